Source: an optimization exercise on an open RTL-to-GDS flow (aim: small area, a short achievable clock period and few clock cycles). Production flows keep margins and buffers that such runs may drop. At most, simulation tests tie the RTL to the original design; equivalence was not proved. Runs are listed by start time; runs that overlapped did not see each other's results, and the first one shown may already differ from the original design. The series may have gaps, and a smaller design here may also do less where the tests do not look. Function not checked in runs 3, 5 and 7: the RTL went through the layout flow alone.

<file path="flow/config.mk">
export PLATFORM = sky130hd
export DESIGN_NAME = rce_codec
export DESIGN_NICKNAME = rce_codec
export VERILOG_FILES = /design/flow/design.v
export SDC_FILE = /design/flow/constraint.sdc
export NUM_CORES = 4
export LEC_CHECK = 0
export CAP_MARGIN = 20
export CORE_MARGIN = 2
export CORE_UTILIZATION = 40
export PLACE_DENSITY = 0.6
export SLEW_MARGIN = 20
</file>
<file path="flow/design.v">
module rce_codec (
    input  wire        clk,
    input  wire        rst,         
    input  wire        start,
    input  wire [31:0] cmd,
    input  wire [4:0]  ilen,
    input  wire        ib_we,
    input  wire [3:0]  ib_addr,
    input  wire [7:0]  ib_wdata,
    input  wire [6:0]  ob_addr,
    output wire [7:0]  ob_rdata,
    output wire        busy,
    output reg         done,
    output reg  [2:0]  err,
    output reg  [7:0]  olen,
    output reg  [7:0]  errchar,
    output reg  [3:0]  errpos
);
    localparam [3:0] OPC_NOP = 4'h0;
    localparam [3:0] OPC_ENC = 4'h1;
    localparam [3:0] OPC_DEC = 4'h2;
    localparam [2:0] ERR_OK      = 3'd0;
    localparam [2:0] ERR_BASE    = 3'd1;
    localparam [2:0] ERR_CHAR    = 3'd2;
    localparam [2:0] ERR_ILLEGAL = 3'd4;
    localparam [2:0] S_IDLE   = 3'd0;
    localparam [2:0] S_DECODE = 3'd1;
    localparam [2:0] S_LOAD   = 3'd2;
    localparam [2:0] S_DIV    = 3'd3;
    localparam [2:0] S_STORE  = 3'd4;
    localparam [2:0] S_REV    = 3'd5;
    function [7:0] sym_for;
        input [6:0] d;
        begin
            if (d < 7'd10)       sym_for = 8'h30 + {1'b0, d};
            else if (d < 7'd36)  sym_for = 8'h61 + {1'b0, d} - 8'd10;
            else if (d < 7'd62)  sym_for = 8'h41 + {1'b0, d} - 8'd36;
            else if (d < 7'd77)  sym_for = 8'h21 + {1'b0, d} - 8'd62;
            else if (d < 7'd84)  sym_for = 8'h3A + {1'b0, d} - 8'd77;
            else if (d < 7'd90)  sym_for = 8'h5B + {1'b0, d} - 8'd84;
            else                 sym_for = 8'h7B + {1'b0, d} - 8'd90;
        end
    endfunction
    function [7:0] dig_for;
        input [7:0] c;
        begin
            if (c >= 8'h30 && c <= 8'h39)      dig_for = c - 8'h30;
            else if (c >= 8'h61 && c <= 8'h7A) dig_for = c - 8'h61 + 8'd10;
            else if (c >= 8'h41 && c <= 8'h5A) dig_for = c - 8'h41 + 8'd36;
            else if (c >= 8'h21 && c <= 8'h2F) dig_for = c - 8'h21 + 8'd62;
            else if (c >= 8'h3A && c <= 8'h40) dig_for = c - 8'h3A + 8'd77;
            else if (c >= 8'h5B && c <= 8'h60) dig_for = c - 8'h5B + 8'd84;
            else if (c >= 8'h7B && c <= 8'h7E) dig_for = c - 8'h7B + 8'd90;
            else                               dig_for = 8'h80;
        end
    endfunction
    reg [7:0]   ibuf [0:15];
    reg [7:0]   obuf [0:127];
    reg [2:0]   state;
    reg [31:0]  cmd_r;
    reg [4:0]   n;           
    reg [4:0]   idx;         
    reg         lead;        
    reg [127:0] acc;
    reg [6:0]   rem;         
    reg [6:0]   bitcnt;      
    reg [7:0]   wp;          
    reg [7:0]   zcnt;        
    reg [7:0]   lo, hi;      
    wire [3:0]  opc  = cmd_r[31:28];
    wire [2:0]  rsv  = cmd_r[27:25];
    wire [8:0]  fa   = cmd_r[24:16];
    wire [15:0] base = cmd_r[15:0];
    wire        is_enc = (opc == OPC_ENC);
    assign busy     = (state != S_IDLE);
    assign ob_rdata = obuf[ob_addr];
    wire [7:0]  in_c  = ibuf[idx[3:0]];
    wire [7:0]  in_d  = dig_for(in_c);
    wire        in_ok = !in_d[7] && ({8'd0, in_d} < base);
    wire [7:0]  dv_t  = {rem, acc[127]};
    wire        dv_q  = (dv_t >= base[7:0]);
    wire [7:0]  dv_r  = dv_q ? (dv_t - base[7:0]) : dv_t;
    wire [127:0] mac  = acc * base[6:0] + {120'd0, in_d};
    always @(posedge clk) begin
        if (ib_we && !busy)
            ibuf[ib_addr] <= ib_wdata;
    end
    always @(posedge clk) begin
        if (rst) begin
            state   <= S_IDLE;
            done    <= 1'b0;
            err     <= ERR_OK;
            olen    <= 8'd0;
            errchar <= 8'd0;
            errpos  <= 4'd0;
        end else begin
            case (state)
            S_IDLE: begin
                if (start) begin
                    cmd_r <= cmd;
                    n     <= ilen;
                    done  <= 1'b0;
                    state <= S_DECODE;
                end
            end
            S_DECODE: begin
                idx  <= 5'd0;
                lead <= 1'b1;
                acc  <= 128'd0;
                wp   <= 8'd0;
                zcnt <= 8'd0;
                if (rsv != 3'd0 || fa != 9'd0 ||
                    !(opc == OPC_NOP || opc == OPC_ENC || opc == OPC_DEC) ||
                    (opc == OPC_NOP && base != 16'd0)) begin
                    err     <= ERR_ILLEGAL;
                    errchar <= 8'd0;
                    errpos  <= 4'd0;
                    done    <= 1'b1;
                    state   <= S_IDLE;
                end else if (opc == OPC_NOP) begin
                    err     <= ERR_OK;
                    errchar <= 8'd0;
                    errpos  <= 4'd0;
                    done    <= 1'b1;
                    state   <= S_IDLE;
                end else if (base < 16'd2 || base > 16'd94) begin
                    err     <= ERR_BASE;
                    errchar <= 8'd0;
                    errpos  <= 4'd0;
                    olen    <= 8'd0;
                    done    <= 1'b1;
                    state   <= S_IDLE;
                end else begin
                    state   <= S_LOAD;
                end
            end
            S_LOAD: begin
                if (idx == n) begin
                    if (is_enc) begin
                        rem    <= 7'd0;
                        bitcnt <= 7'd0;
                        state  <= (acc == 128'd0) ? S_REV : S_DIV;
                    end else begin
                        state  <= S_STORE;
                    end
                    lo <= zcnt;
                    hi <= wp - 8'd1;
                end else if (is_enc) begin
                    if (lead && in_c == 8'd0) begin
                        obuf[wp[6:0]] <= sym_for(7'd0);
                        wp   <= wp + 8'd1;
                        zcnt <= zcnt + 8'd1;
                    end else begin
                        lead <= 1'b0;
                    end
                    acc <= {acc[119:0], in_c};
                    idx <= idx + 5'd1;
                end else begin
                    if (!in_ok) begin
                        err     <= ERR_CHAR;
                        errchar <= in_c;
                        errpos  <= idx[3:0];
                        olen    <= 8'd0;
                        done    <= 1'b1;
                        state   <= S_IDLE;
                    end else begin
                        if (lead && in_d == 8'd0) begin
                            obuf[wp[6:0]] <= 8'h00;
                            wp   <= wp + 8'd1;
                            zcnt <= zcnt + 8'd1;
                        end else begin
                            lead <= 1'b0;
                        end
                        acc <= mac;
                        idx <= idx + 5'd1;
                    end
                end
            end
            S_DIV: begin
                acc    <= {acc[126:0], dv_q};
                rem    <= dv_r[6:0];
                bitcnt <= bitcnt + 7'd1;
                if (bitcnt == 7'd127) begin
                    obuf[wp[6:0]] <= sym_for(dv_r[6:0]);
                    wp     <= wp + 8'd1;
                    hi     <= wp;
                    rem    <= 7'd0;
                    if ({acc[126:0], dv_q} == 128'd0)
                        state <= S_REV;
                end
            end
            S_STORE: begin
                if (acc == 128'd0) begin
                    state <= S_REV;
                end else begin
                    obuf[wp[6:0]] <= acc[7:0];
                    wp  <= wp + 8'd1;
                    hi  <= wp;
                    acc <= {8'd0, acc[127:8]};
                end
            end
            S_REV: begin
                if (lo < hi && hi != 8'hFF) begin
                    obuf[lo[6:0]] <= obuf[hi[6:0]];
                    obuf[hi[6:0]] <= obuf[lo[6:0]];
                    lo <= lo + 8'd1;
                    hi <= hi - 8'd1;
                end else begin
                    err     <= ERR_OK;
                    errchar <= 8'd0;
                    errpos  <= 4'd0;
                    olen    <= wp;
                    done    <= 1'b1;
                    state   <= S_IDLE;
                end
            end
            default: state <= S_IDLE;
            endcase
        end
    end
endmodule
</file>
<file path="flow/constraint.sdc">
create_clock -name core_clock -period 12.0 [get_ports {clk}]
set_input_delay 2.4000 -clock core_clock [delete_from_list [all_inputs] [get_ports {clk}]]
set_output_delay 2.4000 -clock core_clock [all_outputs]
set_load 0.01 [all_outputs]
</file>
<file path="flow/run.sh">
#!/bin/bash
# synth_recipe.tcl (not shown) runs the flow's synth.tcl, then flattens the netlist and writes it again
# the make line also repeats each setting of config.mk as NAME=value (left out here)
make -C /OpenROAD-flow-scripts/flow DESIGN_CONFIG=/design/flow/config.mk WORK_HOME=/design/flow/orfs CLKGATE_MAP_FILE= SYNTH_SCRIPT=/design/flow/synth_recipe.tcl finish
</file>
==> metrics.md, run 1 <==
| Metric | Value |
|---|---|
| Status | timing/DRC/antenna clean |
| Share of cells above drive strength 1 | about 18% |
| Clock buffers created by TritonCTS | roughly 170 |
| R2R setup slack | roughly 0.93 ns |
| Hold Path Origin | errchar[2]$_SDFFE_PP0P_ |
| Clk buf depth | 4 |
| Sequential area share after synthesis | 35.9% |
| Reg-to-reg endpoint | acc[125]$_DFFE_PP_ |
| Initial antenna violation count | 36 |
| RSZ-0062 raised after global routing | no |
| Total die area | slightly below 0.3 mm^2 |
| Setup CP Type | register to register |
| H-tree levels | 4 |
| Setup violators final | 0 |
| Routed via count | ~85000 |
| Critical Path RT | 12.58 ns |
| TritonCTS clock tree | done |
| Starting DRT DRC Count | between 10000 and 15000 |
| Final Hold Fails | 0 |
| Crit-path max FO | 33 |
| Vias in the first global route | approximately 84000 |
| Post-Syn Area | 0.117 mm^2 |
| IO Port Bufs | about 90 |
| Dpl hpwl | roughly 280000 um |
| Die width | 545 um |
| Post-CTS Setup Bufs | 0 |
| Slew HR | ~17% |
| Max-cap violations | 0 |
| Slew @ Worst Pin | between 1 and 1.5 ns |
| Final Cycle Share | a little over 90% |
| R2r worst-path depth | 30 |
| CP most frequent cell | o21ai_0 |
| Routed Antenna Nets | 0 |
| Critical Path End Type | register |
| Post-synthesis cell type count | 86 |
| Final Max Slew Viols | 0 |
| Seq cells post-synth | 1414 |
| Hold Slack | approximately 0.45 ns |
| # rows | 198 |
| WL final | between 400000 and 500000 um |
| RD Place Congestion | 0.955 |
| Num ports | 93 |
| First-pass GRT wire length | approximately 610000 um |
| Initial Util | 40.2% |
| First-pass DRT Iterations | 11 |
| Syn_nets | between 10000 and 15000 |
| Grt met1 use | ~37% |
| End-of-flow core utilization | a little over two fifths |
| Worst EP arrival | 11.65 ns |
| Gr busiest metal | met2 |
| Core box area | slightly below 0.3 mm^2 |
| CTS resizes | 0 |
| Final net count | 9745 |
| Drt wl/cell | 32.9 um |
| Post-synth top flop | edfxtp_1 |
| DP Area | between 0.1 and 0.15 mm^2 |
| Area grow syn2layout | 8.43% |
| Largest net degree at the start of global routing | roughly 130 |
| Fmax achieved | ~90 MHz |
| DR DRC count | 0 |
| EDFF count, synth | ~1400 |
| Drt via density | 6.65 |
| Critical Path Slowest Stage Cell | dfxtp_2 |
| Crit-path max cell delay | roughly 0.9 ns |
| Gr usage total | 28.1% |
| Cells after Synth | 9189 |
| Hold Path Depth | 2 |
| Worst min path class | register to register |
| Clock latency (worst-skew pair) | 0.90 ns |
| Worst setup SP type | register |
| GRT Residual Overflow | 0 |
| Mean Syn Cell Area | around 13 um^2 |
| Clock Tree Root | clkbuf_16 |
| Min-Delay Endpoint | errchar[2]$_SDFFE_PP0P_ |
| CTS Hold Buffers Added | 0 |
| Setup TNS | 0 ns |
| Chip height | 545 um |
| Synth warn | 1 |
| Post-layout instance area | 0.127 mm^2 |
| Met3 GRT Util | between 7 and 8% |
| CTS sink cnt | ~1400 |
| Met2 Track Usage GR | 43.2% |
| Clock transition at path regs | about 0.060 ns |
| Async SR Flop Fraction | 0% |
| Clock Skew | around 0.063 ns |
| Minimum period implied by the final worst setup slack | roughly 11 ns |
[critical path, delay by kind of cell, from the launching register on]
family,cells,cell delay [ns]
DFF,1,0.90
AOI/OAI and AO/OA,16,5.34
adders and majority gates,5,1.94
muxes,1,0.62
and+or+nand+nor,4,1.42
buffers and inverters,4,0.59
[sequential cells by signal, indices dropped and copies added, names as in the netlist, 8 cells and up, named ones only]
name / cells
cmd_r: 32
hi: 8
obuf: 1024
olen: 8
acc: 128
errchar: 8
ibuf: 128
lo: 8
zcnt: 8
wp: 8
[how the worst max path moves through the flow]
stage | to | cells past startpoint
after floorplan | wp[0]$_SDFFCE_PN0P_ | 22
after global placement | acc[125]$_DFFE_PP_ | 30
after detailed placement | acc[125]$_DFFE_PP_ | 30
after CTS | acc[125]$_DFFE_PP_ | 30
after global routing | acc[125]$_DFFE_PP_ | 30
final | acc[125]$_DFFE_PP_ | 30
[area by class of cell]
class | instances | area (um^2)
diodes | 20 | 50.0
flip-flops and latches | 1414 | 42000
multi-input cells | 6314 | 69700
clock inverters | 83 | 721
repair buffers | 286 | 2730
clock buffers | 210 | 4440
fillers | 26562 | 164000
inverters | 580 | 2180
well taps | 3900 | 4880
[per-stage QoR]
stage,cells,worst slack (ns)
2_1_floorplan,9189,1.57
3_3_place_gp,12491,1.25
3_5_place_dp,12492,1.19
4_1_cts,12785,1.07
5_1_grt,12788,0.158
6_report,12807,0.926
[layer usage]
metal	share of wire (%)	wire length, um
met2	45	191000
met3	12	50300
met5	0.062	263
met1	37	156000
met4	5.7	24000
[cells in the mapped netlist (93+ instances only)]
cell type  instances  share of area, %
edfxtp_1        1369                35
clkbuf_1         694               2.2
inv_1            577               1.9
nor2_1           218              0.70
mux2i_1         1059               9.1
nand3_1           93              0.40
and2_1           524               2.8
buf_1            126              0.40
xnor2_1           96              0.72
a222oi_1         111              0.95
nand2_1          768               2.5
ha_1             301               3.2
o21ai_0          395               1.7
mux4_2          1045                20
a21oi_1          230              0.98
fa_1             620                11
[placed cells by master (no fill, tap or decap), types with 29 or more instances in the layout]
cell             netlist  layout
nor3_1                57      48
a21oi_1              230     229
nor2b_1               35      34
clkbuf_16              0     170
mux2i_1             1059    1051
nor2_1               218     213
mux4_2              1045    1045
nand3_1               93      85
xor2_1                81      81
and2_1               524     522
buf_4                 14     167
edfxtp_1            1369    1369
clkdlybuf4s50_1        0      87
nand4_1               54      54
clkbuf_1             694      36
xnor2_1               96      96
mux2_2                34      34
a21o_1                89      89
fa_1                 620     620
dfxtp_1               45      35
o21ai_0              395     327
inv_1                577     577
o21ai_1                1      68
o21bai_1              31      31
ha_1                 301     301
a222oi_1             111     111
nand2_1              768     767
a211oi_1              30      29
clkinv_1               3      36
nor4_1                57      47
[kinds of logic (layout without fill, tap and decap cells)]
family	after synthesis	in the layout	synth area share, %
AOI/OAI and AO/OA	1137	1137	6.36
xor gates and xnor gates	177	177	1.33
adders and majority gates	921	921	13.8
buffers and inverters	1461	1159	4.79
DFF	1414	1414	35.9
muxes	2138	2138	29.5
other	0	20	0
and+or+nand+nor	1941	1941	8.20
Testbench counts, summed over its fixed seeds: cycles 343,371.
Power of run 1 is left out: the tool's default activity adds up to more than one toggle a clock period on the data nets, which glitch-free logic cannot reach.
==> run 2, diff against run 1 <==
==> flow/design.v (replaced) <==
module rce_codec (
    input  wire        clk,
    input  wire        rst,         
    input  wire        start,
    input  wire [31:0] cmd,
    input  wire [4:0]  ilen,
    input  wire        ib_we,
    input  wire [3:0]  ib_addr,
    input  wire [7:0]  ib_wdata,
    input  wire [6:0]  ob_addr,
    output wire [7:0]  ob_rdata,
    output wire        busy,
    output reg         done,
    output reg  [2:0]  err,
    output reg  [7:0]  olen,
    output reg  [7:0]  errchar,
    output reg  [3:0]  errpos
);
    localparam [2:0] ERR_OK      = 3'd0;
    localparam [2:0] ERR_BASE    = 3'd1;
    localparam [2:0] ERR_CHAR    = 3'd2;
    localparam [2:0] ERR_ILLEGAL = 3'd4;
    localparam [2:0] S_IDLE = 3'd0;
    localparam [2:0] S_FIN  = 3'd1;    
    localparam [2:0] S_DIV  = 3'd2;    
    localparam [2:0] S_P2   = 3'd3;    
    localparam [2:0] S_ZER  = 3'd4;    
    localparam [1:0] M_BYTE = 2'd0;
    localparam [1:0] M_NIB  = 2'd1;
    localparam [1:0] M_TWO  = 2'd2;
    localparam [1:0] M_ONE  = 2'd3;
    function [7:0] sym_for;
        input [6:0] d;
        begin
            if (d < 7'd10)       sym_for = 8'h30 + {1'b0, d};
            else if (d < 7'd36)  sym_for = 8'h61 + {1'b0, d} - 8'd10;
            else if (d < 7'd62)  sym_for = 8'h41 + {1'b0, d} - 8'd36;
            else if (d < 7'd77)  sym_for = 8'h21 + {1'b0, d} - 8'd62;
            else if (d < 7'd84)  sym_for = 8'h3A + {1'b0, d} - 8'd77;
            else if (d < 7'd90)  sym_for = 8'h5B + {1'b0, d} - 8'd84;
            else                 sym_for = 8'h7B + {1'b0, d} - 8'd90;
        end
    endfunction
    function [7:0] dig_for;
        input [7:0] c;
        begin
            if (c >= 8'h30 && c <= 8'h39)      dig_for = c - 8'h30;
            else if (c >= 8'h61 && c <= 8'h7A) dig_for = c - 8'h61 + 8'd10;
            else if (c >= 8'h41 && c <= 8'h5A) dig_for = c - 8'h41 + 8'd36;
            else if (c >= 8'h21 && c <= 8'h2F) dig_for = c - 8'h21 + 8'd62;
            else if (c >= 8'h3A && c <= 8'h40) dig_for = c - 8'h3A + 8'd77;
            else if (c >= 8'h5B && c <= 8'h60) dig_for = c - 8'h5B + 8'd84;
            else if (c >= 8'h7B && c <= 8'h7E) dig_for = c - 8'h7B + 8'd90;
            else                               dig_for = 8'h80;
        end
    endfunction
    function [7:0] hex_sym;
        input [3:0] d;
        begin
            hex_sym = (d < 4'd10) ? (8'h30 + {4'd0, d}) : (8'h57 + {4'd0, d});
        end
    endfunction
    reg [7:0]   ibuf [0:15];
    reg [7:0]   acc  [0:15];
    reg [7:0]   st   [0:31];
    reg [2:0]   state;
    reg         is_dec;
    reg [6:0]   bse;
    reg [1:0]   mode;
    reg [2:0]   pw;          
    reg [4:0]   n;
    reg [4:0]   idx;
    reg         p1;          
    reg [7:0]   rem;
    reg         allz;        
    reg [4:0]   fnew;        
    reg [4:0]   zleft;       
    reg [7:0]   cnt;         
    reg [4:0]   nrem;        
    reg [13:0]  bb;          
    reg [3:0]   bc;          
    assign busy = (state != S_IDLE);
    wire [7:0] rd_byte = st[ob_addr[4:0]];
    wire [1:0] rd_f    = ob_addr[6:5];
    reg  [3:0] rd_fld;
    always @(*) begin
        case (mode)
            M_NIB:   rd_fld = rd_f[0] ? rd_byte[7:4] : rd_byte[3:0];
            M_TWO:   rd_fld = {2'b00, rd_byte[{rd_f, 1'b1}], rd_byte[{rd_f, 1'b0}]};
            default: rd_fld = {3'b000, rd_byte[{1'b0, rd_f}]};
        endcase
    end
    assign ob_rdata = (mode == M_BYTE) ? rd_byte : hex_sym(rd_fld);
    wire [3:0]  c_opc  = cmd[31:28];
    wire [15:0] c_base = cmd[15:0];
    wire        c_ill  = (cmd[27:16] != 12'd0) || (c_opc > 4'd2) ||
                         (c_opc == 4'd0 && c_base != 16'd0);
    wire        c_nop  = (c_opc == 4'd0);
    wire        c_badb = (c_base < 16'd2) || (c_base > 16'd94);
    wire        c_dec  = (c_opc == 4'd2);
    wire [6:0]  c_b    = c_base[6:0];
    wire [7:0]  zch = c_dec ? 8'h30 : 8'h00;
    reg  [4:0]  lz;
    integer k;
    always @(*) begin
        lz = 5'd16;
        for (k = 15; k >= 0; k = k - 1)
            if (ibuf[k] != zch) lz = k;
    end
    wire [4:0]  c_z = (lz < ilen) ? lz : ilen;
    reg  [2:0]  c_pw;
    always @(*) begin
        case (c_b)
            7'd2:  c_pw = 3'd1;
            7'd4:  c_pw = 3'd2;
            7'd8:  c_pw = 3'd3;
            7'd16: c_pw = 3'd4;
            7'd32: c_pw = 3'd5;
            7'd64: c_pw = 3'd6;
            default: c_pw = 3'd0;
        endcase
    end
    wire [1:0]  c_mode = c_dec ? M_BYTE :
                         (c_b == 7'd2) ? M_ONE :
                         (c_b <= 7'd4) ? M_TWO :
                         (c_b <= 7'd16) ? M_NIB : M_BYTE;
    wire [7:0]  src_c = ibuf[idx[3:0]];
    wire [7:0]  src_a = acc[idx[3:0]];
    wire [7:0]  src   = p1 ? src_c : src_a;
    wire [7:0]  dg_c  = dig_for(src_c);
    wire [7:0]  dsrc  = p1 ? dg_c : src_a;
    wire        bad_c = p1 && (dg_c[7] || (dg_c[6:0] >= bse));
    reg  [7:0]  eq;
    reg  [6:0]  er;
    reg  [7:0]  et;
    integer j;
    always @(*) begin
        er = rem[6:0];
        for (j = 7; j >= 0; j = j - 1) begin
            et = {er, src[j]};
            if (et >= {1'b0, bse}) begin
                eq[j] = 1'b1;
                et    = et - {1'b0, bse};
            end else begin
                eq[j] = 1'b0;
            end
            er = et[6:0];
        end
    end
    wire [14:0] dx = rem * bse + {8'd0, dsrc[6:0]};
    wire [7:0]  dq = {1'b0, dx[14:8]};
    wire [7:0]  dr = dx[7:0];
    wire [7:0]  q    = is_dec ? dq : eq;
    wire [7:0]  rnew = is_dec ? dr : {1'b0, er};
    wire        last = (idx == n - 5'd1);
    wire [4:0]  fn_n = allz ? ((q == 8'd0) ? idx + 5'd1 : idx) : fnew;
    wire        p_ld  = (bc < {1'b0, pw}) && (nrem != 5'd0);
    wire [7:0]  p_byt = ibuf[idx[3:0]];
    wire [13:0] p_bbx = p_ld ? (bb | ({6'd0, p_byt} << bc)) : bb;
    wire [3:0]  p_bcx = p_ld ? bc + 4'd8 : bc;
    wire [4:0]  p_nr  = p_ld ? nrem - 5'd1 : nrem;
    reg  [6:0]  p_dig;
    always @(*) begin
        case (pw)
            3'd1: p_dig = {6'd0, p_bbx[0]};
            3'd2: p_dig = {5'd0, p_bbx[1:0]};
            3'd3: p_dig = {4'd0, p_bbx[2:0]};
            3'd4: p_dig = {3'd0, p_bbx[3:0]};
            3'd5: p_dig = {2'd0, p_bbx[4:0]};
            default: p_dig = {1'b0, p_bbx[5:0]};
        endcase
    end
    wire [13:0] p_bbn = p_bbx >> pw;
    wire [3:0]  p_bcn = (p_bcx > {1'b0, pw}) ? p_bcx - {1'b0, pw} : 4'd0;
    wire        p_more = (p_bbn != 14'd0) || (p_nr != 5'd0);
    reg         ins;
    reg  [7:0]  ins_d;       
    always @(*) begin
        ins   = 1'b0;
        ins_d = 8'd0;
        case (state)
            S_DIV: begin
                ins   = last && !(is_dec && bad_c);
                ins_d = rnew;
            end
            S_P2: begin
                ins   = 1'b1;
                ins_d = {1'b0, p_dig};
            end
            S_ZER: begin
                ins   = 1'b1;
                ins_d = 8'd0;
            end
            default: ;
        endcase
    end
    reg  [7:0]  ins_b;
    always @(*) begin
        case (mode)
            M_BYTE:  ins_b = is_dec ? ins_d : sym_for(ins_d[6:0]);
            M_NIB:   ins_b = {st[31][3:0], ins_d[3:0]};
            M_TWO:   ins_b = {st[31][5:0], ins_d[1:0]};
            default: ins_b = {st[31][6:0], ins_d[0]};
        endcase
    end
    integer s;
    always @(posedge clk) begin
        if (ins) begin
            st[0] <= ins_b;
            for (s = 1; s < 32; s = s + 1)
                st[s] <= st[s-1];
        end
    end
    always @(posedge clk) begin
        if (ib_we && !busy)
            ibuf[ib_addr] <= ib_wdata;
    end
    always @(posedge clk) begin
        if (state == S_DIV && !(is_dec && bad_c))
            acc[idx[3:0]] <= q;
    end
    always @(posedge clk) begin
        if (rst) begin
            state   <= S_IDLE;
            done    <= 1'b0;
            err     <= ERR_OK;
            olen    <= 8'd0;
            errchar <= 8'd0;
            errpos  <= 4'd0;
        end else begin
            case (state)
            S_IDLE: begin
                if (start) begin
                    done    <= 1'b0;
                    is_dec  <= c_dec;
                    bse     <= c_b;
                    n       <= ilen;
                    idx     <= c_z;
                    p1      <= 1'b1;
                    rem     <= 8'd0;
                    allz    <= 1'b1;
                    zleft   <= c_z;
                    cnt     <= 8'd0;
                    bb      <= 14'd0;
                    bc      <= 4'd0;
                    nrem    <= ilen - c_z;
                    if (c_ill) begin
                        err     <= ERR_ILLEGAL;
                        errchar <= 8'd0;
                        errpos  <= 4'd0;
                        state   <= S_FIN;
                    end else if (c_nop) begin
                        err     <= ERR_OK;
                        errchar <= 8'd0;
                        errpos  <= 4'd0;
                        state   <= S_FIN;
                    end else if (c_badb) begin
                        err     <= ERR_BASE;
                        errchar <= 8'd0;
                        errpos  <= 4'd0;
                        olen    <= 8'd0;
                        state   <= S_FIN;
                    end else begin
                        mode    <= c_mode;
                        pw      <= c_pw;
                        if (c_z == ilen)
                            state <= (c_z == 5'd0) ? S_FIN : S_ZER;
                        else if (!c_dec && c_pw != 3'd0) begin
                            idx   <= ilen - 5'd1;
                            state <= S_P2;
                        end else
                            state <= S_DIV;
                        err     <= ERR_OK;
                        errchar <= 8'd0;
                        errpos  <= 4'd0;
                        olen    <= 8'd0;
                    end
                end
            end
            S_FIN: begin
                done  <= 1'b1;
                state <= S_IDLE;
            end
            S_DIV: begin
                if (is_dec && bad_c) begin
                    err     <= ERR_CHAR;
                    errchar <= src_c;
                    errpos  <= idx[3:0];
                    olen    <= 8'd0;
                    done    <= 1'b1;
                    state   <= S_IDLE;
                end else if (last) begin
                    cnt  <= cnt + 8'd1;
                    rem  <= 8'd0;
                    p1   <= 1'b0;
                    allz <= 1'b1;
                    if (fn_n == n) begin
                        if (zleft == 5'd0) begin
                            olen  <= cnt + 8'd1;
                            done  <= 1'b1;
                            state <= S_IDLE;
                        end else
                            state <= S_ZER;
                    end else
                        idx <= fn_n;
                end else begin
                    rem  <= rnew;
                    idx  <= idx + 5'd1;
                    fnew <= fn_n;
                    if (q != 8'd0) allz <= 1'b0;
                end
            end
            S_P2: begin
                cnt  <= cnt + 8'd1;
                bb   <= p_bbn;
                bc   <= p_bcn;
                nrem <= p_nr;
                if (p_ld) idx <= idx - 5'd1;
                if (!p_more) begin
                    if (zleft == 5'd0) begin
                        olen  <= cnt + 8'd1;
                        done  <= 1'b1;
                        state <= S_IDLE;
                    end else
                        state <= S_ZER;
                end
            end
            S_ZER: begin
                cnt   <= cnt + 8'd1;
                zleft <= zleft - 5'd1;
                if (zleft == 5'd1) begin
                    olen  <= cnt + 8'd1;
                    done  <= 1'b1;
                    state <= S_IDLE;
                end
            end
            default: state <= S_IDLE;
            endcase
        end
    end
endmodule
==> run 2 against run 1 <==
Against the previous run:
- the layout now fails its checks (negative setup slack)
- critical path depth rose by 61
- maximum frequency fell by 32%
- global-route usage fell by 3.3 points
- core utilization rose by 8.2 points
- sequential share of layout area rose by 7.4 points
- non-clock buffer count rose by 348
- die area fell by 70%
- worst setup slack got worse by 5.3 ns
- sequential cell count fell by 797
==> metrics.md, run 2 <==
| Metric | Value |
|---|---|
| Status | finished with violations |
| Violated checks | negative setup slack |
| Synth warn | 2 (+1) |
| CTS sink cnt | 617 (-56%) |
| Ranking of synthesized cells by area | edfxtp_1 50%, ha_1 5.2%, mux4_2 5.1%, fa_1 2.6%, nor2_1 2.3% |
| Placed insts | 4464 (-64%) |
| First-pass DRT Iterations | 8 (-3) |
| Total die area | 0.0900 mm^2 (-70%) |
| Clk buf depth | 3 (-1) |
| # diodes | 0 (-100%) |
| Post-synthesis compound-gate area fraction | 15.0% (+8.7 points) |
| Syn_nets | 3169 (-69%) |
| Critical Path Slowest Stage Cell | or4_1 |
| TritonCTS clock tree | done |
| Clock buffers created by TritonCTS | 68 (-60%) |
| Dpl hpwl | 81200 um (-71%) |
| Post-synthesis cell type count | 113 (+31%) |
| # rows | 108 (-45%) |
| DP Area | 0.0404 mm^2 (-67%) |
| Drt wl/cell | 24.2 um (-26%) |
| Adder-cell area share of the yosys netlist | 7.80% (-6.0 points) |
| Max reg flops | 256 (-75%) |
| Hold Slack | 0.437 ns (-0.0116 ns) |
| Setup CP Type | register to register |
| Drt via density | 5.91 (-11%) |
| Routed via count | 27864 (-67%) |
| Simple logic cell fraction of the synthesized area | 12.3% (+4.1 points) |
| Synth cell count leaders | 586 x edfxtp_1, 212 x nor2_1, 195 x nand2_1, 151 x a21oi_1, 149 x inv_1 |
| Most frequent cells in the layout | 586 x edfxtp_1, 484 x buf_4, 192 x nor2_1 |
| Worst setup SP type | register |
| RD Place Congestion | 0.935 (-2.1%) |
| CP most frequent cell | inv_2 |
| Worst min path class | register to register |
| R2R setup slack | -4.33 ns (-5.26 ns) |
| RSZ-0062 raised after global routing | yes |
| Crit-path max FO | 6 (-82%) |
| Core box area | 0.0868 mm^2 (-70%) |
| Initial Util | 40.4% (+0.21 points) |
| Post-Syn Area | 0.0350 mm^2 (-70%) |
| Starting DRT DRC Count | 2931 (-77%) |
| WL final | 114000 um (-73%) |
| Vias in the first global route | 27930 (-67%) |
| Initial antenna violation count | 0 (-100%) |
| GRT Residual Overflow | 0 (unchanged) |
| Die width | 300 um (-45%) |
| CTS Hold Buffers Added | 0 (unchanged) |
| Xor and xnor area share after synthesis | 2.25% (+0.92 points) |
| Clock Tree Root | clkbuf_16 |
| Area grow syn2layout | 28.1% |
| H-tree levels | 3 (-1) |
| EDFF count, synth | 586 (-57%) |
| Clock transition at path regs | 0.07 ns (about the same) |
| Crit-path max cell delay | 0.55 ns (-0.35 ns) |
| Finished Layout Cells | 4716 (-63%) |
| Async SR Flop Fraction | 0% (unchanged) |
| Critical Path RT | 12.37 ns (-0.21 ns) |
| Clock Skew | 0.0244 ns (-0.0383 ns) |
| Critical Path End Type | register |
| Final Max Slew Viols | 0 (unchanged) |
| Final Hold Fails | 0 (unchanged) |
| Clock latency (worst-skew pair) | 0.62 ns (-0.28 ns) |
| Share of cells above drive strength 1 | 28.6% (+11 points) |
| Final worst slack | -4.33 ns (-5.26 ns) |
| IO Port Bufs | 92 (unchanged) |
| Slew HR | 15.8% (-1.2 points) |
| Multiplexer share of the synthesized area | 7.45% (-22 points) |
| Mean Syn Cell Area | 12.0 um^2 (-5.6%) |
| Chip height | 300 um (-45%) |
| Critical path destination | st[0][3]$_DFFE_PP_ |
| Setup violators final | 78 (+78) |
| DR DRC count | 0 (unchanged) |
| Cells after Synth | 2918 (-68%) |
| Fmax achieved | 61.2 MHz (-32%) |
| Sequential area share after synthesis | 52.0% (+16 points) |
| Synth area leader | edfxtp_1 |
| Slew @ Worst Pin | 1.26 ns (+0.0133 ns) |
| Max-cap violations | 0 (unchanged) |
| First-pass GRT wire length | 170000 um (-72%) |
| Final net count | 3762 (-61%) |
| Area share of the largest cell type after synthesis | 50.2% (+15 points) |
| Largest net degree at the start of global routing | 188 (+46%) |
| Setup WS pre-CTS | -5.12 ns (-6.31 ns) |
| Seq cells post-synth | 617 (-56%) |
| Gr usage total | 24.8% (-3.3 points) |
| Final Cycle Share | 136% (+44 points) |
| Routed Antenna Nets | 0 (unchanged) |
| Worst EP arrival | 16.70 ns (+5.05 ns) |
| Commonest non-fill, non-tap cell in the layout | edfxtp_1 |
| Minimum period implied by the final worst setup slack | 16.33 ns (+5.26 ns) |
| Top-count cell post-synth | edfxtp_1 |
| Reg-to-reg endpoint | st[0][3]$_DFFE_PP_ |
| Post-layout instance area | 0.0449 mm^2 (-65%) |
| Num ports | 93 (unchanged) |
| R2r worst-path depth | 91 (+200%) |
| Largest family of logic cells by synthesized area | compound AO/OA/AOI/OAI gates |
| Post-synth top flop | edfxtp_1 |
## run 2: cell types whose count changed after synthesis, sizes merged, moves of 447 or more
cell / change
edfxtp: -783
mux4: -966
nand2: -572
and2: -447
mux2i: -1003
clkbuf: -615
fa: -574
## run 2: layer usage
metal  global-route usage [%]  share of wire, %
met1                     33.2                41
met5                        0                 0
met3                     4.11               7.7
met4                     9.98               4.2
met2                     40.3                47
## run 2: worst min path at each step
stage / from / endpoint / slack (ns) / depth (start not counted)
floorplan: st[10][0]$_DFFE_PP_ / st[11][0]$_DFFE_PP_ / 0.43 / 0
global placement: st[17][1]$_DFFE_PP_ / st[18][1]$_DFFE_PP_ / 0.43 / 0
detailed placement: st[25][0]$_DFFE_PP_ / st[26][0]$_DFFE_PP_ / 0.43 / 0
CTS: st[19][4]$_DFFE_PP_ / st[20][4]$_DFFE_PP_ / 0.44 / 0
global route: st[11][6]$_DFFE_PP_ / st[12][6]$_DFFE_PP_ / 0.45 / 0
finish: st[19][4]$_DFFE_PP_ / st[20][4]$_DFFE_PP_ / 0.44 / 0
## run 2: logic make-up (layout without fill, tap and decap cells)
| kind of cell | Yosys count | count (layout) |
|---|---|---|
| AOI/OAI and AO/OA | 733 | 733 |
| and+or+nand+nor | 858 | 859 |
| muxes | 158 | 158 |
| xor gates and xnor gates | 90 | 90 |
| adders and majority gates | 191 | 191 |
| buffers and inverters | 271 | 913 |
| DFF | 617 | 617 |
## run 2: repair_timing
item                       in CTS  in global routing
cloned                          2                  1
resized for setup             157                144
setup buffers                  93                 51
pin swaps                      91                 92
setup endpoints to repair      94                 94
## run 2: metrics by stage
stage / utilization, % / TNS (ns)
2_1_floorplan: - / -245.66
3_3_place_gp: 46.5 / -272.01
3_5_place_dp: 46.5 / -319.02
4_1_cts: 50.5 / -263.20
5_1_grt: 51.8 / -321.53
6_report: 51.8 / -253.26
## run 2: final cells by class
cell class	count	area, um^2
fillers	7435	41900
flip-flops and latches	617	18200
multi-input cells	2031	17200
repair buffers	634	5300
clock buffers	81	1750
well taps	1155	1450
inverters	158	619
clock inverters	39	387
repair inverters	1	7.51
## run 2: critical path, delay by kind of cell, from the launching register on
| family | cells | cell delay (ns) |
|---|---|---|
| AOI/OAI and AO/OA | 43 | 7.47 |
| adders and majority gates | 9 | 2.48 |
| buffers and inverters | 13 | 1.34 |
| DFF | 1 | 0.39 |
| muxes | 6 | 1.66 |
| and+or+nand+nor | 20 | 2.67 |
Testbench counts for the RTL of run 2, summed over its fixed seeds: cycles 20,959.
Power of run 2 is left out for the same reason.
==> run 3, diff against run 2 <==
--- a/flow/design.v
+++ b/flow/design.v
@@ -57,7 +57,45 @@
     function [7:0] hex_sym;
         input [3:0] d;
         begin
-            hex_sym = (d < 4'd10) ? (8'h30 + {4'd0, d}) : (8'h57 + {4'd0, d});
+            case (d)
+                4'd0: hex_sym = 8'h30;  4'd1: hex_sym = 8'h31;
+                4'd2: hex_sym = 8'h32;  4'd3: hex_sym = 8'h33;
+                4'd4: hex_sym = 8'h34;  4'd5: hex_sym = 8'h35;
+                4'd6: hex_sym = 8'h36;  4'd7: hex_sym = 8'h37;
+                4'd8: hex_sym = 8'h38;  4'd9: hex_sym = 8'h39;
+                4'd10: hex_sym = 8'h61; 4'd11: hex_sym = 8'h62;
+                4'd12: hex_sym = 8'h63; 4'd13: hex_sym = 8'h64;
+                4'd14: hex_sym = 8'h65; default: hex_sym = 8'h66;
+            endcase
+        end
+    endfunction
+    function [10:0] enc_step;    
+        input [6:0] r;
+        input [3:0] nib;
+        input [6:0] b;
+        reg   [6:0] x;
+        reg   [8:0] t;
+        reg   [3:0] qq;
+        integer m;
+        begin
+            x = r;
+            for (m = 3; m >= 0; m = m - 1) begin
+                t = {1'b0, x, nib[m]} - {2'b00, b};
+                qq[m] = !t[8];
+                if (!t[8]) x = t[6:0];
+                else       x = {x[5:0], nib[m]};
+            end
+            enc_step = {qq, x};
+        end
+    endfunction
+    function [10:0] dec_step;    
+        input [3:0] r;
+        input [6:0] d;
+        input [6:0] b;
+        reg   [10:0] x;
+        begin
+            x = r * b + {4'd0, d};
+            dec_step = x;
         end
     endfunction
     reg [7:0]   ibuf [0:15];
@@ -68,17 +106,28 @@
     reg [6:0]   bse;
     reg [1:0]   mode;
     reg [2:0]   pw;          
-    reg [4:0]   n;
-    reg [4:0]   idx;
-    reg         p1;          
-    reg [7:0]   rem;
-    reg         allz;        
-    reg [4:0]   fnew;        
+    reg [5:0]   ln;          
     reg [4:0]   zleft;       
     reg [7:0]   cnt;         
-    reg [4:0]   nrem;        
-    reg [13:0]  bb;          
-    reg [3:0]   bc;          
+    reg         p1;          
+    reg         s1_act;      
+    reg [4:0]   idx;         
+    reg [6:0]   r1;
+    reg         allz1;       
+    reg [3:0]   lo_nib;      
+    reg         p_v;
+    reg [6:0]   p_q;
+    reg [4:0]   p_e;
+    reg         p_last;
+    reg         p_z1;        
+    reg [6:0]   r2;
+    reg         allz2;
+    reg [4:0]   fnew2;
+    reg [4:0]   fin_f;       
+    reg [4:0]   nrem;
+    reg [4:0]   bidx;
+    reg [13:0]  bb;
+    reg [3:0]   bc;
     assign busy = (state != S_IDLE);
     wire [7:0] rd_byte = st[ob_addr[4:0]];
     wire [1:0] rd_f    = ob_addr[6:5];
@@ -124,38 +173,50 @@
                          (c_b == 7'd2) ? M_ONE :
                          (c_b <= 7'd4) ? M_TWO :
                          (c_b <= 7'd16) ? M_NIB : M_BYTE;
-    wire [7:0]  src_c = ibuf[idx[3:0]];
-    wire [7:0]  src_a = acc[idx[3:0]];
-    wire [7:0]  src   = p1 ? src_c : src_a;
-    wire [7:0]  dg_c  = dig_for(src_c);
-    wire [7:0]  dsrc  = p1 ? dg_c : src_a;
-    wire        bad_c = p1 && (dg_c[7] || (dg_c[6:0] >= bse));
-    reg  [7:0]  eq;
-    reg  [6:0]  er;
-    reg  [7:0]  et;
-    integer j;
+    wire [10:0] s2_e  = enc_step(r2, p_q[3:0], bse);
+    wire [10:0] s2_d  = dec_step(r2[3:0], p_q, bse);
+    wire [6:0]  q2    = is_dec ? s2_d[10:4] : {3'd0, s2_e[10:7]};
+    wire [6:0]  r2n   = is_dec ? {3'd0, s2_d[3:0]} : s2_e[6:0];
+    wire        s2_run  = (state == S_DIV) && p_v;
+    wire        s2_end  = s2_run && p_last;
+    wire        q2z     = (q2 == 7'd0);
+    wire        s2_zero = allz2 && q2z;                 
+    wire [4:0]  s2_ff   = allz2 ? p_e : fnew2;          
+    reg         s1_go;
+    reg  [4:0]  s1_e;
+    reg         s1_wait_done;    
     always @(*) begin
-        er = rem[6:0];
-        for (j = 7; j >= 0; j = j - 1) begin
-            et = {er, src[j]};
-            if (et >= {1'b0, bse}) begin
-                eq[j] = 1'b1;
-                et    = et - {1'b0, bse};
-            end else begin
-                eq[j] = 1'b0;
+        s1_go = 1'b0;
+        s1_e  = idx;
+        if (state == S_DIV) begin
+            if (s1_act) begin
+                s1_go = 1'b1;
+            end else if (s2_end) begin
+                if (!allz2) begin
+                    s1_go = 1'b1;
+                    s1_e  = fnew2;
+                end
+            end else if (!p_v) begin
+                s1_go = 1'b1;
+                s1_e  = fin_f;
             end
-            er = et[6:0];
         end
     end
-    wire [14:0] dx = rem * bse + {8'd0, dsrc[6:0]};
-    wire [7:0]  dq = {1'b0, dx[14:8]};
-    wire [7:0]  dr = dx[7:0];
-    wire [7:0]  q    = is_dec ? dq : eq;
-    wire [7:0]  rnew = is_dec ? dr : {1'b0, er};
-    wire        last = (idx == n - 5'd1);
-    wire [4:0]  fn_n = allz ? ((q == 8'd0) ? idx + 5'd1 : idx) : fnew;
+    wire [3:0]  s1_byte = is_dec ? s1_e[3:0] : s1_e[4:1];
+    wire [7:0]  e_ib  = ibuf[s1_byte];
+    wire [7:0]  e_ac  = acc[s1_byte];
+    wire [7:0]  e_raw = p1 ? e_ib : e_ac;
+    wire [3:0]  e_nib = s1_e[0] ? e_raw[3:0] : e_raw[7:4];
+    wire [7:0]  dg_c  = dig_for(e_ib);
+    wire [6:0]  e_dig = p1 ? dg_c[6:0] : e_ac[6:0];
+    wire        bad_c = is_dec && p1 && s1_go && (dg_c[7] || (dg_c[6:0] >= bse));
+    wire [10:0] s1_en = enc_step(r1, e_nib, bse);
+    wire [10:0] s1_de = dec_step(r1[3:0], e_dig, bse);
+    wire [6:0]  q1    = is_dec ? s1_de[10:4] : {3'd0, s1_en[10:7]};
+    wire [6:0]  r1n   = is_dec ? {3'd0, s1_de[3:0]} : s1_en[6:0];
+    wire        s1_last = (s1_e == ln - 6'd1);
     wire        p_ld  = (bc < {1'b0, pw}) && (nrem != 5'd0);
-    wire [7:0]  p_byt = ibuf[idx[3:0]];
+    wire [7:0]  p_byt = ibuf[bidx[3:0]];
     wire [13:0] p_bbx = p_ld ? (bb | ({6'd0, p_byt} << bc)) : bb;
     wire [3:0]  p_bcx = p_ld ? bc + 4'd8 : bc;
     wire [4:0]  p_nr  = p_ld ? nrem - 5'd1 : nrem;
@@ -180,8 +241,13 @@
         ins_d = 8'd0;
         case (state)
             S_DIV: begin
-                ins   = last && !(is_dec && bad_c);
-                ins_d = rnew;
+                if (s2_end && (is_dec || !p_z1)) begin
+                    ins   = 1'b1;
+                    ins_d = is_dec ? {r2n[3:0], lo_nib} : {1'b0, r2n};
+                end else if (s1_go && s1_last && !is_dec) begin
+                    ins   = 1'b1;
+                    ins_d = {1'b0, r1n};
+                end
             end
             S_P2: begin
                 ins   = 1'b1;
@@ -215,10 +281,18 @@
         if (ib_we && !busy)
             ibuf[ib_addr] <= ib_wdata;
     end
+    wire [3:0]  w_byte = is_dec ? p_e[3:0] : p_e[4:1];
     always @(posedge clk) begin
-        if (state == S_DIV && !(is_dec && bad_c))
-            acc[idx[3:0]] <= q;
+        if (s2_run) begin
+            if (is_dec)
+                acc[w_byte][6:0] <= q2;
+            else if (p_e[0])
+                acc[w_byte][3:0] <= q2[3:0];
+            else
+                acc[w_byte][7:4] <= q2[3:0];
+        end
     end
+    wire [7:0] cnt_n = cnt + {7'd0, ins};
     always @(posedge clk) begin
         if (rst) begin
             state   <= S_IDLE;
@@ -227,6 +301,7 @@
             olen    <= 8'd0;
             errchar <= 8'd0;
             errpos  <= 4'd0;
+            p_v     <= 1'b0;
         end else begin
             case (state)
             S_IDLE: begin
@@ -234,16 +309,21 @@
                     done    <= 1'b0;
                     is_dec  <= c_dec;
                     bse     <= c_b;
-                    n       <= ilen;
-                    idx     <= c_z;
+                    ln      <= c_dec ? {1'b0, ilen} : {ilen, 1'b0};
+                    idx     <= c_dec ? c_z : {c_z[3:0], 1'b0};
+                    s1_act  <= 1'b1;
                     p1      <= 1'b1;
-                    rem     <= 8'd0;
-                    allz    <= 1'b1;
+                    r1      <= 7'd0;
+                    allz1   <= 1'b1;
+                    p_v     <= 1'b0;
+                    r2      <= 7'd0;
+                    allz2   <= 1'b1;
                     zleft   <= c_z;
                     cnt     <= 8'd0;
                     bb      <= 14'd0;
                     bc      <= 4'd0;
                     nrem    <= ilen - c_z;
+                    bidx    <= ilen - 5'd1;
                     if (c_ill) begin
                         err     <= ERR_ILLEGAL;
                         errchar <= 8'd0;
@@ -265,10 +345,9 @@
                         pw      <= c_pw;
                         if (c_z == ilen)
                             state <= (c_z == 5'd0) ? S_FIN : S_ZER;
-                        else if (!c_dec && c_pw != 3'd0) begin
-                            idx   <= ilen - 5'd1;
+                        else if (!c_dec && c_pw != 3'd0)
                             state <= S_P2;
-                        end else
+                        else
                             state <= S_DIV;
                         err     <= ERR_OK;
                         errchar <= 8'd0;
@@ -282,43 +361,67 @@
                 state <= S_IDLE;
             end
             S_DIV: begin
-                if (is_dec && bad_c) begin
+                cnt <= cnt_n;
+                if (s2_run) begin
+                    if (p_last) begin
+                        r2    <= 7'd0;
+                        allz2 <= 1'b1;
+                        fin_f <= s2_ff;
+                    end else begin
+                        r2 <= r2n;
+                        if (allz2) begin
+                            if (q2z) fnew2 <= p_e + 5'd1;
+                            else begin
+                                fnew2 <= p_e;
+                                allz2 <= 1'b0;
+                            end
+                        end
+                    end
+                end
+                p_v <= s1_go && !bad_c;
+                if (s1_go) begin
+                    p_q    <= q1;
+                    p_e    <= s1_e;
+                    p_last <= s1_last;
+                    p_z1   <= allz1 && (q1 == 7'd0);
+                    if (s1_last) begin
+                        s1_act <= 1'b0;
+                        r1     <= 7'd0;
+                        allz1  <= 1'b1;
+                        p1     <= 1'b0;
+                        lo_nib <= r1n[3:0];
+                    end else begin
+                        s1_act <= 1'b1;
+                        idx    <= s1_e + 5'd1;
+                        r1     <= r1n;
+                        if (q1 != 7'd0) allz1 <= 1'b0;
+                    end
+                end
+                if (bad_c) begin
                     err     <= ERR_CHAR;
-                    errchar <= src_c;
-                    errpos  <= idx[3:0];
+                    errchar <= e_ib;
+                    errpos  <= s1_e[3:0];
                     olen    <= 8'd0;
                     done    <= 1'b1;
                     state   <= S_IDLE;
-                end else if (last) begin
-                    cnt  <= cnt + 8'd1;
-                    rem  <= 8'd0;
-                    p1   <= 1'b0;
-                    allz <= 1'b1;
-                    if (fn_n == n) begin
-                        if (zleft == 5'd0) begin
-                            olen  <= cnt + 8'd1;
-                            done  <= 1'b1;
-                            state <= S_IDLE;
-                        end else
-                            state <= S_ZER;
+                end else if (s2_end && s2_zero) begin
+                    if (zleft == 5'd0) begin
+                        olen  <= cnt_n;
+                        done  <= 1'b1;
+                        state <= S_IDLE;
                     end else
-                        idx <= fn_n;
-                end else begin
-                    rem  <= rnew;
-                    idx  <= idx + 5'd1;
-                    fnew <= fn_n;
-                    if (q != 8'd0) allz <= 1'b0;
+                        state <= S_ZER;
                 end
             end
             S_P2: begin
-                cnt  <= cnt + 8'd1;
+                cnt  <= cnt_n;
                 bb   <= p_bbn;
                 bc   <= p_bcn;
                 nrem <= p_nr;
-                if (p_ld) idx <= idx - 5'd1;
+                if (p_ld) bidx <= bidx - 5'd1;
                 if (!p_more) begin
                     if (zleft == 5'd0) begin
-                        olen  <= cnt + 8'd1;
+                        olen  <= cnt_n;
                         done  <= 1'b1;
                         state <= S_IDLE;
                     end else
@@ -326,10 +429,10 @@
                 end
             end
             S_ZER: begin
-                cnt   <= cnt + 8'd1;
+                cnt   <= cnt_n;
                 zleft <= zleft - 5'd1;
                 if (zleft == 5'd1) begin
-                    olen  <= cnt + 8'd1;
+                    olen  <= cnt_n;
                     done  <= 1'b1;
                     state <= S_IDLE;
                 end
==> run 3 against run 2 <==
Against the previous run:
- the run now finishes clean
- maximum frequency is 39% higher
- area after synthesis up 19%
- final area is 9.7% higher
- wire length grew 32%
- sequential cell count up 37
- first-iteration DRC count up 56%
- hold slack improved by 0.0073 ns
- synthesized cell count grew 34%
- count of clock-buffer cells in the layout increased by 13
- worst setup slack gained 4.6 ns
==> metrics.md, run 3 <==
| Metric | Value |
|---|---|
| Status | timing/DRC/antenna clean |
| Slew @ Worst Pin | 1.21 ns (-0.0508 ns) |
| Syn_nets | 4176 (+32%) |
| Clock transition at path regs | 0.07 ns (about the same) |
| CP top delay family | compound AO/OA/AOI/OAI gates |
| # rows | 118 (+9.3%) |
| WL final | 151000 um (+32%) |
| Critical Path End Type | register |
| Worst setup SP type | register |
| Max-cap violations | 0 (unchanged) |
| Register area | 0.0193 mm^2 (+6.0%) |
| Ranking of synthesized cells by area | edfxtp_1 45%, ha_1 4.5%, mux2i_1 3.3%, mux4_2 3.2%, nor2_1 2.8% |
| Commonest non-fill, non-tap cell in the layout | edfxtp_1 |
| Clock Tree Root | clkbuf_16 |
| Drt via density | 6.32 (+6.9%) |
| CP most frequent cell | buf_4 |
| Max reg flops | 256 (unchanged) |
| Critical Path RT | 12.49 ns (+0.12 ns) |
| Post-Syn Area | 0.0417 mm^2 (+19%) |
| Post-synthesis compound-gate area fraction | 20.0% (+4.9 points) |
| Die width | 327 um (+8.9%) |
| DP Area | 0.0461 mm^2 (+14%) |
| Area grow syn2layout | 18.2% |
| Clk buf depth | 3 (unchanged) |
| Starting DRT DRC Count | 4587 (+56%) |
| First-pass DRT Iterations | 6 (-2) |
| Worst EP arrival | 12.23 ns (-4.47 ns) |
| Clock latency (worst-skew pair) | 0.67 ns (+0.05 ns) |
| CP bufs+invs | 8 (-5) |
| IO Port Bufs | 92 (unchanged) |
| Crit-path max FO | 7 (+1) |
| Synth area leader | edfxtp_1 |
| First-pass GRT wire length | 223000 um (+31%) |
| Largest family of logic cells by synthesized area | compound AO/OA/AOI/OAI gates |
| Hold Slack | 0.445 ns (+0.00726 ns) |
| Final net count | 4475 (+19%) |
| Post-synth top flop | edfxtp_1 |
| Seq cells post-synth | 654 (+6.0%) |
| Clock Skew | 0.0266 ns (+0.00215 ns) |
| Crit-path max cell delay | 0.58 ns (+0.03 ns) |
| Routed Antenna Nets | 0 (unchanged) |
| RD Place Congestion | 0.983 (+5.1%) |
| Fmax achieved | 85.1 MHz (+39%) |
| Sequential area share after synthesis | 46.4% (-5.6 points) |
| Setup CP Type | register to register |
| Total die area | 0.107 mm^2 (+19%) |
| End-of-flow core utilization | 47.7% (-4.1 points) |
| Xor and xnor area share after synthesis | 1.59% (-0.66 points) |
| Minimum period implied by the final worst setup slack | 11.74 ns (-4.59 ns) |
| Final Max Slew Viols | 0 (unchanged) |
| Post-layout instance area | 0.0493 mm^2 (+9.7%) |
| Adder-cell area share of the yosys netlist | 6.52% (-1.3 points) |
| Gr usage total | 27.6% (+2.8 points) |
| Share of cells above drive strength 1 | 17.4% (-11 points) |
| Setup violators final | 0 (-100%) |
| DR DRC count | 0 (unchanged) |
| Synth warn | 2 (unchanged) |
| Cells after Synth | 3924 (+34%) |
| Final Hold Fails | 0 (unchanged) |
| Top-count cell post-synth | edfxtp_1 |
| Initial Util | 40.3% (-0.085 points) |
| EDFF count, synth | 622 (+6.1%) |
| Initial antenna violation count | 7 (+7) |
| RSZ-0062 raised after global routing | yes |
| Routed via count | 35775 (+28%) |
| Synth cell count leaders | 622 x edfxtp_1, 311 x nor2_1, 307 x nand2_1, 217 x a21oi_1, 163 x o21ai_0 |
| Num ports | 93 (unchanged) |
| Clock buffers created by TritonCTS | 75 (+10%) |
| Final Cycle Share | 97.9% (-38 points) |
| Async SR Flop Fraction | 0% (unchanged) |
| H-tree levels | 3 (unchanged) |
| CTS Hold Buffers Added | 0 (unchanged) |
| Multiplexer share of the synthesized area | 7.56% (+0.11 points) |
| TritonCTS clock tree | done |
| Area occupied by multi-input gates | 0.0212 mm^2 (+23%) |
| Chip height | 327 um (+8.9%) |
| Slew HR | 19.2% (+3.4 points) |
| Mean Syn Cell Area | 10.6 um^2 (-12%) |
| Area share of the largest cell type after synthesis | 44.8% (-5.4 points) |
| Drt wl/cell | 26.7 um (+10%) |
| Largest net degree at the start of global routing | 208 (+11%) |
| # fillers | 9472 (+27%) |
| Dpl hpwl | 110000 um (+36%) |
| Core box area | 0.103 mm^2 (+19%) |
| Worst min path class | register to register |
| Critical Path Slowest Stage Cell | or4b_4 |
| GRT Residual Overflow | 0 (unchanged) |
| CTS sink cnt | 654 (+6.0%) |
| Simple logic cell fraction of the synthesized area | 13.8% (+1.5 points) |
| Post-synthesis cell type count | 108 (-4.4%) |
| Most frequent cells in the layout | 622 x edfxtp_1, 348 x buf_4, 304 x nand2_1 |
| Vias in the first global route | 34006 (+22%) |
==> run 3: cell count changes in the layout (fill, tap and decap cells not counted), sizes merged, moves of 34 or more <==
cell    delta
nand3     +34
mux2i     +81
edfxtp    +36
nor2      +98
nand2    +111
a21oi     +67
a31oi     +71
o22ai     +44
nor3      +50
buf      -171
a22oi     +37
==> run 3: kinds of logic (layout without fill, tap and decap cells) <==
kind of cell               after synthesis  in the layout
and+or+nand+nor                       1187           1187
DFF                                    654            654
buffers and inverters                  410            770
other                                    0              1
xor gates and xnor gates                74             74
adders and majority gates              192            192
muxes                                  236            236
AOI/OAI and AO/OA                     1171           1171
==> run 3: worst paths after layout <==
path	startpoint	end	slack [ns]	cells past startpoint
min	st[29][4]$_DFFE_PP_	st[30][4]$_DFFE_PP_	0.44	0
min reg2reg	st[29][4]$_DFFE_PP_	st[30][4]$_DFFE_PP_	0.44	0
max reg2reg	s1_act$_SDFFCE_PN1P_	st[0][2]$_DFFE_PP_	0.26	55
max	s1_act$_SDFFCE_PN1P_	st[0][2]$_DFFE_PP_	0.26	55
==> run 3: cell type report <==
type                            count  share of cell area (%)
Antenna cell                        1                 0.00508
Clock buffer                       94                    4.10
Clock inverter                     44                   0.970
Inverter                          171                    1.33
Multi-Input combinational cell   2860                    43.0
Sequential cell                   654                    39.2
Tap cell                         1380                    3.51
Timing Repair Buffer              461                    7.87
==> run 3: layer usage <==
| layer | vias to the layer above | global-route usage (%) | wire length [um] |
|---|---|---|---|
| met1 | 17592 | 37.6 | 62600 |
| met4 | 4 | 10.4 | 5720 |
| met5 | - | 0 | 27 |
| met3 | 340 | 5.14 | 13400 |
| li1 | 15895 | - | - |
| met2 | 1944 | 43.7 | 69300 |
==> run 3: what timing repair did <==
| action | 4_1_cts | 5_1_grt |
|---|---|---|
| pin swaps | 2 | 55 |
| setup endpoints to repair | 8 | 9 |
| resized for setup | 14 | 88 |
| cloned | 0 | 0 |
| setup buffers | 2 | 17 |
| hold endpoints to repair | 0 | 0 |
==> run 3: stage by stage <==
stage | setup TNS (ns) | setup WS [ns] | instances
after global routing | -1.34 | -0.273 | 5665
after CTS | 0 | 0.0185 | 5647
after floorplan | 0 | 0.00404 | 3924
after detailed placement | -2.69 | -0.477 | 5507
final | 0 | 0.255 | 5665
after global placement | -1.32 | -0.284 | 5507
Power of run 3 is not shown: the default activity estimate is doubtful for this run.
==> run 4, diff against run 3 <==
--- a/flow/design.v
+++ b/flow/design.v
@@ -25,6 +25,7 @@
     localparam [2:0] S_DIV  = 3'd2;    
     localparam [2:0] S_P2   = 3'd3;    
     localparam [2:0] S_ZER  = 3'd4;    
+    localparam [2:0] S_FLU  = 3'd5;    
     localparam [1:0] M_BYTE = 2'd0;
     localparam [1:0] M_NIB  = 2'd1;
     localparam [1:0] M_TWO  = 2'd2;
@@ -44,14 +45,103 @@
     function [7:0] dig_for;
         input [7:0] c;
         begin
-            if (c >= 8'h30 && c <= 8'h39)      dig_for = c - 8'h30;
-            else if (c >= 8'h61 && c <= 8'h7A) dig_for = c - 8'h61 + 8'd10;
-            else if (c >= 8'h41 && c <= 8'h5A) dig_for = c - 8'h41 + 8'd36;
-            else if (c >= 8'h21 && c <= 8'h2F) dig_for = c - 8'h21 + 8'd62;
-            else if (c >= 8'h3A && c <= 8'h40) dig_for = c - 8'h3A + 8'd77;
-            else if (c >= 8'h5B && c <= 8'h60) dig_for = c - 8'h5B + 8'd84;
-            else if (c >= 8'h7B && c <= 8'h7E) dig_for = c - 8'h7B + 8'd90;
-            else                               dig_for = 8'h80;
+            case (c)
+                8'h30: dig_for = 8'd0;
+                8'h31: dig_for = 8'd1;
+                8'h32: dig_for = 8'd2;
+                8'h33: dig_for = 8'd3;
+                8'h34: dig_for = 8'd4;
+                8'h35: dig_for = 8'd5;
+                8'h36: dig_for = 8'd6;
+                8'h37: dig_for = 8'd7;
+                8'h38: dig_for = 8'd8;
+                8'h39: dig_for = 8'd9;
+                8'h61: dig_for = 8'd10;
+                8'h62: dig_for = 8'd11;
+                8'h63: dig_for = 8'd12;
+                8'h64: dig_for = 8'd13;
+                8'h65: dig_for = 8'd14;
+                8'h66: dig_for = 8'd15;
+                8'h67: dig_for = 8'd16;
+                8'h68: dig_for = 8'd17;
+                8'h69: dig_for = 8'd18;
+                8'h6a: dig_for = 8'd19;
+                8'h6b: dig_for = 8'd20;
+                8'h6c: dig_for = 8'd21;
+                8'h6d: dig_for = 8'd22;
+                8'h6e: dig_for = 8'd23;
+                8'h6f: dig_for = 8'd24;
+                8'h70: dig_for = 8'd25;
+                8'h71: dig_for = 8'd26;
+                8'h72: dig_for = 8'd27;
+                8'h73: dig_for = 8'd28;
+                8'h74: dig_for = 8'd29;
+                8'h75: dig_for = 8'd30;
+                8'h76: dig_for = 8'd31;
+                8'h77: dig_for = 8'd32;
+                8'h78: dig_for = 8'd33;
+                8'h79: dig_for = 8'd34;
+                8'h7a: dig_for = 8'd35;
+                8'h41: dig_for = 8'd36;
+                8'h42: dig_for = 8'd37;
+                8'h43: dig_for = 8'd38;
+                8'h44: dig_for = 8'd39;
+                8'h45: dig_for = 8'd40;
+                8'h46: dig_for = 8'd41;
+                8'h47: dig_for = 8'd42;
+                8'h48: dig_for = 8'd43;
+                8'h49: dig_for = 8'd44;
+                8'h4a: dig_for = 8'd45;
+                8'h4b: dig_for = 8'd46;
+                8'h4c: dig_for = 8'd47;
+                8'h4d: dig_for = 8'd48;
+                8'h4e: dig_for = 8'd49;
+                8'h4f: dig_for = 8'd50;
+                8'h50: dig_for = 8'd51;
+                8'h51: dig_for = 8'd52;
+                8'h52: dig_for = 8'd53;
+                8'h53: dig_for = 8'd54;
+                8'h54: dig_for = 8'd55;
+                8'h55: dig_for = 8'd56;
+                8'h56: dig_for = 8'd57;
+                8'h57: dig_for = 8'd58;
+                8'h58: dig_for = 8'd59;
+                8'h59: dig_for = 8'd60;
+                8'h5a: dig_for = 8'd61;
+                8'h21: dig_for = 8'd62;
+                8'h22: dig_for = 8'd63;
+                8'h23: dig_for = 8'd64;
+                8'h24: dig_for = 8'd65;
+                8'h25: dig_for = 8'd66;
+                8'h26: dig_for = 8'd67;
+                8'h27: dig_for = 8'd68;
+                8'h28: dig_for = 8'd69;
+                8'h29: dig_for = 8'd70;
+                8'h2a: dig_for = 8'd71;
+                8'h2b: dig_for = 8'd72;
+                8'h2c: dig_for = 8'd73;
+                8'h2d: dig_for = 8'd74;
+                8'h2e: dig_for = 8'd75;
+                8'h2f: dig_for = 8'd76;
+                8'h3a: dig_for = 8'd77;
+                8'h3b: dig_for = 8'd78;
+                8'h3c: dig_for = 8'd79;
+                8'h3d: dig_for = 8'd80;
+                8'h3e: dig_for = 8'd81;
+                8'h3f: dig_for = 8'd82;
+                8'h40: dig_for = 8'd83;
+                8'h5b: dig_for = 8'd84;
+                8'h5c: dig_for = 8'd85;
+                8'h5d: dig_for = 8'd86;
+                8'h5e: dig_for = 8'd87;
+                8'h5f: dig_for = 8'd88;
+                8'h60: dig_for = 8'd89;
+                8'h7b: dig_for = 8'd90;
+                8'h7c: dig_for = 8'd91;
+                8'h7d: dig_for = 8'd92;
+                8'h7e: dig_for = 8'd93;
+                default: dig_for = 8'h80;
+            endcase
         end
     endfunction
     function [7:0] hex_sym;
@@ -69,21 +159,70 @@
             endcase
         end
     endfunction
+    function [9:0] ks9;          
+        input [8:0] a;
+        input [8:0] b;
+        input       cin;
+        reg   [8:0] p, g, pp, gg, c;
+        integer i, d;
+        begin
+            p = a ^ b;
+            g = a & b;
+            g[0] = g[0] | (p[0] & cin);
+            gg = g; pp = p;
+            for (d = 1; d < 9; d = d * 2)
+                for (i = 8; i >= d; i = i - 1) begin
+                    gg[i] = gg[i] | (pp[i] & gg[i-d]);
+                    pp[i] = pp[i] & pp[i-d];
+                end
+            c = {gg[7:0], cin};
+            ks9 = {gg[8], p ^ c};
+        end
+    endfunction
+    function [11:0] ks11;        
+        input [10:0] a;
+        input [10:0] b;
+        reg   [10:0] p, g, pp, gg, c;
+        integer i, d;
+        begin
+            p = a ^ b;
+            g = a & b;
+            gg = g; pp = p;
+            for (d = 1; d < 11; d = d * 2)
+                for (i = 10; i >= d; i = i - 1) begin
+                    gg[i] = gg[i] | (pp[i] & gg[i-d]);
+                    pp[i] = pp[i] & pp[i-d];
+                end
+            c = {gg[9:0], 1'b0};
+            ks11 = {gg[10], p ^ c};
+        end
+    endfunction
     function [10:0] enc_step;    
         input [6:0] r;
         input [3:0] nib;
         input [6:0] b;
+        input [8:0] b3;
         reg   [6:0] x;
         reg   [8:0] t;
+        reg   [9:0] d1, d2, d3;
         reg   [3:0] qq;
         integer m;
         begin
             x = r;
-            for (m = 3; m >= 0; m = m - 1) begin
-                t = {1'b0, x, nib[m]} - {2'b00, b};
-                qq[m] = !t[8];
-                if (!t[8]) x = t[6:0];
-                else       x = {x[5:0], nib[m]};
+            for (m = 1; m >= 0; m = m - 1) begin
+                t  = {x, nib[2*m+1], nib[2*m]};
+                d1 = ks9(t, ~{2'b00, b}, 1'b1);
+                d2 = ks9(t, ~{1'b0, b, 1'b0}, 1'b1);
+                d3 = ks9(t, ~b3, 1'b1);
+                if (d3[9]) begin
+                    qq[2*m +: 2] = 2'd3; x = d3[6:0];
+                end else if (d2[9]) begin
+                    qq[2*m +: 2] = 2'd2; x = d2[6:0];
+                end else if (d1[9]) begin
+                    qq[2*m +: 2] = 2'd1; x = d1[6:0];
+                end else begin
+                    qq[2*m +: 2] = 2'd0; x = t[6:0];
+                end
             end
             enc_step = {qq, x};
         end
@@ -92,37 +231,60 @@
         input [3:0] r;
         input [6:0] d;
         input [6:0] b;
-        reg   [10:0] x;
+        input [8:0] b3;
+        reg   [10:0] m0, m1, m2, sm, cy;
+        reg   [11:0] x;
         begin
-            x = r * b + {4'd0, d};
-            dec_step = x;
+            case (r[1:0])
+                2'd0: m0 = 11'd0;
+                2'd1: m0 = {4'd0, b};
+                2'd2: m0 = {3'd0, b, 1'b0};
+                default: m0 = {2'd0, b3};
+            endcase
+            case (r[3:2])
+                2'd0: m1 = 11'd0;
+                2'd1: m1 = {2'd0, b, 2'b00};
+                2'd2: m1 = {1'd0, b, 3'b000};
+                default: m1 = {b3, 2'b00};
+            endcase
+            m2 = {4'd0, d};
+            sm = m0 ^ m1 ^ m2;
+            cy = (m0 & m1) | (m0 & m2) | (m1 & m2);
+            x  = ks11(sm, {cy[9:0], 1'b0});
+            dec_step = x[10:0];
         end
     endfunction
+    localparam NS = 4;
     reg [7:0]   ibuf [0:15];
     reg [7:0]   acc  [0:15];
     reg [7:0]   st   [0:31];
     reg [2:0]   state;
     reg         is_dec;
     reg [6:0]   bse;
+    reg [8:0]   bse3;        
     reg [1:0]   mode;
     reg [2:0]   pw;          
     reg [5:0]   ln;          
     reg [4:0]   zleft;       
     reg [7:0]   cnt;         
     reg         p1;          
-    reg         s1_act;      
+    reg         s0_act;      
     reg [4:0]   idx;         
-    reg [6:0]   r1;
-    reg         allz1;       
-    reg [3:0]   lo_nib;      
-    reg         p_v;
-    reg [6:0]   p_q;
-    reg [4:0]   p_e;
-    reg         p_last;
-    reg         p_z1;        
-    reg [6:0]   r2;
-    reg         allz2;
-    reg [4:0]   fnew2;
+    reg [6:0]   r    [0:NS-1];   
+    reg         allz [0:NS-1];   
+    reg         pv   [1:NS-1];
+    reg [6:0]   pq   [1:NS-1];
+    reg [4:0]   pe   [1:NS-1];
+    reg         pl   [1:NS-1];   
+    reg         pz   [1:NS-1];   
+    reg [3:0]   plo  [1:NS-1];   
+    reg         pdz  [1:NS-1];   
+    reg [4:0]   fnew;        
+    reg         fin_rdy;     
+    reg         go_r;        
+    reg  [4:0]  e_r;         
+    reg         pend_v;      
+    reg  [7:0]  pend_d;
     reg [4:0]   fin_f;       
     reg [4:0]   nrem;
     reg [4:0]   bidx;
@@ -173,48 +335,65 @@
                          (c_b == 7'd2) ? M_ONE :
                          (c_b <= 7'd4) ? M_TWO :
                          (c_b <= 7'd16) ? M_NIB : M_BYTE;
-    wire [10:0] s2_e  = enc_step(r2, p_q[3:0], bse);
-    wire [10:0] s2_d  = dec_step(r2[3:0], p_q, bse);
-    wire [6:0]  q2    = is_dec ? s2_d[10:4] : {3'd0, s2_e[10:7]};
-    wire [6:0]  r2n   = is_dec ? {3'd0, s2_d[3:0]} : s2_e[6:0];
-    wire        s2_run  = (state == S_DIV) && p_v;
-    wire        s2_end  = s2_run && p_last;
-    wire        q2z     = (q2 == 7'd0);
-    wire        s2_zero = allz2 && q2z;                 
-    wire [4:0]  s2_ff   = allz2 ? p_e : fnew2;          
-    reg         s1_go;
-    reg  [4:0]  s1_e;
-    reg         s1_wait_done;    
+    wire        in_div = (state == S_DIV);
+    wire        l_run  = in_div && pv[NS-1];             
+    wire        l_end  = l_run && pl[NS-1];              
+    wire        s0_go = in_div && go_r;
+    wire [4:0]  s0_e  = e_r;
+    reg  [3:0]  s0_byte;     
+    wire [7:0]  e_ib  = ibuf[s0_byte];
+    wire [7:0]  e_ac  = acc[s0_byte];
+    wire [7:0]  e_raw = p1 ? e_ib : e_ac;
+    wire [3:0]  e_nib = (!is_dec && s0_e[0]) ? e_raw[3:0] : e_raw[7:4];
+    wire [7:0]  dg_c  = dig_for(e_ib);
+    wire [6:0]  e_dig = p1 ? dg_c[6:0] : e_ac[6:0];
+    wire        bad_c = is_dec && p1 && s0_go && (dg_c[7] || (dg_c[6:0] >= bse));
+    wire        s0_last = (s0_e == ln - 6'd1);
+    reg         sv   [0:NS-1];    
+    reg  [6:0]  sin  [0:NS-1];    
+    reg  [4:0]  se   [0:NS-1];
+    reg         sl   [0:NS-1];
+    reg         sdz  [0:NS-1];    
+    reg  [3:0]  slo  [0:NS-1];
+    reg  [6:0]  sq   [0:NS-1];
+    reg  [6:0]  srn  [0:NS-1];
+    reg  [10:0] t_en, t_de;
+    integer g;
     always @(*) begin
-        s1_go = 1'b0;
-        s1_e  = idx;
-        if (state == S_DIV) begin
-            if (s1_act) begin
-                s1_go = 1'b1;
-            end else if (s2_end) begin
-                if (!allz2) begin
-                    s1_go = 1'b1;
-                    s1_e  = fnew2;
-                end
-            end else if (!p_v) begin
-                s1_go = 1'b1;
-                s1_e  = fin_f;
+        for (g = 0; g < NS; g = g + 1) begin
+            if (g == 0) begin
+                sv[g]  = s0_go;
+                sin[g] = is_dec ? e_dig : {3'd0, e_nib};
+                se[g]  = s0_e;
+                sl[g]  = s0_last;
+                sdz[g] = 1'b0;
+                slo[g] = 4'd0;
+            end else begin
+                sv[g]  = in_div && pv[g];
+                sin[g] = pq[g];
+                se[g]  = pe[g];
+                sl[g]  = pl[g];
+                sdz[g] = pz[g];
+                slo[g] = plo[g];
             end
+            t_en = enc_step(r[g], sin[g][3:0], bse, bse3);
+            t_de = dec_step(r[g][3:0], sin[g], bse, bse3);
+            sq[g]  = is_dec ? t_de[10:4] : {3'd0, t_en[10:7]};
+            srn[g] = is_dec ? {3'd0, t_de[3:0]} : t_en[6:0];
         end
     end
-    wire [3:0]  s1_byte = is_dec ? s1_e[3:0] : s1_e[4:1];
-    wire [7:0]  e_ib  = ibuf[s1_byte];
-    wire [7:0]  e_ac  = acc[s1_byte];
-    wire [7:0]  e_raw = p1 ? e_ib : e_ac;
-    wire [3:0]  e_nib = s1_e[0] ? e_raw[3:0] : e_raw[7:4];
-    wire [7:0]  dg_c  = dig_for(e_ib);
-    wire [6:0]  e_dig = p1 ? dg_c[6:0] : e_ac[6:0];
-    wire        bad_c = is_dec && p1 && s1_go && (dg_c[7] || (dg_c[6:0] >= bse));
-    wire [10:0] s1_en = enc_step(r1, e_nib, bse);
-    wire [10:0] s1_de = dec_step(r1[3:0], e_dig, bse);
-    wire [6:0]  q1    = is_dec ? s1_de[10:4] : {3'd0, s1_en[10:7]};
-    wire [6:0]  r1n   = is_dec ? {3'd0, s1_de[3:0]} : s1_en[6:0];
-    wire        s1_last = (s1_e == ln - 6'd1);
+    wire        lq_z   = (sq[NS-1] == 7'd0);
+    wire        l_zero = allz[NS-1] && lq_z;        
+    wire [4:0]  l_ff   = allz[NS-1] ? pe[NS-1] : fnew;
+    wire        act_n   = s0_go ? !s0_last : s0_act;
+    wire [4:0]  idx_n   = (s0_go && !s0_last) ? s0_e + 5'd1 : idx;
+    wire        allzl_n = l_run ? (pl[NS-1] ? 1'b1 : (allz[NS-1] && lq_z)) : allz[NS-1];
+    wire [4:0]  fnew_n  = (l_run && !pl[NS-1] && allz[NS-1]) ?
+                          (lq_z ? pe[NS-1] + 5'd1 : pe[NS-1]) : fnew;
+    wire        frdy_n  = s0_go ? 1'b0 : (l_end ? 1'b1 : fin_rdy);
+    wire [4:0]  finf_n  = l_end ? l_ff : fin_f;
+    wire        go_n    = act_n || !allzl_n || frdy_n;
+    wire [4:0]  e_n     = act_n ? idx_n : (!allzl_n ? fnew_n : finf_n);
     wire        p_ld  = (bc < {1'b0, pw}) && (nrem != 5'd0);
     wire [7:0]  p_byt = ibuf[bidx[3:0]];
     wire [13:0] p_bbx = p_ld ? (bb | ({6'd0, p_byt} << bc)) : bb;
@@ -236,18 +415,14 @@
     wire        p_more = (p_bbn != 14'd0) || (p_nr != 5'd0);
     reg         ins;
     reg  [7:0]  ins_d;       
+    integer h;
     always @(*) begin
         ins   = 1'b0;
         ins_d = 8'd0;
         case (state)
-            S_DIV: begin
-                if (s2_end && (is_dec || !p_z1)) begin
-                    ins   = 1'b1;
-                    ins_d = is_dec ? {r2n[3:0], lo_nib} : {1'b0, r2n};
-                end else if (s1_go && s1_last && !is_dec) begin
-                    ins   = 1'b1;
-                    ins_d = {1'b0, r1n};
-                end
+            S_DIV, S_FLU: begin
+                ins   = pend_v;
+                ins_d = pend_d;
             end
             S_P2: begin
                 ins   = 1'b1;
@@ -260,6 +435,28 @@
             default: ;
         endcase
     end
+    reg         emit;
+    reg  [7:0]  emit_d;
+    always @(*) begin
+        emit   = 1'b0;
+        emit_d = 8'd0;
+        case (state)
+            S_DIV: begin
+                for (h = 0; h < NS; h = h + 1) begin
+                    if (sv[h] && sl[h]) begin
+                        if (!is_dec && !sdz[h]) begin
+                            emit   = 1'b1;
+                            emit_d = {1'b0, srn[h]};
+                        end else if (is_dec && (h % 2 == 1) && !pdz[(h == 0) ? 1 : h]) begin
+                            emit   = 1'b1;
+                            emit_d = {srn[h][3:0], slo[h]};
+                        end
+                    end
+                end
+            end
+            default: ;
+        endcase
+    end
     reg  [7:0]  ins_b;
     always @(*) begin
         case (mode)
@@ -281,15 +478,47 @@
         if (ib_we && !busy)
             ibuf[ib_addr] <= ib_wdata;
     end
-    wire [3:0]  w_byte = is_dec ? p_e[3:0] : p_e[4:1];
+    wire [3:0]  w_byte = is_dec ? pe[NS-1][3:0] : pe[NS-1][4:1];
     always @(posedge clk) begin
-        if (s2_run) begin
+        if (l_run) begin
             if (is_dec)
-                acc[w_byte][6:0] <= q2;
-            else if (p_e[0])
-                acc[w_byte][3:0] <= q2[3:0];
+                acc[w_byte][6:0] <= sq[NS-1];
+            else if (pe[NS-1][0])
+                acc[w_byte][3:0] <= sq[NS-1][3:0];
             else
-                acc[w_byte][7:4] <= q2[3:0];
+                acc[w_byte][7:4] <= sq[NS-1][3:0];
+        end
+    end
+    integer u;
+    always @(posedge clk) begin
+        if (rst || (state == S_IDLE)) begin
+            for (u = 0; u < NS; u = u + 1) begin
+                r[u]    <= 7'd0;
+                allz[u] <= 1'b1;
+            end
+            for (u = 1; u < NS; u = u + 1)
+                pv[u] <= 1'b0;
+        end else if (in_div) begin
+            for (u = 0; u < NS; u = u + 1) begin
+                if (sv[u]) begin
+                    if (sl[u]) begin
+                        r[u]    <= 7'd0;
+                        allz[u] <= 1'b1;
+                    end else begin
+                        r[u] <= srn[u];
+                        if (sq[u] != 7'd0) allz[u] <= 1'b0;
+                    end
+                end
+            end
+            for (u = 1; u < NS; u = u + 1) begin
+                pv[u] <= sv[u-1];
+                pq[u] <= sq[u-1];
+                pe[u] <= se[u-1];
+                pl[u] <= sl[u-1];
+                pz[u] <= allz[u-1] && (sq[u-1] == 7'd0);
+                plo[u] <= srn[u-1][3:0];
+                pdz[u] <= sdz[u-1];
+            end
         end
     end
     wire [7:0] cnt_n = cnt + {7'd0, ins};
@@ -301,7 +530,6 @@
             olen    <= 8'd0;
             errchar <= 8'd0;
             errpos  <= 4'd0;
-            p_v     <= 1'b0;
         end else begin
             case (state)
             S_IDLE: begin
@@ -309,15 +537,16 @@
                     done    <= 1'b0;
                     is_dec  <= c_dec;
                     bse     <= c_b;
+                    bse3    <= {2'b00, c_b} + {1'b0, c_b, 1'b0};
                     ln      <= c_dec ? {1'b0, ilen} : {ilen, 1'b0};
                     idx     <= c_dec ? c_z : {c_z[3:0], 1'b0};
-                    s1_act  <= 1'b1;
+                    e_r     <= c_dec ? c_z : {c_z[3:0], 1'b0};
+                    s0_byte <= c_z[3:0];
+                    go_r    <= 1'b1;
+                    pend_v  <= 1'b0;
+                    s0_act  <= 1'b1;
                     p1      <= 1'b1;
-                    r1      <= 7'd0;
-                    allz1   <= 1'b1;
-                    p_v     <= 1'b0;
-                    r2      <= 7'd0;
-                    allz2   <= 1'b1;
+                    fin_rdy <= 1'b0;
                     zleft   <= c_z;
                     cnt     <= 8'd0;
                     bb      <= 14'd0;
@@ -361,58 +590,38 @@
                 state <= S_IDLE;
             end
             S_DIV: begin
-                cnt <= cnt_n;
-                if (s2_run) begin
-                    if (p_last) begin
-                        r2    <= 7'd0;
-                        allz2 <= 1'b1;
-                        fin_f <= s2_ff;
-                    end else begin
-                        r2 <= r2n;
-                        if (allz2) begin
-                            if (q2z) fnew2 <= p_e + 5'd1;
-                            else begin
-                                fnew2 <= p_e;
-                                allz2 <= 1'b0;
-                            end
-                        end
-                    end
-                end
-                p_v <= s1_go && !bad_c;
-                if (s1_go) begin
-                    p_q    <= q1;
-                    p_e    <= s1_e;
-                    p_last <= s1_last;
-                    p_z1   <= allz1 && (q1 == 7'd0);
-                    if (s1_last) begin
-                        s1_act <= 1'b0;
-                        r1     <= 7'd0;
-                        allz1  <= 1'b1;
-                        p1     <= 1'b0;
-                        lo_nib <= r1n[3:0];
-                    end else begin
-                        s1_act <= 1'b1;
-                        idx    <= s1_e + 5'd1;
-                        r1     <= r1n;
-                        if (q1 != 7'd0) allz1 <= 1'b0;
-                    end
-                end
+                cnt     <= cnt_n;
+                pend_v  <= emit;
+                pend_d  <= emit_d;
+                s0_act  <= act_n;
+                idx     <= idx_n;
+                fnew    <= fnew_n;
+                fin_rdy <= frdy_n;
+                fin_f   <= finf_n;
+                go_r    <= go_n;
+                e_r     <= e_n;
+                s0_byte <= is_dec ? e_n[3:0] : e_n[4:1];
+                if (s0_go && s0_last) p1 <= 1'b0;
                 if (bad_c) begin
                     err     <= ERR_CHAR;
                     errchar <= e_ib;
-                    errpos  <= s1_e[3:0];
+                    errpos  <= s0_e[3:0];
                     olen    <= 8'd0;
                     done    <= 1'b1;
                     state   <= S_IDLE;
-                end else if (s2_end && s2_zero) begin
-                    if (zleft == 5'd0) begin
-                        olen  <= cnt_n;
-                        done  <= 1'b1;
-                        state <= S_IDLE;
-                    end else
-                        state <= S_ZER;
+                end else if (l_end && l_zero) begin
+                    state <= S_FLU;
                 end
             end
+            S_FLU: begin
+                cnt <= cnt_n;
+                if (zleft == 5'd0) begin
+                    olen  <= cnt_n;
+                    done  <= 1'b1;
+                    state <= S_IDLE;
+                end else
+                    state <= S_ZER;
+            end
             S_P2: begin
                 cnt  <= cnt_n;
                 bb   <= p_bbn;
--- a/flow/config.mk
+++ b/flow/config.mk
@@ -9,4 +9,5 @@
 export CORE_MARGIN = 2
 export CORE_UTILIZATION = 40
 export PLACE_DENSITY = 0.6
+export SETUP_SLACK_MARGIN = 2
 export SLEW_MARGIN = 20
==> run 4 against run 3 <==
Against the previous run:
- still clean on timing, DRC and antenna
- final area up 8.6%
- cell count up 11%
- sequential share of layout area up 0.87 points
- core utilization down 2.9 points
- clock skew up 0.021 ns
- via count up 7.4%
- critical path depth down 38
- critical path type is now primary input to primary output
==> metrics.md, run 4 <==
| Metric | Value |
|---|---|
| Status | timing/DRC/antenna clean |
| Post-synthesis cell type count | 97 (-10%) |
| Num ports | 93 (unchanged) |
| Post-synth top flop | edfxtp_1 |
| Worst setup SP type | primary input |
| Drt wl/cell | 24.1 um (-9.7%) |
| Async SR Flop Fraction | 0% (unchanged) |
| Setup TNS | 0 ns (unchanged) |
| Synth warn | 19 (+17) |
| Area grow syn2layout | 11.4% |
| Vias in the first global route | 36394 (+7.0%) |
| Worst EP arrival | 7.32 ns (-4.91 ns) |
| Routed via count | 38406 (+7.4%) |
| Syn_nets | 4978 (+19%) |
| Metal2 WL | 66600 um (-3.9%) |
| Setup CP Type | primary input to primary output |
| EDFF count, synth | 667 (+7.2%) |
| # diodes | 0 (-1) |
| Max layer used | met4 |
| Met1 wire length | 67100 um (+7.2%) |
| Final net count | 5023 (+12%) |
| Max-cap violations | 0 (unchanged) |
| DR DRC count | 0 (unchanged) |
| Final Cycle Share | 81.0% (-17 points) |
| First-pass GRT wire length | 227000 um (+1.9%) |
| Setup violators final | 0 (unchanged) |
| IO Port Bufs | 92 (unchanged) |
| TritonCTS clock tree | done |
| Routed Antenna Nets | 0 (unchanged) |
| # fillers | 11329 (+20%) |
| Largest net degree at the start of global routing | 87 (-58%) |
| Starting DRT DRC Count | 4891 (+6.6%) |
| RD Place Congestion | 0.943 (-4.1%) |
| Drt via density | 6.10 (-3.4%) |
| Total die area | 0.123 mm^2 (+15%) |
| GRT Residual Overflow | 0 (unchanged) |
| Clk buf depth | 3 (unchanged) |
| Chip height | 350 um (+7.3%) |
| Worst min path class | register to register |
| Critical Path End Type | primary output |
| Top-count cell post-synth | edfxtp_1 |
| CTS Hold Buffers Added | 0 (unchanged) |
| Clock buffers created by TritonCTS | 82 (+9.3%) |
| Cells after Synth | 4574 (+17%) |
| Met3 wire len | 12600 um (-5.9%) |
| End-of-flow core utilization | 44.8% (-2.9 points) |
| Sequential area share after synthesis | 44.6% (-1.7 points) |
| Final worst slack | 2.28 ns (+2.03 ns) |
| Hold Path Depth | 0 (unchanged) |
| Commonest non-fill, non-tap cell in the layout | edfxtp_1 |
| Setup WS pre-CTS | 2.20 ns (+2.67 ns) |
| Clock latency (worst-skew pair) | 0.70 ns (+0.03 ns) |
| Initial Util | 40.2% (-0.12 points) |
| Synth cell count leaders | 667 x edfxtp_1, 384 x nor2_1, 372 x nand2_1, 301 x ha_1, 265 x o21ai_0 |
| Slew @ Worst Pin | 1.17 ns (-0.0346 ns) |
| Fmax achieved | 103 MHz (+21%) |
| First-pass DRT Iterations | 7 (+1) |
| Seq cells post-synth | 737 (+13%) |
| Clock Skew | 0.0477 ns (+0.0211 ns) |
| Final Hold Fails | 0 (unchanged) |
| Max reg flops | 256 (unchanged) |
| RSZ-0062 raised after global routing | no |
| Core box area | 0.119 mm^2 (+16%) |
| Crit-path max FO | 16 (+9) |
| Slew HR | 19.8% (+0.58 points) |
| Gr usage total | 24.1% (-3.4 points) |
| Initial antenna violation count | 0 (-7) |
| # rows | 127 (+7.6%) |
| Clock Tree Root | clkbuf_16 |
| Most frequent cells in the layout | 667 x edfxtp_1, 372 x nand2_1, 370 x nor2_1 |
| Die width | 350 um (+7.3%) |
| Clock transition at path regs | 0.06 ns (about the same) |
| H-tree levels | 3 (unchanged) |
| R2r worst-path depth | 34 (-38%) |
| Post-Syn Area | 0.0480 mm^2 (+15%) |
| Minimum period implied by the final worst setup slack | 9.72 ns (-2.03 ns) |
| Critical Path RT | 9.60 ns (-2.89 ns) |
| Area share of the largest cell type after synthesis | 41.7% (-3.1 points) |
| Share of cells above drive strength 1 | 8.49% (-8.9 points) |
| Synth area leader | edfxtp_1 |
| Ranking of synthesized cells by area | edfxtp_1 42%, ha_1 7.8%, mux4_2 4.1%, nor2_1 3.0%, dfxtp_1 2.9% |
| Dpl hpwl | 110000 um (about the same) |
| WL final | 152000 um (+0.40%) |
| Final Max Slew Viols | 0 (unchanged) |
| Mean Syn Cell Area | 10.5 um^2 (-1.1%) |
| CTS sink cnt | 737 (+13%) |
run 4: layout make-up:
cell class              count  area (um^2)  area share [%]
multi-input cells        3440        25100            47.0
repair buffers            158         1420            2.66
inverters                 200          751            1.40
clock inverters            51          562            1.05
well taps                1612         2020            3.77
flip-flops and latches    737        21400            40.1
clock buffers             100         2160            4.04
run 4: per-layer routing:
layer | up-vias | GRT usage [%]
met5 | - | 0
met3 | 287 | 4.05
met1 | 18761 | 34.4
met2 | 1790 | 37.0
met4 | 0 | 8.36
li1 | 17568 | -
run 4: cells by family after synthesis:
logic type               after synthesis  share of synthesized area (%)
AO/OA/AOI/OAI                       1277                           17.9
XOR/XNOR                             141                           2.57
adder cells (fa/ha/maj)              344                           9.63
buffers and inverters                397                           3.21
flip-flops                           737                           44.6
multiplexers                         256                           7.76
AND/OR/NAND/NOR                     1422                           14.3
run 4: timing repair:
action                     4_1_cts  5_1_grt
setup buffers                    0        0
gates resized for setup          0       13
setup endpoints to repair        0        3
run 4: worst paths after layout:
path / slack, ns / start / to
max reg2reg: 2.69 / register / pend_d[0]$_DFFE_PP_
min: 0.42 / pe[1][1]$_DFFE_PP_ / pe[2][1]$_DFFE_PP_
min reg2reg: 0.42 / pe[1][1]$_DFFE_PP_ / pe[2][1]$_DFFE_PP_
max: 2.28 / ob_addr[3] / ob_rdata[1]
run 4: critical path, cell delays in order:
cell and delay [ns]:
clkdlybuf4s50_1 0.75, or3b_2 0.56, nor2_1 0.60, a22oi_1 0.19, nand2_1 0.12, nor4_1 0.06
a21oi_1 0.29, a22oi_1 0.11, o221a_2 0.28, a221oi_1 0.20, a31oi_1 0.13, ha_1 0.34
nor2_1 0.11, a211oi_1 0.06, a211oi_1 0.30, a21o_1 0.22, clkdlybuf4s50_1 0.57
run 4: through the flow:
stage	hold slack, ns	cell area (um^2)	std cells
after floorplan	0.400	48000	4574
after global placement	0.403	50700	6147
after detailed placement	0.406	50700	6147
after CTS	0.419	53400	6298
after global routing	0.425	53500	6298
final	0.419	53500	6298
Testbench counts for the RTL of run 4, summed over its fixed seeds: cycles 16,898.
Power of run 4 is not shown: the default activity estimate is doubtful for this run.
==> run 5, diff against run 4 <==
--- a/flow/design.v
+++ b/flow/design.v
@@ -268,8 +268,6 @@
     reg [4:0]   zleft;       
     reg [7:0]   cnt;         
     reg         p1;          
-    reg         s0_act;      
-    reg [4:0]   idx;         
     reg [6:0]   r    [0:NS-1];   
     reg         allz [0:NS-1];   
     reg         pv   [1:NS-1];
@@ -283,8 +281,12 @@
     reg         fin_rdy;     
     reg         go_r;        
     reg  [4:0]  e_r;         
-    reg         pend_v;      
-    reg  [7:0]  pend_d;
+    reg         last_r;      
+    reg  [6:0]  ev;          
+    reg         ev_bad;      
+    reg         em_v;        
+    reg  [NS-1:0] em_s;      
+    reg         fr   [0:NS-1];   
     reg [4:0]   fin_f;       
     reg [4:0]   nrem;
     reg [4:0]   bidx;
@@ -338,17 +340,11 @@
     wire        in_div = (state == S_DIV);
     wire        l_run  = in_div && pv[NS-1];             
     wire        l_end  = l_run && pl[NS-1];              
-    wire        s0_go = in_div && go_r;
-    wire [4:0]  s0_e  = e_r;
-    reg  [3:0]  s0_byte;     
-    wire [7:0]  e_ib  = ibuf[s0_byte];
-    wire [7:0]  e_ac  = acc[s0_byte];
-    wire [7:0]  e_raw = p1 ? e_ib : e_ac;
-    wire [3:0]  e_nib = (!is_dec && s0_e[0]) ? e_raw[3:0] : e_raw[7:4];
-    wire [7:0]  dg_c  = dig_for(e_ib);
-    wire [6:0]  e_dig = p1 ? dg_c[6:0] : e_ac[6:0];
-    wire        bad_c = is_dec && p1 && s0_go && (dg_c[7] || (dg_c[6:0] >= bse));
-    wire        s0_last = (s0_e == ln - 6'd1);
+    wire        s0_go   = in_div && go_r;
+    wire [4:0]  s0_e    = e_r;
+    wire        s0_last = last_r;
+    wire        bad_c   = s0_go && ev_bad;
+    wire [7:0]  e_ib    = ibuf[e_r[3:0]];
     reg         sv   [0:NS-1];    
     reg  [6:0]  sin  [0:NS-1];    
     reg  [4:0]  se   [0:NS-1];
@@ -363,7 +359,7 @@
         for (g = 0; g < NS; g = g + 1) begin
             if (g == 0) begin
                 sv[g]  = s0_go;
-                sin[g] = is_dec ? e_dig : {3'd0, e_nib};
+                sin[g] = ev;
                 se[g]  = s0_e;
                 sl[g]  = s0_last;
                 sdz[g] = 1'b0;
@@ -376,8 +372,8 @@
                 sdz[g] = pz[g];
                 slo[g] = plo[g];
             end
-            t_en = enc_step(r[g], sin[g][3:0], bse, bse3);
-            t_de = dec_step(r[g][3:0], sin[g], bse, bse3);
+            t_en = enc_step(fr[g] ? 7'd0 : r[g], sin[g][3:0], bse, bse3);
+            t_de = dec_step(fr[g] ? 4'd0 : r[g][3:0], sin[g], bse, bse3);
             sq[g]  = is_dec ? t_de[10:4] : {3'd0, t_en[10:7]};
             srn[g] = is_dec ? {3'd0, t_de[3:0]} : t_en[6:0];
         end
@@ -385,15 +381,25 @@
     wire        lq_z   = (sq[NS-1] == 7'd0);
     wire        l_zero = allz[NS-1] && lq_z;        
     wire [4:0]  l_ff   = allz[NS-1] ? pe[NS-1] : fnew;
-    wire        act_n   = s0_go ? !s0_last : s0_act;
-    wire [4:0]  idx_n   = (s0_go && !s0_last) ? s0_e + 5'd1 : idx;
-    wire        allzl_n = l_run ? (pl[NS-1] ? 1'b1 : (allz[NS-1] && lq_z)) : allz[NS-1];
+    wire        seq_n   = s0_go && !s0_last;
+    wire        rs_n    = !seq_n && (!allz[NS-1] || fin_rdy);
+    wire        go_n    = seq_n || rs_n;
+    wire [4:0]  e_n     = seq_n ? s0_e + 5'd1 : (!allz[NS-1] ? fnew : fin_f);
+    wire        last_n  = ({1'b0, e_n} == ln - 6'd1);
+    wire        p1_n    = (s0_go && s0_last) ? 1'b0 : p1;
     wire [4:0]  fnew_n  = (l_run && !pl[NS-1] && allz[NS-1]) ?
                           (lq_z ? pe[NS-1] + 5'd1 : pe[NS-1]) : fnew;
-    wire        frdy_n  = s0_go ? 1'b0 : (l_end ? 1'b1 : fin_rdy);
+    wire        frdy_n  = go_n ? 1'b0 : (l_end ? 1'b1 : fin_rdy);
     wire [4:0]  finf_n  = l_end ? l_ff : fin_f;
-    wire        go_n    = act_n || !allzl_n || frdy_n;
-    wire [4:0]  e_n     = act_n ? idx_n : (!allzl_n ? fnew_n : finf_n);
+    wire [3:0]  f_byte = is_dec ? e_n[3:0] : e_n[4:1];
+    wire [7:0]  f_ib   = ibuf[f_byte];
+    wire [7:0]  f_ac   = acc[f_byte];
+    wire [7:0]  f_raw  = p1_n ? f_ib : f_ac;
+    wire [3:0]  f_nib  = e_n[0] ? f_raw[3:0] : f_raw[7:4];
+    wire [7:0]  f_dg   = dig_for(f_ib);
+    wire [6:0]  f_dig  = p1_n ? f_dg[6:0] : f_ac[6:0];
+    wire [6:0]  ev_n   = is_dec ? f_dig : {3'd0, f_nib};
+    wire        evb_n  = is_dec && p1_n && (f_dg[7] || (f_dg[6:0] >= bse));
     wire        p_ld  = (bc < {1'b0, pw}) && (nrem != 5'd0);
     wire [7:0]  p_byt = ibuf[bidx[3:0]];
     wire [13:0] p_bbx = p_ld ? (bb | ({6'd0, p_byt} << bc)) : bb;
@@ -421,8 +427,8 @@
         ins_d = 8'd0;
         case (state)
             S_DIV, S_FLU: begin
-                ins   = pend_v;
-                ins_d = pend_d;
+                ins   = em_v;
+                ins_d = em_d;
             end
             S_P2: begin
                 ins   = 1'b1;
@@ -435,27 +441,18 @@
             default: ;
         endcase
     end
-    reg         emit;
-    reg  [7:0]  emit_d;
+    reg  [NS-1:0] emit;
     always @(*) begin
-        emit   = 1'b0;
-        emit_d = 8'd0;
-        case (state)
-            S_DIV: begin
-                for (h = 0; h < NS; h = h + 1) begin
-                    if (sv[h] && sl[h]) begin
-                        if (!is_dec && !sdz[h]) begin
-                            emit   = 1'b1;
-                            emit_d = {1'b0, srn[h]};
-                        end else if (is_dec && (h % 2 == 1) && !pdz[(h == 0) ? 1 : h]) begin
-                            emit   = 1'b1;
-                            emit_d = {srn[h][3:0], slo[h]};
-                        end
-                    end
-                end
-            end
-            default: ;
-        endcase
+        for (h = 0; h < NS; h = h + 1)
+            emit[h] = (state == S_DIV) && sv[h] && sl[h] &&
+                      (is_dec ? ((h % 2 == 1) && !pdz[(h == 0) ? 1 : h]) : !sdz[h]);
+    end
+    reg  [7:0]  em_d;
+    always @(*) begin
+        em_d = 8'd0;
+        for (h = 0; h < NS; h = h + 1)
+            if (em_s[h])
+                em_d = em_d | (is_dec ? {r[h][3:0], plo[(h == 0) ? 1 : h]} : {1'b0, r[h]});
     end
     reg  [7:0]  ins_b;
     always @(*) begin
@@ -495,19 +492,19 @@
             for (u = 0; u < NS; u = u + 1) begin
                 r[u]    <= 7'd0;
                 allz[u] <= 1'b1;
+                fr[u]   <= 1'b1;
             end
             for (u = 1; u < NS; u = u + 1)
                 pv[u] <= 1'b0;
         end else if (in_div) begin
             for (u = 0; u < NS; u = u + 1) begin
                 if (sv[u]) begin
-                    if (sl[u]) begin
-                        r[u]    <= 7'd0;
+                    r[u]  <= srn[u];
+                    fr[u] <= sl[u];
+                    if (sl[u])
                         allz[u] <= 1'b1;
-                    end else begin
-                        r[u] <= srn[u];
-                        if (sq[u] != 7'd0) allz[u] <= 1'b0;
-                    end
+                    else if (sq[u] != 7'd0)
+                        allz[u] <= 1'b0;
                 end
             end
             for (u = 1; u < NS; u = u + 1) begin
@@ -516,7 +513,7 @@
                 pe[u] <= se[u-1];
                 pl[u] <= sl[u-1];
                 pz[u] <= allz[u-1] && (sq[u-1] == 7'd0);
-                plo[u] <= srn[u-1][3:0];
+                if (sv[u-1] && sl[u-1]) plo[u] <= srn[u-1][3:0];
                 pdz[u] <= sdz[u-1];
             end
         end
@@ -539,14 +536,11 @@
                     bse     <= c_b;
                     bse3    <= {2'b00, c_b} + {1'b0, c_b, 1'b0};
                     ln      <= c_dec ? {1'b0, ilen} : {ilen, 1'b0};
-                    idx     <= c_dec ? c_z : {c_z[3:0], 1'b0};
-                    e_r     <= c_dec ? c_z : {c_z[3:0], 1'b0};
-                    s0_byte <= c_z[3:0];
-                    go_r    <= 1'b1;
-                    pend_v  <= 1'b0;
-                    s0_act  <= 1'b1;
+                    fin_f   <= c_dec ? c_z : {c_z[3:0], 1'b0};
+                    go_r    <= 1'b0;
+                    em_v    <= 1'b0;
                     p1      <= 1'b1;
-                    fin_rdy <= 1'b0;
+                    fin_rdy <= 1'b1;
                     zleft   <= c_z;
                     cnt     <= 8'd0;
                     bb      <= 14'd0;
@@ -591,17 +585,17 @@
             end
             S_DIV: begin
                 cnt     <= cnt_n;
-                pend_v  <= emit;
-                pend_d  <= emit_d;
-                s0_act  <= act_n;
-                idx     <= idx_n;
+                em_v    <= |emit;
+                em_s    <= emit;
                 fnew    <= fnew_n;
                 fin_rdy <= frdy_n;
                 fin_f   <= finf_n;
                 go_r    <= go_n;
                 e_r     <= e_n;
-                s0_byte <= is_dec ? e_n[3:0] : e_n[4:1];
-                if (s0_go && s0_last) p1 <= 1'b0;
+                last_r  <= last_n;
+                ev      <= ev_n;
+                ev_bad  <= evb_n;
+                p1      <= p1_n;
                 if (bad_c) begin
                     err     <= ERR_CHAR;
                     errchar <= e_ib;
--- a/flow/config.mk
+++ b/flow/config.mk
@@ -9,5 +9,5 @@
 export CORE_MARGIN = 2
 export CORE_UTILIZATION = 40
 export PLACE_DENSITY = 0.6
-export SETUP_SLACK_MARGIN = 2
+export SETUP_SLACK_MARGIN = 4.5
 export SLEW_MARGIN = 20
==> run 5 against run 4 <==
Against the previous run:
- critical endpoint unchanged
- global-route usage increased by 1.7 points
- sequential share of layout area is 2.3 points lower
- maximum frequency is 20% higher
- critical path type unchanged
- synthesized cell count rose by 8.9%
- highest routed layer is now met5
- first-iteration DRC count about the same
==> metrics.md, run 5 <==
| Metric | Value |
|---|---|
| Critical Path RT | 9.60 ns (about the same) |
| Hold Slack | 0.418 ns (-0.00108 ns) |
| Setup TNS | 0 ns (unchanged) |
| CP bufs+invs | 4 (+2) |
| Post-synth top flop | edfxtp_1 |
| Finished Layout Cells | 6758 (+7.3%) |
| GRT Residual Overflow | 0 (unchanged) |
| Synth area leader | edfxtp_1 |
| H-tree levels | 3 (unchanged) |
| First-pass DRT Iterations | 7 (unchanged) |
| Final net count | 5458 (+8.7%) |
| Final Cycle Share | 67.4% (-14 points) |
| # diodes | 0 (unchanged) |
| Fmax achieved | 124 MHz (+20%) |
| Cells after Synth | 4983 (+8.9%) |
| Max reg flops | 256 (unchanged) |
| Commonest non-fill, non-tap cell in the layout | edfxtp_1 |
| Largest net degree at the start of global routing | 176 (+100%) |
| Syn_nets | 5389 (+8.3%) |
| Critical Path End Type | primary output |
| Final Max Slew Viols | 0 (unchanged) |
| Slew @ Worst Pin | 1.06 ns (-0.117 ns) |
| Dpl hpwl | 120000 um (+8.9%) |
| R2R setup slack | 4.82 ns (+2.13 ns) |
| Crit-path max FO | 7 (-9) |
| R2r worst-path depth | 24 (-29%) |
| CP most frequent cell | a211oi_2 |
| CTS sink cnt | 740 (+0.41%) |
| Max-cap violations | 0 (unchanged) |
| Initial Util | 40.4% (+0.17 points) |
| Most frequent cells in the layout | 666 x edfxtp_1, 525 x nand2_1, 399 x nor2_1 |
| CTS Hold Buffers Added | 0 (unchanged) |
| IO Port Bufs | 92 (unchanged) |
| Post-synthesis cell type count | 114 (+18%) |
| Slew HR | 29.4% (+9.6 points) |
| Clock buffers created by TritonCTS | 82 (unchanged) |
| WL final | 170000 um (+12%) |
| Starting DRT DRC Count | 4890 (-0.020%) |
| Core box area | 0.124 mm^2 (+3.6%) |
| Setup CP Type | primary input to primary output |
| Setup violators final | 0 (unchanged) |
| Vias in the first global route | 39375 (+8.2%) |
| Routed via count | 41830 (+8.9%) |
| RSZ-0062 raised after global routing | yes |
| Minimum period implied by the final worst setup slack | 8.08 ns (-1.63 ns) |
| End-of-flow core utilization | 45.9% (+1.2 points) |
| First-pass GRT wire length | 250000 um (+11%) |
| Chip height | 357 um (+2.0%) |
| Drt wl/cell | 25.1 um (+4.4%) |
| Hold Path Depth | 0 (unchanged) |
| Gr usage total | 25.8% (+1.7 points) |
| Area grow syn2layout | 13.9% |
| DR DRC count | 0 (unchanged) |
| Clock latency (worst-skew pair) | 0.70 ns (about the same) |
| CP cell instances | buf_12 > and3b_2 > buf_6 > nand3_2 > nand4_1 > or4_1 > o32a_1 > nor2_1 > a211oi_2 > o22a_1 > a31oi_1 > o211ai_1 > buf_4 > ha_2 > a211oi_2 > a211oi_2 > a21o_1 > buf_2 |
| Drt via density | 6.19 (+1.5%) |
| Reg-to-reg endpoint | ev_bad$_DFFE_PP_ |
| RR Startpoint | allz[3]$_SDFFE_PP1P_ |
| Initial antenna violation count | 1 (+1) |
| Clock Tree Root | clkbuf_16 |
| Final Hold Fails | 0 (unchanged) |
| Synth warn | 20 (+1) |
| Worst setup SP type | primary input |
| Share of cells above drive strength 1 | 12.0% (+3.5 points) |
| Async SR Flop Fraction | 0% (unchanged) |
| Register area | 0.0215 mm^2 (+0.22%) |
| # rows | 129 (+1.6%) |
| RD Place Congestion | 0.979 (+3.9%) |
| Sequential area share after synthesis | 43.0% (-1.6 points) |
| TritonCTS clock tree | done |
| CP top delay family | compound AO/OA/AOI/OAI gates |
| Num ports | 93 (unchanged) |
| EDFF count, synth | 666 (-0.15%) |
| Total die area | 0.128 mm^2 (+4.0%) |
| Hold Path Origin | pe[1][3]$_DFFE_PP_ |
| Crit-path max cell delay | 0.43 ns (-0.32 ns) |
| Area share of the largest cell type after synthesis | 40.0% (-1.7 points) |
| Die width | 357 um (+2.0%) |
| Seq cells post-synth | 740 (+0.41%) |
| Status | timing/DRC/antenna clean |
| Mean Syn Cell Area | 10.0 um^2 (-4.5%) |
| Worst EP arrival | 5.68 ns (-1.64 ns) |
| Clock transition at path regs | 0.06 ns (about the same) |
| Clk buf depth | 3 (unchanged) |
| Placed insts | 6516 (+6.0%) |
| Top-count cell post-synth | edfxtp_1 |
| Critical Path Slowest Stage Cell | o32a_1 |
| # fillers | 11532 (+1.8%) |
| Min-Delay Endpoint | pe[2][3]$_DFFE_PP_ |
| Synth cell count leaders | 666 x edfxtp_1, 528 x nand2_1, 420 x nor2_1, 303 x ha_1, 246 x o21ai_0 |
| Routed Antenna Nets | 0 (unchanged) |
| Worst min path class | register to register |
| Area occupied by multi-input gates | 0.0275 mm^2 (+9.5%) |
| Clock Skew | 0.0484 ns (+0.000714 ns) |
| Post-Syn Area | 0.0500 mm^2 (+4.0%) |
| Ranking of synthesized cells by area | edfxtp_1 40%, ha_1 7.6%, nand2_1 4.0%, mux2i_1 3.6%, nor2_1 3.2% |
## run 5: per-layer routing
layer | track usage (%) | vias to the layer above | wire [um]
li1 | - | 18990 | -
met1 | 35.9 | 20310 | 72800
met2 | 39.5 | 2105 | 74800
met3 | 4.47 | 423 | 14500
met4 | 10.9 | 2 | 7740
met5 | 0 | - | 15
## run 5: worst max-delay path by stage
stage / startpoint / endpoint / slack, ns / cells after the start
global route: ob_addr[3] / ob_rdata[1] / 3.78 / 20
floorplan: ob_addr[0] / ob_rdata[1] / 4.14 / 19
detailed placement: ob_addr[4] / ob_rdata[0] / 1.75 / 16
finish: ob_addr[1] / ob_rdata[1] / 3.92 / 18
CTS: ob_addr[1] / ob_rdata[1] / 3.92 / 18
global placement: ob_addr[4] / ob_rdata[1] / 1.94 / 17
## run 5: layout make-up
| cell class | count | area share (%) |
|---|---|---|
| timing repair inverter | 1 | 0.0154 |
| timing repair buffer | 247 | 4.10 |
| tap | 1637 | 3.60 |
| clock inverter | 54 | 1.01 |
| inverter | 191 | 1.30 |
| clock buffer | 99 | 3.85 |
| sequential | 740 | 37.8 |
| multi-input combinational | 3789 | 48.4 |
## run 5: logic make-up after synthesis
group | count (synthesis) | synth area share [%]
AOI/OAI and AO/OA | 1279 | 17.8
xor gates and xnor gates | 147 | 2.58
adders and majority gates | 346 | 9.31
buffers and inverters | 455 | 3.64
DFF | 740 | 43.0
muxes | 285 | 7.09
and+or+nand+nor | 1731 | 16.6
## run 5: repair_timing
action / in CTS / in global routing
endpoints found under the setup margin: 17 / 42
pin swaps: 45 / 21
resized for setup: 219 / 56
hold endpoints to repair: 0 / 0
setup buffers: 48 / 31
cloned: 7 / 1
## run 5: per-stage QoR
step                worst slack [ns]  area [um^2]
floorplan                       4.14        50100
global placement                1.94        52500
detailed placement              1.75        52500
CTS                             3.92        56300
global route                    3.78        56900
finish                          3.92        56900
Power of run 5 is not shown: the default activity estimate is doubtful for this run.
==> run 6, diff against run 5 <==
==> flow/design.v: back to that of run 4 <==
--- a/flow/config.mk
+++ b/flow/config.mk
@@ -9,5 +9,5 @@
 export CORE_MARGIN = 2
 export CORE_UTILIZATION = 40
 export PLACE_DENSITY = 0.6
-export SETUP_SLACK_MARGIN = 4.5
+export SETUP_SLACK_MARGIN = 3.5
 export SLEW_MARGIN = 20
==> run 6 against run 5 <==
Against the previous run:
- core utilization shrank 0.22 points
- wire length fell by 9.6%
- via count is 7.6% lower
- critical endpoint is now ob_rdata[2]
==> metrics.md, run 6 <==
| Metric | Value |
|---|---|
| Cells after Synth | 4574 (-8.2%) |
| Starting DRT DRC Count | 4466 (-8.7%) |
| Worst EP arrival | 5.90 ns (+0.22 ns) |
| First-pass GRT wire length | 231000 um (-7.9%) |
| Area share of the largest cell type after synthesis | 41.7% (+1.7 points) |
| Post-synthesis cell type count | 97 (-15%) |
| Clock Tree Root | clkbuf_16 |
| Chip height | 350 um (-1.9%) |
| Setup violators final | 0 (unchanged) |
| Final Cycle Share | 69.2% (+1.8 points) |
| Most frequent cells in the layout | 667 x edfxtp_1, 370 x nand2_1, 348 x nor2_1 |
| # rows | 127 (-1.6%) |
| Critical Path End Type | primary output |
| Post-synth top flop | edfxtp_1 |
| Syn_nets | 4978 (-7.6%) |
| Routed via count | 38666 (-7.6%) |
| RD Place Congestion | 0.955 (-2.5%) |
| WL final | 154000 um (-9.6%) |
| Die width | 350 um (-1.9%) |
| Synth warn | 19 (-5.0%) |
| Commonest non-fill, non-tap cell in the layout | edfxtp_1 |
| Slew HR | 16.3% (-13 points) |
| Crit-path max FO | 8 (+1) |
| Synth cell count leaders | 667 x edfxtp_1, 384 x nor2_1, 372 x nand2_1, 301 x ha_1, 265 x o21ai_0 |
| Ranking of synthesized cells by area | edfxtp_1 42%, ha_1 7.8%, mux4_2 4.1%, nor2_1 3.0%, dfxtp_1 2.9% |
| Crit-path max cell delay | 0.60 ns (+0.17 ns) |
| RSZ-0062 raised after global routing | yes |
| Critical Path Slowest Stage Cell | clkdlybuf4s50_1 |
| IO Port Bufs | 92 (unchanged) |
| H-tree levels | 3 (unchanged) |
| Clock transition at path regs | 0.06 ns (about the same) |
| GRT Residual Overflow | 0 (unchanged) |
| Clk buf depth | 3 (unchanged) |
| Max reg flops | 256 (unchanged) |
| Drt wl/cell | 24.2 um (-3.7%) |
| CTS sink cnt | 737 (-0.41%) |
| Setup TNS | 0 ns (unchanged) |
| Seq cells post-synth | 737 (-0.41%) |
| Clock Skew | 0.0498 ns (+0.00147 ns) |
| Final Hold Fails | 0 (unchanged) |
| Worst min path class | register to register |
| Synth area leader | edfxtp_1 |
| Slew @ Worst Pin | 1.24 ns (+0.189 ns) |
| Initial antenna violation count | 4 (+3) |
| CTS Hold Buffers Added | 0 (unchanged) |
| Sequential area share after synthesis | 44.6% (+1.6 points) |
| Post-Syn Area | 0.0480 mm^2 (-3.9%) |
| # fillers | 11033 (-4.3%) |
| Minimum period implied by the final worst setup slack | 8.30 ns (+0.220 ns) |
| EDFF count, synth | 667 (+0.15%) |
| Top-count cell post-synth | edfxtp_1 |
| Share of cells above drive strength 1 | 11.1% (-0.88 points) |
| Area grow syn2layout | 13.8% (about the same) |
| CP most frequent cell | a22oi_1 |
| Final Max Slew Viols | 0 (unchanged) |
| Mean Syn Cell Area | 10.5 um^2 (+4.7%) |
| Vias in the first global route | 36959 (-6.1%) |
| Dpl hpwl | 110000 um (-8.7%) |
| CP cell instances | clkbuf_4 > or2_4 > nor2_2 > a22oi_1 > nand2_1 > nor4_2 > a21oi_1 > mux4_2 > a22oi_1 > nand2b_2 > ha_1 > inv_1 > nor2_1 > o31ai_2 > clkdlybuf4s50_1 |
| DR DRC count | 0 (unchanged) |
| Fmax achieved | 120 MHz (-2.7%) |
| Core box area | 0.119 mm^2 (-3.5%) |
| Clock latency (worst-skew pair) | 0.71 ns (about the same) |
| Largest net degree at the start of global routing | 168 (-4.5%) |
| Num ports | 93 (unchanged) |
| R2R setup slack | 3.89 ns (-0.93 ns) |
| Critical Path RT | 9.60 ns (about the same) |
| Max-cap violations | 0 (unchanged) |
| Total die area | 0.123 mm^2 (-3.8%) |
| Routed Antenna Nets | 0 (unchanged) |
| Worst setup SP type | primary input |
| Status | timing/DRC/antenna clean |
| Drt via density | 6.09 (-1.6%) |
| Setup CP Type | primary input to primary output |
| Gr usage total | 24.4% (-1.4 points) |
| Clock buffers created by TritonCTS | 83 (+1.2%) |
| Initial Util | 40.2% (-0.17 points) |
| First-pass DRT Iterations | 7 (unchanged) |
| Final net count | 5072 (-7.1%) |
| Async SR Flop Fraction | 0% (unchanged) |
| TritonCTS clock tree | done |
==> run 6: cell count changes in the layout (fill, tap and decap cells not counted), moves of 23 or more <==
cell	delta
buf_4	-23
nand3_1	-70
a22o_1	+29
nand2_1	-155
mux4_2	+40
mux2i_1	-52
a22oi_1	+33
a221oi_1	-27
nor2_1	-51
a311oi_1	-28
==> run 6: cell type report <==
| cell class | instances | area (um^2) | area share (%) |
|---|---|---|---|
| inverter | 200 | 762 | 1.39 |
| clock buffer | 103 | 2260 | 4.14 |
| antenna | 2 | 5.00 | 0.00916 |
| tap | 1612 | 2020 | 3.69 |
| sequential | 737 | 21400 | 39.2 |
| timing repair buffer | 203 | 1870 | 3.42 |
| multi-input combinational | 3443 | 25700 | 47.1 |
| clock inverter | 48 | 552 | 1.01 |
==> run 6: kinds of logic after synthesis <==
logic type | Yosys count | synth area share [%]
mux | 256 | 7.76
xor+xnor | 141 | 2.57
compound gates | 1277 | 17.9
fa+ha+maj | 344 | 9.63
flops | 737 | 44.6
simple gates | 1422 | 14.3
buf+inv | 397 | 3.21
==> run 6: critical path, delay by kind of cell <==
kind / cells / cell delay [ns]
fa+ha+maj: 1 / 0.21
buf+inv: 3 / 0.84
compound gates: 4 / 0.86
mux: 1 / 0.30
simple gates: 6 / 1.28
==> run 6: final timing paths <==
kind                                    startpoint                   to  cells after the start
worst max-delay path                    ob_addr[0]          ob_rdata[2]                     15
worst min-delay path            pe[1][4]$_DFFE_PP_   pe[2][4]$_DFFE_PP_                      0
worst max register to register            register  pend_d[3]$_DFFE_PP_                     33
worst min register to register  pe[1][4]$_DFFE_PP_   pe[2][4]$_DFFE_PP_                      0
==> run 6: metal layers <==
layer	GRT usage, %	vias to the layer above	share of wire, %
met3	3.82	316	8.1
met5	0	-	0.023
met2	38.0	1776	45
met4	9.09	6	3.7
li1	-	17672	-
met1	34.3	18896	43
==> run 6: what timing repair did <==
action,CTS,global route
gates resized for setup,133,55
pin swaps,7,4
setup buffers,21,26
setup endpoints to repair,41,41
gates cloned,0,3
==> run 6: through the flow <==
| stage | std cells | hold WS, ns | worst slack (ns) | utilization (%) | cell area, um^2 |
|---|---|---|---|---|---|
| after global placement | 6144 | 0.402 | 2.22 | 42.4 | 50700 |
| after floorplan | 4574 | 0.400 | 3.63 | - | 48000 |
| after global routing | 6347 | 0.420 | 3.47 | 45.7 | 54600 |
| after CTS | 6316 | 0.415 | 3.53 | 45.3 | 54100 |
| after detailed placement | 6144 | 0.405 | 2.22 | 42.4 | 50700 |
| final | 6348 | 0.416 | 3.70 | 45.7 | 54600 |
Testbench counts for the RTL of run 6, summed over its fixed seeds: cycles 16,898.
Power of run 6 is not shown: the default activity estimate is doubtful for this run.
==> run 7, diff against run 6 <==
--- a/flow/design.v
+++ b/flow/design.v
@@ -26,6 +26,7 @@
     localparam [2:0] S_P2   = 3'd3;    
     localparam [2:0] S_ZER  = 3'd4;    
     localparam [2:0] S_FLU  = 3'd5;    
+    localparam [2:0] S_PRE  = 3'd6;    
     localparam [1:0] M_BYTE = 2'd0;
     localparam [1:0] M_NIB  = 2'd1;
     localparam [1:0] M_TWO  = 2'd2;
@@ -265,11 +266,10 @@
     reg [1:0]   mode;
     reg [2:0]   pw;          
     reg [5:0]   ln;          
+    reg [4:0]   n;           
     reg [4:0]   zleft;       
     reg [7:0]   cnt;         
     reg         p1;          
-    reg         s0_act;      
-    reg [4:0]   idx;         
     reg [6:0]   r    [0:NS-1];   
     reg         allz [0:NS-1];   
     reg         pv   [1:NS-1];
@@ -283,8 +283,12 @@
     reg         fin_rdy;     
     reg         go_r;        
     reg  [4:0]  e_r;         
-    reg         pend_v;      
-    reg  [7:0]  pend_d;
+    reg         last_r;      
+    reg  [6:0]  ev;          
+    reg         ev_bad;      
+    reg         em_v;        
+    reg  [NS-1:0] em_s;      
+    reg         fr   [0:NS-1];   
     reg [4:0]   fin_f;       
     reg [4:0]   nrem;
     reg [4:0]   bidx;
@@ -293,15 +297,22 @@
     assign busy = (state != S_IDLE);
     wire [7:0] rd_byte = st[ob_addr[4:0]];
     wire [1:0] rd_f    = ob_addr[6:5];
-    reg  [3:0] rd_fld;
+    wire [7:0] rd_hlo  = hex_sym(rd_byte[3:0]);
+    wire [7:0] rd_hhi  = hex_sym(rd_byte[7:4]);
+    wire [1:0] rd_two  = rd_f[1] ? (rd_f[0] ? rd_byte[7:6] : rd_byte[5:4])
+                                 : (rd_f[0] ? rd_byte[3:2] : rd_byte[1:0]);
+    wire       rd_one  = rd_f[1] ? (rd_f[0] ? rd_byte[3] : rd_byte[2])
+                                 : (rd_f[0] ? rd_byte[1] : rd_byte[0]);
+    reg  [7:0] rd_out;
     always @(*) begin
         case (mode)
-            M_NIB:   rd_fld = rd_f[0] ? rd_byte[7:4] : rd_byte[3:0];
-            M_TWO:   rd_fld = {2'b00, rd_byte[{rd_f, 1'b1}], rd_byte[{rd_f, 1'b0}]};
-            default: rd_fld = {3'b000, rd_byte[{1'b0, rd_f}]};
+            M_BYTE:  rd_out = rd_byte;
+            M_NIB:   rd_out = rd_f[0] ? rd_hhi : rd_hlo;
+            M_TWO:   rd_out = {6'b001100, rd_two};
+            default: rd_out = {7'b0011000, rd_one};
         endcase
     end
-    assign ob_rdata = (mode == M_BYTE) ? rd_byte : hex_sym(rd_fld);
+    assign ob_rdata = rd_out;
     wire [3:0]  c_opc  = cmd[31:28];
     wire [15:0] c_base = cmd[15:0];
     wire        c_ill  = (cmd[27:16] != 12'd0) || (c_opc > 4'd2) ||
@@ -310,7 +321,7 @@
     wire        c_badb = (c_base < 16'd2) || (c_base > 16'd94);
     wire        c_dec  = (c_opc == 4'd2);
     wire [6:0]  c_b    = c_base[6:0];
-    wire [7:0]  zch = c_dec ? 8'h30 : 8'h00;
+    wire [7:0]  zch = is_dec ? 8'h30 : 8'h00;
     reg  [4:0]  lz;
     integer k;
     always @(*) begin
@@ -318,7 +329,8 @@
         for (k = 15; k >= 0; k = k - 1)
             if (ibuf[k] != zch) lz = k;
     end
-    wire [4:0]  c_z = (lz < ilen) ? lz : ilen;
+    wire [4:0]  c_z = (lz < n) ? lz : n;
+    wire [4:0]  z_e = is_dec ? c_z : {c_z[3:0], 1'b0};      
     reg  [2:0]  c_pw;
     always @(*) begin
         case (c_b)
@@ -338,17 +350,11 @@
     wire        in_div = (state == S_DIV);
     wire        l_run  = in_div && pv[NS-1];             
     wire        l_end  = l_run && pl[NS-1];              
-    wire        s0_go = in_div && go_r;
-    wire [4:0]  s0_e  = e_r;
-    reg  [3:0]  s0_byte;     
-    wire [7:0]  e_ib  = ibuf[s0_byte];
-    wire [7:0]  e_ac  = acc[s0_byte];
-    wire [7:0]  e_raw = p1 ? e_ib : e_ac;
-    wire [3:0]  e_nib = (!is_dec && s0_e[0]) ? e_raw[3:0] : e_raw[7:4];
-    wire [7:0]  dg_c  = dig_for(e_ib);
-    wire [6:0]  e_dig = p1 ? dg_c[6:0] : e_ac[6:0];
-    wire        bad_c = is_dec && p1 && s0_go && (dg_c[7] || (dg_c[6:0] >= bse));
-    wire        s0_last = (s0_e == ln - 6'd1);
+    wire        s0_go   = in_div && go_r;
+    wire [4:0]  s0_e    = e_r;
+    wire        s0_last = last_r;
+    wire        bad_c   = s0_go && (ev_bad || (is_dec && p1 && (ev >= bse)));
+    wire [7:0]  e_ib    = ibuf[e_r[3:0]];
     reg         sv   [0:NS-1];    
     reg  [6:0]  sin  [0:NS-1];    
     reg  [4:0]  se   [0:NS-1];
@@ -363,7 +369,7 @@
         for (g = 0; g < NS; g = g + 1) begin
             if (g == 0) begin
                 sv[g]  = s0_go;
-                sin[g] = is_dec ? e_dig : {3'd0, e_nib};
+                sin[g] = ev;
                 se[g]  = s0_e;
                 sl[g]  = s0_last;
                 sdz[g] = 1'b0;
@@ -376,8 +382,8 @@
                 sdz[g] = pz[g];
                 slo[g] = plo[g];
             end
-            t_en = enc_step(r[g], sin[g][3:0], bse, bse3);
-            t_de = dec_step(r[g][3:0], sin[g], bse, bse3);
+            t_en = enc_step(fr[g] ? 7'd0 : r[g], sin[g][3:0], bse, bse3);
+            t_de = dec_step(fr[g] ? 4'd0 : r[g][3:0], sin[g], bse, bse3);
             sq[g]  = is_dec ? t_de[10:4] : {3'd0, t_en[10:7]};
             srn[g] = is_dec ? {3'd0, t_de[3:0]} : t_en[6:0];
         end
@@ -385,15 +391,26 @@
     wire        lq_z   = (sq[NS-1] == 7'd0);
     wire        l_zero = allz[NS-1] && lq_z;        
     wire [4:0]  l_ff   = allz[NS-1] ? pe[NS-1] : fnew;
-    wire        act_n   = s0_go ? !s0_last : s0_act;
-    wire [4:0]  idx_n   = (s0_go && !s0_last) ? s0_e + 5'd1 : idx;
-    wire        allzl_n = l_run ? (pl[NS-1] ? 1'b1 : (allz[NS-1] && lq_z)) : allz[NS-1];
+    wire        seq_n   = s0_go && !s0_last;
+    wire        rs_n    = !seq_n && (!allz[NS-1] || fin_rdy);
+    wire        go_n    = seq_n || rs_n;
+    wire [4:0]  e_n     = (state == S_PRE) ? z_e :
+                          seq_n ? s0_e + 5'd1 : (!allz[NS-1] ? fnew : fin_f);
+    wire        last_n  = ({1'b0, e_n} == ln - 6'd1);
+    wire        p1_n    = (state == S_PRE) || ((s0_go && s0_last) ? 1'b0 : p1);
     wire [4:0]  fnew_n  = (l_run && !pl[NS-1] && allz[NS-1]) ?
                           (lq_z ? pe[NS-1] + 5'd1 : pe[NS-1]) : fnew;
-    wire        frdy_n  = s0_go ? 1'b0 : (l_end ? 1'b1 : fin_rdy);
+    wire        frdy_n  = go_n ? 1'b0 : (l_end ? 1'b1 : fin_rdy);
     wire [4:0]  finf_n  = l_end ? l_ff : fin_f;
-    wire        go_n    = act_n || !allzl_n || frdy_n;
-    wire [4:0]  e_n     = act_n ? idx_n : (!allzl_n ? fnew_n : finf_n);
+    wire [3:0]  f_byte = is_dec ? e_n[3:0] : e_n[4:1];
+    wire [7:0]  f_ib   = ibuf[f_byte];
+    wire [7:0]  f_ac   = acc[f_byte];
+    wire [7:0]  f_raw  = p1_n ? f_ib : f_ac;
+    wire [3:0]  f_nib  = e_n[0] ? f_raw[3:0] : f_raw[7:4];
+    wire [7:0]  f_dg   = dig_for(f_ib);
+    wire [6:0]  f_dig  = p1_n ? f_dg[6:0] : f_ac[6:0];
+    wire [6:0]  ev_n   = is_dec ? f_dig : {3'd0, f_nib};
+    wire        evb_n  = is_dec && p1_n && f_dg[7];
     wire        p_ld  = (bc < {1'b0, pw}) && (nrem != 5'd0);
     wire [7:0]  p_byt = ibuf[bidx[3:0]];
     wire [13:0] p_bbx = p_ld ? (bb | ({6'd0, p_byt} << bc)) : bb;
@@ -421,8 +438,8 @@
         ins_d = 8'd0;
         case (state)
             S_DIV, S_FLU: begin
-                ins   = pend_v;
-                ins_d = pend_d;
+                ins   = em_v;
+                ins_d = em_d;
             end
             S_P2: begin
                 ins   = 1'b1;
@@ -435,27 +452,18 @@
             default: ;
         endcase
     end
-    reg         emit;
-    reg  [7:0]  emit_d;
+    reg  [NS-1:0] emit;
     always @(*) begin
-        emit   = 1'b0;
-        emit_d = 8'd0;
-        case (state)
-            S_DIV: begin
-                for (h = 0; h < NS; h = h + 1) begin
-                    if (sv[h] && sl[h]) begin
-                        if (!is_dec && !sdz[h]) begin
-                            emit   = 1'b1;
-                            emit_d = {1'b0, srn[h]};
-                        end else if (is_dec && (h % 2 == 1) && !pdz[(h == 0) ? 1 : h]) begin
-                            emit   = 1'b1;
-                            emit_d = {srn[h][3:0], slo[h]};
-                        end
-                    end
-                end
-            end
-            default: ;
-        endcase
+        for (h = 0; h < NS; h = h + 1)
+            emit[h] = (state == S_DIV) && sv[h] && sl[h] &&
+                      (is_dec ? ((h % 2 == 1) && !pdz[(h == 0) ? 1 : h]) : !sdz[h]);
+    end
+    reg  [7:0]  em_d;
+    always @(*) begin
+        em_d = 8'd0;
+        for (h = 0; h < NS; h = h + 1)
+            if (em_s[h])
+                em_d = em_d | (is_dec ? {r[h][3:0], plo[(h == 0) ? 1 : h]} : {1'b0, r[h]});
     end
     reg  [7:0]  ins_b;
     always @(*) begin
@@ -495,19 +503,19 @@
             for (u = 0; u < NS; u = u + 1) begin
                 r[u]    <= 7'd0;
                 allz[u] <= 1'b1;
+                fr[u]   <= 1'b1;
             end
             for (u = 1; u < NS; u = u + 1)
                 pv[u] <= 1'b0;
         end else if (in_div) begin
             for (u = 0; u < NS; u = u + 1) begin
                 if (sv[u]) begin
-                    if (sl[u]) begin
-                        r[u]    <= 7'd0;
+                    r[u]  <= srn[u];
+                    fr[u] <= sl[u];
+                    if (sl[u])
                         allz[u] <= 1'b1;
-                    end else begin
-                        r[u] <= srn[u];
-                        if (sq[u] != 7'd0) allz[u] <= 1'b0;
-                    end
+                    else if (sq[u] != 7'd0)
+                        allz[u] <= 1'b0;
                 end
             end
             for (u = 1; u < NS; u = u + 1) begin
@@ -516,7 +524,7 @@
                 pe[u] <= se[u-1];
                 pl[u] <= sl[u-1];
                 pz[u] <= allz[u-1] && (sq[u-1] == 7'd0);
-                plo[u] <= srn[u-1][3:0];
+                if (sv[u-1] && sl[u-1]) plo[u] <= srn[u-1][3:0];
                 pdz[u] <= sdz[u-1];
             end
         end
@@ -539,20 +547,13 @@
                     bse     <= c_b;
                     bse3    <= {2'b00, c_b} + {1'b0, c_b, 1'b0};
                     ln      <= c_dec ? {1'b0, ilen} : {ilen, 1'b0};
-                    idx     <= c_dec ? c_z : {c_z[3:0], 1'b0};
-                    e_r     <= c_dec ? c_z : {c_z[3:0], 1'b0};
-                    s0_byte <= c_z[3:0];
-                    go_r    <= 1'b1;
-                    pend_v  <= 1'b0;
-                    s0_act  <= 1'b1;
-                    p1      <= 1'b1;
+                    n       <= ilen;
+                    go_r    <= 1'b0;
+                    em_v    <= 1'b0;
                     fin_rdy <= 1'b0;
-                    zleft   <= c_z;
                     cnt     <= 8'd0;
                     bb      <= 14'd0;
                     bc      <= 4'd0;
-                    nrem    <= ilen - c_z;
-                    bidx    <= ilen - 5'd1;
                     if (c_ill) begin
                         err     <= ERR_ILLEGAL;
                         errchar <= 8'd0;
@@ -572,12 +573,7 @@
                     end else begin
                         mode    <= c_mode;
                         pw      <= c_pw;
-                        if (c_z == ilen)
-                            state <= (c_z == 5'd0) ? S_FIN : S_ZER;
-                        else if (!c_dec && c_pw != 3'd0)
-                            state <= S_P2;
-                        else
-                            state <= S_DIV;
+                        state   <= S_PRE;
                         err     <= ERR_OK;
                         errchar <= 8'd0;
                         errpos  <= 4'd0;
@@ -589,19 +585,36 @@
                 done  <= 1'b1;
                 state <= S_IDLE;
             end
+            S_PRE: begin
+                zleft   <= c_z;
+                nrem    <= n - c_z;
+                bidx    <= n - 5'd1;
+                p1      <= 1'b1;
+                go_r    <= 1'b1;
+                e_r     <= e_n;
+                last_r  <= last_n;
+                ev      <= ev_n;
+                ev_bad  <= evb_n;
+                if (c_z == n)
+                    state <= (c_z == 5'd0) ? S_FIN : S_ZER;
+                else if (!is_dec && pw != 3'd0)
+                    state <= S_P2;
+                else
+                    state <= S_DIV;
+            end
             S_DIV: begin
                 cnt     <= cnt_n;
-                pend_v  <= emit;
-                pend_d  <= emit_d;
-                s0_act  <= act_n;
-                idx     <= idx_n;
+                em_v    <= |emit;
+                em_s    <= emit;
                 fnew    <= fnew_n;
                 fin_rdy <= frdy_n;
                 fin_f   <= finf_n;
                 go_r    <= go_n;
                 e_r     <= e_n;
-                s0_byte <= is_dec ? e_n[3:0] : e_n[4:1];
-                if (s0_go && s0_last) p1 <= 1'b0;
+                last_r  <= last_n;
+                ev      <= ev_n;
+                ev_bad  <= evb_n;
+                p1      <= p1_n;
                 if (bad_c) begin
                     err     <= ERR_CHAR;
                     errchar <= e_ib;
--- a/flow/config.mk
+++ b/flow/config.mk
@@ -9,5 +9,5 @@
 export CORE_MARGIN = 2
 export CORE_UTILIZATION = 40
 export PLACE_DENSITY = 0.6
-export SETUP_SLACK_MARGIN = 3.5
+export SETUP_SLACK_MARGIN = 5
 export SLEW_MARGIN = 20
==> run 7 against run 6 <==
Against the previous run:
- core utilization increased by 0.26 points
- global-route usage increased by 0.61 points
- via count rose by 3.0%
- die area grew 1.7%
==> metrics.md, run 7 <==
| Metric | Value |
|---|---|
| Status | timing/DRC/antenna clean |
| Slew @ Worst Pin | 1.01 ns (-0.232 ns) |
| Area grow syn2layout | 14.4% |
| Met3 GRT Util | 4.01% (+0.18 points) |
| Total die area | 0.125 mm^2 (+1.7%) |
| Syn_nets | 5074 (+1.9%) |
| Synth cell count leaders | 671 x edfxtp_1, 460 x nand2_1, 400 x nor2_1, 301 x ha_1, 251 x o21ai_0 |
| Setup violators final | 0 (unchanged) |
| Critical Path Slowest Stage Cell | o32a_1 |
| Max reg flops | 256 (unchanged) |
| Core box area | 0.122 mm^2 (+1.7%) |
| Met2 Track Usage GR | 38.7% (+0.69 points) |
| RSZ-0062 raised after global routing | yes |
| Area share of the largest cell type after synthesis | 41.2% (-0.46 points) |
| CP most frequent cell | buf_4 |
| Worst EP arrival | 5.13 ns (-0.77 ns) |
| Sequential area share after synthesis | 44.3% (-0.35 points) |
| Cells after Synth | 4670 (+2.1%) |
| Setup CP Type | primary input to primary output |
| Chip height | 353 um (+0.85%) |
| Die width | 353 um (+0.85%) |
| Gr usage total | 25.0% (+0.61 points) |
| Critical Path RT | 9.60 ns (about the same) |
| Worst setup SP type | primary input |
| Num ports | 93 (unchanged) |
| First-pass DRT Iterations | 8 (+1) |
| Crit-path max FO | 8 (unchanged) |
| EDFF count, synth | 671 (+0.60%) |
| CP cell instances | buf_4 > nand2b_4 > nor2_4 > buf_4 > a22o_1 > a221oi_2 > nand4_1 > o32a_1 > ha_1 > o21ai_1 > o211ai_1 > o311ai_1 > a41oi_1 > buf_2 |
| RD Place Congestion | 0.942 (-1.4%) |
| CP top delay family | compound AO/OA/AOI/OAI gates |
| Mean Syn Cell Area | 10.5 um^2 (-0.36%) |
| RR Startpoint | ibuf[5][3]$_DFFE_PP_ |
| Fmax achieved | 133 MHz (+10%) |
| Most frequent cells in the layout | 671 x edfxtp_1, 454 x nand2_1, 358 x nor2_1 |
| Share of cells above drive strength 1 | 13.4% (+2.3 points) |
| Gr busiest metal | met2 |
| Synth warn | 20 (+1) |
| Post-synth top flop | edfxtp_1 |
| CTS sink cnt | 745 (+1.1%) |
| Routed via count | 39839 (+3.0%) |
| # rows | 128 (+0.79%) |
| Post-Syn Area | 0.0489 mm^2 (+1.7%) |
| Minimum period implied by the final worst setup slack | 7.53 ns (-0.771 ns) |
| Routed Antenna Nets | 0 (unchanged) |
| Register area | 0.0216 mm^2 (+0.92%) |
| Clock latency (worst-skew pair) | 0.67 ns (-0.04 ns) |
| Hold Path Origin | pe[2][0]$_DFFE_PP_ |
| Clk buf depth | 3 (unchanged) |
| TritonCTS clock tree | done |
| Area occupied by multi-input gates | 0.0265 mm^2 (+3.0%) |
| CP bufs+invs | 3 (unchanged) |
| Hold Slack | 0.418 ns (+0.00230 ns) |
| First-pass GRT wire length | 241000 um (+4.7%) |
| Synth area leader | edfxtp_1 |
| WL final | 162000 um (+5.3%) |
| Dpl hpwl | 114000 um (+3.6%) |
| # fillers | 11233 (+1.8%) |
| Post-synthesis cell type count | 102 (+5.2%) |
| Max-cap violations | 0 (unchanged) |
| IO Port Bufs | 92 (unchanged) |
| Final Hold Fails | 0 (unchanged) |
| Slew HR | 30.8% (+15 points) |
| Worst min path class | register to register |
| Critical Path End Type | primary output |
| Initial antenna violation count | 3 (-1) |
| Drt via density | 6.17 (+1.4%) |
| Commonest non-fill, non-tap cell in the layout | edfxtp_1 |
| Ranking of synthesized cells by area | edfxtp_1 41%, ha_1 7.7%, mux4_2 4.3%, nand2_1 3.5%, nor2_1 3.1% |
| Vias in the first global route | 37734 (+2.1%) |
| Final Max Slew Viols | 0 (unchanged) |
| Crit-path max cell delay | 0.36 ns (-0.24 ns) |
| Grt met1 use | 35.6% (+1.4 points) |
| DR DRC count | 0 (unchanged) |
| CTS Hold Buffers Added | 0 (unchanged) |
| Final Cycle Share | 62.8% (-6.4 points) |
| Initial Util | 40.2% (about the same) |
| Top-count cell post-synth | edfxtp_1 |
| Setup TNS | 0 ns (unchanged) |
| Largest net degree at the start of global routing | 185 (+10%) |
| Seq cells post-synth | 745 (+1.1%) |
| Clock buffers created by TritonCTS | 81 (-2.4%) |
| Drt wl/cell | 25.1 um (+3.6%) |
| GRT Residual Overflow | 0 (unchanged) |
| Async SR Flop Fraction | 0% (unchanged) |
| H-tree levels | 3 (unchanged) |
| Final net count | 5164 (+1.8%) |
| Clock transition at path regs | 0.06 ns (about the same) |
| Setup crit start | ob_addr[2] |
| Clock Tree Root | clkbuf_16 |
| Clock Skew | 0.0276 ns (-0.0222 ns) |
| Starting DRT DRC Count | 5092 (+14%) |
run 7: cell types whose count changed in the layout (fill, tap and decap cells not counted), moves of 28 or more:
cell,previous run,this run
nor3_1,107,78
mux2_2,39,67
a22oi_1,157,127
nand2_1,370,454
and3_1,29,63
a21oi_1,250,221
run 7: per-layer routing:
metal	routed length [um]	share of wire, %
met1	69200	43
met5	29	0.018
met3	14700	9.1
met4	5950	3.7
met2	72000	44
run 7: logic make-up after synthesis:
family / Yosys count / share of synthesized area (%)
compound gates: 1233 / 17.3
xor+xnor: 159 / 2.85
fa+ha+maj: 345 / 9.49
buf+inv: 422 / 3.52
flops: 745 / 44.3
mux: 266 / 8.00
simple gates: 1500 / 14.5
run 7: area by class of cell:
cell class                 count  area share [%]
inverter                     180            1.21
multi-input combinational   3508            47.4
tap                         1625            3.64
antenna                        1         0.00448
timing repair buffer         244            4.15
clock inverter                58            1.06
clock buffer                  91            3.81
sequential                   745            38.7
run 7: worst reg2reg max path: stages (launching register included):
cell,delay (ns)
edfxtp_1,0.47
nor4_1,0.53
o211ai_1,0.29
nor4_2,0.51
o41ai_4,0.19
and2_1,0.22
ha_1,0.30
a21o_1,0.18
a21o_1,0.20
a21oi_4,0.23
and2_4,0.21
o31ai_2,0.06
buf_4,0.21
nor2_4,0.20
buf_4,0.19
mux2i_1,0.31
mux2i_1,0.17
a32oi_2,0.31
o221a_4,0.29
inv_1,0.09
ha_2,0.39
inv_1,0.10
a21oi_1,0.19
a21oi_1,0.08
a221oi_2,0.27
a22oi_1,0.13
o311ai_1,0.30
run 7: through the flow:
step / cell area (um^2) / instances / util [%] / setup WS [ns]
2_1_floorplan: 48900 / 4670 / - / 4.98
3_3_place_gp: 51500 / 6219 / 42.4 / 3.06
3_5_place_dp: 51500 / 6219 / 42.4 / 3.06
4_1_cts: 55300 / 6424 / 45.5 / 4.54
5_1_grt: 55900 / 6451 / 46.0 / 4.34
6_report: 55900 / 6452 / 46.0 / 4.47
run 7: worst paths after layout:
check / end / slack (ns) / cells past startpoint
max reg2reg: ev[1]$_DFFE_PP_ / 5.19 / 26
min: pe[3][0]$_DFFE_PP_ / 0.42 / 0
min reg2reg: pe[3][0]$_DFFE_PP_ / 0.42 / 0
max: ob_rdata[0] / 4.47 / 14
run 7: timing repair:
action,CTS,global route
setup endpoints to repair,88,118
setup buffers,52,24
gates cloned,4,3
gates resized for setup,195,85
pin swaps,44,29
Power of run 7 is not shown: the default activity estimate is doubtful for this run.
==> run 8, diff against run 7 <==
--- a/flow/design.v
+++ b/flow/design.v
@@ -390,6 +390,13 @@
     end
     wire        lq_z   = (sq[NS-1] == 7'd0);
     wire        l_zero = allz[NS-1] && lq_z;        
+    reg         s_end0;
+    integer     y;
+    always @(*) begin
+        s_end0 = 1'b0;
+        for (y = 0; y < NS; y = y + 1)
+            if (sv[y] && sl[y] && allz[y] && (sq[y] == 7'd0) && (!is_dec || (y % 2 == 1))) s_end0 = 1'b1;
+    end
     wire [4:0]  l_ff   = allz[NS-1] ? pe[NS-1] : fnew;
     wire        seq_n   = s0_go && !s0_last;
     wire        rs_n    = !seq_n && (!allz[NS-1] || fin_rdy);
@@ -622,7 +629,7 @@
                     olen    <= 8'd0;
                     done    <= 1'b1;
                     state   <= S_IDLE;
-                end else if (l_end && l_zero) begin
+                end else if (s_end0) begin
                     state <= S_FLU;
                 end
             end
==> run 8 against run 7 <==
Against the previous run:
- final area rose by 3.1%
- clock skew is 0.015 ns higher
- maximum frequency fell by 2.2%
- hold slack got worse by 0.0012 ns
- global-route usage increased by 1.0 points
- via count up 3.1%
==> metrics.md, run 8 <==
| Metric | Value |
|---|---|
| Clk buf depth | 3 (unchanged) |
| Hold Path Depth | 0 (unchanged) |
| Core box area | 0.124 mm^2 (+1.7%) |
| Worst min path class | register to register |
| Total die area | 0.127 mm^2 (+2.0%) |
| Most frequent cells in the layout | 671 x edfxtp_1, 411 x nor2_1, 400 x nand2_1 |
| Final net count | 5347 (+3.5%) |
| Initial antenna violation count | 7 (+4) |
| Sequential area share after synthesis | 43.4% (-0.86 points) |
| Setup CP Type | primary input to primary output |
| Final Cycle Share | 64.2% (+1.4 points) |
| Routed via count | 41072 (+3.1%) |
| Min-Delay Endpoint | pe[3][3]$_DFFE_PP_ |
| Status | timing/DRC/antenna clean |
| Synth warn | 20 (unchanged) |
| RSZ-0062 raised after global routing | yes |
| Num ports | 93 (unchanged) |
| Vias in the first global route | 38674 (+2.5%) |
| Final Max Slew Viols | 0 (unchanged) |
| Worst setup SP type | primary input |
| Setup violators final | 0 (unchanged) |
| Seq cells post-synth | 745 (unchanged) |
| Synth cell count leaders | 671 x edfxtp_1, 454 x nor2_1, 406 x nand2_1, 300 x ha_1, 267 x a21oi_1 |
| Crit-path max FO | 8 (unchanged) |
| Max reg flops | 256 (unchanged) |
| CTS Hold Buffers Added | 0 (unchanged) |
| EDFF count, synth | 671 (unchanged) |
| Starting DRT DRC Count | 4879 (-4.2%) |
| TritonCTS clock tree | done |
| Critical Path End Type | primary output |
| Clock latency (worst-skew pair) | 0.71 ns (+0.04 ns) |
| Top-count cell post-synth | edfxtp_1 |
| # fillers | 11482 (+2.2%) |
| Fmax achieved | 130 MHz (-2.2%) |
| # rows | 129 (+0.78%) |
| H-tree levels | 3 (unchanged) |
| Slew @ Worst Pin | 1.02 ns (+0.00419 ns) |
| Ranking of synthesized cells by area | edfxtp_1 40%, ha_1 7.5%, mux4_2 4.2%, nor2_1 3.4%, mux2i_1 3.3% |
| Reg-to-reg endpoint | ev[3]$_DFFE_PP_ |
| Clock buffers created by TritonCTS | 83 (+2.5%) |
| GRT Residual Overflow | 0 (unchanged) |
| Area grow syn2layout | 15.7% |
| Max-cap violations | 0 (unchanged) |
| Drt via density | 6.17 (about the same) |
| Cells after Synth | 4794 (+2.7%) |
| Dpl hpwl | 120000 um (+6.0%) |
| Crit-path max cell delay | 0.46 ns (+0.10 ns) |
| WL final | 171000 um (+5.3%) |
| Gr usage total | 26.0% (+1.0 points) |
| R2r worst-path depth | 21 (-19%) |
| Setup TNS | 0 ns (unchanged) |
| End-of-flow core utilization | 46.6% (+0.62 points) |
| Slew HR | 30.5% (-0.29 points) |
| Initial Util | 40.3% (+0.11 points) |
| Final worst slack | 4.30 ns (-0.171 ns) |
| CTS sink cnt | 745 (unchanged) |
| Final Hold Fails | 0 (unchanged) |
| Clock Skew | 0.0431 ns (+0.0155 ns) |
| Worst EP arrival | 5.30 ns (+0.17 ns) |
| Critical Path Slowest Stage Cell | or3b_4 |
| RD Place Congestion | 0.961 (+2.0%) |
| Mean Syn Cell Area | 10.4 um^2 (-0.66%) |
| R2R setup slack | 5.13 ns (-0.06 ns) |
| RR Startpoint | ibuf[8][3]$_DFFE_PP_ |
| Synth area leader | edfxtp_1 |
| Commonest non-fill, non-tap cell in the layout | edfxtp_1 |
| CP cell instances | buf_12 > or3b_4 > nor2_4 > buf_4 > buf_6 > a22o_1 > a221oi_2 > nand3_1 > nor3_4 > nor2_4 > ha_4 > o221ai_1 > a21oi_1 > a222oi_1 > a21oi_1 > buf_2 |
| DR DRC count | 0 (unchanged) |
| Hold Path Origin | pe[2][3]$_DFFE_PP_ |
| First-pass GRT wire length | 251000 um (+4.2%) |
| Drt wl/cell | 25.6 um (+2.2%) |
| Minimum period implied by the final worst setup slack | 7.70 ns (+0.171 ns) |
| Die width | 357 um (+0.97%) |
| First-pass DRT Iterations | 7 (-1) |
| IO Port Bufs | 92 (unchanged) |
| Syn_nets | 5197 (+2.4%) |
| Post-synth top flop | edfxtp_1 |
| Area share of the largest cell type after synthesis | 40.4% (-0.80 points) |
| Clock transition at path regs | 0.06 ns (about the same) |
| Critical Path RT | 9.60 ns (about the same) |
| Largest net degree at the start of global routing | 183 (-1.1%) |
| Post-synthesis cell type count | 110 (+7.8%) |
| Setup WS pre-CTS | 2.64 ns (-0.423 ns) |
| Post-Syn Area | 0.0498 mm^2 (+2.0%) |
| Clock Tree Root | clkbuf_16 |
| Chip height | 357 um (+0.97%) |
| Routed Antenna Nets | 0 (unchanged) |
| Share of cells above drive strength 1 | 15.5% (+2.0 points) |
| Async SR Flop Fraction | 0% (unchanged) |
-- run 8: changes by cell type after synthesis, moves of 15 or more --
| cell | previous run | this run |
|---|---|---|
| nand2b_1 | 59 | 39 |
| mux2i_1 | 106 | 162 |
| nand2_1 | 460 | 406 |
| nand3_1 | 123 | 98 |
| nor2_1 | 400 | 454 |
| and3_1 | 64 | 40 |
| clkbuf_1 | 176 | 160 |
| inv_1 | 174 | 206 |
| a221oi_1 | 42 | 57 |
| a21oi_1 | 230 | 267 |
| mux2_2 | 67 | 88 |
| nand4_1 | 54 | 37 |
| nor3_1 | 81 | 108 |
| o22ai_1 | 18 | 36 |
-- run 8: routing by layer --
layer | track usage, % | share of wire, % | wire length, um | vias up
li1 | - | - | - | 18549
met3 | 4.83 | 8.7 | 14900 | 422
met2 | 39.5 | 43 | 74100 | 2078
met1 | 36.7 | 43 | 73900 | 20021
met5 | 0 | 0.0076 | 13 | -
met4 | 10.4 | 4.5 | 7690 | 2
-- run 8: critical path, delay by kind of cell --
kind            cells  cell delay [ns]
compound gates      6             0.99
fa+ha+maj           1             0.25
buf+inv             4             0.51
simple gates        5             1.15
-- run 8: kinds of logic (layout without fill, tap and decap cells) --
kind of cell / after synthesis / in the layout / synth area share, %
muxes: 343 / 343 / 9.45
xor gates and xnor gates: 152 / 152 / 2.67
AOI/OAI and AO/OA: 1298 / 1298 / 17.8
DFF: 745 / 745 / 43.4
other: 0 / 1 / 0
and+or+nand+nor: 1458 / 1458 / 13.8
buffers and inverters: 454 / 674 / 3.66
adders and majority gates: 344 / 344 / 9.28
-- run 8: worst max path at each step --
stage	from	to	slack [ns]	cells past startpoint
6_report	ob_addr[4]	ob_rdata[0]	4.30	16
5_1_grt	ob_addr[1]	ob_rdata[0]	4.13	18
4_1_cts	ob_addr[1]	ob_rdata[0]	4.41	18
3_5_place_dp	ob_addr[3]	ob_rdata[0]	2.64	17
3_3_place_gp	ob_addr[3]	ob_rdata[0]	2.57	17
2_1_floorplan	ob_addr[3]	ob_rdata[0]	4.77	15
-- run 8: area by class of cell --
type	count	area [um^2]	share of cell area, %
Antenna cell	1	2.50	0.00434
Clock buffer	104	2260	3.92
Clock inverter	51	539	0.936
Inverter	218	828	1.44
Multi-Input combinational cell	3595	27600	47.9
Sequential cell	745	21600	37.6
Tap cell	1637	2050	3.55
Timing Repair Buffer	301	2720	4.71
-- run 8: through the flow --
| stage | instances | hold WS, ns | area, um^2 |
|---|---|---|---|
| after global placement | 6373 | 0.402 | 52700 |
| after global routing | 6651 | 0.421 | 57600 |
| after floorplan | 4794 | 0.400 | 50100 |
| after CTS | 6606 | 0.417 | 56900 |
| final | 6652 | 0.417 | 57600 |
| after detailed placement | 6373 | 0.405 | 52800 |
-- run 8: what timing repair did --
action / 4_1_cts / 5_1_grt
setup endpoints to repair: 60 / 67
gates resized for setup: 220 / 87
pin swaps: 65 / 41
setup buffers: 78 / 45
gates cloned: 0 / 0
hold endpoints to repair: 0 / 0
Testbench counts for the RTL of run 8, summed over its fixed seeds: cycles 17,113.
Power of run 8 is not shown: the default activity estimate is doubtful for this run.
==> run 9, diff against run 8 <==
--- a/flow/design.v
+++ b/flow/design.v
@@ -258,14 +258,14 @@
     localparam NS = 4;
     reg [7:0]   ibuf [0:15];
     reg [7:0]   acc  [0:15];
-    reg [7:0]   st   [0:31];
+    reg [6:0]   st   [0:31];
+    reg         st7  [0:15];
     reg [2:0]   state;
     reg         is_dec;
     reg [6:0]   bse;
     reg [8:0]   bse3;        
     reg [1:0]   mode;
     reg [2:0]   pw;          
-    reg [5:0]   ln;          
     reg [4:0]   n;           
     reg [4:0]   zleft;       
     reg [7:0]   cnt;         
@@ -295,7 +295,7 @@
     reg [13:0]  bb;
     reg [3:0]   bc;
     assign busy = (state != S_IDLE);
-    wire [7:0] rd_byte = st[ob_addr[4:0]];
+    wire [7:0] rd_byte = {ob_addr[4] ? 1'b0 : st7[ob_addr[3:0]], st[ob_addr[4:0]]};
     wire [1:0] rd_f    = ob_addr[6:5];
     wire [7:0] rd_hlo  = hex_sym(rd_byte[3:0]);
     wire [7:0] rd_hhi  = hex_sym(rd_byte[7:4]);
@@ -403,6 +403,7 @@
     wire        go_n    = seq_n || rs_n;
     wire [4:0]  e_n     = (state == S_PRE) ? z_e :
                           seq_n ? s0_e + 5'd1 : (!allz[NS-1] ? fnew : fin_f);
+    wire [5:0]  ln      = is_dec ? {1'b0, n} : {n, 1'b0};    
     wire        last_n  = ({1'b0, e_n} == ln - 6'd1);
     wire        p1_n    = (state == S_PRE) || ((s0_go && s0_last) ? 1'b0 : p1);
     wire [4:0]  fnew_n  = (l_run && !pl[NS-1] && allz[NS-1]) ?
@@ -484,7 +485,10 @@
     integer s;
     always @(posedge clk) begin
         if (ins) begin
-            st[0] <= ins_b;
+            st[0]  <= ins_b[6:0];
+            st7[0] <= ins_b[7];
+            for (s = 1; s < 16; s = s + 1)
+                st7[s] <= st7[s-1];
             for (s = 1; s < 32; s = s + 1)
                 st[s] <= st[s-1];
         end
@@ -553,7 +557,6 @@
                     is_dec  <= c_dec;
                     bse     <= c_b;
                     bse3    <= {2'b00, c_b} + {1'b0, c_b, 1'b0};
-                    ln      <= c_dec ? {1'b0, ilen} : {ilen, 1'b0};
                     n       <= ilen;
                     go_r    <= 1'b0;
                     em_v    <= 1'b0;
--- a/flow/config.mk
+++ b/flow/config.mk
@@ -7,7 +7,8 @@
 export LEC_CHECK = 0
 export CAP_MARGIN = 20
 export CORE_MARGIN = 2
-export CORE_UTILIZATION = 40
-export PLACE_DENSITY = 0.6
+export CORE_UTILIZATION = 55
+export CTS_BUF_LIST = sky130_fd_sc_hd__clkbuf_4 sky130_fd_sc_hd__clkbuf_8
+export PLACE_DENSITY = 0.7
 export SETUP_SLACK_MARGIN = 5
 export SLEW_MARGIN = 20
==> run 9 against run 8 <==
Against the previous run:
- final area shrank 4.6%
- synthesized cell count is 0.42% higher
- area after synthesis fell by 2.2%
- sequential cell count decreased by 22
- hold slack worse by 0.0079 ns
- global-route usage increased by 7.6 points
- via count shrank 0.80%
==> metrics.md, run 9 <==
| Metric | Value |
|---|---|
| Dpl hpwl | 109000 um (-9.2%) |
| Minimum period implied by the final worst setup slack | 8.24 ns (+0.536 ns) |
| Max reg flops | 224 (-13%) |
| Setup TNS | 0 ns (unchanged) |
| Cells after Synth | 4814 (+0.42%) |
| Vias in the first global route | 38545 (-0.33%) |
| First-pass DRT Iterations | 6 (-1) |
| CP most frequent cell | mux2i_1 |
| Post-synthesis cell type count | 96 (-13%) |
| Clk buf depth | 3 (unchanged) |
| RR Startpoint | bse[3]$_DFFE_PP_ |
| Slew HR | 23.2% (-7.3 points) |
| Worst EP arrival | 5.84 ns (+0.54 ns) |
| Clock Tree Root | clkbuf_8 |
| Total die area | 0.0910 mm^2 (-29%) |
| Mean Syn Cell Area | 10.1 um^2 (-2.6%) |
| Setup CP Type | primary input to primary output |
| Num ports | 93 (unchanged) |
| Hold Path Depth | 0 (unchanged) |
| Slew @ Worst Pin | 1.15 ns (+0.129 ns) |
| Syn_nets | 5218 (+0.40%) |
| Area share of the largest cell type after synthesis | 40.0% (-0.45 points) |
| RD Place Congestion | 0.991 (+3.2%) |
| Crit-path max cell delay | 0.37 ns (-0.09 ns) |
| Synth warn | 21 (+5.0%) |
| Sequential area share after synthesis | 43.0% (-0.38 points) |
| Min-Delay Endpoint | pe[3][0]$_DFFE_PP_ |
| CP cell instances | buf_6 > nor2b_2 > nand2b_4 > nor2_4 > a22o_1 > a221oi_2 > o2111ai_1 > or3_4 > a221o_1 > a22oi_2 > inv_2 > ha_4 > mux2i_1 > mux2i_1 > mux2_4 > a222oi_1 > a21oi_1 > buf_2 |
| Share of cells above drive strength 1 | 14.0% (-1.5 points) |
| Final Hold Fails | 0 (unchanged) |
| Synth cell count leaders | 649 x edfxtp_1, 474 x nand2_1, 456 x nor2_1, 301 x ha_1, 271 x a21oi_1 |
| Core box area | 0.0881 mm^2 (-29%) |
| Clock latency (worst-skew pair) | 0.84 ns (+0.13 ns) |
| Fmax achieved | 121 MHz (-6.5%) |
| Drt wl/cell | 25.1 um (-1.9%) |
| RSZ-0062 raised after global routing | yes |
| Routed Antenna Nets | 0 (unchanged) |
| Status | timing/DRC/antenna clean |
| Clock Skew | 0.0779 ns (+0.0347 ns) |
| Critical Path End Type | primary output |
| Critical Path RT | 9.60 ns (about the same) |
| First-pass GRT wire length | 233000 um (-7.2%) |
| GRT Residual Overflow | 0 (unchanged) |
| Seq cells post-synth | 723 (-3.0%) |
| IO Port Bufs | 92 (unchanged) |
| Clock transition at path regs | 0.06 ns (about the same) |
| Drt via density | 6.56 (+6.2%) |
| Area grow syn2layout | 12.8% |
| Worst setup SP type | primary input |
| Ranking of synthesized cells by area | edfxtp_1 40%, ha_1 7.7%, mux4_2 4.2%, nand2_1 3.7%, nor2_1 3.5% |
| Critical Path Slowest Stage Cell | a222oi_1 |
| Starting DRT DRC Count | 5189 (+6.4%) |
| CTS sink cnt | 723 (-3.0%) |
| Reg-to-reg endpoint | state[1]$_SDFFE_PP0P_ |
| Synth area leader | edfxtp_1 |
| R2R setup slack | 5.25 ns (+0.12 ns) |
| Post-synth top flop | edfxtp_1 |
| Gr usage total | 33.6% (+7.6 points) |
| Most frequent cells in the layout | 649 x edfxtp_1, 467 x nand2_1, 426 x nor2_1 |
| Setup violators final | 0 (unchanged) |
| EDFF count, synth | 649 (-3.3%) |
| Hold Path Origin | pe[2][0]$_DFFE_PP_ |
| Commonest non-fill, non-tap cell in the layout | edfxtp_1 |
| TritonCTS clock tree | done |
| Final Cycle Share | 68.7% (+4.5 points) |
| Chip height | 302 um (-15%) |
| DP Area | 0.0509 mm^2 (-3.4%) |
| Initial antenna violation count | 2 (-5) |
| Worst min path class | register to register |
| Max-cap violations | 0 (unchanged) |
| Post-layout instance area | 0.0550 mm^2 (-4.6%) |
| Initial Util | 55.3% (+15 points) |
| Crit-path max FO | 16 (+8) |
| Final net count | 5348 (+0.019%) |
| Clock buffers created by TritonCTS | 119 (+43%) |
| Post-Syn Area | 0.0487 mm^2 (-2.2%) |
| Largest net degree at the start of global routing | 100 (-45%) |
| Final Max Slew Viols | 0 (unchanged) |
| # rows | 109 (-16%) |
| R2r worst-path depth | 24 (+14%) |
| Routed via count | 40742 (-0.80%) |
| DR DRC count | 0 (unchanged) |
| Top-count cell post-synth | edfxtp_1 |
| Die width | 302 um (-15%) |
| WL final | 156000 um (-8.3%) |
| H-tree levels | 3 (unchanged) |
| Async SR Flop Fraction | 0% (unchanged) |
## run 9: worst max path at each step
| stage | from | to | depth (start not counted) |
|---|---|---|---|
| detailed placement | ob_addr[1] | ob_rdata[0] | 16 |
| floorplan | ob_addr[4] | ob_rdata[0] | 17 |
| global placement | ob_addr[1] | ob_rdata[0] | 16 |
| global route | ob_addr[4] | ob_rdata[0] | 19 |
| CTS | ob_addr[4] | ob_rdata[0] | 19 |
| finish | ob_addr[1] | ob_rdata[0] | 18 |
## run 9: routing by layer
layer	up-vias	global-route usage (%)	wire length, um
met5	-	0	0
met4	0	14.0	7160
met2	2330	51.4	69200
met1	19511	47.1	64000
li1	18447	-	-
met3	454	6.25	15900
## run 9: worst max-delay path, delay by kind of cell
family,cells,cell delay (ns)
muxes,3,0.47
adders and majority gates,1,0.22
AOI/OAI and AO/OA,7,1.55
buffers and inverters,3,0.38
and+or+nand+nor,4,0.79
## run 9: kinds of logic (layout without fill, tap and decap cells)
kind of cell / after synthesis / after routing / share of synthesized area, %
mux: 292 / 292 / 8.52
buf+inv: 446 / 677 / 3.55
flops: 723 / 723 / 43.0
fa+ha+maj: 345 / 345 / 9.52
xor+xnor: 154 / 154 / 2.77
other cells: 0 / 4 / 0
simple gates: 1592 / 1593 / 15.2
compound gates: 1262 / 1262 / 17.5
## run 9: stage by stage
stage / setup WS, ns / util, % / cells / hold WS (ns)
2_1_floorplan: 4.18 / - / 4814 / 0.400
6_report: 3.76 / 62.4 / 6215 / 0.409
3_5_place_dp: 1.98 / 57.8 / 5907 / 0.405
4_1_cts: 3.74 / 61.5 / 6166 / 0.411
5_1_grt: 3.57 / 62.4 / 6213 / 0.416
3_3_place_gp: 2.08 / 57.8 / 5907 / 0.401
## run 9: layout make-up
type                       count  area [um^2]
timing repair buffer         260         2380
inverter                     194          774
tap                         1165         1460
clock buffer                 154         1940
multi-input combinational   3646        26900
sequential                   723        21000
fill                        7325        33100
antenna                        4         10.0
clock inverter                69          549
## run 9: repair_timing
item	4_1_cts	5_1_grt
gates cloned	1	4
endpoints found under the setup margin	43	48
resized for setup	152	82
hold buffers	0	0
setup buffers	35	40
pin swaps	24	29
Testbench counts for the RTL of run 9, summed over its fixed seeds: cycles 17,113.
Power of run 9 is not shown: the default activity estimate is doubtful for this run.
==> run 10, diff against run 9 <==
--- a/flow/design.v
+++ b/flow/design.v
@@ -228,34 +228,61 @@
             enc_step = {qq, x};
         end
     endfunction
-    function [10:0] dec_step;    
-        input [3:0] r;
+    function [14:0] dec_step;    
+        input [7:0] r;
         input [6:0] d;
         input [6:0] b;
         input [8:0] b3;
-        reg   [10:0] m0, m1, m2, sm, cy;
-        reg   [11:0] x;
+        reg   [14:0] m0, m1, m2, m3, m4, s1, c1, s2, c2, s3, c3;
+        reg   [15:0] x;
         begin
-            case (r[1:0])
-                2'd0: m0 = 11'd0;
-                2'd1: m0 = {4'd0, b};
-                2'd2: m0 = {3'd0, b, 1'b0};
-                default: m0 = {2'd0, b3};
-            endcase
-            case (r[3:2])
-                2'd0: m1 = 11'd0;
-                2'd1: m1 = {2'd0, b, 2'b00};
-                2'd2: m1 = {1'd0, b, 3'b000};
-                default: m1 = {b3, 2'b00};
+            m0 = {6'd0, pick(r[1:0], b, b3)};
+            m1 = {4'd0, pick(r[3:2], b, b3), 2'd0};
+            m2 = {2'd0, pick(r[5:4], b, b3), 4'd0};
+            m3 = {pick(r[7:6], b, b3), 6'd0};
+            m4 = {8'd0, d};
+            s1 = m0 ^ m1 ^ m2;
+            c1 = ((m0 & m1) | (m0 & m2) | (m1 & m2)) << 1;
+            s2 = s1 ^ m3 ^ m4;
+            c2 = ((s1 & m3) | (s1 & m4) | (m3 & m4)) << 1;
+            s3 = s2 ^ c1 ^ c2;
+            c3 = ((s2 & c1) | (s2 & c2) | (c1 & c2)) << 1;
+            x  = ks15(s3, c3);
+            dec_step = x[14:0];
+        end
+    endfunction
+    function [8:0] pick;         
+        input [1:0] k;
+        input [6:0] b;
+        input [8:0] b3;
+        begin
+            case (k)
+                2'd0: pick = 9'd0;
+                2'd1: pick = {2'd0, b};
+                2'd2: pick = {1'd0, b, 1'b0};
+                default: pick = b3;
             endcase
-            m2 = {4'd0, d};
-            sm = m0 ^ m1 ^ m2;
-            cy = (m0 & m1) | (m0 & m2) | (m1 & m2);
-            x  = ks11(sm, {cy[9:0], 1'b0});
-            dec_step = x[10:0];
         end
     endfunction
-    localparam NS = 4;
+    function [15:0] ks15;        
+        input [14:0] a;
+        input [14:0] b;
+        reg   [14:0] p, g, pp, gg, c;
+        integer i, d;
+        begin
+            p = a ^ b;
+            g = a & b;
+            gg = g; pp = p;
+            for (d = 1; d < 15; d = d * 2)
+                for (i = 14; i >= d; i = i - 1) begin
+                    gg[i] = gg[i] | (pp[i] & gg[i-d]);
+                    pp[i] = pp[i] & pp[i-d];
+                end
+            c = {gg[13:0], 1'b0};
+            ks15 = {gg[14], p ^ c};
+        end
+    endfunction
+    localparam NS = 3;
     reg [7:0]   ibuf [0:15];
     reg [7:0]   acc  [0:15];
     reg [6:0]   st   [0:31];
@@ -270,15 +297,13 @@
     reg [4:0]   zleft;       
     reg [7:0]   cnt;         
     reg         p1;          
-    reg [6:0]   r    [0:NS-1];   
+    reg [7:0]   r    [0:NS-1];   
     reg         allz [0:NS-1];   
     reg         pv   [1:NS-1];
     reg [6:0]   pq   [1:NS-1];
     reg [4:0]   pe   [1:NS-1];
     reg         pl   [1:NS-1];   
     reg         pz   [1:NS-1];   
-    reg [3:0]   plo  [1:NS-1];   
-    reg         pdz  [1:NS-1];   
     reg [4:0]   fnew;        
     reg         fin_rdy;     
     reg         go_r;        
@@ -360,10 +385,10 @@
     reg  [4:0]  se   [0:NS-1];
     reg         sl   [0:NS-1];
     reg         sdz  [0:NS-1];    
-    reg  [3:0]  slo  [0:NS-1];
     reg  [6:0]  sq   [0:NS-1];
-    reg  [6:0]  srn  [0:NS-1];
-    reg  [10:0] t_en, t_de;
+    reg  [7:0]  srn  [0:NS-1];
+    reg  [10:0] t_en;
+    reg  [14:0] t_de;
     integer g;
     always @(*) begin
         for (g = 0; g < NS; g = g + 1) begin
@@ -373,19 +398,17 @@
                 se[g]  = s0_e;
                 sl[g]  = s0_last;
                 sdz[g] = 1'b0;
-                slo[g] = 4'd0;
             end else begin
                 sv[g]  = in_div && pv[g];
                 sin[g] = pq[g];
                 se[g]  = pe[g];
                 sl[g]  = pl[g];
                 sdz[g] = pz[g];
-                slo[g] = plo[g];
             end
-            t_en = enc_step(fr[g] ? 7'd0 : r[g], sin[g][3:0], bse, bse3);
-            t_de = dec_step(fr[g] ? 4'd0 : r[g][3:0], sin[g], bse, bse3);
-            sq[g]  = is_dec ? t_de[10:4] : {3'd0, t_en[10:7]};
-            srn[g] = is_dec ? {3'd0, t_de[3:0]} : t_en[6:0];
+            t_en = enc_step(fr[g] ? 7'd0 : r[g][6:0], sin[g][3:0], bse, bse3);
+            t_de = dec_step(fr[g] ? 8'd0 : r[g], sin[g], bse, bse3);
+            sq[g]  = is_dec ? t_de[14:8] : {3'd0, t_en[10:7]};
+            srn[g] = is_dec ? t_de[7:0] : {1'b0, t_en[6:0]};
         end
     end
     wire        lq_z   = (sq[NS-1] == 7'd0);
@@ -395,7 +418,7 @@
     always @(*) begin
         s_end0 = 1'b0;
         for (y = 0; y < NS; y = y + 1)
-            if (sv[y] && sl[y] && allz[y] && (sq[y] == 7'd0) && (!is_dec || (y % 2 == 1))) s_end0 = 1'b1;
+            if (sv[y] && sl[y] && allz[y] && (sq[y] == 7'd0)) s_end0 = 1'b1;
     end
     wire [4:0]  l_ff   = allz[NS-1] ? pe[NS-1] : fnew;
     wire        seq_n   = s0_go && !s0_last;
@@ -464,14 +487,14 @@
     always @(*) begin
         for (h = 0; h < NS; h = h + 1)
             emit[h] = (state == S_DIV) && sv[h] && sl[h] &&
-                      (is_dec ? ((h % 2 == 1) && !pdz[(h == 0) ? 1 : h]) : !sdz[h]);
+                      !sdz[h];
     end
     reg  [7:0]  em_d;
     always @(*) begin
         em_d = 8'd0;
         for (h = 0; h < NS; h = h + 1)
             if (em_s[h])
-                em_d = em_d | (is_dec ? {r[h][3:0], plo[(h == 0) ? 1 : h]} : {1'b0, r[h]});
+                em_d = em_d | r[h];
     end
     reg  [7:0]  ins_b;
     always @(*) begin
@@ -512,7 +535,7 @@
     always @(posedge clk) begin
         if (rst || (state == S_IDLE)) begin
             for (u = 0; u < NS; u = u + 1) begin
-                r[u]    <= 7'd0;
+                r[u]    <= 8'd0;
                 allz[u] <= 1'b1;
                 fr[u]   <= 1'b1;
             end
@@ -535,8 +558,6 @@
                 pe[u] <= se[u-1];
                 pl[u] <= sl[u-1];
                 pz[u] <= allz[u-1] && (sq[u-1] == 7'd0);
-                if (sv[u-1] && sl[u-1]) plo[u] <= srn[u-1][3:0];
-                pdz[u] <= sdz[u-1];
             end
         end
     end
==> run 10 against run 9 <==
Against the previous run:
- highest routed layer unchanged
- via count is 4.6% lower
- worst setup slack better by 0.39 ns
- sequential share of layout area is 1.1 points lower
- global-route usage is 1.2 points lower
- register-to-register slack worse by 0.12 ns
==> metrics.md, run 10 <==
| Metric | Value |
|---|---|
| Syn_nets | 4938 (-5.4%) |
| Top-count cell post-synth | edfxtp_1 |
| Routed Antenna Nets | 0 (unchanged) |
| DR DRC count | 0 (unchanged) |
| Critical Path End Type | primary output |
| Cells after Synth | 4516 (-6.2%) |
| Gr usage total | 32.4% (-1.2 points) |
| Starting DRT DRC Count | 5261 (+1.4%) |
| Chip height | 297 um (-1.5%) |
| Final Max Slew Viols | 0 (unchanged) |
| First-pass DRT Iterations | 10 (+4) |
| Core box area | 0.0851 mm^2 (-3.4%) |
| IO Port Bufs | 92 (unchanged) |
| Synth cell count leaders | 621 x edfxtp_1, 380 x nor2_1, 336 x nand2_1, 299 x ha_1, 272 x o21ai_0 |
| Largest net degree at the start of global routing | 162 (+62%) |
| Clock Tree Root | clkbuf_8 |
| Minimum period implied by the final worst setup slack | 7.85 ns (-0.389 ns) |
| Area occupied by multi-input gates | 0.0265 mm^2 (-1.3%) |
| Max reg flops | 224 (unchanged) |
| CP most frequent cell | buf_12 |
| Clk buf depth | 3 (unchanged) |
| Mean Syn Cell Area | 10.5 um^2 (+3.4%) |
| # rows | 107 (-1.8%) |
| # fillers | 6771 (-7.6%) |
| Crit-path max cell delay | 0.42 ns (+0.05 ns) |
| First-pass GRT wire length | 222000 um (-4.7%) |
| Final Cycle Share | 65.4% (-3.2 points) |
| Drt via density | 6.56 (about the same) |
| Final Hold Fails | 0 (unchanged) |
| Critical Path RT | 9.60 ns (about the same) |
| Finished Layout Cells | 5921 (-4.7%) |
| Sequential area share after synthesis | 42.3% (-0.73 points) |
| Synth warn | 18 (-14%) |
| Fmax achieved | 127 MHz (+5.0%) |
| Post-Syn Area | 0.0472 mm^2 (-3.0%) |
| Most frequent cells in the layout | 621 x edfxtp_1, 355 x nor2_1, 325 x nand2_1 |
| Worst setup SP type | primary input |
| Initial antenna violation count | 2 (unchanged) |
| CP cell instances | buf_8 > buf_12 > buf_12 > nand2_8 > buf_12 > nor3_4 > a22o_1 > a221oi_1 > nand4_1 > nor3_2 > nor2_2 > ha_1 > nor2_1 > a211oi_1 > a211o_1 > a21boi_0 > a222oi_1 > a21oi_1 > buf_2 |
| Ranking of synthesized cells by area | edfxtp_1 39%, ha_1 7.9%, mux2i_1 4.7%, mux4_2 4.5%, nor2_1 3.0% |
| Setup CP Type | primary input to primary output |
| GRT Residual Overflow | 0 (unchanged) |
| TritonCTS clock tree | done |
| RD Place Congestion | 0.971 (-2.1%) |
| Slew HR | 26.6% (+3.3 points) |
| Worst min path class | register to register |
| H-tree levels | 3 (unchanged) |
| Clock Skew | 0.0354 ns (-0.0425 ns) |
| WL final | 148000 um (-5.6%) |
| Share of cells above drive strength 1 | 16.1% (+2.1 points) |
| Dpl hpwl | 100000 um (-8.3%) |
| Vias in the first global route | 36525 (-5.2%) |
| Routed via count | 38850 (-4.6%) |
| Post-synth top flop | edfxtp_1 |
| Total die area | 0.0883 mm^2 (-3.0%) |
| Num ports | 93 (unchanged) |
| Clock transition at path regs | 0.07 ns (about the same) |
| Critical Path Slowest Stage Cell | nor3_4 |
| Synth area leader | edfxtp_1 |
| Initial Util | 55.5% (+0.18 points) |
| Clock buffers created by TritonCTS | 112 (-5.9%) |
| Clock latency (worst-skew pair) | 0.79 ns (-0.05 ns) |
| Crit-path max FO | 5 (-11) |
| Die width | 297 um (-1.5%) |
| Final net count | 5102 (-4.6%) |
| EDFF count, synth | 621 (-4.3%) |
| RSZ-0062 raised after global routing | yes |
| CTS sink cnt | 688 (-4.8%) |
| Area grow syn2layout | 14.3% |
| CP bufs+invs | 5 (+2) |
| CP top delay family | compound AO/OA/AOI/OAI gates |
| Area share of the largest cell type after synthesis | 39.5% (-0.52 points) |
| Setup TNS | 0 ns (unchanged) |
| Post-synthesis cell type count | 101 (+5.2%) |
| Worst EP arrival | 5.45 ns (-0.39 ns) |
| Drt wl/cell | 24.9 um (-0.88%) |
| Async SR Flop Fraction | 0% (unchanged) |
| Max-cap violations | 0 (unchanged) |
| Status | timing/DRC/antenna clean |
| Placed insts | 5582 (-5.5%) |
| Seq cells post-synth | 688 (-4.8%) |
| Setup violators final | 0 (unchanged) |
| Commonest non-fill, non-tap cell in the layout | edfxtp_1 |
| R2R setup slack | 5.13 ns (-0.12 ns) |
| Register area | 0.0200 mm^2 (-4.6%) |
| Slew @ Worst Pin | 1.09 ns (-0.0535 ns) |
-- run 10: changes by cell type after synthesis, sizes merged, moves of 37 or more --
cell | previous run | this run
nand2 | 475 | 336
inv | 186 | 243
nor2 | 457 | 380
mux2i | 136 | 223
nand3 | 173 | 80
a211oi | 47 | 84
a21oi | 272 | 220
-- run 10: worst reg2reg max path: stages (launching register included) --
cell      delay [ns]
edfxtp_1        0.45
nor4_1          0.72
o211a_1         0.31
nor4bb_4        0.40
nor2b_1         0.09
o21a_1          0.24
ha_1            0.31
a211o_1         0.36
a21o_1          0.20
a32oi_1         0.31
o31ai_2         0.16
a21oi_4         0.28
o221a_4         0.37
buf_16          0.36
mux2i_1         0.25
mux2i_1         0.11
mux2i_2         0.36
mux2i_2         0.12
buf_4           0.25
or3_1           0.42
a31oi_1         0.17
o32ai_1         0.13
a32o_1          0.27
-- run 10: kinds of logic after synthesis --
group / synth area share, %
simple gates: 13.2
compound gates: 17.0
flops: 42.3
buf+inv: 4.11
mux: 10.3
fa+ha+maj: 10.6
xor+xnor: 2.43
-- run 10: cell type report --
cell class	count	share of cell area, %
Clock buffer	147	3.37
Clock inverter	62	0.994
Timing Repair Buffer	284	5.02
Antenna cell	2	0.00927
Tap cell	1144	2.65
Multi-Input combinational cell	3347	49.1
Inverter	247	1.80
Sequential cell	688	37.0
-- run 10: metal layers --
layer  GRT usage [%]  wire length, um  up-vias
li1                -                -    17445
met1            46.5            61200    18666
met2            48.2            63600     2292
met3            6.44            15800      447
met4            13.4             6880        0
met5               0                0        -
-- run 10: stage by stage --
step	setup WS [ns]	cell area [um^2]	utilization (%)	hold slack [ns]
floorplan	4.65	47500	-	0.400
global placement	2.62	49300	57.9	0.404
detailed placement	2.61	49300	57.9	0.405
CTS	4.28	53300	62.6	0.444
global route	3.97	54000	63.4	0.449
finish	4.15	54000	63.4	0.445
-- run 10: worst paths after layout --
| check | startpoint | end | depth (start not counted) |
|---|---|---|---|
| max | ob_addr[4] | ob_rdata[0] | 19 |
| min | st7[14]$_DFFE_PP_ | st7[15]$_DFFE_PP_ | 0 |
| min reg2reg | st7[14]$_DFFE_PP_ | st7[15]$_DFFE_PP_ | 0 |
| max reg2reg | ibuf[15][0]$_DFFE_PP_ | ev[3]$_DFFE_PP_ | 22 |
-- run 10: repair_timing --
action,4_1_cts,5_1_grt
gates cloned,5,1
pin swaps,55,40
setup buffers,78,44
setup endpoints to repair,58,25
hold buffers,0,0
resized for setup,237,75
Testbench counts for the RTL of run 10, summed over its fixed seeds: cycles 17,176.
Power of run 10 is not shown: the default activity estimate is doubtful for this run.
==> run 11, diff against run 10 <==
--- a/flow/design.v
+++ b/flow/design.v
@@ -379,7 +379,6 @@
     wire [4:0]  s0_e    = e_r;
     wire        s0_last = last_r;
     wire        bad_c   = s0_go && (ev_bad || (is_dec && p1 && (ev >= bse)));
-    wire [7:0]  e_ib    = ibuf[e_r[3:0]];
     reg         sv   [0:NS-1];    
     reg  [6:0]  sin  [0:NS-1];    
     reg  [4:0]  se   [0:NS-1];
@@ -433,7 +432,7 @@
                           (lq_z ? pe[NS-1] + 5'd1 : pe[NS-1]) : fnew;
     wire        frdy_n  = go_n ? 1'b0 : (l_end ? 1'b1 : fin_rdy);
     wire [4:0]  finf_n  = l_end ? l_ff : fin_f;
-    wire [3:0]  f_byte = is_dec ? e_n[3:0] : e_n[4:1];
+    wire [3:0]  f_byte = (state == S_P2) ? bidx[3:0] : is_dec ? e_n[3:0] : e_n[4:1];
     wire [7:0]  f_ib   = ibuf[f_byte];
     wire [7:0]  f_ac   = acc[f_byte];
     wire [7:0]  f_raw  = p1_n ? f_ib : f_ac;
@@ -443,7 +442,7 @@
     wire [6:0]  ev_n   = is_dec ? f_dig : {3'd0, f_nib};
     wire        evb_n  = is_dec && p1_n && f_dg[7];
     wire        p_ld  = (bc < {1'b0, pw}) && (nrem != 5'd0);
-    wire [7:0]  p_byt = ibuf[bidx[3:0]];
+    wire [7:0]  p_byt = f_ib;
     wire [13:0] p_bbx = p_ld ? (bb | ({6'd0, p_byt} << bc)) : bb;
     wire [3:0]  p_bcx = p_ld ? bc + 4'd8 : bc;
     wire [4:0]  p_nr  = p_ld ? nrem - 5'd1 : nrem;
@@ -626,6 +625,8 @@
                 last_r  <= last_n;
                 ev      <= ev_n;
                 ev_bad  <= evb_n;
+                if (c_z != n && (is_dec || pw == 3'd0))
+                    errchar <= f_ib;
                 if (c_z == n)
                     state <= (c_z == 5'd0) ? S_FIN : S_ZER;
                 else if (!is_dec && pw != 3'd0)
@@ -646,9 +647,9 @@
                 ev      <= ev_n;
                 ev_bad  <= evb_n;
                 p1      <= p1_n;
+                if (!bad_c) errchar <= f_ib;
                 if (bad_c) begin
                     err     <= ERR_CHAR;
-                    errchar <= e_ib;
                     errpos  <= s0_e[3:0];
                     olen    <= 8'd0;
                     done    <= 1'b1;
@@ -658,7 +659,8 @@
                 end
             end
             S_FLU: begin
-                cnt <= cnt_n;
+                cnt     <= cnt_n;
+                errchar <= 8'd0;
                 if (zleft == 5'd0) begin
                     olen  <= cnt_n;
                     done  <= 1'b1;
--- a/flow/config.mk
+++ b/flow/config.mk
@@ -10,5 +10,5 @@
 export CORE_UTILIZATION = 55
 export CTS_BUF_LIST = sky130_fd_sc_hd__clkbuf_4 sky130_fd_sc_hd__clkbuf_8
 export PLACE_DENSITY = 0.7
-export SETUP_SLACK_MARGIN = 5
+export SETUP_SLACK_MARGIN = 4.3
 export SLEW_MARGIN = 20
==> run 11 against run 10 <==
Against the previous run:
- non-clock buffer count down 14
- core utilization rose by 0.071 points
- sequential cell count fell by 8
- worst setup slack better by 0.15 ns
- cell count about the same
- maximum frequency grew 2.0%
- sequential share of layout area grew 1.1 points
- highest routed layer unchanged
- still clean on timing, DRC and antenna
- synthesized cell count is 2.1% higher
- largest cell class unchanged
==> metrics.md, run 11 <==
| Metric | Value |
|---|---|
| Status | timing/DRC/antenna clean |
| Setup TNS | 0 ns (unchanged) |
| Post-synth top flop | edfxtp_1 |
| Dpl hpwl | 99200 um (-0.93%) |
| Clock transition at path regs | 0.06 ns (about the same) |
| Worst min path class | register to register |
| Clock Skew | 0.0379 ns (+0.00249 ns) |
| EDFF count, synth | 621 (unchanged) |
| DP Area | 0.0473 mm^2 (-4.1%) |
| Worst EP arrival | 5.30 ns (-0.15 ns) |
| Drt via density | 6.51 (-0.84%) |
| Chip height | 292 um (-1.8%) |
| Clock Tree Root | clkbuf_8 |
| Final Max Slew Viols | 0 (unchanged) |
| Post-synthesis cell type count | 114 (+13%) |
| RSZ-0062 raised after global routing | yes |
| WL final | 145000 um (-2.0%) |
| Final net count | 5183 (+1.6%) |
| Share of cells above drive strength 1 | 13.7% (-2.3 points) |
| CP most frequent cell | nor2_4 |
| Final Cycle Share | 64.2% (-1.3 points) |
| Area share of the largest cell type after synthesis | 41.0% (+1.5 points) |
| Mean Syn Cell Area | 9.86 um^2 (-5.7%) |
| Final Hold Fails | 0 (unchanged) |
| Crit-path max FO | 11 (+6) |
| Critical Path RT | 9.60 ns (about the same) |
| CTS sink cnt | 680 (-1.2%) |
| H-tree levels | 3 (unchanged) |
| First-pass GRT wire length | 216000 um (-2.9%) |
| Core box area | 0.0820 mm^2 (-3.7%) |
| Ranking of synthesized cells by area | edfxtp_1 41%, ha_1 8.2%, nand2_1 4.1%, nor2_1 3.6%, o21ai_0 3.1% |
| Critical Path End Type | primary output |
| Synth warn | 18 (unchanged) |
| Sequential area share after synthesis | 43.6% (+1.3 points) |
| Area grow syn2layout | 14.4% |
| RD Place Congestion | 0.971 (about the same) |
| GRT Residual Overflow | 0 (unchanged) |
| Max-cap violations | 0 (unchanged) |
| Drt wl/cell | 24.4 um (-2.1%) |
| Worst setup SP type | primary input |
| Setup violators final | 0 (unchanged) |
| Clk buf depth | 3 (unchanged) |
| Minimum period implied by the final worst setup slack | 7.70 ns (-0.150 ns) |
| Starting DRT DRC Count | 4826 (-8.3%) |
| Seq cells post-synth | 680 (-1.2%) |
| TritonCTS clock tree | done |
| Async SR Flop Fraction | 0% (unchanged) |
| Largest net degree at the start of global routing | 87 (-46%) |
| Total die area | 0.0850 mm^2 (-3.7%) |
| Critical Path Slowest Stage Cell | nor3_4 |
| Slew @ Worst Pin | 1.09 ns (-0.00256 ns) |
| Routed via count | 38545 (-0.79%) |
| Post-Syn Area | 0.0455 mm^2 (-3.7%) |
| Synth cell count leaders | 621 x edfxtp_1, 502 x nand2_1, 436 x nor2_1, 298 x ha_1, 281 x o21ai_0 |
| # fillers | 6736 (-0.52%) |
| Vias in the first global route | 36117 (-1.1%) |
| Gr usage total | 32.8% (+0.33 points) |
| Max reg flops | 224 (unchanged) |
| # rows | 105 (-1.9%) |
| Initial antenna violation count | 2 (unchanged) |
| Post-layout instance area | 0.0520 mm^2 (-3.6%) |
| Initial Util | 55.5% (about the same) |
| First-pass DRT Iterations | 7 (-3) |
| Routed Antenna Nets | 0 (unchanged) |
| Clock buffers created by TritonCTS | 112 (unchanged) |
| Cells after Synth | 4613 (+2.1%) |
| Most frequent cells in the layout | 621 x edfxtp_1, 494 x nand2_1, 400 x nor2_1 |
| Syn_nets | 5034 (+1.9%) |
| Commonest non-fill, non-tap cell in the layout | edfxtp_1 |
| DR DRC count | 0 (unchanged) |
| Crit-path max cell delay | 0.30 ns (-0.12 ns) |
| Synth area leader | edfxtp_1 |
| Die width | 292 um (-1.8%) |
| Num ports | 93 (unchanged) |
| CTS Hold Buffers Added | 0 (unchanged) |
| Slew HR | 26.7% (+0.15 points) |
| Fmax achieved | 130 MHz (+2.0%) |
| IO Port Bufs | 92 (unchanged) |
| Top-count cell post-synth | edfxtp_1 |
| Clock latency (worst-skew pair) | 0.79 ns (about the same) |
| CP cell instances | buf_16 > nand3b_1 > buf_4 > nor2_4 > a22o_1 > a221oi_2 > nand4_1 > nor3_4 > nor2_4 > ha_1 > o21ai_1 > a21oi_1 > mux2i_1 > o221ai_1 > mux2_4 > buf_6 |
| Setup CP Type | primary input to primary output |
==> run 11: logic make-up (layout without fill, tap and decap cells) <==
logic type      Yosys count  count (layout)  share of synthesized area (%)
buf+inv                 474             710                           4.20
other cells               0               2                              0
xor+xnor                143             143                           2.75
compound gates         1256            1259                           19.1
simple gates           1559            1559                           16.1
fa+ha+maj               361             361                           11.0
mux                     140             140                           3.31
flops                   680             680                           43.6
==> run 11: per-layer routing <==
| metal | part of all wire [%] | routed length (um) | vias up | global-route usage (%) |
|---|---|---|---|---|
| li1 | - | - | 17485 | - |
| met1 | 41 | 58600 | 18361 | 45.2 |
| met2 | 45 | 65400 | 2283 | 51.6 |
| met3 | 9.9 | 14300 | 416 | 5.50 |
| met4 | 4.3 | 6290 | 0 | 13.1 |
| met5 | 0 | 0 | - | 0 |
==> run 11: area by class of cell <==
cell class	count	area (um^2)	share of cell area [%]
Clock inverter	57	438	0.842
Multi-Input combinational cell	3462	25100	48.3
Inverter	236	896	1.72
Sequential cell	680	19800	38.1
Timing Repair Buffer	270	2610	5.01
Tap cell	1070	1340	2.57
Clock buffer	147	1810	3.48
Antenna cell	2	5.00	0.00962
==> run 11: final timing paths <==
kind	start	end	slack [ns]	cells after the start
setup / recovery	ob_addr[1]	ob_rdata[0]	4.30	16
hold / removal	pe[1][2]$_DFFE_PP_	pe[2][2]$_DFFE_PP_	0.43	0
setup reg to reg	is_dec$_DFFE_PP_	olen[4]$_SDFFE_PP0P_	4.43	33
hold reg to reg	pe[1][2]$_DFFE_PP_	pe[2][2]$_DFFE_PP_	0.43	0
==> run 11: through the flow <==
stage                     worst slack [ns]  cells  util [%]  hold WS, ns
after floorplan                       4.32   4613         -        0.400
after global placement                2.42   5603      57.7        0.401
after detailed placement              2.38   5603      57.7        0.410
after CTS                             4.17   5853      61.8        0.429
after global routing                  4.15   5923      63.5        0.436
final                                 4.30   5924      63.5        0.429
==> run 11: critical path, delay by kind of cell <==
family	cells	cell delay [ns]
and+or+nand+nor	5	0.90
AOI/OAI and AO/OA	5	0.80
buffers and inverters	3	0.45
adders and majority gates	1	0.30
muxes	2	0.44
==> run 11: timing repair <==
| item | CTS | global route |
|---|---|---|
| gates resized for setup | 195 | 163 |
| gates cloned | 3 | 5 |
| endpoints found under the setup margin | 53 | 31 |
| pin swaps | 26 | 58 |
| setup buffers | 43 | 62 |
Testbench counts for the RTL of run 11, summed over its fixed seeds: cycles 17,176.
Power of run 11 is not shown: the default activity estimate is doubtful for this run.
==> run 12, diff against run 11 <==
--- a/flow/design.v
+++ b/flow/design.v
@@ -318,26 +318,25 @@
     reg [4:0]   nrem;
     reg [4:0]   bidx;
     reg [13:0]  bb;
+    reg [7:0]   pb;          
+    reg         pbv;         
     reg [3:0]   bc;
     assign busy = (state != S_IDLE);
     wire [7:0] rd_byte = {ob_addr[4] ? 1'b0 : st7[ob_addr[3:0]], st[ob_addr[4:0]]};
     wire [1:0] rd_f    = ob_addr[6:5];
     wire [7:0] rd_hlo  = hex_sym(rd_byte[3:0]);
     wire [7:0] rd_hhi  = hex_sym(rd_byte[7:4]);
-    wire [1:0] rd_two  = rd_f[1] ? (rd_f[0] ? rd_byte[7:6] : rd_byte[5:4])
-                                 : (rd_f[0] ? rd_byte[3:2] : rd_byte[1:0]);
-    wire       rd_one  = rd_f[1] ? (rd_f[0] ? rd_byte[3] : rd_byte[2])
-                                 : (rd_f[0] ? rd_byte[1] : rd_byte[0]);
-    reg  [7:0] rd_out;
-    always @(*) begin
-        case (mode)
-            M_BYTE:  rd_out = rd_byte;
-            M_NIB:   rd_out = rd_f[0] ? rd_hhi : rd_hlo;
-            M_TWO:   rd_out = {6'b001100, rd_two};
-            default: rd_out = {7'b0011000, rd_one};
-        endcase
-    end
-    assign ob_rdata = rd_out;
+    wire       sl_byte = (mode == M_BYTE);
+    wire       sl_nlo  = (mode == M_NIB) && !rd_f[0];
+    wire       sl_nhi  = (mode == M_NIB) && rd_f[0];
+    wire [3:0] sl_two  = {4{mode == M_TWO}} & (4'b0001 << rd_f);
+    wire [3:0] sl_one  = {4{mode == M_ONE}} & (4'b0001 << rd_f);
+    wire [1:0] rd_two  = ({2{sl_two[0]}} & rd_byte[1:0]) | ({2{sl_two[1]}} & rd_byte[3:2]) |
+                         ({2{sl_two[2]}} & rd_byte[5:4]) | ({2{sl_two[3]}} & rd_byte[7:6]) |
+                         {1'b0, |(sl_one & rd_byte[3:0])};
+    wire       sl_fld  = (mode == M_TWO) || (mode == M_ONE);
+    assign ob_rdata = ({8{sl_byte}} & rd_byte) | ({8{sl_nlo}} & rd_hlo) | ({8{sl_nhi}} & rd_hhi) |
+                      {2'b00, sl_fld, sl_fld, 2'b00, rd_two};
     wire [3:0]  c_opc  = cmd[31:28];
     wire [15:0] c_base = cmd[15:0];
     wire        c_ill  = (cmd[27:16] != 12'd0) || (c_opc > 4'd2) ||
@@ -432,7 +431,8 @@
                           (lq_z ? pe[NS-1] + 5'd1 : pe[NS-1]) : fnew;
     wire        frdy_n  = go_n ? 1'b0 : (l_end ? 1'b1 : fin_rdy);
     wire [4:0]  finf_n  = l_end ? l_ff : fin_f;
-    wire [3:0]  f_byte = (state == S_P2) ? bidx[3:0] : is_dec ? e_n[3:0] : e_n[4:1];
+    wire [3:0]  f_byte = (state == S_P2) ? ((pbv && p_ld) ? bidx[3:0] - 4'd1 : bidx[3:0]) :
+                         is_dec ? e_n[3:0] : e_n[4:1];
     wire [7:0]  f_ib   = ibuf[f_byte];
     wire [7:0]  f_ac   = acc[f_byte];
     wire [7:0]  f_raw  = p1_n ? f_ib : f_ac;
@@ -442,7 +442,7 @@
     wire [6:0]  ev_n   = is_dec ? f_dig : {3'd0, f_nib};
     wire        evb_n  = is_dec && p1_n && f_dg[7];
     wire        p_ld  = (bc < {1'b0, pw}) && (nrem != 5'd0);
-    wire [7:0]  p_byt = f_ib;
+    wire [7:0]  p_byt = pb;
     wire [13:0] p_bbx = p_ld ? (bb | ({6'd0, p_byt} << bc)) : bb;
     wire [3:0]  p_bcx = p_ld ? bc + 4'd8 : bc;
     wire [4:0]  p_nr  = p_ld ? nrem - 5'd1 : nrem;
@@ -472,7 +472,7 @@
                 ins_d = em_d;
             end
             S_P2: begin
-                ins   = 1'b1;
+                ins   = pbv;
                 ins_d = {1'b0, p_dig};
             end
             S_ZER: begin
@@ -616,6 +616,7 @@
                 state <= S_IDLE;
             end
             S_PRE: begin
+                pbv     <= 1'b0;
                 zleft   <= c_z;
                 nrem    <= n - c_z;
                 bidx    <= n - 5'd1;
@@ -669,6 +670,9 @@
                     state <= S_ZER;
             end
             S_P2: begin
+                pb   <= f_ib;
+                pbv  <= 1'b1;
+                if (pbv) begin
                 cnt  <= cnt_n;
                 bb   <= p_bbn;
                 bc   <= p_bcn;
@@ -682,6 +686,7 @@
                     end else
                         state <= S_ZER;
                 end
+                end
             end
             S_ZER: begin
                 cnt   <= cnt_n;
--- a/flow/config.mk
+++ b/flow/config.mk
@@ -10,5 +10,5 @@
 export CORE_UTILIZATION = 55
 export CTS_BUF_LIST = sky130_fd_sc_hd__clkbuf_4 sky130_fd_sc_hd__clkbuf_8
 export PLACE_DENSITY = 0.7
-export SETUP_SLACK_MARGIN = 4.3
+export SETUP_SLACK_MARGIN = 4.5
 export SLEW_MARGIN = 20
==> run 12 against run 11 <==
Against the previous run:
- critical path type unchanged
- die area down 1.8%
- sequential cell count up 9
- largest cell class unchanged
- via count down 6.9%
- area after synthesis down 1.8%
- highest routed layer is now met5
- worst setup slack better by 0.13 ns
- count of clock-buffer cells in the layout down 2
- still clean on timing, DRC and antenna
- sequential share of layout area up 1.9 points
- hold slack worse by 0.019 ns
- cell count down 5.5%
==> metrics.md, run 12 <==
| Metric | Value |
|---|---|
| Synth cell count leaders | 630 x edfxtp_1, 401 x nor2_1, 346 x nand2_1, 295 x ha_1, 274 x o21ai_0 |
| Mean Syn Cell Area | 10.3 um^2 (+4.9%) |
| CTS sink cnt | 689 (+1.3%) |
| Critical path destination | ob_rdata[0] |
| WL final | 134000 um (-7.2%) |
| Most frequent cells in the layout | 630 x edfxtp_1, 366 x nor2_1, 341 x nand2_1 |
| Final worst slack | 4.43 ns (+0.131 ns) |
| # rows | 104 (-0.95%) |
| Num ports | 93 (unchanged) |
| Finished Layout Cells | 5597 (-5.5%) |
| Syn_nets | 4734 (-6.0%) |
| GRT Residual Overflow | 0 (unchanged) |
| Clk buf depth | 3 (unchanged) |
| Worst setup SP type | primary input |
| Setup TNS | 0 ns (unchanged) |
| Max-cap violations | 0 (unchanged) |
| Routed via count | 35893 (-6.9%) |
| H-tree levels | 3 (unchanged) |
| Die width | 289 um (-0.90%) |
| Post-synthesis cell type count | 103 (-9.6%) |
| Drt via density | 6.41 (-1.4%) |
| First-pass GRT wire length | 200000 um (-7.2%) |
| Final net count | 4857 (-6.3%) |
| EDFF count, synth | 630 (+1.4%) |
| WP depth | 14 (-2) |
| Area grow syn2layout | 12.5% |
| Core box area | 0.0804 mm^2 (-1.9%) |
| CP top delay family | simple AND/OR/NAND/NOR gates |
| Setup violators final | 0 (unchanged) |
| RD Place Congestion | 0.980 (+0.93%) |
| CTS Hold Buffers Added | 0 (unchanged) |
| Routed Antenna Nets | 0 (unchanged) |
| Largest net degree at the start of global routing | 95 (+9.2%) |
| Max reg flops | 224 (unchanged) |
| IO Port Bufs | 92 (unchanged) |
| Initial Util | 55.5% (about the same) |
| Worst min path class | register to register |
| Status | timing/DRC/antenna clean |
| RSZ-0062 raised after global routing | yes |
| CP bufs+invs | 2 (-1) |
| Initial antenna violation count | 3 (+1) |
| Slew HR | 23.6% (-3.1 points) |
| Fmax achieved | 132 MHz (+1.7%) |
| Cells after Synth | 4316 (-6.4%) |
| # fillers | 6510 (-3.4%) |
| First-pass DRT Iterations | 9 (+2) |
| RR Startpoint | is_dec$_DFFE_PP_ |
| Critical Path RT | 9.60 ns (about the same) |
| R2r worst-path depth | 22 (-33%) |
| Setup crit start | ob_addr[3] |
| Final Hold Fails | 0 (unchanged) |
| Share of cells above drive strength 1 | 12.8% (-0.94 points) |
| Placed insts | 5326 (-4.9%) |
| Starting DRT DRC Count | 4577 (-5.2%) |
| R2R setup slack | 4.77 ns (+0.34 ns) |
| Async SR Flop Fraction | 0% (unchanged) |
| Clock Tree Root | clkbuf_8 |
| TritonCTS clock tree | done |
| Minimum period implied by the final worst setup slack | 7.57 ns (-0.131 ns) |
| Setup CP Type | primary input to primary output |
| Worst EP arrival | 5.17 ns (-0.13 ns) |
| Ranking of synthesized cells by area | edfxtp_1 42%, ha_1 8.3%, mux2i_1 3.9%, nor2_1 3.4%, o21ai_0 3.1% |
| Clock Skew | 0.0487 ns (+0.0108 ns) |
| Synth warn | 18 (unchanged) |
| Clock transition at path regs | 0.07 ns (about the same) |
| Commonest non-fill, non-tap cell in the layout | edfxtp_1 |
| Vias in the first global route | 34051 (-5.7%) |
| Clock latency (worst-skew pair) | 0.76 ns (-0.03 ns) |
| Drt wl/cell | 24.0 um (-1.8%) |
| Setup WS pre-CTS | 2.91 ns (+0.521 ns) |
| Sequential area share after synthesis | 45.0% (+1.4 points) |
| Crit-path max cell delay | 0.42 ns (+0.12 ns) |
| Seq cells post-synth | 689 (+1.3%) |
| Crit-path max FO | 12 (+1) |
| Chip height | 289 um (-0.90%) |
| Synth area leader | edfxtp_1 |
| CP cell instances | buf_4 > or3_4 > nor2_1 > and2_4 > a22o_1 > a221oi_1 > nand4_1 > nor3_4 > nor2_4 > a2111o_1 > o21ai_1 > nand3_1 > o211ai_1 > buf_2 |
| Final Cycle Share | 63.1% (-1.1 points) |
| Total die area | 0.0835 mm^2 (-1.8%) |
| Post-synth top flop | edfxtp_1 |
| Reg-to-reg endpoint | ev[0]$_DFFE_PP_ |
| Final Max Slew Viols | 0 (unchanged) |
| Clock buffers created by TritonCTS | 111 (-0.89%) |
| Critical Path End Type | primary output |
| Critical Path Slowest Stage Cell | a2111o_1 |
| Top-count cell post-synth | edfxtp_1 |
| Post-Syn Area | 0.0447 mm^2 (-1.8%) |
| Dpl hpwl | 92600 um (-6.7%) |
| Hold Slack | 0.410 ns (-0.0188 ns) |
| Area share of the largest cell type after synthesis | 42.4% (+1.4 points) |
| DR DRC count | 0 (unchanged) |
| Slew @ Worst Pin | 1.14 ns (+0.0525 ns) |
| Gr usage total | 31.4% (-1.3 points) |
-- run 12: changes by cell type after synthesis, sizes merged, moves of 14 or more --
cell	before	now
a311oi	25	10
and2	38	24
nor2	437	401
clkbuf	189	140
nand3	99	65
a211oi	57	37
nand3b	18	2
and3	76	45
a31oi	54	20
nand2	504	348
mux2	23	81
nor3	84	100
mux2i	111	178
buf	49	63
-- run 12: what timing repair did --
action,in CTS,in global routing
resized for setup,164,54
pin swaps,22,28
setup endpoints to repair,40,42
setup buffers,26,29
gates cloned,2,3
-- run 12: final cells by class --
| class | count | area [um^2] | share of cell area, % |
|---|---|---|---|
| diodes | 2 | 5.00 | 0.00996 |
| clock buffers | 145 | 1810 | 3.61 |
| clock inverters | 64 | 536 | 1.07 |
| inverters | 237 | 896 | 1.78 |
| multi-input cells | 3188 | 23500 | 46.8 |
| flip-flops and latches | 689 | 20100 | 40.0 |
| well taps | 1060 | 1330 | 2.64 |
| repair buffers | 212 | 2060 | 4.10 |
-- run 12: kinds of logic after synthesis --
family / count (synthesis) / synth area share [%]
muxes: 266 / 6.44
AOI/OAI and AO/OA: 1138 / 17.1
xor gates and xnor gates: 136 / 2.67
DFF: 689 / 45.0
and+or+nand+nor: 1289 / 13.7
buffers and inverters: 440 / 3.97
adders and majority gates: 358 / 11.1
-- run 12: stage by stage --
step | util, % | area, um^2
detailed placement | 58.0 | 46600
CTS | 61.8 | 49700
global placement | 57.9 | 46600
global route | 62.5 | 50300
finish | 62.5 | 50300
floorplan | - | 44700
-- run 12: metal layers --
layer | part of all wire [%] | global-route usage [%] | routed length (um)
met5 | 0.0097 | 0 | 13
met3 | 10 | 6.34 | 13800
met1 | 41 | 43.3 | 54900
met4 | 4.5 | 13.3 | 5980
met2 | 44 | 48.5 | 59600
-- run 12: how the worst min path moves through the flow --
stage	slack, ns	cells past startpoint	startpoint	to
2_1_floorplan	0.40	0	pe[1][0]$_DFFE_PP_	pe[2][0]$_DFFE_PP_
3_3_place_gp	0.40	0	pe[1][1]$_DFFE_PP_	pe[2][1]$_DFFE_PP_
3_5_place_dp	0.40	0	pe[1][4]$_DFFE_PP_	pe[2][4]$_DFFE_PP_
4_1_cts	0.42	0	pe[1][1]$_DFFE_PP_	pe[2][1]$_DFFE_PP_
5_1_grt	0.42	0	pe[1][4]$_DFFE_PP_	pe[2][4]$_DFFE_PP_
6_report	0.41	0	pe[1][1]$_DFFE_PP_	pe[2][1]$_DFFE_PP_
-- run 12: worst reg2reg max path: cells and delay by family (launching register included) --
kind / cells / cell delay [ns]
AOI/OAI and AO/OA: 12 / 3.09
adders and majority gates: 1 / 0.27
buffers and inverters: 2 / 0.69
DFF: 1 / 0.54
muxes: 1 / 0.42
and+or+nand+nor: 6 / 2.00
Testbench counts for the RTL of run 12, summed over its fixed seeds: cycles 17,230.
Power of run 12 is not shown: the default activity estimate is doubtful for this run.
==> run 13, diff against run 12 <==
--- a/flow/config.mk
+++ b/flow/config.mk
@@ -10,5 +10,5 @@
 export CORE_UTILIZATION = 55
 export CTS_BUF_LIST = sky130_fd_sc_hd__clkbuf_4 sky130_fd_sc_hd__clkbuf_8
 export PLACE_DENSITY = 0.7
-export SETUP_SLACK_MARGIN = 4.5
+export SETUP_SLACK_MARGIN = 4.2
 export SLEW_MARGIN = 20
==> run 13 against run 12 <==
Against the previous run:
- synthesized cell count is the same
- sequential share of layout area up 0.54 points
- register-to-register slack worse by 0.26 ns
- still clean on timing, DRC and antenna
- wire length shrank 1.5%
- global-route usage is 0.28 points lower
- clock skew is 0.0046 ns lower
- hold slack improved by 0.0010 ns
- final area is 1.3% lower
- worst setup slack got worse by 0.18 ns
- cell count down 0.77%
- highest routed layer unchanged
- die area unchanged
==> metrics.md, run 13 <==
| Metric | Value |
|---|---|
| Status | timing/DRC/antenna clean |
| GRT Residual Overflow | 0 (unchanged) |
| Worst setup SP type | primary input |
| Vias in the first global route | 33844 (-0.61%) |
| TritonCTS clock tree | done |
| Largest family of logic cells by synthesized area | compound AO/OA/AOI/OAI gates |
| Sequential area share after synthesis | 45.0% (unchanged) |
| Clock latency (worst-skew pair) | 0.75 ns (about the same) |
| Most frequent cells in the layout | 630 x edfxtp_1, 368 x nor2_1, 341 x nand2_1 |
| Area share of the largest cell type after synthesis | 42.4% (unchanged) |
| EDFF count, synth | 630 (unchanged) |
| Initial Util | 55.5% (unchanged) |
| Initial antenna violation count | 3 (unchanged) |
| Fmax achieved | 129 MHz (-2.3%) |
| Starting DRT DRC Count | 4300 (-6.1%) |
| Async SR Flop Fraction | 0% (unchanged) |
| Post-synth top flop | edfxtp_1 |
| Mean Syn Cell Area | 10.3 um^2 (unchanged) |
| Critical path destination | ob_rdata[2] |
| Share of cells above drive strength 1 | 11.6% (-1.3 points) |
| Commonest non-fill, non-tap cell in the layout | edfxtp_1 |
| Setup TNS | 0 ns (unchanged) |
| Final Cycle Share | 64.6% (+1.5 points) |
| Worst min path class | register to register |
| R2R setup slack | 4.51 ns (-0.26 ns) |
| Die width | 289 um (unchanged) |
| Metal2 WL | 58600 um (-1.6%) |
| Critical Path End Type | primary output |
| Adder-cell area share of the yosys netlist | 11.1% (unchanged) |
| Cells after Synth | 4316 (unchanged) |
| First-pass GRT wire length | 199000 um (-0.74%) |
| Setup violators final | 0 (unchanged) |
| Ranking of synthesized cells by area | edfxtp_1 42%, ha_1 8.3%, mux2i_1 3.9%, nor2_1 3.4%, o21ai_0 3.1% |
| Critical Path RT | 9.60 ns (about the same) |
| CTS sink cnt | 689 (unchanged) |
| Synth warn | 18 (unchanged) |
| Minimum period implied by the final worst setup slack | 7.75 ns (+0.179 ns) |
| Clk buf depth | 3 (unchanged) |
| Gr usage total | 31.1% (-0.28 points) |
| RSZ-0062 raised after global routing | yes |
| Routed Antenna Nets | 0 (unchanged) |
| Clock Tree Root | clkbuf_8 |
| RD Place Congestion | 0.980 (unchanged) |
| Crit-path max FO | 15 (+3) |
| Chip height | 289 um (unchanged) |
| H-tree levels | 3 (unchanged) |
| Drt wl/cell | 23.8 um (-0.73%) |
| Simple logic cell fraction of the synthesized area | 13.7% (unchanged) |
| Total die area | 0.0835 mm^2 (unchanged) |
| Hold Slack | 0.411 ns (+0.00105 ns) |
| Clock Skew | 0.0441 ns (-0.00460 ns) |
| Final Hold Fails | 0 (unchanged) |
| Slew HR | 24.3% (+0.64 points) |
| WL final | 132000 um (-1.5%) |
| Dpl hpwl | 92600 um (unchanged) |
| Setup crit start | ob_addr[0] |
| Slew @ Worst Pin | 1.13 ns (-0.00814 ns) |
| Syn_nets | 4734 (unchanged) |
| Post-synthesis compound-gate area fraction | 17.1% (unchanged) |
| First-pass DRT Iterations | 8 (-1) |
| Synth area leader | edfxtp_1 |
| Clock transition at path regs | 0.07 ns (about the same) |
| Final net count | 4815 (-0.86%) |
| IO Port Bufs | 92 (unchanged) |
| Max-cap violations | 0 (unchanged) |
| Synth cell count leaders | 630 x edfxtp_1, 401 x nor2_1, 346 x nand2_1, 295 x ha_1, 274 x o21ai_0 |
| Area grow syn2layout | 11.0% |
| Drt via density | 6.41 (about the same) |
| # rows | 104 (unchanged) |
| Clock buffers created by TritonCTS | 111 (unchanged) |
| Worst EP arrival | 5.35 ns (+0.18 ns) |
| Xor and xnor area share after synthesis | 2.67% (unchanged) |
| Num ports | 93 (unchanged) |
| Reg-to-reg endpoint | ev[3]$_DFFE_PP_ |
| Post-synthesis cell type count | 103 (unchanged) |
| Seq cells post-synth | 689 (unchanged) |
| Final Max Slew Viols | 0 (unchanged) |
| Max reg flops | 224 (unchanged) |
| Core box area | 0.0804 mm^2 (unchanged) |
| CTS Hold Buffers Added | 0 (unchanged) |
| Largest net degree at the start of global routing | 128 (+35%) |
| Met3 wire len | 13500 um (-1.8%) |
| R2r worst-path depth | 26 (+18%) |
| DR DRC count | 0 (unchanged) |
| Top-count cell post-synth | edfxtp_1 |
| Routed via count | 35595 (-0.83%) |
| Max layer used | met5 |
| Met1 wire length | 54400 um (-0.82%) |
| Setup CP Type | primary input to primary output |
| RR Startpoint | is_dec$_DFFE_PP_ |
| Post-Syn Area | 0.0447 mm^2 (unchanged) |
| Multiplexer share of the synthesized area | 6.44% (unchanged) |
==> run 13: worst min path at each step <==
stage	cells past startpoint	endpoint	from	slack, ns
final	0	pe[2][1]$_DFFE_PP_	pe[1][1]$_DFFE_PP_	0.41
after global routing	0	pe[2][4]$_DFFE_PP_	pe[1][4]$_DFFE_PP_	0.42
after CTS	0	pe[2][1]$_DFFE_PP_	pe[1][1]$_DFFE_PP_	0.42
after detailed placement	0	pe[2][4]$_DFFE_PP_	pe[1][4]$_DFFE_PP_	0.40
after global placement	0	pe[2][1]$_DFFE_PP_	pe[1][1]$_DFFE_PP_	0.40
after floorplan	0	pe[2][0]$_DFFE_PP_	pe[1][0]$_DFFE_PP_	0.40
==> run 13: per-stage QoR <==
step / instances / util (%) / worst slack [ns] / cell area (um^2)
floorplan: 4316 / - / 4.50 / 44700
global placement: 5326 / 57.9 / 2.92 / 46600
detailed placement: 5326 / 58.0 / 2.91 / 46600
CTS: 5540 / 61.3 / 4.21 / 49300
global route: 5554 / 61.7 / 4.17 / 49600
finish: 5554 / 61.7 / 4.25 / 49600
==> run 13: timing repair <==
item,4_1_cts,5_1_grt
endpoints found under the setup margin,20,40
pin swaps,6,12
endpoints found under the hold margin,0,0
cloned,0,2
setup buffers,5,11
gates resized for setup,124,38
==> run 13: kinds of logic after synthesis <==
kind of cell    count (synthesis)
compound gates               1138
flops                         689
mux                           266
fa+ha+maj                     358
buf+inv                       440
xor+xnor                      136
simple gates                 1289
==> run 13: final cells by class <==
class | instances | area (um^2)
Multi-Input combinational cell | 3187 | 23300
Tap cell | 1060 | 1330
Timing Repair Buffer | 171 | 1560
Clock inverter | 64 | 536
Fill cell | 6614 | 30800
Antenna cell | 1 | 2.50
Clock buffer | 145 | 1810
Inverter | 237 | 893
Sequential cell | 689 | 20100
==> run 13: metal layers <==
layer / up-vias / track usage, %
li1: 16312 / -
met1: 17033 / 43.1
met2: 1886 / 48.3
met3: 362 / 6.13
met4: 2 / 12.6
met5: - / 0
==> run 13: worst max-delay path: stages <==
cell and delay (ns):
buf_4 0.18, nand2b_4 0.23, buf_4 0.17, nor2_2 0.49
a22oi_1 0.20, nand4_1 0.15, nor3_2 0.06, o2bb2ai_2 0.14
buf_4 0.15, ha_1 0.18, a21o_1 0.15, nand2_1 0.10
a32o_1 0.20, clkdlybuf4s50_1 0.54
Power of run 13 is not shown: the default activity estimate is doubtful for this run.
==> run 14, diff against run 13 <==
--- a/flow/config.mk
+++ b/flow/config.mk
@@ -10,5 +10,6 @@
 export CORE_UTILIZATION = 55
 export CTS_BUF_LIST = sky130_fd_sc_hd__clkbuf_4 sky130_fd_sc_hd__clkbuf_8
 export PLACE_DENSITY = 0.7
-export SETUP_SLACK_MARGIN = 4.2
+export SETUP_SLACK_MARGIN = 4.3
 export SLEW_MARGIN = 20
+export TNS_END_PERCENT = 5
==> run 14 against run 13 <==
Against the previous run:
- core utilization hardly changed
- register-to-register slack better by 0.06 ns
- clock skew increased by 0.0050 ns
- count of clock-buffer cells in the layout unchanged
- area after synthesis unchanged
- synthesized cell count unchanged
- sequential cell count is the same
- wire length up 0.26%
- via count about the same
- largest cell class unchanged
==> metrics.md, run 14 <==
| Metric | Value |
|---|---|
| Status | timing/DRC/antenna clean |
| Max-cap violations | 0 (unchanged) |
| Setup TNS | 0 ns (unchanged) |
| Die width | 289 um (unchanged) |
| EDFF count, synth | 630 (unchanged) |
| IO Port Bufs | 92 (unchanged) |
| CP cell instances | buf_4 > nand2b_4 > nor2_4 > a22o_1 > a221oi_2 > nand3_1 > nor3_2 > o2bb2ai_2 > inv_1 > ha_1 > nor2_1 > a2111o_1 > o21ai_0 > nand3_1 > o211ai_1 > buf_2 |
| Synth area leader | edfxtp_1 |
| GRT Residual Overflow | 0 (unchanged) |
| Sequential area share after synthesis | 45.0% (unchanged) |
| Final Cycle Share | 64.6% (about the same) |
| Register area | 0.0201 mm^2 (unchanged) |
| Post-Syn Area | 0.0447 mm^2 (unchanged) |
| First-pass DRT Iterations | 8 (unchanged) |
| First-pass GRT wire length | 199000 um (about the same) |
| Area grow syn2layout | 11.0% (about the same) |
| Async SR Flop Fraction | 0% (unchanged) |
| Chip height | 289 um (unchanged) |
| Critical Path End Type | primary output |
| Slew HR | 25.7% (+1.4 points) |
| Post-synth top flop | edfxtp_1 |
| Clock latency (worst-skew pair) | 0.76 ns (about the same) |
| Final Hold Fails | 0 (unchanged) |
| Core box area | 0.0804 mm^2 (unchanged) |
| Critical path destination | ob_rdata[0] |
| Num ports | 93 (unchanged) |
| Clk buf depth | 3 (unchanged) |
| Total die area | 0.0835 mm^2 (unchanged) |
| Commonest non-fill, non-tap cell in the layout | edfxtp_1 |
| Drt wl/cell | 23.9 um (+0.22%) |
| Worst min path class | register to register |
| Clock buffers created by TritonCTS | 111 (unchanged) |
| Routed via count | 35586 (-0.025%) |
| Critical Path Slowest Stage Cell | a2111o_1 |
| Initial antenna violation count | 3 (unchanged) |
| Slew @ Worst Pin | 1.11 ns (-0.0210 ns) |
| Critical Path RT | 9.60 ns (about the same) |
| Final net count | 4817 (+0.042%) |
| Dpl hpwl | 92600 um (unchanged) |
| Reg-to-reg endpoint | fnew[1]$_DFFE_PP_ |
| Minimum period implied by the final worst setup slack | 7.76 ns (+0.00748 ns) |
| Drt via density | 6.40 (about the same) |
| # fillers | 6611 (-0.045%) |
| Fmax achieved | 129 MHz (about the same) |
| Area occupied by multi-input gates | 0.0233 mm^2 (-0.12%) |
| Clock transition at path regs | 0.07 ns (about the same) |
| Worst EP arrival | 5.36 ns (about the same) |
| R2r worst-path depth | 28 (+7.7%) |
| Setup crit start | ob_addr[4] |
| RSZ-0062 raised after global routing | yes |
| Gr usage total | 31.1% (about the same) |
| Synth warn | 18 (unchanged) |
| Share of cells above drive strength 1 | 11.5% (-0.072 points) |
| H-tree levels | 3 (unchanged) |
| Max reg flops | 224 (unchanged) |
| Syn_nets | 4734 (unchanged) |
| WL final | 133000 um (+0.26%) |
| CP most frequent cell | nand3_1 |
| Largest net degree at the start of global routing | 128 (unchanged) |
| Initial Util | 55.5% (unchanged) |
| DR DRC count | 0 (unchanged) |
| Seq cells post-synth | 689 (unchanged) |
| Worst setup SP type | primary input |
| Top-count cell post-synth | edfxtp_1 |
| Cells after Synth | 4316 (unchanged) |
| Final Max Slew Viols | 0 (unchanged) |
| Synth cell count leaders | 630 x edfxtp_1, 401 x nor2_1, 346 x nand2_1, 295 x ha_1, 274 x o21ai_0 |
| Most frequent cells in the layout | 630 x edfxtp_1, 368 x nor2_1, 341 x nand2_1 |
| CTS sink cnt | 689 (unchanged) |
| Crit-path max FO | 10 (-5) |
| Crit-path max cell delay | 0.39 ns (-0.15 ns) |
| Setup CP Type | primary input to primary output |
| Vias in the first global route | 33830 (-0.041%) |
| Clock Skew | 0.0491 ns (+0.00499 ns) |
| R2R setup slack | 4.57 ns (+0.06 ns) |
| Starting DRT DRC Count | 4317 (+0.40%) |
| Setup violators final | 0 (unchanged) |
| Area share of the largest cell type after synthesis | 42.4% (unchanged) |
| # rows | 104 (unchanged) |
| TritonCTS clock tree | done |
| Clock Tree Root | clkbuf_8 |
| RD Place Congestion | 0.980 (unchanged) |
| Post-synthesis cell type count | 103 (unchanged) |
| Ranking of synthesized cells by area | edfxtp_1 42%, ha_1 8.3%, mux2i_1 3.9%, nor2_1 3.4%, o21ai_0 3.1% |
| Routed Antenna Nets | 0 (unchanged) |
| RR Startpoint | bse[1]$_DFFE_PP_ |
| Mean Syn Cell Area | 10.3 um^2 (unchanged) |
run 14: what timing repair did:
action / CTS / global route
hold buffers: 0 / 0
endpoints found under the setup margin: 22 / 57
setup buffers: 4 / 13
cloned: 0 / 3
pin swaps: 5 / 6
gates resized for setup: 117 / 37
run 14: cell families (layout without fill, tap and decap cells):
logic type / Yosys count / after routing / share of synthesized area, %
buf+inv: 440 / 619 / 3.97
mux: 266 / 266 / 6.44
flops: 689 / 689 / 45.0
xor+xnor: 136 / 136 / 2.67
compound gates: 1138 / 1138 / 17.1
simple gates: 1289 / 1289 / 13.7
other cells: 0 / 1 / 0
fa+ha+maj: 358 / 358 / 11.1
run 14: how the worst min path moves through the flow:
stage	from	cells past startpoint	slack, ns	to
2_1_floorplan	pe[1][0]$_DFFE_PP_	0	0.40	pe[2][0]$_DFFE_PP_
3_3_place_gp	pe[1][1]$_DFFE_PP_	0	0.40	pe[2][1]$_DFFE_PP_
3_5_place_dp	pe[1][4]$_DFFE_PP_	0	0.40	pe[2][4]$_DFFE_PP_
4_1_cts	pe[1][1]$_DFFE_PP_	0	0.42	pe[2][1]$_DFFE_PP_
5_1_grt	pe[1][4]$_DFFE_PP_	0	0.42	pe[2][4]$_DFFE_PP_
6_report	pe[1][1]$_DFFE_PP_	0	0.41	pe[2][1]$_DFFE_PP_
run 14: metal layers:
| layer | global-route usage [%] | vias up | share of wire [%] |
|---|---|---|---|
| li1 | - | 16315 | - |
| met1 | 43.1 | 17032 | 41 |
| met2 | 48.3 | 1895 | 44 |
| met3 | 6.15 | 342 | 10 |
| met4 | 12.2 | 2 | 4.1 |
| met5 | 0 | - | 0.0098 |
run 14: cell type report:
class	instances	share of cell area [%]
inverters	237	1.80
well taps	1060	2.68
repair buffers	173	3.18
clock inverters	64	1.08
clock buffers	145	3.66
diodes	1	0.00505
flip-flops and latches	689	40.6
multi-input cells	3187	47.0
run 14: stage by stage:
| step | hold slack, ns | util, % | cells | instance area, um^2 | setup slack, ns |
|---|---|---|---|---|---|
| 6_report | 0.410 | 61.6 | 5556 | 49600 | 4.24 |
| 3_3_place_gp | 0.403 | 57.9 | 5326 | 46600 | 2.92 |
| 2_1_floorplan | 0.400 | - | 4316 | 44700 | 4.50 |
| 5_1_grt | 0.424 | 61.6 | 5556 | 49600 | 4.15 |
| 3_5_place_dp | 0.405 | 58.0 | 5326 | 46600 | 2.91 |
| 4_1_cts | 0.415 | 61.3 | 5539 | 49300 | 4.13 |
run 14: worst max-delay path: cells and delay by family:
kind	cells	cell delay [ns]
buffers and inverters	3	0.45
AOI/OAI and AO/OA	6	1.25
and+or+nand+nor	6	0.94
adders and majority gates	1	0.30
Power of run 14 is not shown: the default activity estimate is doubtful for this run.
==> run 15, diff against run 14 <==
--- a/flow/design.v
+++ b/flow/design.v
@@ -295,7 +295,6 @@
     reg [2:0]   pw;          
     reg [4:0]   n;           
     reg [4:0]   zleft;       
-    reg [7:0]   cnt;         
     reg         p1;          
     reg [7:0]   r    [0:NS-1];   
     reg         allz [0:NS-1];   
@@ -315,12 +314,12 @@
     reg  [NS-1:0] em_s;      
     reg         fr   [0:NS-1];   
     reg [4:0]   fin_f;       
-    reg [4:0]   nrem;
-    reg [4:0]   bidx;
     reg [13:0]  bb;
     reg [7:0]   pb;          
     reg         pbv;         
-    reg [3:0]   bc;
+    wire [4:0]  bidx = e_r;      
+    wire [4:0]  nrem = fnew;     
+    wire [3:0]  bc   = fin_f[3:0];   
     assign busy = (state != S_IDLE);
     wire [7:0] rd_byte = {ob_addr[4] ? 1'b0 : st7[ob_addr[3:0]], st[ob_addr[4:0]]};
     wire [1:0] rd_f    = ob_addr[6:5];
@@ -560,7 +559,7 @@
             end
         end
     end
-    wire [7:0] cnt_n = cnt + {7'd0, ins};
+    wire [7:0] cnt_n = olen + {7'd0, ins};
     always @(posedge clk) begin
         if (rst) begin
             state   <= S_IDLE;
@@ -581,9 +580,7 @@
                     go_r    <= 1'b0;
                     em_v    <= 1'b0;
                     fin_rdy <= 1'b0;
-                    cnt     <= 8'd0;
                     bb      <= 14'd0;
-                    bc      <= 4'd0;
                     if (c_ill) begin
                         err     <= ERR_ILLEGAL;
                         errchar <= 8'd0;
@@ -618,11 +615,11 @@
             S_PRE: begin
                 pbv     <= 1'b0;
                 zleft   <= c_z;
-                nrem    <= n - c_z;
-                bidx    <= n - 5'd1;
+                fnew    <= n - c_z;
+                fin_f   <= 5'd0;
                 p1      <= 1'b1;
                 go_r    <= 1'b1;
-                e_r     <= e_n;
+                e_r     <= (!is_dec && pw != 3'd0) ? n - 5'd1 : e_n;
                 last_r  <= last_n;
                 ev      <= ev_n;
                 ev_bad  <= evb_n;
@@ -636,7 +633,7 @@
                     state <= S_DIV;
             end
             S_DIV: begin
-                cnt     <= cnt_n;
+                olen    <= cnt_n;
                 em_v    <= |emit;
                 em_s    <= emit;
                 fnew    <= fnew_n;
@@ -660,7 +657,7 @@
                 end
             end
             S_FLU: begin
-                cnt     <= cnt_n;
+                olen    <= cnt_n;
                 errchar <= 8'd0;
                 if (zleft == 5'd0) begin
                     olen  <= cnt_n;
@@ -673,11 +670,11 @@
                 pb   <= f_ib;
                 pbv  <= 1'b1;
                 if (pbv) begin
-                cnt  <= cnt_n;
-                bb   <= p_bbn;
-                bc   <= p_bcn;
-                nrem <= p_nr;
-                if (p_ld) bidx <= bidx - 5'd1;
+                olen <= cnt_n;
+                bb    <= p_bbn;
+                fin_f <= {1'b0, p_bcn};
+                fnew  <= p_nr;
+                if (p_ld) e_r <= e_r - 5'd1;
                 if (!p_more) begin
                     if (zleft == 5'd0) begin
                         olen  <= cnt_n;
@@ -689,7 +686,7 @@
                 end
             end
             S_ZER: begin
-                cnt   <= cnt_n;
+                olen  <= cnt_n;
                 zleft <= zleft - 5'd1;
                 if (zleft == 5'd1) begin
                     olen  <= cnt_n;
--- a/flow/config.mk
+++ b/flow/config.mk
@@ -10,6 +10,5 @@
 export CORE_UTILIZATION = 55
 export CTS_BUF_LIST = sky130_fd_sc_hd__clkbuf_4 sky130_fd_sc_hd__clkbuf_8
 export PLACE_DENSITY = 0.7
-export SETUP_SLACK_MARGIN = 4.3
+export SETUP_SLACK_MARGIN = 4.5
 export SLEW_MARGIN = 20
-export TNS_END_PERCENT = 5
==> run 15 against run 14 <==
Against the previous run:
- still clean on timing, DRC and antenna
- clock skew up 0.012 ns
- count of clock-buffer cells in the layout shrank 4
- via count up 0.47%
- synthesized cell count decreased by 0.37%
==> metrics.md, run 15 <==
| Metric | Value |
|---|---|
| Synth area leader | edfxtp_1 |
| Ranking of synthesized cells by area | edfxtp_1 42%, ha_1 8.4%, mux2i_1 4.1%, nor2_1 3.4%, nand2_1 3.2% |
| RD Place Congestion | 0.938 (-4.3%) |
| Worst min path class | register to register |
| Async SR Flop Fraction | 0% (unchanged) |
| Setup violators final | 0 (unchanged) |
| Final net count | 4848 (+0.64%) |
| Setup TNS | 0 ns (unchanged) |
| Clock buffers created by TritonCTS | 109 (-1.8%) |
| Mean Syn Cell Area | 10.2 um^2 (-1.1%) |
| Sequential area share after synthesis | 44.2% (-0.76 points) |
| Drt via density | 6.42 (+0.17%) |
| RR Startpoint | bse[5]$_DFFE_PP_ |
| Synth warn | 18 (unchanged) |
| R2r worst-path depth | 24 (-14%) |
| Area share of the largest cell type after synthesis | 41.6% (-0.80 points) |
| Gr usage total | 32.0% (+0.85 points) |
| Setup crit start | ob_addr[4] |
| Clock transition at path regs | 0.06 ns (about the same) |
| Commonest non-fill, non-tap cell in the layout | edfxtp_1 |
| Core box area | 0.0791 mm^2 (-1.6%) |
| Crit-path max FO | 7 (-3) |
| Worst setup SP type | primary input |
| Cells after Synth | 4300 (-0.37%) |
| RSZ-0062 raised after global routing | yes |
| Placed insts | 5298 (-0.53%) |
| Slew @ Worst Pin | 1.07 ns (-0.0380 ns) |
| Syn_nets | 4719 (-0.32%) |
| Post-synth top flop | edfxtp_1 |
| Critical path destination | ob_rdata[0] |
| Drt wl/cell | 24.1 um (+0.94%) |
| Chip height | 287 um (-0.73%) |
| Total die area | 0.0823 mm^2 (-1.5%) |
| Share of cells above drive strength 1 | 13.4% (+1.9 points) |
| Starting DRT DRC Count | 4102 (-5.0%) |
| First-pass GRT wire length | 203000 um (+2.2%) |
| CTS Hold Buffers Added | 0 (unchanged) |
| Clock latency (worst-skew pair) | 0.76 ns (about the same) |
| Minimum period implied by the final worst setup slack | 7.71 ns (-0.0440 ns) |
| Area occupied by multi-input gates | 0.0236 mm^2 (+1.2%) |
| DR DRC count | 0 (unchanged) |
| Critical Path End Type | primary output |
| IO Port Bufs | 92 (unchanged) |
| # rows | 103 (-0.96%) |
| Vias in the first global route | 34288 (+1.4%) |
| GRT Residual Overflow | 0 (unchanged) |
| Clock Skew | 0.0610 ns (+0.0119 ns) |
| Num ports | 93 (unchanged) |
| Finished Layout Cells | 5573 (+0.31%) |
| Hold Slack | 0.420 ns (+0.00977 ns) |
| Seq cells post-synth | 668 (-3.0%) |
| Initial Util | 55.6% (+0.073 points) |
| Slew HR | 28.4% (+2.7 points) |
| Routed via count | 35755 (+0.47%) |
| Most frequent cells in the layout | 609 x edfxtp_1, 367 x nor2_1, 366 x nand2_1 |
| # fillers | 6408 (-3.1%) |
| Final Cycle Share | 64.3% (-0.37 points) |
| Critical Path RT | 9.60 ns (about the same) |
| Dpl hpwl | 92200 um (-0.47%) |
| Final Max Slew Viols | 0 (unchanged) |
| H-tree levels | 3 (unchanged) |
| WL final | 134000 um (+1.2%) |
| Clock Tree Root | clkbuf_8 |
| R2R setup slack | 4.67 ns (+0.10 ns) |
| Synth cell count leaders | 609 x edfxtp_1, 399 x nor2_1, 374 x nand2_1, 296 x ha_1, 266 x o21ai_0 |
| Routed Antenna Nets | 0 (unchanged) |
| Setup CP Type | primary input to primary output |
| Post-Syn Area | 0.0440 mm^2 (-1.5%) |
| Reg-to-reg endpoint | state[1]$_SDFFE_PP0P_ |
| Register area | 0.0195 mm^2 (-3.1%) |
| CTS sink cnt | 668 (-3.0%) |
| Initial antenna violation count | 1 (-2) |
| Area grow syn2layout | 13.1% |
| Largest net degree at the start of global routing | 161 (+26%) |
| Worst EP arrival | 5.31 ns (-0.05 ns) |
| Clk buf depth | 3 (unchanged) |
| Fmax achieved | 130 MHz (+0.57%) |
| Status | timing/DRC/antenna clean |
| Max-cap violations | 0 (unchanged) |
| Die width | 287 um (-0.73%) |
| Final Hold Fails | 0 (unchanged) |
| Max reg flops | 224 (unchanged) |
| First-pass DRT Iterations | 10 (+2) |
| Setup WS pre-CTS | 2.69 ns (-0.216 ns) |
| Final worst slack | 4.29 ns (+0.0440 ns) |
| EDFF count, synth | 609 (-3.3%) |
| Top-count cell post-synth | edfxtp_1 |
| Post-synthesis cell type count | 95 (-7.8%) |
| TritonCTS clock tree | done |
run 15: cell type report:
| type | count | area share [%] |
|---|---|---|
| multi-input combinational | 3185 | 47.4 |
| clock buffer | 141 | 3.55 |
| tap | 1050 | 2.64 |
| sequential | 668 | 39.1 |
| inverter | 232 | 1.77 |
| timing repair buffer | 233 | 4.55 |
| clock inverter | 62 | 0.895 |
| antenna | 2 | 0.0101 |
run 15: kinds of logic (layout without fill, tap and decap cells):
logic type	count (synthesis)	after routing	share of synthesized area, %
and+or+nand+nor	1299	1299	13.9
muxes	263	263	6.76
other	0	2	0
AOI/OAI and AO/OA	1120	1120	17.0
xor gates and xnor gates	144	144	2.87
adders and majority gates	359	359	11.3
buffers and inverters	447	668	3.97
DFF	668	668	44.2
run 15: routing by layer:
metal / share of wire [%] / global-route usage (%) / routed length, um / vias up
li1: - / - / - / 16289
met5: 0 / 0 / 0 / -
met2: 46 / 51.3 / 61900 / 1921
met1: 40 / 42.8 / 53400 / 17113
met3: 9.3 / 5.47 / 12500 / 432
met4: 4.8 / 14.2 / 6380 / 0
run 15: critical path, stage by stage:
cell      delay (ns)
buf_8           0.10
buf_12          0.14
nand2b_4        0.19
buf_6           0.13
buf_6           0.10
buf_6           0.11
nor2_4          0.23
buf_4           0.20
a22oi_1         0.08
nand4_1         0.15
o32a_4          0.22
buf_6           0.12
inv_1           0.05
mux2_2          0.25
mux4_2          0.48
a31oi_2         0.19
buf_2           0.16
run 15: worst min path at each step:
stage                  startpoint                 end  slack [ns]  cells after the start
2_1_floorplan  pe[1][0]$_DFFE_PP_  pe[2][0]$_DFFE_PP_        0.40                      0
3_5_place_dp   pe[1][1]$_DFFE_PP_  pe[2][1]$_DFFE_PP_        0.41                      0
3_3_place_gp   pe[1][4]$_DFFE_PP_  pe[2][4]$_DFFE_PP_        0.40                      0
4_1_cts        pe[1][1]$_DFFE_PP_  pe[2][1]$_DFFE_PP_        0.42                      0
5_1_grt        pe[1][1]$_DFFE_PP_  pe[2][1]$_DFFE_PP_        0.43                      0
6_report       pe[1][2]$_DFFE_PP_  pe[2][2]$_DFFE_PP_        0.42                      0
run 15: timing repair:
action                     4_1_cts  5_1_grt
setup buffers                   41       27
pin swaps                       33       32
gates resized for setup        178       87
setup endpoints to repair       25       21
cloned                           2        0
run 15: through the flow:
stage	cell area, um^2	utilization, %
after floorplan	44000	-
after global placement	46000	58.1
after detailed placement	46000	58.1
after CTS	49100	62.1
after global routing	49700	62.9
final	49800	62.9
Testbench counts for the RTL of run 15, summed over its fixed seeds: cycles 17,230.
Power of run 15 is not shown: the default activity estimate is doubtful for this run.

## afterwards: timing with drivers on the ports
Ports are ideal in the flow. The routed layouts listed here were re-timed in OpenROAD. Step 1 sets driving cells, clkbuf_16 on the clock port and buf_2 on the other inputs (assumed; they add their load-dependent delay and slew). Step 2 moves the port delays by t, midway between the first and last clock arrival at a register: inputs arrive t later, outputs are due t later. That takes back most of the time a late clock gives input paths. Slacks: ideal / step 1 / step 2; pairs: ideal / step 1.
run	shift t [ns]	setup WS [ns]	worst register clock-pin slew, ns
run 1	0.961	0.926 / 0.926 / 0.926	0.07 / 0.07
run 2	0.673	-4.331 / -4.331 / -4.331	0.07 / 0.07
run 3	0.726	0.255 / 0.255 / 0.255	0.07 / 0.07
run 4	0.750	2.282 / 2.257 / 2.257	0.07 / 0.07
run 5	0.752	3.916 / 3.745 / 3.745	0.07 / 0.07
run 6	0.757	3.696 / 3.676 / 3.325	0.08 / 0.08
run 7	0.724	4.467 / 4.419 / 4.419	0.07 / 0.07
run 8	0.758	4.296 / 4.241 / 4.241	0.07 / 0.07
run 9	0.869	3.760 / 3.704 / 3.704	0.07 / 0.07
run 10	0.841	4.149 / 4.099 / 4.099	0.07 / 0.07
run 11	0.831	4.299 / 4.171 / 4.171	0.08 / 0.08
run 12	0.796	4.430 / 4.365 / 4.365	0.07 / 0.07
run 13	0.794	4.251 / 4.225 / 4.225	0.08 / 0.08
run 14	0.796	4.243 / 4.212 / 4.212	0.07 / 0.07
run 15	0.789	4.287 / 4.198 / 4.198	0.07 / 0.07
For run 6, which loses most, drivers alone change the setup slack by -0.020 ns; drivers and shift together by -0.371 ns.
